From an optimization exercise on the open Yosys and OpenROAD flow, aimed at small area, a short achievable clock period and few clock cycles; shortcuts taken in it are not production practice.
The RTL was checked by simulation tests, not by an equivalence proof against the original design.
The runs stand in the order in which they began. Some may have run side by side, so a run need not build on the results above it, and the first need not be the original design.
Not every run is shown, and edits may drop behaviour that the tests do not exercise.
Power and IR drop assume default switching activity.

--- design/flow/constraint.sdc ---
create_clock -name core_clock -period 7.0 [get_ports {clk}]
set_input_delay 1.4000 -clock core_clock [delete_from_list [all_inputs] [get_ports {clk}]]
set_output_delay 1.4000 -clock core_clock [all_outputs]
set_load 0.01 [all_outputs]
--- design/flow/design.v ---
module crc32_table (
    input  wire [7:0]  idx,
    output reg  [31:0] val
);
    always @(*) begin
        case (idx)
            8'h00: val = 32'h00000000;
            8'h01: val = 32'h77073096;
            8'h02: val = 32'hEE0E612C;
            8'h03: val = 32'h990951BA;
            8'h04: val = 32'h076DC419;
            8'h05: val = 32'h706AF48F;
            8'h06: val = 32'hE963A535;
            8'h07: val = 32'h9E6495A3;
            8'h08: val = 32'h0EDB8832;
            8'h09: val = 32'h79DCB8A4;
            8'h0A: val = 32'hE0D5E91E;
            8'h0B: val = 32'h97D2D988;
            8'h0C: val = 32'h09B64C2B;
            8'h0D: val = 32'h7EB17CBD;
            8'h0E: val = 32'hE7B82D07;
            8'h0F: val = 32'h90BF1D91;
            8'h10: val = 32'h1DB71064;
            8'h11: val = 32'h6AB020F2;
            8'h12: val = 32'hF3B97148;
            8'h13: val = 32'h84BE41DE;
            8'h14: val = 32'h1ADAD47D;
            8'h15: val = 32'h6DDDE4EB;
            8'h16: val = 32'hF4D4B551;
            8'h17: val = 32'h83D385C7;
            8'h18: val = 32'h136C9856;
            8'h19: val = 32'h646BA8C0;
            8'h1A: val = 32'hFD62F97A;
            8'h1B: val = 32'h8A65C9EC;
            8'h1C: val = 32'h14015C4F;
            8'h1D: val = 32'h63066CD9;
            8'h1E: val = 32'hFA0F3D63;
            8'h1F: val = 32'h8D080DF5;
            8'h20: val = 32'h3B6E20C8;
            8'h21: val = 32'h4C69105E;
            8'h22: val = 32'hD56041E4;
            8'h23: val = 32'hA2677172;
            8'h24: val = 32'h3C03E4D1;
            8'h25: val = 32'h4B04D447;
            8'h26: val = 32'hD20D85FD;
            8'h27: val = 32'hA50AB56B;
            8'h28: val = 32'h35B5A8FA;
            8'h29: val = 32'h42B2986C;
            8'h2A: val = 32'hDBBBC9D6;
            8'h2B: val = 32'hACBCF940;
            8'h2C: val = 32'h32D86CE3;
            8'h2D: val = 32'h45DF5C75;
            8'h2E: val = 32'hDCD60DCF;
            8'h2F: val = 32'hABD13D59;
            8'h30: val = 32'h26D930AC;
            8'h31: val = 32'h51DE003A;
            8'h32: val = 32'hC8D75180;
            8'h33: val = 32'hBFD06116;
            8'h34: val = 32'h21B4F4B5;
            8'h35: val = 32'h56B3C423;
            8'h36: val = 32'hCFBA9599;
            8'h37: val = 32'hB8BDA50F;
            8'h38: val = 32'h2802B89E;
            8'h39: val = 32'h5F058808;
            8'h3A: val = 32'hC60CD9B2;
            8'h3B: val = 32'hB10BE924;
            8'h3C: val = 32'h2F6F7C87;
            8'h3D: val = 32'h58684C11;
            8'h3E: val = 32'hC1611DAB;
            8'h3F: val = 32'hB6662D3D;
            8'h40: val = 32'h76DC4190;
            8'h41: val = 32'h01DB7106;
            8'h42: val = 32'h98D220BC;
            8'h43: val = 32'hEFD5102A;
            8'h44: val = 32'h71B18589;
            8'h45: val = 32'h06B6B51F;
            8'h46: val = 32'h9FBFE4A5;
            8'h47: val = 32'hE8B8D433;
            8'h48: val = 32'h7807C9A2;
            8'h49: val = 32'h0F00F934;
            8'h4A: val = 32'h9609A88E;
            8'h4B: val = 32'hE10E9818;
            8'h4C: val = 32'h7F6A0DBB;
            8'h4D: val = 32'h086D3D2D;
            8'h4E: val = 32'h91646C97;
            8'h4F: val = 32'hE6635C01;
            8'h50: val = 32'h6B6B51F4;
            8'h51: val = 32'h1C6C6162;
            8'h52: val = 32'h856530D8;
            8'h53: val = 32'hF262004E;
            8'h54: val = 32'h6C0695ED;
            8'h55: val = 32'h1B01A57B;
            8'h56: val = 32'h8208F4C1;
            8'h57: val = 32'hF50FC457;
            8'h58: val = 32'h65B0D9C6;
            8'h59: val = 32'h12B7E950;
            8'h5A: val = 32'h8BBEB8EA;
            8'h5B: val = 32'hFCB9887C;
            8'h5C: val = 32'h62DD1DDF;
            8'h5D: val = 32'h15DA2D49;
            8'h5E: val = 32'h8CD37CF3;
            8'h5F: val = 32'hFBD44C65;
            8'h60: val = 32'h4DB26158;
            8'h61: val = 32'h3AB551CE;
            8'h62: val = 32'hA3BC0074;
            8'h63: val = 32'hD4BB30E2;
            8'h64: val = 32'h4ADFA541;
            8'h65: val = 32'h3DD895D7;
            8'h66: val = 32'hA4D1C46D;
            8'h67: val = 32'hD3D6F4FB;
            8'h68: val = 32'h4369E96A;
            8'h69: val = 32'h346ED9FC;
            8'h6A: val = 32'hAD678846;
            8'h6B: val = 32'hDA60B8D0;
            8'h6C: val = 32'h44042D73;
            8'h6D: val = 32'h33031DE5;
            8'h6E: val = 32'hAA0A4C5F;
            8'h6F: val = 32'hDD0D7CC9;
            8'h70: val = 32'h5005713C;
            8'h71: val = 32'h270241AA;
            8'h72: val = 32'hBE0B1010;
            8'h73: val = 32'hC90C2086;
            8'h74: val = 32'h5768B525;
            8'h75: val = 32'h206F85B3;
            8'h76: val = 32'hB966D409;
            8'h77: val = 32'hCE61E49F;
            8'h78: val = 32'h5EDEF90E;
            8'h79: val = 32'h29D9C998;
            8'h7A: val = 32'hB0D09822;
            8'h7B: val = 32'hC7D7A8B4;
            8'h7C: val = 32'h59B33D17;
            8'h7D: val = 32'h2EB40D81;
            8'h7E: val = 32'hB7BD5C3B;
            8'h7F: val = 32'hC0BA6CAD;
            8'h80: val = 32'hEDB88320;
            8'h81: val = 32'h9ABFB3B6;
            8'h82: val = 32'h03B6E20C;
            8'h83: val = 32'h74B1D29A;
            8'h84: val = 32'hEAD54739;
            8'h85: val = 32'h9DD277AF;
            8'h86: val = 32'h04DB2615;
            8'h87: val = 32'h73DC1683;
            8'h88: val = 32'hE3630B12;
            8'h89: val = 32'h94643B84;
            8'h8A: val = 32'h0D6D6A3E;
            8'h8B: val = 32'h7A6A5AA8;
            8'h8C: val = 32'hE40ECF0B;
            8'h8D: val = 32'h9309FF9D;
            8'h8E: val = 32'h0A00AE27;
            8'h8F: val = 32'h7D079EB1;
            8'h90: val = 32'hF00F9344;
            8'h91: val = 32'h8708A3D2;
            8'h92: val = 32'h1E01F268;
            8'h93: val = 32'h6906C2FE;
            8'h94: val = 32'hF762575D;
            8'h95: val = 32'h806567CB;
            8'h96: val = 32'h196C3671;
            8'h97: val = 32'h6E6B06E7;
            8'h98: val = 32'hFED41B76;
            8'h99: val = 32'h89D32BE0;
            8'h9A: val = 32'h10DA7A5A;
            8'h9B: val = 32'h67DD4ACC;
            8'h9C: val = 32'hF9B9DF6F;
            8'h9D: val = 32'h8EBEEFF9;
            8'h9E: val = 32'h17B7BE43;
            8'h9F: val = 32'h60B08ED5;
            8'hA0: val = 32'hD6D6A3E8;
            8'hA1: val = 32'hA1D1937E;
            8'hA2: val = 32'h38D8C2C4;
            8'hA3: val = 32'h4FDFF252;
            8'hA4: val = 32'hD1BB67F1;
            8'hA5: val = 32'hA6BC5767;
            8'hA6: val = 32'h3FB506DD;
            8'hA7: val = 32'h48B2364B;
            8'hA8: val = 32'hD80D2BDA;
            8'hA9: val = 32'hAF0A1B4C;
            8'hAA: val = 32'h36034AF6;
            8'hAB: val = 32'h41047A60;
            8'hAC: val = 32'hDF60EFC3;
            8'hAD: val = 32'hA867DF55;
            8'hAE: val = 32'h316E8EEF;
            8'hAF: val = 32'h4669BE79;
            8'hB0: val = 32'hCB61B38C;
            8'hB1: val = 32'hBC66831A;
            8'hB2: val = 32'h256FD2A0;
            8'hB3: val = 32'h5268E236;
            8'hB4: val = 32'hCC0C7795;
            8'hB5: val = 32'hBB0B4703;
            8'hB6: val = 32'h220216B9;
            8'hB7: val = 32'h5505262F;
            8'hB8: val = 32'hC5BA3BBE;
            8'hB9: val = 32'hB2BD0B28;
            8'hBA: val = 32'h2BB45A92;
            8'hBB: val = 32'h5CB36A04;
            8'hBC: val = 32'hC2D7FFA7;
            8'hBD: val = 32'hB5D0CF31;
            8'hBE: val = 32'h2CD99E8B;
            8'hBF: val = 32'h5BDEAE1D;
            8'hC0: val = 32'h9B64C2B0;
            8'hC1: val = 32'hEC63F226;
            8'hC2: val = 32'h756AA39C;
            8'hC3: val = 32'h026D930A;
            8'hC4: val = 32'h9C0906A9;
            8'hC5: val = 32'hEB0E363F;
            8'hC6: val = 32'h72076785;
            8'hC7: val = 32'h05005713;
            8'hC8: val = 32'h95BF4A82;
            8'hC9: val = 32'hE2B87A14;
            8'hCA: val = 32'h7BB12BAE;
            8'hCB: val = 32'h0CB61B38;
            8'hCC: val = 32'h92D28E9B;
            8'hCD: val = 32'hE5D5BE0D;
            8'hCE: val = 32'h7CDCEFB7;
            8'hCF: val = 32'h0BDBDF21;
            8'hD0: val = 32'h86D3D2D4;
            8'hD1: val = 32'hF1D4E242;
            8'hD2: val = 32'h68DDB3F8;
            8'hD3: val = 32'h1FDA836E;
            8'hD4: val = 32'h81BE16CD;
            8'hD5: val = 32'hF6B9265B;
            8'hD6: val = 32'h6FB077E1;
            8'hD7: val = 32'h18B74777;
            8'hD8: val = 32'h88085AE6;
            8'hD9: val = 32'hFF0F6A70;
            8'hDA: val = 32'h66063BCA;
            8'hDB: val = 32'h11010B5C;
            8'hDC: val = 32'h8F659EFF;
            8'hDD: val = 32'hF862AE69;
            8'hDE: val = 32'h616BFFD3;
            8'hDF: val = 32'h166CCF45;
            8'hE0: val = 32'hA00AE278;
            8'hE1: val = 32'hD70DD2EE;
            8'hE2: val = 32'h4E048354;
            8'hE3: val = 32'h3903B3C2;
            8'hE4: val = 32'hA7672661;
            8'hE5: val = 32'hD06016F7;
            8'hE6: val = 32'h4969474D;
            8'hE7: val = 32'h3E6E77DB;
            8'hE8: val = 32'hAED16A4A;
            8'hE9: val = 32'hD9D65ADC;
            8'hEA: val = 32'h40DF0B66;
            8'hEB: val = 32'h37D83BF0;
            8'hEC: val = 32'hA9BCAE53;
            8'hED: val = 32'hDEBB9EC5;
            8'hEE: val = 32'h47B2CF7F;
            8'hEF: val = 32'h30B5FFE9;
            8'hF0: val = 32'hBDBDF21C;
            8'hF1: val = 32'hCABAC28A;
            8'hF2: val = 32'h53B39330;
            8'hF3: val = 32'h24B4A3A6;
            8'hF4: val = 32'hBAD03605;
            8'hF5: val = 32'hCDD70693;
            8'hF6: val = 32'h54DE5729;
            8'hF7: val = 32'h23D967BF;
            8'hF8: val = 32'hB3667A2E;
            8'hF9: val = 32'hC4614AB8;
            8'hFA: val = 32'h5D681B02;
            8'hFB: val = 32'h2A6F2B94;
            8'hFC: val = 32'hB40BBE37;
            8'hFD: val = 32'hC30C8EA1;
            8'hFE: val = 32'h5A05DF1B;
            8'hFF: val = 32'h2D02EF8D;
            default: val = 32'h00000000;
        endcase
    end
endmodule
module frame_extractor (
    input  wire        clk,
    input  wire        rst,             
    input  wire        in_valid,
    output wire        in_ready,
    input  wire [31:0] in_data,
    output reg         out_valid,
    input  wire        out_ready,
    output reg         out_last,
    output reg  [4:0]  out_info,        
    output reg  [31:0] out_stored,
    output reg  [31:0] out_calc,
    output reg  [7:0]  out_type,
    output reg  [31:0] out_length,
    output reg  [31:0] out_data_start,
    output reg  [31:0] out_data_end,
    output reg  [31:0] out_vlq_count
);
    localparam [1:0] KIND_FRAME    = 2'd0;
    localparam [1:0] KIND_MISMATCH = 2'd1;
    localparam [1:0] KIND_NONE     = 2'd2;
    localparam [2:0] S_HDR   = 3'd0;    
    localparam [2:0] S_RUNS  = 3'd1;    
    localparam [2:0] S_BYTES = 3'd2;    
    localparam [2:0] S_START = 3'd3;    
    localparam [2:0] S_PARSE = 3'd4;    
    localparam [2:0] S_FIN   = 3'd5;    
    localparam [2:0] S_EMIT  = 3'd6;    
    reg [2:0] state;
    reg [7:0]  stream [0:255];
    reg [8:0]  runlen [0:31];
    reg [8:0]  stream_len;
    reg [5:0]  run_count;
    reg [8:0]  load_idx;       
    reg [8:0]  head;           
    reg [5:0]  run_head;       
    reg [8:0]  j;              
    reg        sig_bad;
    reg [31:0] stored;
    reg [7:0]  ftype;
    reg [31:0] vlq_acc;
    reg [31:0] vlq_cnt;
    reg        vlq_term;
    reg        vlq_ovf;
    reg [31:0] remaining;
    reg [31:0] crc;
    assign in_ready = (state == S_HDR) || (state == S_RUNS) || (state == S_BYTES);
    wire [8:0] rem      = stream_len - head;          
    wire [8:0] rd_addr  = head + j;
    wire [7:0] cur      = stream[rd_addr[7:0]];
    wire       need_more = (j < rem) &&
                           ((j < 9'd2) ||
                            (!sig_bad && ((j < 9'd7) || !vlq_term || (remaining != 32'd0))));
    wire [31:0] tbl_val;
    crc32_table u_table (
        .idx (crc[7:0] ^ cur),
        .val (tbl_val)
    );
    wire [31:0] crc_next = tbl_val ^ (crc >> 8);
    wire [31:0] vlq_next = {vlq_acc[24:0], cur[6:0]};
    wire        mismatch  = (rem < 9'd2) || sig_bad;
    wire        trunc     = !vlq_term || (remaining != 32'd0);
    wire [31:0] calc      = ~crc;
    wire        chk_valid = !trunc && !vlq_ovf && (calc == stored);
    wire [31:0] ds        = 32'd7 + vlq_cnt;
    wire [31:0] de        = ds + vlq_acc;
    wire        have_run  = (run_head < run_count);
    wire [8:0]  front     = runlen[run_head[4:0]];
    wire [8:0]  drop      = (have_run && (front < rem)) ? front : rem;
    wire [8:0]  consumed  = de[8:0];                  
    task automatic clear_parse;
        begin
            j         <= 9'd0;
            sig_bad   <= 1'b0;
            stored    <= 32'd0;
            ftype     <= 8'd0;
            vlq_acc   <= 32'd0;
            vlq_cnt   <= 32'd0;
            vlq_term  <= 1'b0;
            vlq_ovf   <= 1'b0;
            remaining <= 32'd0;
            crc       <= 32'hFFFFFFFF;
        end
    endtask
    always @(posedge clk) begin
        if (rst) begin
            state     <= S_HDR;
            out_valid <= 1'b0;
            out_last  <= 1'b0;
            load_idx  <= 9'd0;
            head      <= 9'd0;
            run_head  <= 6'd0;
            clear_parse;
        end else begin
            case (state)
                S_HDR: begin
                    if (in_valid) begin
                        stream_len <= in_data[8:0];
                        run_count  <= in_data[21:16];
                        load_idx   <= 9'd0;
                        if (in_data[21:16] != 6'd0)
                            state <= S_RUNS;
                        else if (in_data[8:0] != 9'd0)
                            state <= S_BYTES;
                        else
                            state <= S_START;
                    end
                end
                S_RUNS: begin
                    if (in_valid) begin
                        runlen[load_idx[4:0]] <= in_data[8:0];
                        if (load_idx + 9'd1 < {3'd0, run_count})
                            runlen[load_idx[4:0] + 5'd1] <= in_data[24:16];
                        if (load_idx + 9'd2 >= {3'd0, run_count}) begin
                            load_idx <= 9'd0;
                            state    <= (stream_len != 9'd0) ? S_BYTES : S_START;
                        end else begin
                            load_idx <= load_idx + 9'd2;
                        end
                    end
                end
                S_BYTES: begin
                    if (in_valid) begin
                        stream[load_idx[7:0]] <= in_data[7:0];
                        if (load_idx + 9'd1 < stream_len) stream[load_idx[7:0] + 8'd1] <= in_data[15:8];
                        if (load_idx + 9'd2 < stream_len) stream[load_idx[7:0] + 8'd2] <= in_data[23:16];
                        if (load_idx + 9'd3 < stream_len) stream[load_idx[7:0] + 8'd3] <= in_data[31:24];
                        if (load_idx + 9'd4 >= stream_len) begin
                            load_idx <= 9'd0;
                            state    <= S_START;
                        end else begin
                            load_idx <= load_idx + 9'd4;
                        end
                    end
                end
                S_START: begin
                    head     <= 9'd0;
                    run_head <= 6'd0;
                    clear_parse;
                    if (stream_len == 9'd0) begin
                        out_valid      <= 1'b1;
                        out_last       <= 1'b1;
                        out_info       <= {3'b000, KIND_NONE};
                        out_stored     <= 32'd0;
                        out_calc       <= 32'd0;
                        out_type       <= 8'd0;
                        out_length     <= 32'd0;
                        out_data_start <= 32'd0;
                        out_data_end   <= 32'd0;
                        out_vlq_count  <= 32'd0;
                        state          <= S_EMIT;
                    end else begin
                        state <= S_PARSE;
                    end
                end
                S_PARSE: begin
                    if (need_more) begin
                        j <= j + 9'd1;
                        if (j == 9'd0) begin
                            if (cur != 8'h44) sig_bad <= 1'b1;
                        end else if (j == 9'd1) begin
                            if (cur != 8'h00) sig_bad <= 1'b1;
                        end else if (j == 9'd2)
                            stored[31:24] <= cur;
                        else if (j == 9'd3)
                            stored[23:16] <= cur;
                        else if (j == 9'd4)
                            stored[15:8] <= cur;
                        else if (j == 9'd5)
                            stored[7:0] <= cur;
                        else if (j == 9'd6)
                            ftype <= cur;
                        else if (!vlq_term) begin
                            if (vlq_acc[31:25] != 7'd0)
                                vlq_ovf <= 1'b1;
                            vlq_acc <= vlq_next;
                            vlq_cnt <= vlq_cnt + 32'd1;
                            if (!cur[7]) begin
                                vlq_term  <= 1'b1;
                                remaining <= vlq_next;
                            end
                        end else begin
                            crc       <= crc_next;
                            remaining <= remaining - 32'd1;
                        end
                    end else begin
                        state <= S_FIN;
                    end
                end
                S_FIN: begin
                    out_valid <= 1'b1;
                    state     <= S_EMIT;
                    if (mismatch) begin
                        out_info       <= {3'b000, KIND_MISMATCH};
                        out_stored     <= 32'd0;
                        out_calc       <= 32'd0;
                        out_type       <= 8'd0;
                        out_length     <= 32'd0;
                        out_data_start <= {23'd0, head};
                        out_data_end   <= {23'd0, head} + {23'd0, drop};
                        out_vlq_count  <= 32'd0;
                        head           <= head + drop;
                        out_last       <= (drop == rem);
                        if (have_run)
                            run_head <= run_head + 6'd1;
                    end else begin
                        out_info       <= {vlq_ovf, trunc, chk_valid, KIND_FRAME};
                        out_stored     <= stored;
                        out_calc       <= calc;
                        out_type       <= ftype;
                        out_length     <= vlq_acc;
                        out_data_start <= {23'd0, head} + ds;
                        out_data_end   <= {23'd0, head} + de;
                        out_vlq_count  <= vlq_cnt;
                        if (chk_valid) begin
                            head     <= head + consumed;
                            out_last <= (consumed == rem);
                            if (have_run && ({23'd0, front} > de))
                                runlen[run_head[4:0]] <= front - consumed;
                            else if (have_run)
                                run_head <= run_head + 6'd1;
                        end else begin
                            head     <= head + drop;
                            out_last <= (drop == rem);
                            if (have_run)
                                run_head <= run_head + 6'd1;
                        end
                    end
                end
                S_EMIT: begin
                    if (out_ready) begin
                        out_valid <= 1'b0;
                        clear_parse;
                        state <= out_last ? S_HDR : S_PARSE;
                    end
                end
                default: state <= S_HDR;
            endcase
        end
    end
endmodule
--- design/flow/config.mk ---
export PLATFORM = sky130hd
export DESIGN_NAME = frame_extractor
export DESIGN_NICKNAME = frame_extractor
export VERILOG_FILES = /design/flow/design.v
export SDC_FILE = /design/flow/constraint.sdc
export NUM_CORES = 4
export LEC_CHECK = 0
export CAP_MARGIN = 20
export CORE_MARGIN = 2
export CORE_UTILIZATION = 40
export SLEW_MARGIN = 20
export SYNTH_MEMORY_MAX_BITS = 16384
--- design/flow/run.sh ---
#!/bin/bash
# synth_recipe.tcl (not shown) runs the flow's synth.tcl, then flattens the netlist and writes it again
# the make line also repeats each setting of config.mk as NAME=value (left out here)
make -C /OpenROAD-flow-scripts/flow DESIGN_CONFIG=/design/flow/config.mk WORK_HOME=/design/flow/orfs CLKGATE_MAP_FILE= SYNTH_SCRIPT=/design/flow/synth_recipe.tcl finish
==> notes.md, run 1 <==
Outcome:
- The run finished with no timing, DRC or antenna violations.

Clocking:
- The clock tree buffer depth is 4.
- Clock latency on the worst-skew pair, taken at its later pin, is 0.96 ns.
- TritonCTS built the clock tree.
- The clock transition at the registers of the reported paths is 0.06 ns.
- The quantity of gates resized following cts is 0.
- The number of buffers inserted during clock tree synthesis is 320.
- Post-CTS timing repair inserted 0 buffers for setup.
- The hold buffer count at cts is 0.
- The level count of the clock H-tree is 5.
- The number of clock sinks is 2769.
- The clock tree root buffer cell is sky130_fd_sc_hd__clkbuf_16.

Logic synthesis:
- A synthesized cell averages 12.1 um^2.
- Counting flops with a built-in enable in the synthesized netlist gives 2556.
- The most used flip-flop cell after synthesis is sky130_fd_sc_hd__edfxtp_1.
- The post-synthesis register bit count is 2769.
- Sorting the synthesized cells by area gives the leading types as sky130_fd_sc_hd__edfxtp_1 50%, sky130_fd_sc_hd__mux4_2 9.9%, sky130_fd_sc_hd__mux2i_1 7.3%.
- The netlist area before placement is 155000 um^2.
- The top-area cell type share of the netlist area is 49.5%.
- The async set or reset register ratio after synthesis is 0%.
- The number of different library cells used by synthesis comes to 98.
- The cell taking the most area after synthesis is sky130_fd_sc_hd__edfxtp_1.
- The cell count after synthesis came out at 12800.
- The fraction of the yosys area taken by sequential cells is 52.3%.
- The number of warnings issued by yosys is 2.

Floorplan:
- The overall die area is 393000 um^2.
- The floorplan has 228 rows.
- The initial standard-cell utilization of the core is 40.2%.
- The area inside the core boundary is 386000 um^2.
- 244 I/O pins were placed.
- In this run the vertical extent of the chip is 627 um.
- The floorplan step set the die width to 627 um.

Run:
- The number of max-cap violations is 0.

Setup path:
- The most critical setup path has its endpoint at runlen[5][4]$_DFFE_PP_.
- The data required time at the worst endpoint is 7.64 ns.
- The register-to-register setup slack is 0.47 ns.
- Data on the critical path arrives at its endpoint at 7.17 ns.
- For the worst flop-to-flop path, the logic depth is 22.
- The maximum fanout count along the critical path is 21.
- STA classifies the critical path startpoint as a register.
- The worst register-to-register path ends at runlen[5][4]$_DFFE_PP_.
- The worst setup path is captured at a register.
- The startpoint identified for the worst register-to-register timing path is vlq_cnt[0]$_SDFFE_PP0P_.
- The worst setup path is of the reg -> reg kind.
- The critical path startpoint is vlq_cnt[0]$_SDFFE_PP0P_.

Route:
- The post-detailed-route DRC marker count is 0.
- The length of the first detailed-routing pass in iterations is 7.
- Using the TritonRoute via totals, the vias-per-cell ratio works out to 6.29.
- The detailed router finished its first iteration with 16600 violations.
- Once detail routing completed, the nets flagged for antenna violations numbered 0.
- The total via count after detailed routing is 114000.
- The final layout contains routed wiring with a total length of 587000 um.
- The average routed wire per standard cell is 32.5 um.

STA:
- The hold violation count in the final report came to 0.
- The slew at the pin with the worst max-slew slack is 1.32 ns.
- The minimum period implied by the final worst setup slack is 6.53 ns.
- The number of max-slew violations in the final report came to 0.
- Of the available clock period, the critical path in the final layout requires 93.3%.
- Setup violations remaining at the end of the flow were counted as 0.
- Based on the critical path, the design can be clocked at up to 153 MHz.
- Clock skew on the completed layout was measured at 0.0593 ns.
- The worst slew margin relative to its limit is 12.0%.
- Setup repair after global routing left no endpoint under its margin.

Global route:
- In the global route stage, overall resource usage came out at 29.1%.
- The number of antenna violations at the first check in global routing is 25.
- The global-route congestion overflow total is 0.
- The pin count of the biggest net entering global routing is 161.
- The via count of the first global-routing pass is 107000.
- The first global-routing pass estimated 825000 um of wire.

Pwr:
- The worst-case IR drop observed on VDD is 201 uV.
- The cell leakage power is 0.0619 uW.
- The power per cell area is 236 nW/um^2.

Placed design:
- The post-place instance area is 164000 um^2.
- The count of input and output buffers is 243.
- The number of cells after detailed placement is 17500.
- Detailed placement finished with a half-perimeter wire length of 356000 um.
- The global placement routability congestion is 0.924.

Cells and area:
- From synthesis to final layout, the design area changed by 12.1%.
- The count of cells in the finished layout, fillers not included, comes to 18100.
- The proportion of layout cells with a drive suffix above 1 is 21.0%.
- Summing all non-filler instances in the final layout gives an area of 174000 um^2.
- The library cell used most frequently in the layout, excluding fill and tap cells, is sky130_fd_sc_hd__edfxtp_1.
- Leaving out fill and tap cells, the most frequent cells in the layout are 2556 x sky130_fd_sc_hd__edfxtp_1, 1638 x sky130_fd_sc_hd__nand2_1, 1374 x sky130_fd_sc_hd__o21ai_0.
- The count of nets after finishing is 12800.

Min path:
- The worst min-delay path category is reg -> reg.
[critical path: stages (launching register included)]
cell	delay [ns]
sky130_fd_sc_hd__dfxtp_1	0.40
sky130_fd_sc_hd__inv_1	0.13
sky130_fd_sc_hd__ha_1	0.25
sky130_fd_sc_hd__nand2b_1	0.13
sky130_fd_sc_hd__nand2_1	0.16
sky130_fd_sc_hd__or3_1	0.50
sky130_fd_sc_hd__nor3_2	0.41
sky130_fd_sc_hd__nand2_1	0.17
sky130_fd_sc_hd__xor2_2	0.33
sky130_fd_sc_hd__inv_1	0.09
sky130_fd_sc_hd__ha_1	0.40
sky130_fd_sc_hd__nand3_1	0.12
sky130_fd_sc_hd__nor2_1	0.21
sky130_fd_sc_hd__o2111ai_1	0.27
sky130_fd_sc_hd__a32oi_1	0.44
sky130_fd_sc_hd__xnor2_1	0.22
sky130_fd_sc_hd__nand4_1	0.13
sky130_fd_sc_hd__nor4_1	0.36
sky130_fd_sc_hd__nand3_1	0.19
sky130_fd_sc_hd__buf_4	0.28
sky130_fd_sc_hd__mux2_2	0.58
sky130_fd_sc_hd__buf_4	0.33
sky130_fd_sc_hd__a21oi_1	0.10
[cell type report]
class	count	area, um^2
clock buffers	409	8550
clock inverters	169	1480
inverters	280	1060
flip-flops and latches	2769	81000
fillers	34900	212000
diodes	23	57.6
repair buffers	711	6820
well taps	5175	6470
multi-input cells	8544	68300
[per-layer routing]
metal	up-vias	routed length [um]	track usage (%)
met1	56900	226000	39.0
met3	1522	70800	6.96
met5	-	34	0
met2	7765	259000	44.4
li1	47500	-	-
met4	6	31900	14.1
[sequential cells by signal, summed over array words and instances, names as in the netlist, 5 cells and up, named ones only]
name            cells
vlq_acc            32
ftype               8
head                9
run_count           6
vlq_cnt            32
out_calc           32
out_data_end       32
stream_len          9
remaining          32
out_info            5
out_data_start     32
crc                32
j                   9
out_type            8
stored             32
out_vlq_count      32
stream           2048
out_length         32
run_head            6
runlen            288
load_idx            8
out_stored         32
[power by group]
| group | switching (uW) | leakage [uW] | internal [uW] | total [uW] |
|---|---|---|---|---|
| clock | 7190 | 0.00490 | 9480 | 16700 |
| combinational | 3870 | 0.0325 | 2230 | 6110 |
| sequential | 81.9 | 0.0245 | 18100 | 18200 |
[worst min-delay path by stage]
| stage | startpoint | end | cells past startpoint |
|---|---|---|---|
| final | remaining[27]$_SDFFE_PP0P_ | remaining[27]$_SDFFE_PP0P_ | 2 |
| after global routing | remaining[27]$_SDFFE_PP0P_ | remaining[27]$_SDFFE_PP0P_ | 2 |
| after CTS | remaining[27]$_SDFFE_PP0P_ | remaining[27]$_SDFFE_PP0P_ | 2 |
| after detailed placement | remaining[11]$_SDFFE_PP0P_ | remaining[11]$_SDFFE_PP0P_ | 2 |
| after global placement | remaining[27]$_SDFFE_PP0P_ | remaining[27]$_SDFFE_PP0P_ | 2 |
| after floorplan | remaining[27]$_SDFFE_PP0P_ | remaining[27]$_SDFFE_PP0P_ | 2 |
[kinds of logic after synthesis]
| group | count (synthesis) | share of synthesized area, % |
|---|---|---|
| AOI/OAI and AO/OA | 2200 | 7.87 |
| muxes | 2760 | 24.1 |
| buffers and inverters | 1528 | 3.93 |
| DFF | 2769 | 52.3 |
| adders and majority gates | 170 | 1.41 |
| and+or+nand+nor | 3097 | 8.51 |
| xor gates and xnor gates | 317 | 1.93 |
[cell usage after synthesis (183+ instances only)]
| library cell | count |
|---|---|
| sky130_fd_sc_hd__a21oi_1 | 311 |
| sky130_fd_sc_hd__clkbuf_1 | 1082 |
| sky130_fd_sc_hd__dfxtp_1 | 213 |
| sky130_fd_sc_hd__edfxtp_1 | 2556 |
| sky130_fd_sc_hd__inv_1 | 272 |
| sky130_fd_sc_hd__mux2_2 | 952 |
| sky130_fd_sc_hd__mux2i_1 | 1124 |
| sky130_fd_sc_hd__mux4_2 | 680 |
| sky130_fd_sc_hd__nand2_1 | 1654 |
| sky130_fd_sc_hd__nor2_1 | 766 |
| sky130_fd_sc_hd__o21ai_0 | 1398 |
| sky130_fd_sc_hd__xnor2_1 | 183 |
[metrics by stage]
stage	setup WS (ns)	total power [uW]	TNS [ns]	hold WS [ns]	util (%)
floorplan	-0.295	22300	-60.46	0.443	-
global placement	0.345	24500	0	0.461	42.4
detailed placement	0.498	24500	0	0.466	42.4
CTS	0.457	40900	0	0.481	45.0
global route	0.0805	41900	0	0.519	45.1
finish	0.469	41000	0	0.486	45.1
Testbench counts, summed over its fixed seeds: cycles 87,243.
==> run 2: changes to the inputs <==
==> design/flow/design.v (replaced) <==
module crc32_word (
    input  wire [31:0] r,       
    input  wire [31:0] d,       
    output reg  [31:0] q        
);
    integer i;
    always @(*) begin
        q = r ^ d;
        for (i = 0; i < 32; i = i + 1)
            q = q[0] ? ((q >> 1) ^ 32'hEDB88320) : (q >> 1);
    end
endmodule
module frame_extractor (
    input  wire        clk,
    input  wire        rst,             
    input  wire        in_valid,
    output wire        in_ready,
    input  wire [31:0] in_data,
    output reg         out_valid,
    input  wire        out_ready,
    output reg         out_last,
    output reg  [4:0]  out_info,        
    output wire [31:0] out_stored,
    output wire [31:0] out_calc,
    output wire [7:0]  out_type,
    output wire [31:0] out_length,
    output wire [31:0] out_data_start,
    output wire [31:0] out_data_end,
    output wire [31:0] out_vlq_count
);
    localparam [1:0] L_HDR   = 2'd0;
    localparam [1:0] L_RUNS  = 2'd1;
    localparam [1:0] L_BYTES = 2'd2;
    reg [1:0]  lstate;
    reg [3:0]  lruns;           
    reg [5:0]  lwords;          
    reg        lbytes;          
    reg        in_ready_q;
    reg        pend_valid;      
    reg        pend_runs_done;
    reg [8:0]  pend_L;
    reg [5:0]  pend_C;
    reg        ib_run, ib_byte, ib_lastrun;
    reg [31:0] ib_data;
    reg [5:0]  run_acc;         
    reg [5:0]  run_wp;          
    reg [7:0]  wacc;            
    reg [7:0]  wr_ptr;          
    reg [31:0] mem  [0:63];
    reg [8:0]  fifo [0:31];
    reg [5:0]  rnext;           
    reg [7:0]  rel_ptr;         
    wire       take;
    assign in_ready = in_ready_q;
    wire       acc     = in_valid & in_ready_q;
    wire       acc_hdr = acc & (lstate == L_HDR);
    wire       acc_run = acc & (lstate == L_RUNS);
    wire       acc_byt = acc & (lstate == L_BYTES);
    wire [8:0] hL      = in_data[8:0];
    wire [5:0] hC      = in_data[21:16];
    wire [9:0] hL3     = {1'b0, hL} + 10'd3;
    wire [6:0] hwords  = hL3[8:2];
    wire [6:0] hC1     = {1'b0, hC} + 7'd1;
    wire [4:0] hbeats  = hC1[5:1];
    reg [1:0]  lstate_n;
    always @(*) begin
        lstate_n = lstate;
        if (acc) begin
            case (lstate)
                L_HDR:   lstate_n = (hC != 6'd0) ? L_RUNS : (hL != 9'd0) ? L_BYTES : L_HDR;
                L_RUNS:  if (lruns == 4'd0) lstate_n = lbytes ? L_BYTES : L_HDR;
                default: if (lwords == 6'd0) lstate_n = L_HDR;
            endcase
        end
    end
    wire [5:0] used_r = run_acc - rnext;
    wire [7:0] used_w = wacc - rel_ptr;       
    reg        ready_n;
    always @(*) begin
        case (lstate_n)
            L_HDR:   ready_n = !pend_valid && !acc_hdr;
            L_RUNS:  ready_n = acc_run ? (used_r <= 6'd28) : (used_r <= 6'd30);
            default: ready_n = used_w[7] || (acc_byt ? (used_w <= 8'd62) : (used_w <= 8'd63));
        endcase
    end
    always @(posedge clk) begin
        ib_data <= in_data;
        if (rst) begin
            lstate         <= L_HDR;
            in_ready_q     <= 1'b1;
            pend_valid     <= 1'b0;
            pend_runs_done <= 1'b0;
            ib_run         <= 1'b0;
            ib_byte        <= 1'b0;
            run_acc        <= 6'd0;
            run_wp         <= 6'd0;
            wacc           <= 8'd0;
            wr_ptr         <= 8'd0;
        end else begin
            lstate     <= lstate_n;
            in_ready_q <= ready_n;
            ib_run     <= acc_run;
            ib_byte    <= acc_byt;
            ib_lastrun <= (lruns == 4'd0);
            if (acc_hdr) begin
                pend_valid     <= 1'b1;
                pend_L         <= hL;
                pend_C         <= hC;
                pend_runs_done <= (hC == 6'd0);
                lruns          <= hbeats[3:0] - 4'd1;
                lwords         <= hwords[5:0] - 6'd1;
                lbytes         <= (hL != 9'd0);
            end
            if (acc_run) begin
                lruns   <= lruns - 4'd1;
                run_acc <= run_acc + 6'd2;
            end
            if (acc_byt) begin
                lwords <= lwords - 6'd1;
                wacc   <= wacc + 8'd1;
            end
            if (ib_run) begin
                run_wp <= run_wp + 6'd2;
                if (ib_lastrun) pend_runs_done <= 1'b1;
            end
            if (ib_byte)
                wr_ptr <= wr_ptr + 8'd1;
            if (take)
                pend_valid <= 1'b0;
        end
    end
    always @(posedge clk) begin
        if (ib_byte)
            mem[wr_ptr[5:0]] <= ib_data;
        if (ib_run) begin
            fifo[{run_wp[4:1], 1'b0}] <= ib_data[8:0];
            fifo[{run_wp[4:1], 1'b1}] <= ib_data[24:16];
        end
    end
    localparam [2:0] X_IDLE  = 3'd0;    
    localparam [2:0] X_P0    = 3'd1;    
    localparam [2:0] X_P1    = 3'd2;    
    localparam [2:0] X_VLQ   = 3'd3;    
    localparam [2:0] X_SETUP = 3'd4;    
    localparam [2:0] X_PAY   = 3'd5;    
    localparam [2:0] X_MISM  = 3'd6;    
    localparam [2:0] X_HOLD  = 3'd7;    
    reg [2:0]  xs;
    reg [6:0]  nwords;          
    reg [5:0]  runs_left;       
    reg [5:0]  cur_slots;       
    reg [7:0]  bbase;           
    reg [5:0]  rbase;           
    reg [8:0]  front;           
    reg [8:0]  h;               
    reg [8:0]  rem;             
    reg [8:0]  p;               
    reg [8:0]  left;            
    reg [31:0] w0, w1;          
    reg        v0, v1;
    reg [7:0]  rp_abs;          
    reg [6:0]  rp_rel;          
    reg [31:0] stored;
    reg [7:0]  ftype;
    reg [31:0] vacc;            
    reg [7:0]  k;               
    reg        ovf;
    reg        trunc_r;
    reg [31:0] crc;
    reg [1:0]  tq;              
    reg        first;           
    reg [6:0]  chunks;          
    reg        dec_pending;     
    reg [9:0]  ods;
    reg [31:0] ode;
    assign out_stored     = stored;
    assign out_calc       = ~crc;
    assign out_type       = ftype;
    assign out_length     = vacc;
    assign out_data_start = {22'd0, ods};
    assign out_data_end   = ode;
    assign out_vlq_count  = {24'd0, k};
    wire out_hold = out_valid & ~out_ready;
    wire sgo      = v0 & v1 & ~out_hold;
    wire dec      = dec_pending & out_ready;
    wire       have_run    = (runs_left != 6'd0);
    wire       drop_is_rem = !have_run || (front >= rem);
    wire [8:0] drop        = drop_is_rem ? rem : front;
    wire [8:0] h_drop      = h + drop;
    wire [8:0] rem_drop    = rem - drop;
    wire [8:0] fifo_rd     = fifo[rnext[4:0]];
    wire [8:0] c_valid     = p - h;                
    assign take = (xs == X_IDLE) && pend_valid && pend_runs_done &&
                  ((pend_L != 9'd0) || !out_hold);
    wire [63:0] wpair = {w1, w0};
    wire [31:0] V     = wpair >> {p[1:0], 3'b000};
    wire [7:0]  V0 = V[7:0], V1 = V[15:8], V2 = V[23:16], V3 = V[31:24];
    wire        lft0 = (left != 9'd0);
    wire        lft1 = (left > 9'd1);
    wire        lft2 = (left > 9'd2);
    wire        lft3 = (left > 9'd3);
    wire [7:0]  m0 = lft0 ? V0 : 8'd0;
    wire [7:0]  m1 = lft1 ? V1 : 8'd0;
    wire [7:0]  m2 = lft2 ? V2 : 8'd0;
    wire [7:0]  m3 = lft3 ? V3 : 8'd0;
    wire        p0_mism = !lft1 || (V0 != 8'h44) || (V1 != 8'h00);
    wire        p1_novlq = !lft3;                  
    wire [8:0]  n8       = left - 9'd4;            
    wire        p1_le    = ({2'b00, V3[6:0]} <= n8);
    wire [8:0]  p1_pay   = p1_le ? {2'b00, V3[6:0]} : n8;
    wire        s_le     = (vacc[31:9] == 23'd0) && (vacc[8:0] <= left);
    wire [8:0]  s_pay    = s_le ? vacc[8:0] : left;
    wire [8:0]  ds_k     = 9'd7 + {1'b0, k};
    wire [1:0]  lead = 2'd0 - tq;                  
    reg  [31:0] crc_init;
    always @(*) begin
        case (tq)
            2'd0: crc_init = 32'hFFFFFFFF;
            2'd1: crc_init = 32'hA32E2681;
            2'd2: crc_init = 32'h9A1C9D90;
            default: crc_init = 32'hF0958FD9;
        endcase
    end
    wire [31:0] pay_data = {V3,
                            (first && lead == 2'd3) ? 8'd0 : V2,
                            (first && lead >= 2'd2) ? 8'd0 : V1,
                            (first && lead != 2'd0) ? 8'd0 : V0};
    wire [31:0] crc_next;
    crc32_word u_crc (
        .r (first ? crc_init : crc),
        .d (pay_data),
        .q (crc_next)
    );
    reg [2:0] adv;
    always @(*) begin
        adv = 3'd0;
        case (xs)
            X_P0:  adv = p0_mism ? 3'd0 : 3'd4;
            X_P1:  if (p1_novlq)
                       adv = 3'd0;
                   else if (V3[7] || p1_pay == 9'd0 || p1_pay[1:0] == 2'd0)
                       adv = 3'd4;
                   else
                       adv = {1'b0, p1_pay[1:0]};
            X_VLQ: adv = lft0 ? 3'd1 : 3'd0;
            X_PAY: adv = 3'd4;
            default: adv = 3'd0;
        endcase
    end
    wire [2:0] lane_sum = {1'b0, p[1:0]} + adv;
    wire       shift    = sgo & lane_sum[2];
    wire [8:0] p_adv    = p + {6'd0, adv};
    wire [8:0] left_adv = (left > {6'd0, adv}) ? (left - {6'd0, adv}) : 9'd0;
    wire [7:0] wdiff = wr_ptr - rp_abs;
    wire       avail = (rp_rel >= nwords) || ((wdiff != 8'd0) && (wdiff <= 8'd64));
    wire       s0v   = shift ? v1 : v0;
    wire       s1v   = shift ? 1'b0 : v1;
    wire       fetch = avail && !(s0v && s1v) && (xs != X_IDLE);
    wire [31:0] rdata = mem[rp_abs[5:0]];
    task automatic jump(input [8:0] tgt, input [8:0] tleft);
        begin
            p      <= tgt;
            left   <= tleft;
            v0     <= 1'b0;
            v1     <= 1'b0;
            rp_abs <= bbase + {1'b0, tgt[8:2]};
            rp_rel <= {2'b00, tgt[8:2]};
        end
    endtask
    task automatic consume_run;
        begin
            runs_left <= runs_left - 6'd1;
            front     <= fifo_rd;
            rnext     <= rnext + 6'd1;
        end
    endtask
    task automatic job_done;
        begin
            bbase     <= bbase + {1'b0, nwords};
            rbase     <= rbase + cur_slots;
            rnext     <= rbase + cur_slots;
            runs_left <= 6'd0;
            h         <= 9'd0;
            xs        <= X_IDLE;
            v0        <= 1'b0;
            v1        <= 1'b0;
        end
    endtask
    task automatic finish_frame(input tr, input ov, input ok, input lastv);
        begin
            out_valid   <= 1'b1;
            out_info    <= {ov, tr, ok, 2'b00};
            out_last    <= ok ? lastv : drop_is_rem;
            dec_pending <= 1'b1;
        end
    endtask
    always @(posedge clk) begin
        if (rst) begin
            xs          <= X_IDLE;
            out_valid   <= 1'b0;
            out_last    <= 1'b0;
            dec_pending <= 1'b0;
            bbase       <= 8'd0;
            rbase       <= 6'd0;
            rnext       <= 6'd0;
            rel_ptr     <= 8'd0;
            runs_left   <= 6'd0;
            h           <= 9'd0;
            v0          <= 1'b0;
            v1          <= 1'b0;
        end else begin
            rel_ptr <= bbase + {1'b0, h[8:2]};
            if (out_valid && out_ready)
                out_valid <= 1'b0;
            if (shift) begin
                w0 <= w1;
                v0 <= v1;
                v1 <= 1'b0;
            end
            if (fetch) begin
                if (!s0v) begin
                    w0 <= rdata;
                    v0 <= 1'b1;
                end else begin
                    w1 <= rdata;
                    v1 <= 1'b1;
                end
                rp_abs <= rp_abs + 8'd1;
                rp_rel <= rp_rel + 7'd1;
            end
            if (sgo) begin
                p    <= p_adv;
                left <= left_adv;
                case (xs)
                    X_P0: begin
                        stored <= p0_mism ? 32'd0 : {m2, m3, 16'd0};
                        ftype  <= 8'd0;
                        vacc   <= 32'd0;
                        k      <= 8'd0;
                        ovf    <= 1'b0;
                        crc    <= 32'hFFFFFFFF;
                        xs     <= p0_mism ? X_MISM : X_P1;
                    end
                    X_P1: begin
                        stored[15:0] <= {m0, m1};
                        ftype        <= m2;
                        if (p1_novlq) begin
                            ods <= {1'b0, h} + 10'd7;
                            ode <= {23'd0, h} + 32'd7;
                            finish_frame(1'b1, 1'b0, 1'b0, 1'b0);
                            xs  <= X_HOLD;
                        end else begin
                            vacc <= {25'd0, V3[6:0]};
                            k    <= 8'd1;
                            ods  <= {1'b0, h} + 10'd8;
                            ode  <= {23'd0, h} + 32'd8 + {25'd0, V3[6:0]};
                            if (V3[7]) begin
                                xs <= X_VLQ;
                            end else if (p1_pay == 9'd0) begin
                                finish_frame(!p1_le, 1'b0,
                                             p1_le && (stored[31:16] == 16'd0) && (m0 == 8'd0) && (m1 == 8'd0),
                                             (left == 9'd4));
                                xs <= X_P0;
                            end else begin
                                trunc_r <= !p1_le;
                                tq      <= p1_pay[1:0];
                                first   <= 1'b1;
                                chunks  <= p1_pay[8:2] + {6'd0, (p1_pay[1:0] != 2'd0)};
                                xs      <= X_PAY;
                            end
                        end
                    end
                    X_VLQ: begin
                        if (!lft0) begin
                            ods <= {1'b0, h} + {1'b0, ds_k};
                            ode <= {23'd0, h} + {23'd0, ds_k} + vacc;
                            finish_frame(1'b1, ovf, 1'b0, 1'b0);
                            xs  <= X_HOLD;
                        end else begin
                            if (vacc[31:25] != 7'd0) ovf <= 1'b1;
                            vacc <= {vacc[24:0], V0[6:0]};
                            k    <= k + 8'd1;
                            if (!V0[7]) xs <= X_SETUP;
                        end
                    end
                    X_SETUP: begin
                        ods <= {1'b0, h} + {1'b0, ds_k};
                        ode <= {23'd0, h} + {23'd0, ds_k} + vacc;
                        if (s_pay == 9'd0) begin
                            finish_frame(!s_le, ovf, s_le && !ovf && (stored == 32'd0),
                                         (left == 9'd0));
                            xs <= X_P0;
                        end else begin
                            trunc_r <= !s_le;
                            tq      <= s_pay[1:0];
                            first   <= 1'b1;
                            chunks  <= s_pay[8:2] + {6'd0, (s_pay[1:0] != 2'd0)};
                            xs      <= X_PAY;
                            jump(p - {7'd0, 2'd0 - s_pay[1:0]}, left + {7'd0, 2'd0 - s_pay[1:0]});
                        end
                    end
                    X_PAY: begin
                        crc    <= crc_next;
                        first  <= 1'b0;
                        chunks <= chunks - 7'd1;
                        if (chunks == 7'd1) begin
                            finish_frame(trunc_r, ovf,
                                         !trunc_r && !ovf && (~crc_next == stored),
                                         (left == 9'd4));
                            xs <= X_P0;
                        end
                    end
                    default: ;
                endcase
            end
            if (xs == X_MISM && !out_hold) begin
                out_valid <= 1'b1;
                out_info  <= 5'b00001;
                out_last  <= drop_is_rem;
                ods       <= {1'b0, h};
                ode       <= {23'd0, h_drop};
                h         <= h_drop;
                rem       <= rem_drop;
                if (have_run) consume_run;
                if (drop_is_rem) begin
                    job_done;
                end else begin
                    xs <= X_P0;
                    jump(h_drop, rem_drop);
                end
            end
            if (dec) begin
                dec_pending <= 1'b0;
                if (out_info[2]) begin
                    h   <= p;
                    rem <= left;
                    if (have_run && (c_valid < front))
                        front <= front - c_valid;
                    else if (have_run)
                        consume_run;
                    if (out_last) job_done;
                end else begin
                    h   <= h_drop;
                    rem <= rem_drop;
                    if (have_run) consume_run;
                    if (out_last) begin
                        job_done;
                    end else begin
                        xs <= X_P0;
                        jump(h_drop, rem_drop);
                    end
                end
            end
            if (take) begin
                nwords    <= (pend_L + 9'd3) >> 2;
                runs_left <= pend_C;
                cur_slots <= (pend_C + 6'd1) & 6'b111110;
                if (pend_C != 6'd0) begin
                    front <= fifo_rd;
                    rnext <= rnext + 6'd1;
                end
                h      <= 9'd0;
                rem    <= pend_L;
                stored <= 32'd0;
                ftype  <= 8'd0;
                vacc   <= 32'd0;
                k      <= 8'd0;
                ovf    <= 1'b0;
                crc    <= 32'hFFFFFFFF;
                if (pend_L == 9'd0) begin
                    out_valid <= 1'b1;
                    out_last  <= 1'b1;
                    out_info  <= 5'b00010;
                    ods       <= 10'd0;
                    ode       <= 32'd0;
                    rbase     <= rbase + ((pend_C + 6'd1) & 6'b111110);
                    rnext     <= rbase + ((pend_C + 6'd1) & 6'b111110);
                end else begin
                    xs <= X_P0;
                    jump(9'd0, pend_L);
                end
            end
        end
    end
endmodule
==> run 2 against run 1 <==
Against the previous run:
- largest cell class unchanged
- fmax is 3.2% lower
- die area is 21% lower
- register-to-register slack worse by 0.22 ns
- critical path type unchanged
- highest routed layer unchanged
- critical path depth is 5 lower
- largest power group unchanged
==> notes.md, run 2 <==
STA:
- The share of the clock period used by the worst path is 96.4% (was 93.3%).
- The maximum achievable frequency is 148 MHz (was 153 MHz).
- The setup slack after layout is 0.252 ns (was 0.469 ns).
- The maximum clock skew at final layout is 0.0557 ns (was 0.0593 ns).
- The worst slew margin relative to its limit came to 18.4% (was 12.0%).
- The setup-violating endpoint count in the final report is 0 (unchanged).
- The setup TNS is 0 ns (unchanged).
- The hold violation count in the final report is 0 (unchanged).
- The number of max-slew violations in the final report is 0 (unchanged).
- Unrepaired setup endpoints after global routing: false (unchanged).
- The minimum period implied by the final worst setup slack is 6.75 ns (was 6.53 ns).
- The slew at the pin with the worst max-slew slack is 1.22 ns (was 1.32 ns).

Logic synthesis:
- The netlist area before placement is 123000 um^2 (was 155000 um^2).
- The instance count of the mapped netlist is 6996 (was 12800).
- The average cell area after synthesis was 17.6 um^2 (was 12.1 um^2).
- The number of warnings issued by yosys is 2 (unchanged).
- The count of flip-flops with a built-in enable after synthesis is 2661 (was 2556).
- The post-synthesis register bit count is 2781 (was 2769).
- The cell taking the most area after synthesis is sky130_fd_sc_hd__edfxtp_1 (unchanged).
- The most frequent cell after synthesis is sky130_fd_sc_hd__edfxtp_1 (unchanged).
- The top-area cell type share of the netlist area is 65.0% (was 49.5%).
- The most used flip-flop cell after synthesis is sky130_fd_sc_hd__edfxtp_1 (unchanged).
- List of most frequent post-synthesis cells: 2661 x sky130_fd_sc_hd__edfxtp_1, 772 x sky130_fd_sc_hd__mux4_2, 401 x sky130_fd_sc_hd__nor2_1, 314 x sky130_fd_sc_hd__nand2_1, 306 x sky130_fd_sc_hd__xnor2_1 (was 2556 x sky130_fd_sc_hd__edfxtp_1, 1654 x sky130_fd_sc_hd__nand2_1, 1398 x sky130_fd_sc_hd__o21ai_0, 1124 x sky130_fd_sc_hd__mux2i_1, 1082 x sky130_fd_sc_hd__clkbuf_1).
- Biggest area contributors in the synthesized netlist: sky130_fd_sc_hd__edfxtp_1 65%, sky130_fd_sc_hd__mux4_2 14%, sky130_fd_sc_hd__xnor2_1 2.2% (was sky130_fd_sc_hd__edfxtp_1 50%, sky130_fd_sc_hd__mux4_2 9.9%, sky130_fd_sc_hd__mux2i_1 7.3%).
- The fraction of the yosys area taken by sequential cells was 67.0% (was 52.3%).
- The async set or reset register ratio after synthesis is 0% (unchanged).
- The unique cell type count in the Yosys netlist is 94 (was 98).

Setup path:
- The logic depth of the worst register-to-register path is 17 (was 22).
- The stage delay of the slowest cell on the critical path is 0.66 ns (was 0.58 ns).
- The worst setup path category is reg -> reg (unchanged).
- The cell with the largest stage delay on the worst path is sky130_fd_sc_hd__xnor3_1 (was sky130_fd_sc_hd__mux2_2).
- The capturing element type of the critical path is a register (unchanged).
- The data required time at the worst endpoint is 7.68 ns (was 7.64 ns).
- The maximum fanout count along the critical path is 8 (was 21).
- The dominant cell type by count on the critical path is sky130_fd_sc_hd__xnor3_1.
- The worst path arrival time is 7.43 ns (was 7.17 ns).
- Series of cell instances along the critical path: buf_4 > mux2_2 > mux2i_1 > a21oi_1 > xnor3_1 > xnor3_1 > xnor2_2 > xnor3_1 > xnor2_2 > xor3_1 > nand3_1 > o21ai_0 > or4_1 > or4_1 > nor4_2 > o21ai_1 > a21oi_1 (was inv_1 > ha_1 > nand2b_1 > nand2_1 > or3_1 > nor3_2 > nand2_1 > xor2_2 > inv_1 > ha_1 > nand3_1 > nor2_1 > o2111ai_1 > a32oi_1 > xnor2_1 > nand4_1 > nor4_1 > nand3_1 > buf_4 > mux2_2 > buf_4 > a21oi_1).
- The startpoint class of the critical path is a register (unchanged).

Global route:
- The pin count of the biggest net entering global routing is 136 (was 161).
- The number of antenna violations at the first check in global routing is 14 (was 25).
- The via count of the first global-routing pass is 67300 (was 107000).
- The total global-route track usage came to 21.2% (was 29.1%).
- The global-route congestion overflow total is 0 (unchanged).
- The wire length of the first global-routing pass is 482000 um (was 825000 um).

Floorplan:
- The total number of placement rows is 203 (was 228).
- The top-level port count is 244 (unchanged).
- The initial standard-cell utilization of the core is 40.2% (about the same).
- The area inside the core boundary is 306000 um^2 (was 386000 um^2).
- The height of the chip is 558 um (was 627 um).
- The die span in x is 558 um (was 627 um).
- The overall die area is 312000 um^2 (was 393000 um^2).

Run:
- The number of max-cap violations came to 0 (unchanged).

Cells and area:
- Most used cells in the layout excluding fill and tap cells: 2661 x sky130_fd_sc_hd__edfxtp_1, 772 x sky130_fd_sc_hd__mux4_2, 351 x sky130_fd_sc_hd__nor2_1 (was 2556 x sky130_fd_sc_hd__edfxtp_1, 1638 x sky130_fd_sc_hd__nand2_1, 1374 x sky130_fd_sc_hd__o21ai_0).
- The area growth from synthesis to final layout is 14.6% (was 12.1%).
- The most common library cell in the layout ignoring fill and taps is sky130_fd_sc_hd__edfxtp_1 (unchanged).
- The flip-flop count of the largest register, all copies and words added was 2048 (unchanged).
- The count of nets after finishing is 7651 (was 12800).
- The proportion of layout cells with a drive suffix above 1 came to 21.7% (was 21.0%).

Route:
- The number of DRC violations after detailed-routing iteration 0 is 7218 (was 16600).
- The total wire length came to 335000 um (was 587000 um).
- The average routed wire per standard cell is 28.5 um (was 32.5 um).
- The number of antenna-violating nets in the routed design came to 0 (unchanged).
- The length of the first detailed-routing pass in iterations is 8 (was 7).
- The total via count after detailed routing was 67000 (was 114000).
- The post-detailed-route DRC marker count is 0 (unchanged).
- The number of vias per cell after detailed routing is 5.71 (was 6.29).

Clocking:
- The clock tree buffer depth is 4 (unchanged).
- The number of buffers inserted during clock tree synthesis is 304 (was 320).
- The clock transition at the registers of the reported paths is 0.06 ns (about the same).
- The clock tree from TritonCTS is built (unchanged).
- The clock tree root buffer cell is sky130_fd_sc_hd__clkbuf_16 (unchanged).
- The latest clock arrival within the worst-skew pair was 0.87 ns (was 0.96 ns).
- The number of clock sinks is 2781 (was 2769).
- The level count of the clock H-tree is 5 (unchanged).

Placed design:
- The count of input and output buffers is 197 (was 243).
- The setup slack at placement is 0.0777 ns (was 0.498 ns).
- The HPWL after detailed placement is 203000 um (was 356000 um).
- The global placement routability congestion came to 0.917 (was 0.924).

Min path:
- The worst min-delay path category is reg -> reg (unchanged).
- The cell depth of the worst min-delay path came to 2 (unchanged).

Pwr:
- The maximum ir drop on the vdd rail is 262 uV (was 201 uV).
- The overall power consumption is 41100 uW (was 41000 uW).
- The cell leakage power is 0.0466 uW (was 0.0619 uW).
- The power per cell area is 292 nW/um^2 (was 236 nW/um^2).

Outcome:
- Run status: timing/DRC/antenna clean (unchanged).
==> run 2: cell types whose count changed after synthesis, sizes merged, moves of 92 or more <==
cell,before,now
xnor2,197,322
nand2,1654,314
clkbuf,1083,239
dfxtp,213,120
o22ai,150,24
mux2,955,40
nor2,766,401
edfxtp,2556,2661
o21ai,1404,158
mux4,680,772
and3,139,38
mux2i,1125,106
==> run 2: final cells by class <==
class,count,area [um^2]
Fill cell,26000,165000
Sequential cell,2781,82400
Multi-Input combinational cell,3656,38800
Clock buffer,388,8060
Tap cell,4100,5130
Timing Repair Buffer,426,3920
Clock inverter,151,1630
Inverter,219,827
Antenna cell,8,20.0
==> run 2: what timing repair did <==
action	in CTS	in global routing
hold buffers	0	0
setup buffers	0	5
gates resized for setup	0	2
endpoints found under the setup margin	0	44
==> run 2: layer usage <==
metal  GRT usage (%)  vias to the layer above  routed length [um]
met4            5.57                        4                8720
li1                -                    28500                   -
met2            35.0                     2621              162000
met3            2.94                      517               22200
met1            29.7                    35300              142000
met5               0                        -                  27
==> run 2: cells by family (layout without fill, tap and decap cells) <==
family,Yosys count,after routing,synth area share (%)
DFF,2781,2781,67.0
other,1,54,0.00305
adders and majority gates,227,227,2.48
muxes,918,918,15.4
AOI/OAI and AO/OA,796,796,4.11
xor gates and xnor gates,550,550,4.82
and+or+nand+nor,1119,1119,4.16
buffers and inverters,604,1184,2.04
==> run 2: per-stage QoR <==
stage                     hold WS [ns]  instance area (um^2)  cells  utilization (%)
after detailed placement         0.502                131000  11200             42.8
after floorplan                  0.470                123000   7041                -
after global routing             0.537                141000  11700             46.0
after global placement           0.483                131000  11200             42.8
final                            0.515                141000  11700             46.0
after CTS                        0.511                141000  11700             46.0
==> run 2: worst paths after layout <==
path | startpoint | end | slack [ns]
worst max-delay path | p[0]$_DFFE_PN_ | out_info[2]$_DFFE_PN_ | 0.25
worst min-delay path | run_acc[2]$_SDFFE_PP0P_ | run_acc[2]$_SDFFE_PP0P_ | 0.52
worst max register to register | p[0]$_DFFE_PN_ | out_info[2]$_DFFE_PN_ | 0.25
worst min register to register | run_acc[2]$_SDFFE_PP0P_ | run_acc[2]$_SDFFE_PP0P_ | 0.52
==> run 2: worst max-delay path: cells and delay by family, from the launching register on <==
family | cells | cell delay (ns)
DFF | 1 | 0.53
muxes | 2 | 0.78
xor gates and xnor gates | 6 | 2.82
AOI/OAI and AO/OA | 4 | 0.48
buffers and inverters | 1 | 0.19
and+or+nand+nor | 4 | 1.77
==> run 2: power by group <==
| part | switching [uW] | total, uW | internal [uW] |
|---|---|---|---|
| sequential | 213 | 18500 | 18300 |
| clock | 6540 | 15800 | 9240 |
| combinational | 3730 | 6790 | 3070 |
Testbench counts for the RTL of run 2, summed over its fixed seeds: cycles 20,202.
==> run 3: changes to the inputs <==
==> design/flow/design.v (replaced) <==
module crc32_word (
    input  wire [31:0] r,       
    input  wire [31:0] d,       
    output reg  [31:0] q        
);
    integer i;
    always @(*) begin
        q = r ^ d;
        for (i = 0; i < 32; i = i + 1)
            q = q[0] ? ((q >> 1) ^ 32'hEDB88320) : (q >> 1);
    end
endmodule
module frame_extractor (
    input  wire        clk,
    input  wire        rst,             
    input  wire        in_valid,
    output wire        in_ready,
    input  wire [31:0] in_data,
    output reg         out_valid,
    input  wire        out_ready,
    output reg         out_last,
    output reg  [4:0]  out_info,        
    output reg  [31:0] out_stored,
    output reg  [31:0] out_calc,
    output reg  [7:0]  out_type,
    output reg  [31:0] out_length,
    output wire [31:0] out_data_start,
    output reg  [31:0] out_data_end,
    output wire [31:0] out_vlq_count
);
    localparam [1:0] L_HDR   = 2'd0;
    localparam [1:0] L_RUNS  = 2'd1;
    localparam [1:0] L_BYTES = 2'd2;
    reg [1:0]  lstate;
    reg [5:0]  lrc;             
    reg [8:0]  lbc;             
    reg        lbytes;          
    reg        in_ready_q;
    reg        pend_valid;      
    reg        pend_runs_done;
    reg [8:0]  pend_L;
    reg [5:0]  pend_C;
    reg        q1_valid;        
    reg        q1_runs_done;
    reg [8:0]  q1_L;
    reg [5:0]  q1_C;
    reg        ib_run, ib_byte, ib_lastrun;
    reg [31:0] ib_data;
    reg [5:0]  run_acc;         
    reg [5:0]  run_wp;          
    reg [7:0]  wacc;            
    reg [7:0]  wr_ptr;          
    reg [31:0] mem  [0:63];
    reg [8:0]  fifo [0:31];
    reg [5:0]  rnext;           
    reg [7:0]  rel_ptr;         
    wire       take;
    assign in_ready = in_ready_q;
    wire       acc     = in_valid & in_ready_q;
    wire       acc_hdr = acc & (lstate == L_HDR);
    wire       acc_run = acc & (lstate == L_RUNS);
    wire       acc_byt = acc & (lstate == L_BYTES);
    wire [8:0] hL      = in_data[8:0];
    wire [5:0] hC      = in_data[21:16];
    reg [1:0]  lstate_n;
    always @(*) begin
        lstate_n = lstate;
        if (acc) begin
            case (lstate)
                L_HDR:   lstate_n = (hC != 6'd0) ? L_RUNS : (hL != 9'd0) ? L_BYTES : L_HDR;
                L_RUNS:  if (lrc <= 6'd2) lstate_n = lbytes ? L_BYTES : L_HDR;
                default: if (lbc <= 9'd4) lstate_n = L_HDR;
            endcase
        end
    end
    wire [5:0] used_r = run_acc - rnext;
    wire [7:0] used_w = wacc - rel_ptr;       
    reg        ready_n;
    always @(*) begin
        case (lstate_n)
            L_HDR:   ready_n = !q1_valid && !(pend_valid && acc_hdr);
            L_RUNS:  ready_n = acc_run ? (used_r <= 6'd28) : (used_r <= 6'd30);
            default: ready_n = used_w[7] || (acc_byt ? (used_w <= 8'd62) : (used_w <= 8'd63));
        endcase
    end
    always @(posedge clk) begin
        ib_data <= in_data;
        if (rst) begin
            lstate         <= L_HDR;
            in_ready_q     <= 1'b1;
            pend_valid     <= 1'b0;
            pend_runs_done <= 1'b0;
            q1_valid       <= 1'b0;
            ib_run         <= 1'b0;
            ib_byte        <= 1'b0;
            run_acc        <= 6'd0;
            run_wp         <= 6'd0;
            wacc           <= 8'd0;
            wr_ptr         <= 8'd0;
        end else begin
            lstate     <= lstate_n;
            in_ready_q <= ready_n;
            ib_run     <= acc_run;
            ib_byte    <= acc_byt;
            ib_lastrun <= (lrc <= 6'd2);
            if (acc_hdr) begin
                lrc            <= hC;
                lbc            <= hL;
                lbytes         <= (hL != 9'd0);
            end
            if (acc_run) begin
                lrc     <= lrc - 6'd2;
                run_acc <= run_acc + 6'd2;
            end
            if (acc_byt) begin
                lbc  <= lbc - 9'd4;
                wacc <= wacc + 8'd1;
            end
            if (ib_run)
                run_wp <= run_wp + 6'd2;
            if (ib_byte)
                wr_ptr <= wr_ptr + 8'd1;
            if (take) begin
                pend_valid     <= q1_valid;
                pend_L         <= q1_L;
                pend_C         <= q1_C;
                pend_runs_done <= q1_runs_done || (ib_run && ib_lastrun);
                q1_valid       <= 1'b0;
                if (acc_hdr) begin
                    if (q1_valid) begin
                        q1_valid     <= 1'b1;
                        q1_L         <= hL;
                        q1_C         <= hC;
                        q1_runs_done <= (hC == 6'd0);
                    end else begin
                        pend_valid     <= 1'b1;
                        pend_L         <= hL;
                        pend_C         <= hC;
                        pend_runs_done <= (hC == 6'd0);
                    end
                end
            end else begin
                if (ib_run && ib_lastrun) begin
                    if (q1_valid) q1_runs_done <= 1'b1;
                    else          pend_runs_done <= 1'b1;
                end
                if (acc_hdr) begin
                    if (pend_valid) begin
                        q1_valid     <= 1'b1;
                        q1_L         <= hL;
                        q1_C         <= hC;
                        q1_runs_done <= (hC == 6'd0);
                    end else begin
                        pend_valid     <= 1'b1;
                        pend_L         <= hL;
                        pend_C         <= hC;
                        pend_runs_done <= (hC == 6'd0);
                    end
                end
            end
        end
    end
    always @(posedge clk) begin
        if (ib_byte)
            mem[wr_ptr[5:0]] <= ib_data;
        if (ib_run) begin
            fifo[{run_wp[4:1], 1'b0}] <= ib_data[8:0];
            fifo[{run_wp[4:1], 1'b1}] <= ib_data[24:16];
        end
    end
    localparam [2:0] X_IDLE  = 3'd0;    
    localparam [2:0] X_P0    = 3'd1;    
    localparam [2:0] X_P1    = 3'd2;    
    localparam [2:0] X_VLQ   = 3'd3;    
    localparam [2:0] X_SETUP = 3'd4;    
    localparam [2:0] X_PAY   = 3'd5;    
    localparam [2:0] X_MISM  = 3'd6;    
    localparam [2:0] X_FIN0  = 3'd7;    
    reg [2:0]  xs;
    reg        hold;            
    reg [6:0]  nwords;          
    reg [5:0]  runs_left;       
    reg [5:0]  cur_slots;       
    reg [7:0]  bbase;           
    reg [5:0]  rbase;           
    reg [8:0]  front;           
    reg [8:0]  h;               
    reg [8:0]  rem;             
    reg        hchg;            
    reg        drop_is_rem_q;
    reg [8:0]  h_drop_q;
    reg [8:0]  rem_drop_q;
    reg [8:0]  p;               
    reg [8:0]  left;            
    reg [31:0] w0, w1;          
    reg        v0, v1;
    reg [7:0]  rp_abs;          
    reg [6:0]  rp_rel;          
    reg [8:0]  fstart;          
    reg [8:0]  n8r;             
    reg [31:0] stored;
    reg [7:0]  ftype;
    reg [31:0] vacc;            
    reg [7:0]  k;               
    reg        ovf;
    reg        trunc_r;
    reg [8:0]  ds_r;            
    reg        fin_cont;        
    reg [1:0]  tq;              
    reg        first;           
    reg [6:0]  chunks;          
    reg [31:0] pd;
    reg        pd_v, pd_first;
    reg [1:0]  pd_tq;
    reg [31:0] crc;
    reg        rec_pending;     
    reg        fin1, fin2;      
    reg        dec_q;           
    reg        rec_tr, rec_ov, rec_pay0, rec_lastv;
    reg [8:0]  rec_p;           
    reg [8:0]  rec_left;        
    reg [8:0]  rec_c;           
    reg        cv_lt_q;         
    reg [8:0]  front_c_q;       
    reg [9:0]  ods;
    reg [7:0]  ovq;
    assign out_data_start = {22'd0, ods};
    assign out_vlq_count  = {24'd0, ovq};
    wire       have_run = (runs_left != 6'd0);
    wire       dir      = !have_run || (front >= rem);
    wire [8:0] drop     = dir ? rem : front;
    wire [8:0] fifo_rd  = fifo[rnext[4:0]];
    wire       busy = rec_pending | dec_q | hchg;
    assign take = (xs == X_IDLE) && pend_valid && pend_runs_done &&
                  ((pend_L != 9'd0) || !rec_pending);
    wire [63:0] wpair = {w1, w0};
    wire [31:0] V     = wpair >> {p[1:0], 3'b000};
    wire [7:0]  V0 = V[7:0], V1 = V[15:8], V2 = V[23:16], V3 = V[31:24];
    wire        lft0 = (left != 9'd0);
    wire        lft1 = (left > 9'd1);
    wire        lft2 = (left > 9'd2);
    wire        lft3 = (left > 9'd3);
    wire [7:0]  m0 = lft0 ? V0 : 8'd0;
    wire [7:0]  m1 = lft1 ? V1 : 8'd0;
    wire [7:0]  m2 = lft2 ? V2 : 8'd0;
    wire [7:0]  m3 = lft3 ? V3 : 8'd0;
    wire        p0_mism = !lft1 || (V0 != 8'h44) || (V1 != 8'h00);
    wire        p1_novlq = !lft3;                  
    wire        p1_le    = ({2'b00, V3[6:0]} <= n8r);
    wire [8:0]  p1_pay   = p1_le ? {2'b00, V3[6:0]} : n8r;
    wire        s_le     = (vacc[31:9] == 23'd0) && (vacc[8:0] <= left);
    wire [8:0]  s_pay    = s_le ? vacc[8:0] : left;
    wire [8:0]  ds_k     = 9'd7 + {1'b0, k};
    wire [1:0]  lead = 2'd0 - tq;
    wire [31:0] pay_word = first ? (V << {lead, 3'b000}) : V;
    reg [2:0] adv;
    always @(*) begin
        case (xs)
            X_P0:    adv = 3'd4;
            X_P1:    adv = p1_novlq ? 3'd0 : 3'd4;
            X_VLQ:   adv = lft0 ? 3'd1 : 3'd0;
            X_PAY:   adv = (first && tq != 2'd0) ? {1'b0, tq} : 3'd4;
            default: adv = 3'd0;
        endcase
    end
    wire       pay_last = (xs == X_PAY) && (chunks == 7'd1);
    wire       step     = v0 & v1 & ~(pay_last & rec_pending);
    wire [2:0] lane_sum = {1'b0, p[1:0]} + adv;
    wire       shift    = step & lane_sum[2];
    wire [8:0] p_adv    = p + {6'd0, adv};
    wire [8:0] left_adv = (left > {6'd0, adv}) ? (left - {6'd0, adv}) : 9'd0;
    wire [7:0] wdiff = wr_ptr - rp_abs;
    wire       avail = (rp_rel >= nwords) || ((wdiff != 8'd0) && (wdiff <= 8'd64));
    wire       s0v   = shift ? v1 : v0;
    wire       s1v   = shift ? 1'b0 : v1;
    wire       fetch = avail && !(s0v && s1v) && (xs != X_IDLE);
    wire [31:0] rdata = mem[rp_abs[5:0]];
    reg  [31:0] crc_init;
    always @(*) begin
        case (pd_tq)
            2'd0: crc_init = 32'hFFFFFFFF;
            2'd1: crc_init = 32'hA32E2681;
            2'd2: crc_init = 32'h9A1C9D90;
            default: crc_init = 32'hF0958FD9;
        endcase
    end
    wire [31:0] crc_next;
    crc32_word u_crc (
        .r (pd_first ? crc_init : crc),
        .d (pd),
        .q (crc_next)
    );
    wire [31:0] calc = rec_pay0 ? 32'd0 : ~crc;
    wire        chk  = !rec_tr && !rec_ov && (calc == out_stored);
    task automatic jump(input [8:0] tgt, input [8:0] tleft);
        begin
            p      <= tgt;
            left   <= tleft;
            v0     <= 1'b0;
            v1     <= 1'b0;
            rp_abs <= bbase + {1'b0, tgt[8:2]};
            rp_rel <= {2'b00, tgt[8:2]};
        end
    endtask
    task automatic consume_run;
        begin
            runs_left <= runs_left - 6'd1;
            front     <= fifo_rd;
            rnext     <= rnext + 6'd1;
        end
    endtask
    task automatic job_done;
        begin
            bbase     <= bbase + {1'b0, nwords};
            rbase     <= rbase + cur_slots;
            rnext     <= rbase + cur_slots;
            runs_left <= 6'd0;
            h         <= 9'd0;
            xs        <= X_IDLE;
            v0        <= 1'b0;
            v1        <= 1'b0;
        end
    endtask
    task automatic finish_frame(input [8:0] pe, input [8:0] pleft, input pay0);
        begin
            out_stored  <= stored;
            out_type    <= ftype;
            out_length  <= vacc;
            ovq         <= k;
            ods         <= {1'b0, fstart} + {1'b0, ds_r};
            out_data_end <= {23'd0, fstart} + {23'd0, ds_r} + vacc;
            rec_tr      <= trunc_r;
            rec_ov      <= ovf;
            rec_pay0    <= pay0;
            rec_lastv   <= (pleft == 9'd0);
            rec_p       <= pe;
            rec_left    <= pleft;
            rec_c       <= pe - fstart;
            rec_pending <= 1'b1;
            fin1        <= 1'b1;
        end
    endtask
    always @(posedge clk) begin
        if (rst) begin
            xs          <= X_IDLE;
            hold        <= 1'b0;
            out_valid   <= 1'b0;
            out_last    <= 1'b0;
            rec_pending <= 1'b0;
            fin1        <= 1'b0;
            fin2        <= 1'b0;
            dec_q       <= 1'b0;
            pd_v        <= 1'b0;
            hchg        <= 1'b1;
            bbase       <= 8'd0;
            rbase       <= 6'd0;
            rnext       <= 6'd0;
            rel_ptr     <= 8'd0;
            runs_left   <= 6'd0;
            h           <= 9'd0;
            v0          <= 1'b0;
            v1          <= 1'b0;
        end else begin
            rel_ptr       <= bbase + {1'b0, h[8:2]};
            hchg          <= 1'b0;
            drop_is_rem_q <= dir;
            h_drop_q      <= h + drop;
            rem_drop_q    <= rem - drop;
            if (out_valid && out_ready) begin
                out_valid   <= 1'b0;
                rec_pending <= 1'b0;
            end
            pd_v <= 1'b0;
            if (pd_v)
                crc <= crc_next;
            fin1  <= 1'b0;
            fin2  <= fin1;
            dec_q <= fin2;
            if (fin2) begin
                out_calc    <= calc;
                out_info    <= {rec_ov, rec_tr, chk, 2'b00};
                out_last    <= chk ? rec_lastv : drop_is_rem_q;
                out_valid   <= 1'b1;
                cv_lt_q     <= (rec_c < front);
                front_c_q   <= front - rec_c;
            end
            if (shift) begin
                w0 <= w1;
                v0 <= v1;
                v1 <= 1'b0;
            end
            if (fetch) begin
                if (!s0v) begin
                    w0 <= rdata;
                    v0 <= 1'b1;
                end else begin
                    w1 <= rdata;
                    v1 <= 1'b1;
                end
                rp_abs <= rp_abs + 8'd1;
                rp_rel <= rp_rel + 7'd1;
            end
            if (step) begin
                p    <= p_adv;
                left <= left_adv;
                case (xs)
                    X_P0: begin
                        fstart <= p;
                        n8r    <= left - 9'd8;
                        stored <= {m2, m3, 16'd0};
                        xs     <= p0_mism ? X_MISM : X_P1;
                    end
                    X_P1: begin
                        stored[15:0] <= {m0, m1};
                        ftype        <= m2;
                        ovf          <= 1'b0;
                        if (p1_novlq) begin
                            vacc     <= 32'd0;
                            k        <= 8'd0;
                            ds_r     <= 9'd7;
                            trunc_r  <= 1'b1;
                            fin_cont <= 1'b0;
                            xs       <= X_FIN0;
                        end else begin
                            vacc <= {25'd0, V3[6:0]};
                            k    <= 8'd1;
                            ds_r <= 9'd8;
                            trunc_r <= !p1_le;
                            if (V3[7]) begin
                                xs <= X_VLQ;
                            end else if (p1_pay == 9'd0) begin
                                fin_cont <= 1'b1;
                                xs       <= X_FIN0;
                            end else begin
                                tq     <= p1_pay[1:0];
                                first  <= 1'b1;
                                chunks <= p1_pay[8:2] + {6'd0, (p1_pay[1:0] != 2'd0)};
                                xs     <= X_PAY;
                            end
                        end
                    end
                    X_VLQ: begin
                        if (!lft0) begin
                            ds_r     <= ds_k;
                            trunc_r  <= 1'b1;
                            fin_cont <= 1'b0;
                            xs       <= X_FIN0;
                        end else begin
                            if (vacc[31:25] != 7'd0) ovf <= 1'b1;
                            vacc <= {vacc[24:0], V0[6:0]};
                            k    <= k + 8'd1;
                            if (!V0[7]) xs <= X_SETUP;
                        end
                    end
                    X_SETUP: begin
                        ds_r    <= ds_k;
                        trunc_r <= !s_le;
                        if (s_pay == 9'd0) begin
                            fin_cont <= 1'b1;
                            xs       <= X_FIN0;
                        end else begin
                            tq     <= s_pay[1:0];
                            first  <= 1'b1;
                            chunks <= s_pay[8:2] + {6'd0, (s_pay[1:0] != 2'd0)};
                            xs     <= X_PAY;
                        end
                    end
                    X_PAY: begin
                        pd       <= pay_word;
                        pd_v     <= 1'b1;
                        pd_first <= first;
                        pd_tq    <= tq;
                        first    <= 1'b0;
                        chunks   <= chunks - 7'd1;
                        if (chunks == 7'd1) begin
                            finish_frame(p_adv, left_adv, 1'b0);
                            xs <= X_P0;
                        end
                    end
                    X_FIN0: begin
                        if (!rec_pending && !hold) begin
                            finish_frame(p, left, 1'b1);
                            xs   <= fin_cont ? X_P0 : X_FIN0;
                            hold <= !fin_cont;
                        end
                    end
                    default: ;
                endcase
            end
            if (xs == X_MISM && !busy) begin
                out_valid   <= 1'b1;
                rec_pending <= 1'b1;
                out_info    <= 5'b00001;
                out_last    <= drop_is_rem_q;
                out_stored  <= 32'd0;
                out_calc    <= 32'd0;
                out_type    <= 8'd0;
                out_length  <= 32'd0;
                ovq         <= 8'd0;
                ods         <= {1'b0, h};
                out_data_end <= {23'd0, h_drop_q};
                h           <= h_drop_q;
                rem         <= rem_drop_q;
                hchg        <= 1'b1;
                if (have_run) consume_run;
                if (drop_is_rem_q) begin
                    job_done;
                end else begin
                    xs <= X_P0;
                    jump(h_drop_q, rem_drop_q);
                end
            end
            if (dec_q) begin
                hchg <= 1'b1;
                if (out_info[2]) begin
                    h   <= rec_p;
                    rem <= rec_left;
                    if (have_run && cv_lt_q)
                        front <= front_c_q;
                    else if (have_run)
                        consume_run;
                    if (out_last) job_done;
                end else begin
                    hold        <= 1'b0;
                    h           <= h_drop_q;
                    rem         <= rem_drop_q;
                    if (have_run) consume_run;
                    if (out_last) begin
                        job_done;
                    end else begin
                        xs <= X_P0;
                        jump(h_drop_q, rem_drop_q);
                    end
                end
            end
            if (take) begin
                nwords    <= (pend_L + 9'd3) >> 2;
                runs_left <= pend_C;
                cur_slots <= (pend_C + 6'd1) & 6'b111110;
                if (pend_C != 6'd0) begin
                    front <= fifo_rd;
                    rnext <= rnext + 6'd1;
                end
                h    <= 9'd0;
                rem  <= pend_L;
                hchg <= 1'b1;
                if (pend_L == 9'd0) begin
                    out_valid    <= 1'b1;
                    rec_pending  <= 1'b1;
                    out_last     <= 1'b1;
                    out_info     <= 5'b00010;
                    out_stored   <= 32'd0;
                    out_calc     <= 32'd0;
                    out_type     <= 8'd0;
                    out_length   <= 32'd0;
                    ovq          <= 8'd0;
                    ods          <= 10'd0;
                    out_data_end <= 32'd0;
                    rbase        <= rbase + ((pend_C + 6'd1) & 6'b111110);
                    rnext        <= rbase + ((pend_C + 6'd1) & 6'b111110);
                end else begin
                    xs <= X_P0;
                    jump(9'd0, pend_L);
                end
            end
        end
    end
endmodule
--- a/design/flow/config.mk
+++ b/design/flow/config.mk
@@ -9,4 +9,5 @@
 export CORE_MARGIN = 2
 export CORE_UTILIZATION = 40
+export SETUP_SLACK_MARGIN = 3.0
 export SLEW_MARGIN = 20
 export SYNTH_MEMORY_MAX_BITS = 16384
==> run 3 against run 2 <==
Against the previous run:
- total power fell by 0.88%
- critical path depth rose by 7
- first-iteration DRC count rose by 7.5%
- hold slack got worse by 0.094 ns
- largest power group unchanged
==> notes.md, run 3 <==
Clocking:
- The number of clock sinks was 3044 (was 2781).
- The clock tree buffer depth was 4 (unchanged).
- The clock tree root buffer cell is sky130_fd_sc_hd__clkbuf_16 (unchanged).
- The hold buffer count at cts is 0 (unchanged).
- The latest clock arrival within the worst-skew pair is 0.89 ns (was 0.87 ns).
- The level count of the clock H-tree was 5 (unchanged).
- The number of buffers inserted during clock tree synthesis came to 323 (was 304).
- The clock tree from TritonCTS is built (unchanged).
- The clock transition at the registers of the reported paths is 0.06 ns (about the same).

Route:
- The total wire length is 354000 um (was 335000 um).
- The number of antenna-violating nets in the routed design was 0 (unchanged).
- The total via count after detailed routing is 71100 (was 67000).
- The length of the first detailed-routing pass in iterations was 7 (was 8).
- The number of vias per cell after detailed routing is 5.69 (was 5.71).
- The post-detailed-route DRC marker count is 0 (unchanged).
- The number of DRC violations after detailed-routing iteration 0 is 7759 (was 7218).
- The average routed wire per standard cell is 28.3 um (was 28.5 um).

STA:
- The slew at the pin with the worst max-slew slack is 1.10 ns (was 1.22 ns).
- The maximum clock skew at final layout is 0.0751 ns (was 0.0557 ns).
- The number of max-slew violations in the final report is 0 (unchanged).
- The setup TNS is 0 ns (unchanged).
- The share of the clock period used by the worst path came to 58.5% (was 96.4%).
- The hold violation count in the final report is 0 (unchanged).
- Unrepaired setup endpoints after global routing: true (was false).
- The setup-violating endpoint count in the final report came to 0 (unchanged).
- The maximum achievable frequency came to 244 MHz (was 148 MHz).
- The worst slew margin relative to its limit is 26.7% (was 18.4%).
- The minimum period implied by the final worst setup slack is 4.10 ns (was 6.75 ns).

Setup path:
- The cell with the largest stage delay on the worst path is sky130_fd_sc_hd__edfxtp_1 (was sky130_fd_sc_hd__xnor3_1).
- Series of cell instances along the critical path: inv_2 > ha_4 > nand2b_4 > a21o_1 > a21o_1 > a21o_1 > a21o_1 > a21o_1 > a21oi_2 > nor2b_1 > o21ai_2 > nand2_4 > buf_4 > mux2_2 > ha_4 > inv_1 > nor2_2 > nor2_2 > o21bai_1 > a21oi_2 > o21bai_1 > a21oi_2 > xnor2_1 > xnor2_1 (was buf_4 > mux2_2 > mux2i_1 > a21oi_1 > xnor3_1 > xnor3_1 > xnor2_2 > xnor3_1 > xnor2_2 > xor3_1 > nand3_1 > o21ai_0 > or4_1 > or4_1 > nor4_2 > o21ai_1 > a21oi_1).
- The worst path arrival time was 4.66 ns (was 7.43 ns).
- The critical path startpoint is front[0]$_DFFE_PN_ (was p[0]$_DFFE_PN_).
- The dominant cell type by count on the critical path is sky130_fd_sc_hd__a21o_1 (was sky130_fd_sc_hd__xnor3_1).
- The end of the critical path is h_drop_q[8]$_DFFE_PN_ (was out_info[2]$_DFFE_PN_).
- The capture point of the worst reg-to-reg path is h_drop_q[8]$_DFFE_PN_ (was out_info[2]$_DFFE_PN_).
- The beginning of the worst register-to-register path is front[0]$_DFFE_PN_ (was p[0]$_DFFE_PN_).
- The startpoint class of the critical path is a register (unchanged).
- The maximum fanout count along the critical path is 7 (was 8).
- The capturing element type of the critical path is a register (unchanged).
- The register-to-register setup slack is 2.90 ns (was 0.25 ns).
- The stage delay of the slowest cell on the critical path was 0.43 ns (was 0.66 ns).
- The worst setup path category was reg -> reg (unchanged).
- The data required time at the worst endpoint is 7.56 ns (was 7.68 ns).
- The logic depth of the worst register-to-register path is 24 (was 17).

Logic synthesis:
- The average cell area after synthesis was 17.5 um^2 (was 17.6 um^2).
- The unique cell type count in the Yosys netlist came to 83 (was 94).
- The most frequent cell after synthesis is sky130_fd_sc_hd__edfxtp_1 (unchanged).
- Biggest area contributors in the synthesized netlist: sky130_fd_sc_hd__edfxtp_1 67%, sky130_fd_sc_hd__mux4_2 13%, sky130_fd_sc_hd__xnor2_1 2.0% (was sky130_fd_sc_hd__edfxtp_1 65%, sky130_fd_sc_hd__mux4_2 14%, sky130_fd_sc_hd__xnor2_1 2.2%).
- The cell taking the most area after synthesis is sky130_fd_sc_hd__edfxtp_1 (unchanged).
- The top-area cell type share of the netlist area is 67.3% (was 65.0%).
- The most used flip-flop cell after synthesis is sky130_fd_sc_hd__edfxtp_1 (unchanged).
- The fraction of the yosys area taken by sequential cells is 69.2% (was 67.0%).
- The netlist area before placement is 130000 um^2 (was 123000 um^2).
- List of most frequent post-synthesis cells: 2917 x sky130_fd_sc_hd__edfxtp_1, 756 x sky130_fd_sc_hd__mux4_2, 494 x sky130_fd_sc_hd__nor2_1, 434 x sky130_fd_sc_hd__nand2_1, 298 x sky130_fd_sc_hd__a21oi_1 (was 2661 x sky130_fd_sc_hd__edfxtp_1, 772 x sky130_fd_sc_hd__mux4_2, 401 x sky130_fd_sc_hd__nor2_1, 314 x sky130_fd_sc_hd__nand2_1, 306 x sky130_fd_sc_hd__xnor2_1).
- The async set or reset register ratio after synthesis is 0% (unchanged).
- The post-synthesis register bit count is 3044 (was 2781).
- The instance count of the mapped netlist was 7435 (was 6996).
- The count of flip-flops with a built-in enable after synthesis was 2917 (was 2661).
- The number of warnings issued by yosys is 2 (unchanged).

Min path:
- The worst min-delay path category is reg -> reg (unchanged).

Outcome:
- Run status: timing/DRC/antenna clean (unchanged).

Cells and area:
- The area growth from synthesis to final layout is 16.0% (was 14.6%).
- The multi-input logic area is 39600 um^2 (was 38800 um^2).
- The proportion of layout cells with a drive suffix above 1 is 24.0% (was 21.7%).
- The most common library cell in the layout ignoring fill and taps is sky130_fd_sc_hd__edfxtp_1 (unchanged).
- The share of the core filled with cells in the final layout came to 46.6% (was 46.0%).
- The flip-flop count of the largest register, all copies and words added is 2048 (unchanged).
- Most used cells in the layout excluding fill and tap cells: 2917 x sky130_fd_sc_hd__edfxtp_1, 756 x sky130_fd_sc_hd__mux4_2, 430 x sky130_fd_sc_hd__nand2_1 (was 2661 x sky130_fd_sc_hd__edfxtp_1, 772 x sky130_fd_sc_hd__mux4_2, 351 x sky130_fd_sc_hd__nor2_1).
- The area of all placed cells without fillers is 151000 um^2 (was 141000 um^2).
- The sequential cell area in the final layout came to 90300 um^2 (was 82400 um^2).
- The count of nets after finishing is 8154 (was 7651).
- The count of filler cells inserted in the layout is 27300 (was 26000).

Global route:
- The wire length of the first global-routing pass is 507000 um (was 482000 um).
- The global-route congestion overflow total is 0 (unchanged).
- The pin count of the biggest net entering global routing was 116 (was 136).
- The total global-route track usage is 21.0% (was 21.2%).
- The number of antenna violations at the first check in global routing is 14 (unchanged).
- The via count of the first global-routing pass was 70500 (was 67300).

Placed design:
- The count of input and output buffers was 197 (unchanged).
- The HPWL after detailed placement is 204000 um (was 203000 um).
- The global placement routability congestion is 0.900 (was 0.917).
- The post-place instance area was 138000 um^2 (was 131000 um^2).

Pwr:
- The cell leakage power came to 0.0493 uW (was 0.0466 uW).
- The maximum ir drop on the vdd rail is 233 uV (was 262 uV).
- The power per cell area was 270 nW/um^2 (was 292 nW/um^2).

Floorplan:
- The top-level port count was 244 (unchanged).
- The die span in x is 575 um (was 558 um).
- The area inside the core boundary is 324000 um^2 (was 306000 um^2).
- The overall die area is 330000 um^2 (was 312000 um^2).
- The initial standard-cell utilization of the core is 40.2% (about the same).
- The total number of placement rows came to 209 (was 203).
- The height of the chip came to 575 um (was 558 um).

Run:
- The number of max-cap violations is 0 (unchanged).
==> run 3: cell types whose count changed after synthesis, sizes merged, moves of 22 or more <==
cell,previous run,this run
a21oi,260,299
clkbuf,239,277
o21ai,158,195
nand2,314,434
mux2i,106,135
a22oi,44,13
inv,217,176
and3,38,16
ha,199,168
nor2,401,494
and2,10,39
xnor3,49,3
edfxtp,2661,2917
==> run 3: area by class of cell <==
cell class | instances | share of cell area, %
timing repair buffer | 540 | 3.32
multi-input combinational | 3840 | 26.2
clock buffer | 415 | 5.77
tap | 4325 | 3.58
antenna | 2 | 0.00331
clock inverter | 156 | 0.914
inverter | 177 | 0.456
sequential | 3044 | 59.8
==> run 3: per-stage QoR <==
| stage | setup WS (ns) | hold slack (ns) | instances | total power [uW] |
|---|---|---|---|---|
| after floorplan | 2.88 | 0.400 | 7480 | 23000 |
| after global placement | 2.01 | 0.406 | 11800 | 24400 |
| after detailed placement | 1.90 | 0.406 | 11800 | 24400 |
| after CTS | 2.90 | 0.415 | 12400 | 41000 |
| after global routing | 2.61 | 0.431 | 12500 | 42000 |
| final | 2.90 | 0.422 | 12500 | 40700 |
==> run 3: report_power, final <==
part           internal [uW]  switching, uW
Combinational           1680           2030
Clock                   9630           6960
Sequential             20100            282
Total                  31500           9280
==> run 3: worst min path at each step <==
stage | from | slack [ns] | endpoint | cells after the start
after floorplan | ovf$_DFFE_PP_ | 0.40 | rec_ov$_DFFE_PP_ | 0
after global placement | trunc_r$_DFFE_PP_ | 0.41 | rec_tr$_DFFE_PP_ | 0
after detailed placement | trunc_r$_DFFE_PP_ | 0.41 | rec_tr$_DFFE_PP_ | 0
after CTS | trunc_r$_DFFE_PP_ | 0.42 | rec_tr$_DFFE_PP_ | 0
after global routing | trunc_r$_DFFE_PP_ | 0.43 | rec_tr$_DFFE_PP_ | 0
final | trunc_r$_DFFE_PP_ | 0.42 | rec_tr$_DFFE_PP_ | 0
==> run 3: routing by layer <==
layer	up-vias	GRT usage [%]	wire length (um)	part of all wire [%]
li1	30200	-	-	-
met1	37700	29.4	148000	42
met2	2694	34.6	173000	49
met3	543	2.72	23100	6.5
met4	4	5.98	10300	2.9
met5	-	0	27	0.0076
==> run 3: what timing repair did <==
item                       CTS  global route
setup buffers               62            98
cloned                       4             1
setup endpoints to repair  235           159
pin swaps                   52            83
resized for setup           97           126
==> run 3: kinds of logic (layout without fill, tap and decap cells) <==
group                      after synthesis  count (layout)  synth area share, %
DFF                                   3044            3044                 69.2
and+or+nand+nor                       1317            1318                 4.43
muxes                                  947             947                 14.6
AOI/OAI and AO/OA                      837             837                 3.96
buffers and inverters                  597            1288                 1.87
xor gates and xnor gates               500             500                 3.92
adders and majority gates              192             192                 1.98
other                                    1              48              0.00288
==> run 3: worst max-delay path, delay by kind of cell, from the launching register on <==
family          cells  cell delay [ns]
xor+xnor            2             0.26
flops               1             0.43
mux                 1             0.31
fa+ha+maj           2             0.47
simple gates        5             0.50
compound gates     11             1.55
buf+inv             3             0.30
Testbench counts for the RTL of run 3, summed over its fixed seeds: cycles 21,786.
==> run 4: changes to the inputs <==
==> design/flow/design.v (replaced) <==
module crc32_word (
    input  wire [31:0] r,       
    input  wire [31:0] d,       
    output wire [31:0] q        
);
    wire [31:0] x = r ^ d;
    assign q[0] = ^(x & 32'h04D101DF);
    assign q[1] = ^(x & 32'h09A203BE);
    assign q[2] = ^(x & 32'h1344077D);
    assign q[3] = ^(x & 32'h26880EFA);
    assign q[4] = ^(x & 32'h4D101DF4);
    assign q[5] = ^(x & 32'h9A203BE9);
    assign q[6] = ^(x & 32'h3091760D);
    assign q[7] = ^(x & 32'h6122EC1A);
    assign q[8] = ^(x & 32'hC245D835);
    assign q[9] = ^(x & 32'h805AB1B5);
    assign q[10] = ^(x & 32'h046462B5);
    assign q[11] = ^(x & 32'h08C8C56A);
    assign q[12] = ^(x & 32'h11918AD4);
    assign q[13] = ^(x & 32'h232315A9);
    assign q[14] = ^(x & 32'h46462B53);
    assign q[15] = ^(x & 32'h8C8C56A6);
    assign q[16] = ^(x & 32'h1DC9AC92);
    assign q[17] = ^(x & 32'h3B935924);
    assign q[18] = ^(x & 32'h7726B249);
    assign q[19] = ^(x & 32'hEE4D6493);
    assign q[20] = ^(x & 32'hD84BC8F9);
    assign q[21] = ^(x & 32'hB446902D);
    assign q[22] = ^(x & 32'h6C5C2184);
    assign q[23] = ^(x & 32'hD8B84309);
    assign q[24] = ^(x & 32'hB5A187CC);
    assign q[25] = ^(x & 32'h6F920E46);
    assign q[26] = ^(x & 32'hDF241C8C);
    assign q[27] = ^(x & 32'hBA9938C7);
    assign q[28] = ^(x & 32'h71E37051);
    assign q[29] = ^(x & 32'hE3C6E0A3);
    assign q[30] = ^(x & 32'hC35CC098);
    assign q[31] = ^(x & 32'h826880EF);
endmodule
module frame_extractor (
    input  wire        clk,
    input  wire        rst,             
    input  wire        in_valid,
    output wire        in_ready,
    input  wire [31:0] in_data,
    output reg         out_valid,
    input  wire        out_ready,
    output reg         out_last,
    output reg  [4:0]  out_info,        
    output reg  [31:0] out_stored,
    output reg  [31:0] out_calc,
    output reg  [7:0]  out_type,
    output reg  [31:0] out_length,
    output wire [31:0] out_data_start,
    output reg  [31:0] out_data_end,
    output wire [31:0] out_vlq_count
);
    localparam [1:0] L_HDR   = 2'd0;
    localparam [1:0] L_RUNS  = 2'd1;
    localparam [1:0] L_BYTES = 2'd2;
    reg [1:0]  lstate;
    reg [5:0]  lrc;             
    reg [8:0]  lbc;             
    reg        lbytes;          
    reg        in_ready_q;
    reg        pend_valid;      
    reg        pend_runs_done;
    reg [8:0]  pend_L;
    reg [5:0]  pend_C;
    reg        q1_valid;        
    reg        q1_runs_done;
    reg [8:0]  q1_L;
    reg [5:0]  q1_C;
    reg [5:0]  run_acc;         
    reg [7:0]  wacc;            
    reg [31:0] memE [0:31];     
    reg [31:0] memO [0:31];     
    reg [8:0]  fifo [0:31];
    reg [5:0]  rnext;           
    reg [7:0]  rel_ptr;         
    wire       take;
    assign in_ready = in_ready_q;
    wire       acc     = in_valid & in_ready_q;
    wire       acc_hdr = acc & (lstate == L_HDR);
    wire       acc_run = acc & (lstate == L_RUNS);
    wire       acc_byt = acc & (lstate == L_BYTES);
    wire [8:0] hL      = in_data[8:0];
    wire [5:0] hC      = in_data[21:16];
    reg [1:0]  lstate_n;
    always @(*) begin
        lstate_n = lstate;
        if (acc) begin
            case (lstate)
                L_HDR:   lstate_n = (hC != 6'd0) ? L_RUNS : (hL != 9'd0) ? L_BYTES : L_HDR;
                L_RUNS:  if (lrc <= 6'd2) lstate_n = lbytes ? L_BYTES : L_HDR;
                default: if (lbc <= 9'd4) lstate_n = L_HDR;
            endcase
        end
    end
    wire [5:0] used_r = run_acc - rnext;
    wire [7:0] used_w = wacc - rel_ptr;       
    reg        ready_n;
    always @(*) begin
        case (lstate_n)
            L_HDR:   ready_n = !q1_valid && !(pend_valid && acc_hdr);
            L_RUNS:  ready_n = acc_run ? (used_r <= 6'd28) : (used_r <= 6'd30);
            default: ready_n = used_w[7] || (acc_byt ? (used_w <= 8'd62) : (used_w <= 8'd63));
        endcase
    end
    always @(posedge clk) begin
        if (rst) begin
            lstate         <= L_HDR;
            in_ready_q     <= 1'b1;
            pend_valid     <= 1'b0;
            pend_runs_done <= 1'b0;
            q1_valid       <= 1'b0;
            run_acc        <= 6'd0;
            wacc           <= 8'd0;
        end else begin
            lstate     <= lstate_n;
            in_ready_q <= ready_n;
            if (acc_hdr) begin
                lrc            <= hC;
                lbc            <= hL;
                lbytes         <= (hL != 9'd0);
            end
            if (acc_run) begin
                lrc     <= lrc - 6'd2;
                run_acc <= run_acc + 6'd2;
            end
            if (acc_byt) begin
                lbc  <= lbc - 9'd4;
                wacc <= wacc + 8'd1;
            end
            if (take) begin
                pend_valid     <= q1_valid;
                pend_L         <= q1_L;
                pend_C         <= q1_C;
                pend_runs_done <= q1_runs_done || (acc_run && lrc <= 6'd2);
                q1_valid       <= 1'b0;
                if (acc_hdr) begin
                    if (q1_valid) begin
                        q1_valid     <= 1'b1;
                        q1_L         <= hL;
                        q1_C         <= hC;
                        q1_runs_done <= (hC == 6'd0);
                    end else begin
                        pend_valid     <= 1'b1;
                        pend_L         <= hL;
                        pend_C         <= hC;
                        pend_runs_done <= (hC == 6'd0);
                    end
                end
            end else begin
                if (acc_run && lrc <= 6'd2) begin
                    if (q1_valid) q1_runs_done <= 1'b1;
                    else          pend_runs_done <= 1'b1;
                end
                if (acc_hdr) begin
                    if (pend_valid) begin
                        q1_valid     <= 1'b1;
                        q1_L         <= hL;
                        q1_C         <= hC;
                        q1_runs_done <= (hC == 6'd0);
                    end else begin
                        pend_valid     <= 1'b1;
                        pend_L         <= hL;
                        pend_C         <= hC;
                        pend_runs_done <= (hC == 6'd0);
                    end
                end
            end
        end
    end
    always @(posedge clk) begin
        if (acc_byt && !wacc[0])
            memE[wacc[5:1]] <= in_data;
        if (acc_byt && wacc[0])
            memO[wacc[5:1]] <= in_data;
        if (acc_run) begin
            fifo[{run_acc[4:1], 1'b0}] <= in_data[8:0];
            fifo[{run_acc[4:1], 1'b1}] <= in_data[24:16];
        end
    end
    localparam [2:0] X_IDLE  = 3'd0;    
    localparam [2:0] X_HDR   = 3'd1;    
    localparam [2:0] X_VLQ   = 3'd3;    
    localparam [2:0] X_SETUP = 3'd4;    
    localparam [2:0] X_PAY   = 3'd5;    
    localparam [2:0] X_MISM  = 3'd6;    
    localparam [2:0] X_FIN0  = 3'd7;    
    reg [2:0]  xs;
    reg        hold;            
    reg        idle_d;          
    reg [6:0]  nwords;          
    reg [5:0]  runs_left;       
    reg [5:0]  cur_slots;       
    reg [7:0]  bbase;           
    reg [5:0]  rbase;           
    reg [8:0]  front;           
    reg [8:0]  h;               
    reg [8:0]  rem;             
    reg        hc1, hc2, hc3;   
    reg        dq1;             
    reg        pre_d;           
    reg        dir1;
    reg [8:0]  drop1;
    reg        drop_is_rem_q;
    reg [8:0]  h_drop_q;
    reg [8:0]  rem_drop_q;
    reg [8:0]  p;               
    reg [9:0]  left;            
    reg [31:0] w0, w1, w2, w3, w4;
    reg [2:0]  cnt;             
    reg [7:0]  ra;              
    reg [7:0]  wgap;            
    reg [7:0]  rleft;           
    reg [31:0] rq0, rq1;        
    reg        rv0, rv1;
    reg [8:0]  fstart;          
    reg [8:0]  o;               
    reg [31:0] stored;
    reg [7:0]  ftype;
    reg [31:0] vacc;            
    reg [7:0]  k;               
    reg        ovf;
    reg        trunc_r;
    reg [9:0]  fs_ds;           
    reg        fin_cont;        
    reg [1:0]  tq;              
    reg        first;           
    reg [8:0]  pr;              
    reg [31:0] pa;              
    reg        pa_v, pa_first;
    reg [1:0]  pa_tq;
    reg [31:0] crc;
    reg        rec_pending;     
    reg        fin1, fin2;      
    reg        dec_q;           
    reg        rec_tr, rec_ov, rec_pay0, rec_lastv;
    reg [8:0]  rec_p;           
    reg [8:0]  rec_left;        
    reg [8:0]  rec_c;           
    reg [8:0]  pv_front;        
    reg        pv_cons;         
    reg        pv_have;         
    reg        pvd_dir;         
    reg [8:0]  pvd_drop;
    reg [9:0]  ods;
    reg [7:0]  ovq;
    assign out_data_start = {22'd0, ods};
    assign out_vlq_count  = {24'd0, ovq};
    wire       have_run = (runs_left != 6'd0);
    wire [8:0] fifo_rd  = fifo[rnext[4:0]];
    wire [8:0] pend_L3    = pend_L + 9'd3;
    wire [6:0] pend_words = pend_L3[8:2];
    wire       busy = rec_pending | dec_q | hc1 | hc2;
    assign take = (xs == X_IDLE) && pend_valid && pend_runs_done &&
                  ((pend_L != 9'd0) || !rec_pending);
    wire [95:0] wtrip = {w2, w1, w0};
    wire [63:0] B     = wtrip >> {p[1:0], 3'b000};
    wire [31:0] V     = B[31:0];
    wire [7:0]  V0 = B[7:0],   V1 = B[15:8],  V2 = B[23:16], V3 = B[31:24];
    wire [7:0]  B4 = B[39:32], B5 = B[47:40], B6 = B[55:48], B7 = B[63:56];
    wire        lft0 = !left[9] && (left[8:0] > 9'd0);
    wire        lft1 = !left[9] && (left[8:0] > 9'd1);
    wire        lft2 = !left[9] && (left[8:0] > 9'd2);
    wire        lft3 = !left[9] && (left[8:0] > 9'd3);
    wire        lft4 = !left[9] && (left[8:0] > 9'd4);
    wire        lft5 = !left[9] && (left[8:0] > 9'd5);
    wire        lft6 = !left[9] && (left[8:0] > 9'd6);
    wire        lft7 = !left[9] && (left[8:0] > 9'd7);
    wire        hdr_mism  = !lft1 || (V0 != 8'h44) || (V1 != 8'h00);
    wire [9:0]  n8        = left - 10'd8;          
    wire        hdr_le    = (n8[8:7] != 2'd0) || (B7[6:0] <= n8[6:0]);
    wire [8:0]  hdr_pay   = hdr_le ? {2'b00, B7[6:0]} : n8[8:0];
    wire        hdr_pay0  = (B7[6:0] == 7'd0) || (n8 == 10'd0);
    wire        s_le     = (vacc[31:9] == 23'd0) && (vacc[8:0] <= left[8:0]);
    wire [8:0]  s_pay    = s_le ? vacc[8:0] : left[8:0];
    wire [1:0]  lead     = 2'd0 - tq;
    wire [31:0] pay_word = first ? (V << {lead, 3'b000}) : V;
    reg  [31:0] crc_init;
    always @(*) begin
        case (pa_tq)
            2'd0:    crc_init = 32'hFFFFFFFF;
            2'd1:    crc_init = 32'hA32E2681;
            2'd2:    crc_init = 32'h9A1C9D90;
            default: crc_init = 32'hF0958FD9;
        endcase
    end
    wire [31:0] crc_next;
    crc32_word u_crc (
        .r (pa_first ? crc_init : crc),
        .d (pa),
        .q (crc_next)
    );
    wire [31:0] calc = rec_pay0 ? 32'd0 : ~crc;
    wire        chk  = !rec_tr && !rec_ov && (calc == out_stored);
    reg [3:0] adv;
    always @(*) begin
        case (xs)
            X_HDR:   adv = lft7 ? 4'd8 : 4'd0;
            X_VLQ:   adv = lft0 ? 4'd1 : 4'd0;
            X_PAY:   adv = (first && tq != 2'd0) ? {2'b00, tq} : 4'd4;
            default: adv = 4'd0;
        endcase
    end
    wire       pay_last = (xs == X_PAY) && (pr <= 9'd4);
    wire       enough   = (xs == X_HDR && p[1:0] != 2'd0) ? (cnt >= 3'd3) : (cnt >= 3'd2);
    wire       step     = enough & ~(pay_last & rec_pending);
    reg  [1:0] nsh;
    always @(*) begin
        case (xs)
            X_HDR:   nsh = lft7 ? 2'd2 : 2'd0;
            X_VLQ:   nsh = {1'b0, lft0 && (p[1:0] == 2'd3)};
            X_PAY:   nsh = (first && tq != 2'd0) ? {1'b0, ({1'b0, p[1:0]} + {1'b0, tq}) >= 3'd4} : 2'd1;
            default: nsh = 2'd0;
        endcase
    end
    wire [1:0] nshift   = step ? nsh : 2'd0;
    wire [8:0] p_adv    = p + {5'd0, adv};
    wire [9:0] left_adv = left - {6'd0, adv};
    wire [8:0] o_adv    = o + {5'd0, adv};
    wire [2:0] cnt_s = cnt - {1'b0, nshift};
    wire [2:0] cnt_n = cnt_s + {2'b00, rv0} + {2'b00, rv1};
    wire       written0 = !wgap[7] && (wgap != 8'd0);
    wire       written1 = !wgap[7] && (wgap > 8'd1);
    wire       avail0   = rleft[7] || (rleft == 8'd0) || written0;
    wire       avail1   = avail0 && (rleft[7] || (rleft <= 8'd1) || written1);
    wire       mism_go  = (xs == X_MISM) && !busy && !hc3 && !dq1 && pre_d;
    wire       dec_ok   = dec_q && out_info[2];
    wire       pre_mism = ((xs == X_MISM) || (step && xs == X_HDR && hdr_mism)) && !mism_go;
    wire [7:0] ra_pre   = bbase + {1'b0, h_drop_q[8:2]};
    wire       take_go  = take && idle_d && (pend_L != 9'd0) && written0;
    wire       restart  = mism_go || take_go;
    wire       can_rd   = restart || ((xs != X_IDLE) && (xs != X_MISM));
    wire [2:0] held     = cnt + {2'b00, rv0} + {2'b00, rv1};
    wire [2:0] space    = restart ? 3'd5 : (3'd5 - held);
    wire [1:0] n_issue  = !can_rd ? 2'd0 :
                          take_go ? (written1 ? 2'd2 : 2'd1) :
                          (avail1 && space >= 3'd2) ? 2'd2 :
                          (avail0 && space != 3'd0) ? 2'd1 : 2'd0;
    wire [4:0] ie = ra[5:1] + {4'd0, ra[0]};
    wire [31:0] rdE = memE[ie];
    wire [31:0] rdO = memO[ra[5:1]];
    wire       pv_dir  = !pv_have || (pv_front >= rec_left);
    wire [8:0] pv_drop = pv_dir ? rec_left : pv_front;
    task automatic jump(input [8:0] tgt, input [8:0] tleft, input [6:0] nw);
        begin
            p      <= tgt;
            left   <= {1'b0, tleft};
            cnt    <= 3'd0;
            rv0    <= 1'b0;
            rv1    <= 1'b0;
            ra     <= bbase + {1'b0, tgt[8:2]};
            wgap   <= (wacc - bbase - {1'b0, tgt[8:2]}) + {7'd0, acc_byt};
            rleft  <= {1'b0, nw} - {1'b0, tgt[8:2]};
        end
    endtask
    task automatic jump_pre(input [8:0] tgt, input [8:0] tleft);
        begin
            p    <= tgt;
            left <= {1'b0, tleft};
            cnt  <= 3'd0;
        end
    endtask
    task automatic consume_run;
        begin
            runs_left <= runs_left - 6'd1;
            front     <= fifo_rd;
            rnext     <= rnext + 6'd1;
        end
    endtask
    task automatic job_done;
        begin
            bbase     <= bbase + {1'b0, nwords};
            rbase     <= rbase + cur_slots;
            rnext     <= rbase + cur_slots;
            runs_left <= 6'd0;
            h         <= 9'd0;
            xs        <= X_IDLE;
            cnt       <= 3'd0;
            rv0       <= 1'b0;
            rv1       <= 1'b0;
        end
    endtask
    task automatic finish_frame(input pay0);
        begin
            out_stored   <= stored;
            out_type     <= ftype;
            out_length   <= vacc;
            ovq          <= k;
            ods          <= fs_ds;
            out_data_end <= {22'd0, fs_ds} + vacc;
            rec_tr       <= trunc_r;
            rec_ov       <= ovf;
            rec_pay0     <= pay0;
            rec_lastv    <= (left == {7'd0, adv});
            rec_p        <= p_adv;
            rec_left     <= left_adv[8:0];
            rec_c        <= o_adv;
            rec_pending  <= 1'b1;
            fin1         <= 1'b1;
        end
    endtask
    always @(posedge clk) begin
        rq0 <= ra[0] ? rdO : rdE;
        rq1 <= ra[0] ? rdE : rdO;
        if (rst) begin
            xs          <= X_IDLE;
            hold        <= 1'b0;
            idle_d      <= 1'b0;
            out_valid   <= 1'b0;
            out_last    <= 1'b0;
            rec_pending <= 1'b0;
            fin1        <= 1'b0;
            fin2        <= 1'b0;
            dec_q       <= 1'b0;
            pa_v        <= 1'b0;
            hc1         <= 1'b1;
            hc2         <= 1'b1;
            hc3         <= 1'b1;
            dq1         <= 1'b0;
            pre_d       <= 1'b0;
            bbase       <= 8'd0;
            rbase       <= 6'd0;
            rnext       <= 6'd0;
            rel_ptr     <= 8'd0;
            runs_left   <= 6'd0;
            h           <= 9'd0;
            cnt         <= 3'd0;
            rv0         <= 1'b0;
            rv1         <= 1'b0;
        end else begin
            rel_ptr <= bbase + {1'b0, h[8:2]};
            hc1           <= 1'b0;
            hc2           <= hc1;
            hc3           <= hc2;
            dq1           <= dec_ok;
            pre_d         <= pre_mism;
            dir1          <= !have_run || (front >= rem);
            drop1         <= (!have_run || (front >= rem)) ? rem : front;
            drop_is_rem_q <= dir1;
            h_drop_q      <= h + drop1;
            rem_drop_q    <= rem - drop1;
            if (out_valid && out_ready) begin
                out_valid   <= 1'b0;
                rec_pending <= 1'b0;
            end
            pa_v <= 1'b0;
            if (pa_v)
                crc <= crc_next;
            fin1  <= 1'b0;
            fin2  <= fin1;
            dec_q <= fin2;
            if (fin1) begin
                pv_front <= (have_run && rec_c < front) ? front - rec_c : fifo_rd;
                pv_cons  <= have_run && !(rec_c < front);
                pv_have  <= have_run && ((rec_c < front) || (runs_left != 6'd1));
            end
            if (fin2) begin
                pvd_dir  <= pv_dir;
                pvd_drop <= pv_drop;
                out_calc  <= calc;
                out_info  <= {rec_ov, rec_tr, chk, 2'b00};
                out_last  <= chk ? rec_lastv : drop_is_rem_q;
                out_valid <= 1'b1;
            end
            if (nshift == 2'd1) begin
                w0 <= w1;
                w1 <= w2;
                w2 <= w3;
                w3 <= w4;
            end else if (nshift == 2'd2) begin
                w0 <= w2;
                w1 <= w3;
                w2 <= w4;
            end
            if (rv0) begin
                case (cnt_s)
                    3'd0:    w0 <= rq0;
                    3'd1:    w1 <= rq0;
                    3'd2:    w2 <= rq0;
                    3'd3:    w3 <= rq0;
                    default: w4 <= rq0;
                endcase
            end
            if (rv1) begin
                case (cnt_s)
                    3'd0:    w1 <= rq1;
                    3'd1:    w2 <= rq1;
                    3'd2:    w3 <= rq1;
                    default: w4 <= rq1;
                endcase
            end
            cnt   <= cnt_n;
            rv0   <= (n_issue != 2'd0);
            rv1   <= n_issue[1];
            ra    <= ra + {6'd0, n_issue};
            wgap  <= (wgap - {6'd0, n_issue}) + {7'd0, acc_byt};
            rleft <= rleft - {6'd0, n_issue};
            if (step) begin
                p    <= p_adv;
                left <= left_adv;
                o    <= o_adv;
                case (xs)
                    X_HDR: begin
                        fstart       <= p;
                        o            <= 9'd8;
                        stored       <= {lft2 ? V2 : 8'd0, lft3 ? V3 : 8'd0,
                                         lft4 ? B4 : 8'd0, lft5 ? B5 : 8'd0};
                        ftype        <= lft6 ? B6 : 8'd0;
                        ovf          <= 1'b0;
                        tq           <= hdr_pay[1:0];
                        first        <= 1'b1;
                        pr           <= hdr_pay;
                        if (hdr_mism) begin
                            xs <= X_MISM;
                        end else if (!lft7) begin
                            vacc     <= 32'd0;
                            k        <= 8'd0;
                            fs_ds    <= {1'b0, p} + 10'd7;
                            trunc_r  <= 1'b1;
                            fin_cont <= 1'b0;
                            xs       <= X_FIN0;
                        end else begin
                            vacc     <= {25'd0, B7[6:0]};
                            k        <= 8'd1;
                            fs_ds    <= {1'b0, p} + 10'd8;
                            trunc_r  <= !hdr_le;
                            fin_cont <= 1'b1;
                            if (B7[7])
                                xs <= X_VLQ;
                            else if (hdr_pay0)
                                xs <= X_FIN0;
                            else
                                xs <= X_PAY;
                        end
                    end
                    X_VLQ: begin
                        if (!lft0) begin
                            fs_ds    <= {1'b0, p};
                            trunc_r  <= 1'b1;
                            fin_cont <= 1'b0;
                            xs       <= X_FIN0;
                        end else begin
                            if (vacc[31:25] != 7'd0) ovf <= 1'b1;
                            vacc <= {vacc[24:0], V0[6:0]};
                            k    <= k + 8'd1;
                            if (!V0[7]) xs <= X_SETUP;
                        end
                    end
                    X_SETUP: begin
                        fs_ds    <= {1'b0, p};
                        trunc_r  <= !s_le;
                        tq       <= s_pay[1:0];
                        first    <= 1'b1;
                        pr       <= s_pay;
                        fin_cont <= 1'b1;
                        xs       <= (s_pay == 9'd0) ? X_FIN0 : X_PAY;
                    end
                    X_PAY: begin
                        pa       <= pay_word;
                        pa_v     <= 1'b1;
                        pa_first <= first;
                        pa_tq    <= tq;
                        first    <= 1'b0;
                        pr       <= pr - {6'd0, adv};
                        if (pay_last) begin
                            finish_frame(1'b0);
                            xs <= X_HDR;
                        end
                    end
                    X_FIN0: begin
                        if (!rec_pending && !hold) begin
                            finish_frame(1'b1);
                            xs   <= fin_cont ? X_HDR : X_FIN0;
                            hold <= !fin_cont;
                        end
                    end
                    default: ;
                endcase
            end
            if (mism_go) begin
                out_valid    <= 1'b1;
                rec_pending  <= 1'b1;
                out_info     <= 5'b00001;
                out_last     <= drop_is_rem_q;
                out_stored   <= 32'd0;
                out_calc     <= 32'd0;
                out_type     <= 8'd0;
                out_length   <= 32'd0;
                ovq          <= 8'd0;
                ods          <= {1'b0, h};
                out_data_end <= {23'd0, h_drop_q};
                h            <= h_drop_q;
                rem          <= rem_drop_q;
                hc1          <= 1'b1;
                if (have_run) consume_run;
                if (drop_is_rem_q) begin
                    job_done;
                end else begin
                    xs <= X_HDR;
                    jump_pre(h_drop_q, rem_drop_q);
                end
            end
            if (dec_q) begin
                if (out_info[2]) begin
                    h             <= rec_p;
                    rem           <= rec_left;
                    front         <= pv_front;
                    dir1          <= pvd_dir;
                    drop1         <= pvd_drop;
                    drop_is_rem_q <= pvd_dir;
                    h_drop_q      <= rec_p + pvd_drop;
                    rem_drop_q    <= rec_left - pvd_drop;
                    if (pv_cons) begin
                        runs_left <= runs_left - 6'd1;
                        rnext     <= rnext + 6'd1;
                    end
                    if (out_last) job_done;
                end else begin
                    hold <= 1'b0;
                    hc1  <= 1'b1;
                    h    <= h_drop_q;
                    rem  <= rem_drop_q;
                    if (have_run) consume_run;
                    if (out_last) begin
                        job_done;
                    end else begin
                        xs <= X_HDR;
                        jump(h_drop_q, rem_drop_q, nwords);
                    end
                end
            end
            if (take) begin
                nwords    <= pend_words;
                runs_left <= pend_C;
                cur_slots <= (pend_C + 6'd1) & 6'b111110;
                if (pend_C != 6'd0) begin
                    front <= fifo_rd;
                    rnext <= rnext + 6'd1;
                end
                h   <= 9'd0;
                rem <= pend_L;
                hc1 <= 1'b1;
                if (pend_L == 9'd0) begin
                    out_valid    <= 1'b1;
                    rec_pending  <= 1'b1;
                    out_last     <= 1'b1;
                    out_info     <= 5'b00010;
                    out_stored   <= 32'd0;
                    out_calc     <= 32'd0;
                    out_type     <= 8'd0;
                    out_length   <= 32'd0;
                    ovq          <= 8'd0;
                    ods          <= 10'd0;
                    out_data_end <= 32'd0;
                    rbase        <= rbase + ((pend_C + 6'd1) & 6'b111110);
                    rnext        <= rbase + ((pend_C + 6'd1) & 6'b111110);
                end else if (take_go) begin
                    xs    <= X_HDR;
                    rleft <= {1'b0, pend_words} - {6'd0, n_issue};
                    jump_pre(9'd0, pend_L);
                end else begin
                    xs <= X_HDR;
                    jump(9'd0, pend_L, pend_words);
                end
            end
            idle_d <= (xs == X_IDLE) && !(take && pend_L != 9'd0);
            if (pre_mism) begin
                ra    <= ra_pre;
                wgap  <= (wacc - bbase - {1'b0, h_drop_q[8:2]}) + {7'd0, acc_byt};
                rleft <= {1'b0, nwords} - {1'b0, h_drop_q[8:2]};
            end
            if (xs == X_IDLE && !(take && pend_L != 9'd0)) begin
                ra   <= bbase;
                wgap <= (wacc - bbase) + {7'd0, acc_byt};
            end
        end
    end
endmodule
--- a/design/flow/config.mk
+++ b/design/flow/config.mk
@@ -9,5 +9,5 @@
 export CORE_MARGIN = 2
 export CORE_UTILIZATION = 40
-export SETUP_SLACK_MARGIN = 3.0
+export SETUP_SLACK_MARGIN = 3.5
 export SLEW_MARGIN = 20
 export SYNTH_MEMORY_MAX_BITS = 16384
==> run 4 against run 3 <==
Against the previous run:
- clock power grew 8%
- total power grew 7.3%
- synthesized cell count grew 19%
- first-iteration DRC count grew 35%
- highest routed layer is now met4
- critical path depth shrank 7
- clock-buffer cell count grew 18
- global-route usage grew 1.1 points
- routed wire length grew 16%
- cell count grew 16%
==> notes.md, run 4 <==
Pwr:
- The power spent charging and discharging nets is 10400 uW (was 9280 uW).
- The power per cell area is 261 nW/um^2 (was 270 nW/um^2).
- The cell leakage power was 0.0559 uW (was 0.0493 uW).
- The clock share of power is 41.1% (was 40.7%).
- The maximum ir drop on the vdd rail is 200 uV (was 233 uV).
- The combinational share of power was 9.2% (was 9.1%).
- The switching fraction of total power came to 23.8% (was 22.8%).
- The internal portion of total power came to 33300 uW (was 31500 uW).
- The overall power consumption is 43700 uW (was 40700 uW).
- The part of the power in registers is 49.7% (was 50.1%).

Min path:
- The worst min-delay path category is reg -> reg (unchanged).

Floorplan:
- The top-level port count came to 244 (unchanged).
- The overall die area is 358000 um^2 (was 330000 um^2).
- The die span in x is 599 um (was 575 um).
- The height of the chip is 599 um (was 575 um).
- The initial standard-cell utilization of the core is 40.1% (was 40.2%).
- The area inside the core boundary is 352000 um^2 (was 324000 um^2).
- The total number of placement rows is 218 (was 209).

Outcome:
- Run status: timing/DRC/antenna clean (unchanged).

Setup path:
- The beginning of the worst register-to-register path is left[6]$_DFFE_PN_ (was front[0]$_DFFE_PN_).
- The data required time at the worst endpoint was 7.70 ns (was 7.56 ns).
- The startpoint class of the critical path is a register (unchanged).
- The capture point of the worst reg-to-reg path is w3[0]$_DFFE_PN_ (was h_drop_q[8]$_DFFE_PN_).
- The register-to-register setup slack came to 3.04 ns (was 2.90 ns).
- The maximum fanout count along the critical path came to 16 (was 7).
- The worst path arrival time was 4.66 ns (about the same).
- The capturing element type of the critical path is a register (unchanged).
- The worst setup path category is reg -> reg (unchanged).
- The critical path startpoint was left[6]$_DFFE_PN_ (was front[0]$_DFFE_PN_).
- The end of the critical path is w3[0]$_DFFE_PN_ (was h_drop_q[8]$_DFFE_PN_).
- The logic depth of the worst register-to-register path came to 17 (was 24).

Logic synthesis:
- Biggest area contributors in the synthesized netlist: sky130_fd_sc_hd__edfxtp_1 64%, sky130_fd_sc_hd__mux4_2 12%, sky130_fd_sc_hd__mux2i_1 2.4% (was sky130_fd_sc_hd__edfxtp_1 67%, sky130_fd_sc_hd__mux4_2 13%, sky130_fd_sc_hd__xnor2_1 2.0%).
- The cell taking the most area after synthesis is sky130_fd_sc_hd__edfxtp_1 (unchanged).
- The post-synthesis register bit count is 3187 (was 3044).
- The fraction of the yosys area taken by sequential cells is 66.6% (was 69.2%).
- The number of warnings issued by yosys is 1 (was 2).
- The unique cell type count in the Yosys netlist is 95 (was 83).
- The instance count of the mapped netlist is 8868 (was 7435).
- The count of flip-flops with a built-in enable after synthesis is 3035 (was 2917).
- List of most frequent post-synthesis cells: 3035 x sky130_fd_sc_hd__edfxtp_1, 748 x sky130_fd_sc_hd__mux4_2, 678 x sky130_fd_sc_hd__nand2_1, 579 x sky130_fd_sc_hd__nor2_1, 417 x sky130_fd_sc_hd__a21oi_1 (was 2917 x sky130_fd_sc_hd__edfxtp_1, 756 x sky130_fd_sc_hd__mux4_2, 494 x sky130_fd_sc_hd__nor2_1, 434 x sky130_fd_sc_hd__nand2_1, 298 x sky130_fd_sc_hd__a21oi_1).
- The most frequent cell after synthesis is sky130_fd_sc_hd__edfxtp_1 (unchanged).
- The average cell area after synthesis came to 16.0 um^2 (was 17.5 um^2).
- The netlist area before placement is 141000 um^2 (was 130000 um^2).
- The async set or reset register ratio after synthesis is 0% (unchanged).
- The top-area cell type share of the netlist area is 64.4% (was 67.3%).
- The most used flip-flop cell after synthesis is sky130_fd_sc_hd__edfxtp_1 (unchanged).

Clocking:
- The number of clock sinks is 3187 (was 3044).
- The level count of the clock H-tree is 5 (unchanged).
- The latest clock arrival within the worst-skew pair is 0.97 ns (was 0.89 ns).
- The clock tree from TritonCTS was built (unchanged).
- The clock tree buffer depth is 4 (unchanged).
- The clock transition at the registers of the reported paths is 0.07 ns (was 0.06 ns).
- The number of buffers inserted during clock tree synthesis is 343 (was 323).
- The clock tree root buffer cell is sky130_fd_sc_hd__clkbuf_16 (unchanged).

Cells and area:
- The most common library cell in the layout ignoring fill and taps is sky130_fd_sc_hd__edfxtp_1 (unchanged).
- The count of nets after finishing is 9799 (was 8154).
- The area growth from synthesis to final layout is 18.5% (was 16.0%).
- Most used cells in the layout excluding fill and tap cells: 3035 x sky130_fd_sc_hd__edfxtp_1, 748 x sky130_fd_sc_hd__mux4_2, 631 x sky130_fd_sc_hd__nand2_1 (was 2917 x sky130_fd_sc_hd__edfxtp_1, 756 x sky130_fd_sc_hd__mux4_2, 430 x sky130_fd_sc_hd__nand2_1).
- The area of all placed cells without fillers is 168000 um^2 (was 151000 um^2).
- The share of the core filled with cells in the final layout is 47.6% (was 46.6%).
- The proportion of layout cells with a drive suffix above 1 is 24.3% (was 24.0%).

STA:
- The minimum period implied by the final worst setup slack was 3.96 ns (was 4.10 ns).
- The worst slew margin relative to its limit is 24.8% (was 26.7%).
- The worst slack on hold paths is 0.435 ns (was 0.422 ns).
- The share of the clock period used by the worst path is 56.6% (was 58.5%).
- The number of max-slew violations in the final report is 0 (unchanged).
- Unrepaired setup endpoints after global routing: true (unchanged).
- The setup-violating endpoint count in the final report is 0 (unchanged).
- The hold violation count in the final report is 0 (unchanged).
- The slew at the pin with the worst max-slew slack is 1.13 ns (was 1.10 ns).
- The maximum achievable frequency came to 252 MHz (was 244 MHz).
- The setup TNS was 0 ns (unchanged).
- The maximum clock skew at final layout was 0.0986 ns (was 0.0751 ns).

Global route:
- The total global-route track usage was 22.2% (was 21.0%).
- The via count of the first global-routing pass is 81800 (was 70500).
- The pin count of the biggest net entering global routing is 163 (was 116).
- The wire length of the first global-routing pass is 585000 um (was 507000 um).
- The global-route congestion overflow total is 0 (unchanged).
- The number of antenna violations at the first check in global routing is 12 (was 14).
- The global-route met3 utilization was 3.46% (was 2.72%).
- The met1 usage was 31.1% (was 29.4%).
- The layer with the highest usage was met2 (unchanged).
- The routing usage on met2 is 35.7% (was 34.6%).

Placed design:
- The post-place instance area is 150000 um^2 (was 138000 um^2).
- The HPWL after detailed placement is 250000 um (was 204000 um).
- The count of input and output buffers is 197 (unchanged).
- The global placement routability congestion was 0.901 (was 0.900).

Route:
- The number of antenna-violating nets in the routed design is 0 (unchanged).
- The length of the first detailed-routing pass in iterations is 6 (was 7).
- The number of vias per cell after detailed routing is 5.80 (was 5.69).
- The number of DRC violations after detailed-routing iteration 0 is 10400 (was 7759).
- The post-detailed-route DRC marker count is 0 (unchanged).
- The total wire length was 410000 um (was 354000 um).
- The average routed wire per standard cell is 28.2 um (was 28.3 um).
- The total via count after detailed routing is 84300 (was 71100).

Run:
- The number of max-cap violations is 0 (unchanged).
-- run 4: final cells by class --
cell class / count / area (um^2)
fillers: 29600 / 185000
flip-flops and latches: 3187 / 94200
multi-input cells: 5005 / 47300
clock buffers: 433 / 9180
repair buffers: 766 / 8280
well taps: 4730 / 5920
clock inverters: 193 / 1880
inverters: 210 / 893
diodes: 13 / 32.5
repair inverters: 3 / 26.3
-- run 4: power by group through the flow --
stage / logic (uW) / clock network (uW) / registers [uW]
floorplan: 2210 / 0 / 21900
global placement: 3550 / 0 / 22100
detailed placement: 3600 / 0 / 22100
CTS: 3870 / 18300 / 21700
global route: 4250 / 19000 / 21700
finish: 4010 / 18000 / 21700
-- run 4: critical path: stages, from the launching register on --
cell,delay [ns]
sky130_fd_sc_hd__edfxtp_1,0.40
sky130_fd_sc_hd__or4_4,0.58
sky130_fd_sc_hd__nor3_4,0.17
sky130_fd_sc_hd__a41oi_2,0.13
sky130_fd_sc_hd__buf_4,0.17
sky130_fd_sc_hd__a31oi_4,0.15
sky130_fd_sc_hd__or2_4,0.23
sky130_fd_sc_hd__inv_12,0.04
sky130_fd_sc_hd__ha_4,0.15
sky130_fd_sc_hd__fa_2,0.38
sky130_fd_sc_hd__xnor2_4,0.20
sky130_fd_sc_hd__buf_6,0.14
sky130_fd_sc_hd__buf_6,0.09
sky130_fd_sc_hd__nand4_1,0.24
sky130_fd_sc_hd__buf_4,0.26
sky130_fd_sc_hd__buf_8,0.16
sky130_fd_sc_hd__o21ai_0,0.15
sky130_fd_sc_hd__o21ai_1,0.09
-- run 4: kinds of logic after synthesis --
group / after synthesis / share of synthesized area, %
compound gates: 1261 / 5.45
xor+xnor: 498 / 3.10
fa+ha+maj: 247 / 2.33
buf+inv: 742 / 2.13
flops: 3187 / 66.6
mux: 1152 / 14.8
other cells: 1 / 0.00265
simple gates: 1780 / 5.61
-- run 4: stage by stage --
step,std cells,setup WS (ns)
detailed placement,13500,1.05
CTS,14400,3.09
global placement,13500,1.24
floorplan,8913,2.61
global route,14500,2.98
finish,14500,3.04
-- run 4: per-layer routing --
layer	wire length (um)	share of wire (%)
met1	169000	41
met2	195000	48
met3	33900	8.3
met4	12100	3.0
met5	0	0
-- run 4: worst min path at each step --
stage	startpoint	endpoint	slack (ns)	depth (start not counted)
6_report	trunc_r$_DFFE_PP_	rec_tr$_DFFE_PP_	0.44	0
5_1_grt	trunc_r$_DFFE_PP_	rec_tr$_DFFE_PP_	0.45	0
2_1_floorplan	ovf$_DFFE_PP_	rec_ov$_DFFE_PP_	0.40	0
3_5_place_dp	trunc_r$_DFFE_PP_	rec_tr$_DFFE_PP_	0.43	0
4_1_cts	trunc_r$_DFFE_PP_	rec_tr$_DFFE_PP_	0.44	0
3_3_place_gp	hc2$_SDFF_PP1_	hc3$_SDFF_PP1_	0.42	1
-- run 4: what timing repair did --
action,in CTS,in global routing
endpoints found under the setup margin,1917,736
pin swaps,116,159
cloned,44,19
setup buffers,173,133
gates resized for setup,377,220
hold buffers,0,0
Testbench counts for the RTL of run 4, summed over its fixed seeds: cycles 20,105.
==> run 5: changes to the inputs <==
--- a/design/flow/design.v
+++ b/design/flow/design.v
@@ -211,8 +211,10 @@
     reg [8:0]  p;               
     reg [9:0]  left;            
+    reg [7:0]  lq;              
     reg [31:0] w0, w1, w2, w3, w4;
     reg [2:0]  cnt;             
     reg [7:0]  ra;              
     reg [7:0]  wgap;            
+    reg        byt_d;           
     reg [7:0]  rleft;           
     reg [31:0] rq0, rq1;        
@@ -263,12 +265,19 @@
     wire [7:0]  V0 = B[7:0],   V1 = B[15:8],  V2 = B[23:16], V3 = B[31:24];
     wire [7:0]  B4 = B[39:32], B5 = B[47:40], B6 = B[55:48], B7 = B[63:56];
-    wire        lft0 = !left[9] && (left[8:0] > 9'd0);
-    wire        lft1 = !left[9] && (left[8:0] > 9'd1);
-    wire        lft2 = !left[9] && (left[8:0] > 9'd2);
-    wire        lft3 = !left[9] && (left[8:0] > 9'd3);
-    wire        lft4 = !left[9] && (left[8:0] > 9'd4);
-    wire        lft5 = !left[9] && (left[8:0] > 9'd5);
-    wire        lft6 = !left[9] && (left[8:0] > 9'd6);
-    wire        lft7 = !left[9] && (left[8:0] > 9'd7);
+    function [7:0] gtf(input [9:0] x);
+        integer i;
+        begin
+            for (i = 0; i < 8; i = i + 1)
+                gtf[i] = !x[9] && (x[8:0] > i);
+        end
+    endfunction
+    wire        lft0 = lq[0];
+    wire        lft1 = lq[1];
+    wire        lft2 = lq[2];
+    wire        lft3 = lq[3];
+    wire        lft4 = lq[4];
+    wire        lft5 = lq[5];
+    wire        lft6 = lq[6];
+    wire        lft7 = lq[7];
     wire        hdr_mism  = !lft1 || (V0 != 8'h44) || (V1 != 8'h00);
     wire [9:0]  n8        = left - 10'd8;          
@@ -350,9 +359,10 @@
             p      <= tgt;
             left   <= {1'b0, tleft};
+            lq     <= gtf({1'b0, tleft});
             cnt    <= 3'd0;
             rv0    <= 1'b0;
             rv1    <= 1'b0;
             ra     <= bbase + {1'b0, tgt[8:2]};
-            wgap   <= (wacc - bbase - {1'b0, tgt[8:2]}) + {7'd0, acc_byt};
+            wgap   <= wacc - bbase - {1'b0, tgt[8:2]};
             rleft  <= {1'b0, nw} - {1'b0, tgt[8:2]};
         end
@@ -362,4 +372,5 @@
             p    <= tgt;
             left <= {1'b0, tleft};
+            lq   <= gtf({1'b0, tleft});
             cnt  <= 3'd0;
         end
@@ -422,4 +433,5 @@
             hc3         <= 1'b1;
             dq1         <= 1'b0;
+            byt_d       <= 1'b0;
             pre_d       <= 1'b0;
             bbase       <= 8'd0;
@@ -498,9 +510,11 @@
             rv1   <= n_issue[1];
             ra    <= ra + {6'd0, n_issue};
-            wgap  <= (wgap - {6'd0, n_issue}) + {7'd0, acc_byt};
+            wgap  <= wgap - {6'd0, n_issue} + {7'd0, byt_d};
+            byt_d <= acc_byt;
             rleft <= rleft - {6'd0, n_issue};
             if (step) begin
                 p    <= p_adv;
                 left <= left_adv;
+                lq   <= gtf(left_adv);
                 o    <= o_adv;
                 case (xs)
@@ -671,10 +685,10 @@
             if (pre_mism) begin
                 ra    <= ra_pre;
-                wgap  <= (wacc - bbase - {1'b0, h_drop_q[8:2]}) + {7'd0, acc_byt};
+                wgap  <= wacc - bbase - {1'b0, h_drop_q[8:2]};
                 rleft <= {1'b0, nwords} - {1'b0, h_drop_q[8:2]};
             end
             if (xs == X_IDLE && !(take && pend_L != 9'd0)) begin
                 ra   <= bbase;
-                wgap <= (wacc - bbase) + {7'd0, acc_byt};
+                wgap <= wacc - bbase;
             end
         end
--- a/design/flow/config.mk
+++ b/design/flow/config.mk
@@ -8,5 +8,6 @@
 export CAP_MARGIN = 20
 export CORE_MARGIN = 2
-export CORE_UTILIZATION = 40
+export CORE_UTILIZATION = 60
+export CTS_BUF_LIST = sky130_fd_sc_hd__clkbuf_8
 export SETUP_SLACK_MARGIN = 3.5
 export SLEW_MARGIN = 20
==> run 5 against run 4 <==
Against the previous run:
- combinational power down 13%
- sequential cell count up 9
- setup slack better by 0.092 ns
- clock power down 16%
==> notes.md, run 5 <==
Logic synthesis:
- Biggest area contributors in the synthesized netlist: sky130_fd_sc_hd__edfxtp_1 65%, sky130_fd_sc_hd__mux4_2 12%, sky130_fd_sc_hd__mux2i_1 2.3% (was sky130_fd_sc_hd__edfxtp_1 64%, sky130_fd_sc_hd__mux4_2 12%, sky130_fd_sc_hd__mux2i_1 2.4%).
- The number of warnings issued by yosys is 1 (unchanged).
- The arithmetic-cell share of the synthesized area counting full adders, half adders and majority gates is 2.24% (was 2.33%).
- The top-area cell type share of the netlist area was 64.6% (was 64.4%).
- The most frequent cell after synthesis is sky130_fd_sc_hd__edfxtp_1 (unchanged).
- The most used flip-flop cell after synthesis is sky130_fd_sc_hd__edfxtp_1 (unchanged).
- List of most frequent post-synthesis cells: 3043 x sky130_fd_sc_hd__edfxtp_1, 776 x sky130_fd_sc_hd__mux4_2, 663 x sky130_fd_sc_hd__nand2_1, 526 x sky130_fd_sc_hd__nor2_1, 415 x sky130_fd_sc_hd__a21oi_1 (was 3035 x sky130_fd_sc_hd__edfxtp_1, 748 x sky130_fd_sc_hd__mux4_2, 678 x sky130_fd_sc_hd__nand2_1, 579 x sky130_fd_sc_hd__nor2_1, 417 x sky130_fd_sc_hd__a21oi_1).
- The cell taking the most area after synthesis is sky130_fd_sc_hd__edfxtp_1 (unchanged).
- The synthesized-area fraction occupied by xor and xnor cells is 3.04% (was 3.10%).
- The unique cell type count in the Yosys netlist is 83 (was 95).
- The instance count of the mapped netlist is 8760 (was 8868).
- The mux share of post-synthesis cell area is 15.1% (was 14.8%).
- The fraction of the yosys area taken by sequential cells is 66.7% (was 66.6%).
- The average cell area after synthesis is 16.2 um^2 (was 16.0 um^2).
- The synthesized-area fraction occupied by ao, oa, aoi and oai cells is 5.60% (was 5.45%).
- The count of flip-flops with a built-in enable after synthesis came to 3043 (was 3035).
- The post-synthesis simple-gate area fraction is 5.28% (was 5.61%).
- The post-synthesis register bit count came to 3196 (was 3187).
- The netlist area before placement is 142000 um^2 (was 141000 um^2).
- The async set or reset register ratio after synthesis is 0% (unchanged).
- The dominant combinational cell family by area after synthesis is multiplexers (unchanged).

Floorplan:
- The height of the chip was 490 um (was 599 um).
- The die span in x is 490 um (was 599 um).
- The total number of placement rows came to 178 (was 218).
- The overall die area is 240000 um^2 (was 358000 um^2).
- The top-level port count is 244 (unchanged).
- The area inside the core boundary is 235000 um^2 (was 352000 um^2).
- The initial standard-cell utilization of the core came to 60.2% (was 40.1%).

Setup path:
- The maximum fanout count along the critical path was 3 (was 16).
- The startpoint class of the critical path is a register (unchanged).
- The worst path arrival time was 4.61 ns (was 4.66 ns).
- The data required time at the worst endpoint is 7.74 ns (was 7.70 ns).
- The capturing element type of the critical path is a register (unchanged).
- The worst setup path category is reg -> reg (unchanged).
- The capture point of the worst reg-to-reg path is wgap[6]$_DFFE_PN_ (was w3[0]$_DFFE_PN_).
- The beginning of the worst register-to-register path is wgap[7]$_DFFE_PN_ (was left[6]$_DFFE_PN_).
- The register-to-register setup slack came to 3.13 ns (was 3.04 ns).
- The logic depth of the worst register-to-register path is 22 (was 17).

Min path:
- The worst min-delay path category is reg -> reg (unchanged).
- The launch instance of the worst min-delay path is trunc_r$_DFFE_PP_ (unchanged).
- The worst hold endpoint is rec_tr$_DFFE_PP_ (unchanged).
- The cell depth of the worst min-delay path is 0 (unchanged).

Pwr:
- The internal portion of total power was 30500 uW (was 33300 uW).
- The combinational share of power is 8.6% (was 9.2%).
- The power spent charging and discharging nets is 9920 uW (was 10400 uW).
- The switching fraction of total power is 24.5% (was 23.8%).
- The cell leakage power was 0.0562 uW (was 0.0559 uW).
- The power per cell area is 245 nW/um^2 (was 261 nW/um^2).
- The part of the power in registers was 53.7% (was 49.7%).
- The maximum ir drop on the vdd rail came to 198 uV (was 200 uV).
- The clock share of power is 37.7% (was 41.1%).

Clocking:
- The clock tree root buffer cell is sky130_fd_sc_hd__clkbuf_8 (was sky130_fd_sc_hd__clkbuf_16).
- The latest clock arrival within the worst-skew pair is 1.07 ns (was 0.97 ns).
- The number of buffers inserted during clock tree synthesis is 541 (was 343).
- The clock tree from TritonCTS is built (unchanged).
- The hold buffer count at cts is 0 (unchanged).
- The clock transition at the registers of the reported paths is 0.06 ns (was 0.07 ns).
- The level count of the clock H-tree came to 6 (was 5).
- The clock tree buffer depth is 4 (unchanged).
- The number of clock sinks is 3196 (was 3187).

Global route:
- The total global-route track usage is 32.6% (was 22.2%).
- The pin count of the biggest net entering global routing is 205 (was 163).
- The wire length of the first global-routing pass is 567000 um (was 585000 um).
- The number of antenna violations at the first check in global routing is 15 (was 12).
- The global-route congestion overflow total is 0 (unchanged).
- The via count of the first global-routing pass is 82100 (was 81800).

Cells and area:
- The most common library cell in the layout ignoring fill and taps is sky130_fd_sc_hd__edfxtp_1 (unchanged).
- The count of filler cells inserted in the layout is 15300 (was 29600).
- Most used cells in the layout excluding fill and tap cells: 3043 x sky130_fd_sc_hd__edfxtp_1, 776 x sky130_fd_sc_hd__mux4_2, 621 x sky130_fd_sc_hd__nand2_1 (was 3035 x sky130_fd_sc_hd__edfxtp_1, 748 x sky130_fd_sc_hd__mux4_2, 631 x sky130_fd_sc_hd__nand2_1).
- The share of the core filled with cells in the final layout is 70.2% (was 47.6%).
- The area of all placed cells without fillers is 165000 um^2 (was 168000 um^2).
- The multi-input logic area is 47500 um^2 (was 47300 um^2).
- The count of nets after finishing is 9880 (was 9799).
- The proportion of layout cells with a drive suffix above 1 is 26.1% (was 24.3%).
- The area growth from synthesis to final layout is 16.5% (was 18.5%).
- The sequential cell area in the final layout was 94500 um^2 (was 94200 um^2).

STA:
- The number of max-slew violations in the final report came to 0 (unchanged).
- The share of the clock period used by the worst path is 55.3% (was 56.6%).
- The maximum clock skew at final layout is 0.101 ns (was 0.0986 ns).
- The slew at the pin with the worst max-slew slack was 1.15 ns (was 1.13 ns).
- The worst slew margin relative to its limit is 23.5% (was 24.8%).
- The setup-violating endpoint count in the final report is 0 (unchanged).
- The setup TNS is 0 ns (unchanged).
- The hold violation count in the final report is 0 (unchanged).
- Unrepaired setup endpoints after global routing: true (unchanged).
- The maximum achievable frequency was 258 MHz (was 252 MHz).
- The setup slack after layout is 3.13 ns (was 3.04 ns).
- The minimum period implied by the final worst setup slack is 3.87 ns (was 3.96 ns).

Placed design:
- The global placement routability congestion is 0.927 (was 0.901).
- The setup slack at placement came to 1.54 ns (was 1.05 ns).
- The HPWL after detailed placement is 244000 um (was 250000 um).
- The post-place instance area came to 149000 um^2 (was 150000 um^2).
- The count of input and output buffers came to 197 (unchanged).

Route:
- The average routed wire per standard cell is 30.3 um (was 28.2 um).
- The total via count after detailed routing is 85100 (was 84300).
- The number of DRC violations after detailed-routing iteration 0 is 10400 (about the same).
- The number of vias per cell after detailed routing is 6.48 (was 5.80).
- The number of antenna-violating nets in the routed design is 0 (unchanged).
- The total wire length is 398000 um (was 410000 um).
- The length of the first detailed-routing pass in iterations came to 8 (was 6).
- The post-detailed-route DRC marker count is 0 (unchanged).

Outcome:
- Run status: timing/DRC/antenna clean (unchanged).

Run:
- The number of max-cap violations is 0 (unchanged).
run 5: worst max-delay path by stage:
stage	startpoint	endpoint	slack, ns	cells past startpoint
floorplan	in_valid	fifo[0][0]$_DFFE_PP_	2.86	4
global placement	xs[0]$_SDFF_PP0_	w3[2]$_DFFE_PN_	1.72	15
detailed placement	xs[0]$_SDFF_PP0_	w2[23]$_DFFE_PN_	1.54	14
CTS	wgap[7]$_DFFE_PN_	wgap[7]$_DFFE_PN_	3.15	18
global route	wgap[4]$_DFFE_PN_	wgap[7]$_DFFE_PN_	2.95	18
finish	wgap[7]$_DFFE_PN_	wgap[6]$_DFFE_PN_	3.13	22
run 5: critical path, stage by stage, from the launching register on:
cell and delay [ns]:
sky130_fd_sc_hd__edfxtp_1 0.37, sky130_fd_sc_hd__inv_2 0.06, sky130_fd_sc_hd__ha_4 0.15, sky130_fd_sc_hd__and4b_2 0.25, sky130_fd_sc_hd__a211o_4 0.35, sky130_fd_sc_hd__nor3_4 0.20
sky130_fd_sc_hd__inv_2 0.06, sky130_fd_sc_hd__and3_4 0.18, sky130_fd_sc_hd__o21ai_2 0.13, sky130_fd_sc_hd__o21ai_2 0.10, sky130_fd_sc_hd__ha_4 0.25, sky130_fd_sc_hd__inv_4 0.05
sky130_fd_sc_hd__ha_4 0.13, sky130_fd_sc_hd__inv_2 0.04, sky130_fd_sc_hd__fa_2 0.33, sky130_fd_sc_hd__nand2b_4 0.16, sky130_fd_sc_hd__a21oi_4 0.13, sky130_fd_sc_hd__o21ai_1 0.08
sky130_fd_sc_hd__a21oi_1 0.18, sky130_fd_sc_hd__nor2_1 0.08, sky130_fd_sc_hd__xnor2_1 0.13, sky130_fd_sc_hd__mux2i_1 0.13, sky130_fd_sc_hd__o21ai_1 0.07
run 5: power groups by stage:
stage	Clock, uW	Sequential [uW]	Combinational [uW]
2_1_floorplan	0	21900	1950
3_3_place_gp	0	22100	3100
3_5_place_dp	0	22100	3150
4_1_cts	15400	21700	3390
5_1_grt	16300	21700	3700
6_report	15200	21700	3490
run 5: repair_timing:
action | CTS | global route
gates cloned | 31 | 28
setup endpoints to repair | 1263 | 706
pin swaps | 91 | 89
gates resized for setup | 330 | 309
setup buffers | 195 | 86
run 5: area by class of cell:
class	instances	share of cell area [%]
diodes	7	0.0106
clock buffers	556	4.64
clock inverters	363	1.16
inverters	206	0.499
multi-input cells	4896	28.8
flip-flops and latches	3196	57.3
well taps	3150	2.39
repair buffers	765	5.17
repair inverters	1	0.00228
run 5: kinds of logic (layout without fill, tap and decap cells):
group           after synthesis  in the layout
flops                      3196           3196
buf+inv                     728           1891
mux                        1153           1153
compound gates             1270           1271
other cells                   1             53
simple gates               1684           1698
fa+ha+maj                   237            237
xor+xnor                    491            491
run 5: stage by stage:
| step | power [uW] | hold WS (ns) | cells |
|---|---|---|---|
| 2_1_floorplan | 23800 | 0.400 | 8805 |
| 3_3_place_gp | 25200 | 0.409 | 11800 |
| 3_5_place_dp | 25200 | 0.427 | 11900 |
| 4_1_cts | 40500 | 0.430 | 13000 |
| 5_1_grt | 41700 | 0.436 | 13100 |
| 6_report | 40500 | 0.437 | 13100 |
run 5: per-layer routing:
layer  part of all wire [%]  wire [um]  vias up  GRT usage [%]
li1                       -          -    36000              -
met1                     40     160000    43700           47.7
met2                     47     187000     4597           50.4
met3                    9.3      37000      795           5.70
met4                    3.6      14400       12           10.8
met5                  0.021         84        -              0
Testbench counts for the RTL of run 5, summed over its fixed seeds: cycles 20,120.
==> run 6: changes to the inputs <==
--- a/design/flow/config.mk
+++ b/design/flow/config.mk
@@ -9,5 +9,5 @@
 export CORE_MARGIN = 2
 export CORE_UTILIZATION = 60
-export CTS_BUF_LIST = sky130_fd_sc_hd__clkbuf_8
+export CTS_BUF_LIST = sky130_fd_sc_hd__clkbuf_4
 export SETUP_SLACK_MARGIN = 3.5
 export SLEW_MARGIN = 20
==> run 6 against run 5 <==
Against the previous run:
- cell count increased by 4.3%
- register-to-register slack hardly changed
- synthesized area unchanged
- clock skew up 0.075 ns
- utilization rose by 0.28 points
- setup slack lost 0.012 ns
- clock power about the same
- via count rose by 2.6%
- critical path type unchanged
- critical endpoint unchanged
==> notes.md, run 6 <==
Outcome:
- Run status: timing/DRC/antenna clean (unchanged).

STA:
- The maximum clock skew at final layout is 0.176 ns (was 0.101 ns).
- The worst slew margin relative to its limit came to 7.49% (was 23.5%).
- The minimum period implied by the final worst setup slack was 3.88 ns (was 3.87 ns).
- The slew at the pin with the worst max-slew slack is 1.39 ns (was 1.15 ns).
- The setup TNS is 0 ns (unchanged).
- The setup-violating endpoint count in the final report is 0 (unchanged).
- The number of max-slew violations in the final report is 0 (unchanged).
- The maximum achievable frequency was 257 MHz (was 258 MHz).
- The hold violation count in the final report came to 0 (unchanged).
- The share of the clock period used by the worst path is 55.5% (was 55.3%).
- The setup slack after layout is 3.12 ns (was 3.13 ns).
- Unrepaired setup endpoints after global routing: true (unchanged).

Setup path:
- The worst setup path category is reg -> reg (unchanged).
- The maximum fanout count along the critical path came to 3 (unchanged).
- The cell with the largest stage delay on the worst path is sky130_fd_sc_hd__edfxtp_1 (unchanged).
- The sum of buffers and inverters on the critical path is 4 (unchanged).
- The family with the most delay on the worst path was compound AO/OA/AOI/OAI gates (unchanged).
- The startpoint class of the critical path is a register (unchanged).
- The register-to-register setup slack was 3.12 ns (was 3.13 ns).
- The logic depth of the worst register-to-register path is 22 (unchanged).
- The critical path depth in cells came to 22 (unchanged).
- The capturing element type of the critical path is a register (unchanged).
- The data required time at the worst endpoint is 8.08 ns (was 7.74 ns).
- The end of the critical path is wgap[6]$_DFFE_PN_ (unchanged).
- The worst path arrival time is 4.96 ns (was 4.61 ns).
- The stage delay of the slowest cell on the critical path came to 0.38 ns (was 0.37 ns).
- The capture point of the worst reg-to-reg path is wgap[6]$_DFFE_PN_ (unchanged).
- The critical path startpoint is wgap[4]$_DFFE_PN_ (was wgap[7]$_DFFE_PN_).
- Series of cell instances along the critical path: inv_2 > ha_4 > and4b_2 > a211o_4 > nor3_4 > inv_2 > and3_4 > o21ai_2 > o21ai_2 > ha_4 > inv_2 > ha_4 > inv_1 > fa_2 > nand2b_4 > a21oi_4 > o21ai_1 > a21oi_1 > nor2_1 > xnor2_1 > mux2i_1 > o21ai_1 (was inv_2 > ha_4 > and4b_2 > a211o_4 > nor3_4 > inv_2 > and3_4 > o21ai_2 > o21ai_2 > ha_4 > inv_4 > ha_4 > inv_2 > fa_2 > nand2b_4 > a21oi_4 > o21ai_1 > a21oi_1 > nor2_1 > xnor2_1 > mux2i_1 > o21ai_1).
- The beginning of the worst register-to-register path is wgap[4]$_DFFE_PN_ (was wgap[7]$_DFFE_PN_).

Placed design:
- The setup slack at placement is 1.54 ns (unchanged).
- The HPWL after detailed placement came to 244000 um (unchanged).
- The post-place instance area was 149000 um^2 (unchanged).
- The global placement routability congestion is 0.927 (unchanged).
- The count of input and output buffers came to 197 (unchanged).

Route:
- The average routed wire per standard cell is 29.2 um (was 30.3 um).
- The number of vias per cell after detailed routing came to 6.38 (was 6.48).
- The post-detailed-route DRC marker count is 0 (unchanged).
- The total via count after detailed routing is 87400 (was 85100).
- The number of DRC violations after detailed-routing iteration 0 was 10700 (was 10400).
- The total wire length came to 400000 um (was 398000 um).
- The number of antenna-violating nets in the routed design is 0 (unchanged).
- The length of the first detailed-routing pass in iterations is 7 (was 8).

Global route:
- The number of antenna violations at the first check in global routing was 14 (was 15).
- The total global-route track usage was 33.1% (was 32.6%).
- The global-route congestion overflow total was 0 (unchanged).
- The wire length of the first global-routing pass is 576000 um (was 567000 um).
- The via count of the first global-routing pass is 85400 (was 82100).
- The pin count of the biggest net entering global routing is 205 (unchanged).

Logic synthesis:
- The synthesized-area fraction occupied by xor and xnor cells was 3.04% (unchanged).
- The post-synthesis simple-gate area fraction is 5.28% (unchanged).
- The arithmetic-cell share of the synthesized area counting full adders, half adders and majority gates is 2.24% (unchanged).
- The post-synthesis register bit count is 3196 (unchanged).
- The most frequent cell after synthesis is sky130_fd_sc_hd__edfxtp_1 (unchanged).
- The count of flip-flops with a built-in enable after synthesis is 3043 (unchanged).
- The number of warnings issued by yosys was 1 (unchanged).
- The cell taking the most area after synthesis is sky130_fd_sc_hd__edfxtp_1 (unchanged).
- Biggest area contributors in the synthesized netlist: sky130_fd_sc_hd__edfxtp_1 65%, sky130_fd_sc_hd__mux4_2 12%, sky130_fd_sc_hd__mux2i_1 2.3% (unchanged).
- List of most frequent post-synthesis cells: 3043 x sky130_fd_sc_hd__edfxtp_1, 776 x sky130_fd_sc_hd__mux4_2, 663 x sky130_fd_sc_hd__nand2_1, 526 x sky130_fd_sc_hd__nor2_1, 415 x sky130_fd_sc_hd__a21oi_1 (unchanged).
- The fraction of the yosys area taken by sequential cells is 66.7% (unchanged).
- The async set or reset register ratio after synthesis is 0% (unchanged).
- The instance count of the mapped netlist is 8760 (unchanged).
- The dominant combinational cell family by area after synthesis is multiplexers (unchanged).
- The top-area cell type share of the netlist area is 64.6% (unchanged).
- The average cell area after synthesis was 16.2 um^2 (unchanged).
- The synthesized-area fraction occupied by ao, oa, aoi and oai cells came to 5.60% (unchanged).
- The mux share of post-synthesis cell area came to 15.1% (unchanged).
- The netlist area before placement is 142000 um^2 (unchanged).
- The unique cell type count in the Yosys netlist came to 83 (unchanged).
- The most used flip-flop cell after synthesis is sky130_fd_sc_hd__edfxtp_1 (unchanged).

Cells and area:
- The count of filler cells inserted in the layout is 15600 (was 15300).
- Most used cells in the layout excluding fill and tap cells: 3043 x sky130_fd_sc_hd__edfxtp_1, 1176 x sky130_fd_sc_hd__clkbuf_4, 776 x sky130_fd_sc_hd__mux4_2 (was 3043 x sky130_fd_sc_hd__edfxtp_1, 776 x sky130_fd_sc_hd__mux4_2, 621 x sky130_fd_sc_hd__nand2_1).
- The count of nets after finishing is 10200 (was 9880).
- The share of the core filled with cells in the final layout came to 70.5% (was 70.2%).
- The proportion of layout cells with a drive suffix above 1 came to 32.5% (was 26.1%).
- The most common library cell in the layout ignoring fill and taps was sky130_fd_sc_hd__edfxtp_1 (unchanged).
- The area of all placed cells without fillers came to 166000 um^2 (was 165000 um^2).
- The area growth from synthesis to final layout is 17.0% (was 16.5%).

Floorplan:
- The top-level port count is 244 (unchanged).
- The initial standard-cell utilization of the core was 60.2% (unchanged).
- The total number of placement rows is 178 (unchanged).
- The area inside the core boundary came to 235000 um^2 (unchanged).
- The overall die area is 240000 um^2 (unchanged).
- The die span in x came to 490 um (unchanged).
- The height of the chip is 490 um (unchanged).

Pwr:
- The power per cell area is 246 nW/um^2 (was 245 nW/um^2).
- The clock share of power is 38.0% (was 37.7%).
- The overall power consumption is 40700 uW (was 40500 uW).
- The power spent charging and discharging nets is 10000 uW (was 9920 uW).
- The combinational share of power came to 8.6% (about the same).
- The part of the power in registers was 53.4% (was 53.7%).
- The maximum ir drop on the vdd rail is 214 uV (was 198 uV).
- The cell leakage power is 0.0570 uW (was 0.0562 uW).
- The internal portion of total power is 30700 uW (was 30500 uW).
- The switching fraction of total power is 24.6% (was 24.5%).

Clocking:
- The number of clock sinks is 3196 (unchanged).
- The clock transition at the registers of the reported paths is 0.07 ns (was 0.06 ns).
- The clock tree root buffer cell was sky130_fd_sc_hd__clkbuf_4 (was sky130_fd_sc_hd__clkbuf_8).
- The clock tree buffer depth came to 4 (unchanged).
- The latest clock arrival within the worst-skew pair is 1.50 ns (was 1.07 ns).
- The level count of the clock H-tree is 6 (unchanged).
- The clock tree from TritonCTS is built (unchanged).
- The number of buffers inserted during clock tree synthesis was 814 (was 541).

Run:
- The number of max-cap violations is 0 (unchanged).

Min path:
- The worst min-delay path category is in -> reg (was reg -> reg).
[run 6: changes by cell type in the layout (fill, tap and decap cells not counted), sizes merged, moves of 4 or more]
cell / change
buf: +226
bufinv: -4
clkbuf: +613
clkdlybuf4s15: +14
clkdlybuf4s50: -130
clkinv: +47
clkinvlp: -6
diode: +7
dlygate4sd2: -24
dlymetal6s2s: -7
inv: -177
[run 6: worst min-delay path by stage]
stage / startpoint / to / depth (start not counted)
after floorplan: ovf$_DFFE_PP_ / rec_ov$_DFFE_PP_ / 0
after global placement: trunc_r$_DFFE_PP_ / rec_tr$_DFFE_PP_ / 0
after detailed placement: ovf$_DFFE_PP_ / rec_ov$_DFFE_PP_ / 0
after CTS: in_data[22] / memO[18][22]$_DFFE_PP_ / 1
after global routing: in_data[22] / memO[18][22]$_DFFE_PP_ / 1
final: in_data[22] / memO[18][22]$_DFFE_PP_ / 1
[run 6: what timing repair did]
action                                  in CTS  in global routing
hold buffers                                 0                  0
endpoints found under the setup margin     938                541
gates cloned                                49                 11
setup buffers                              261                 95
pin swaps                                  100                 79
endpoints found under the hold margin        0                  0
resized for setup                         1108                193
[run 6: cell type report]
type                            count  area, um^2  area share, %
Inverter                          206         807          0.487
Tap cell                         3150        3940           2.38
Antenna cell                       14        35.0         0.0212
Clock buffer                     1176        8830           5.33
Sequential cell                  3196       94500           57.1
Multi-Input combinational cell   4897       47700           28.8
Timing Repair Buffer              839        8540           5.16
Clock inverter                    223        1210          0.732
Timing Repair inverter              1        3.75        0.00227
[run 6: kinds of logic (layout without fill, tap and decap cells)]
family          after synthesis  count (layout)
other cells                   1              60
simple gates               1684            1699
xor+xnor                    491             491
fa+ha+maj                   237             237
buf+inv                     728            2445
flops                      3196            3196
mux                        1153            1153
compound gates             1270            1271
[run 6: layer usage]
layer | wire [um] | share of wire, % | global-route usage, %
met5 | 85 | 0.021 | 0
met4 | 14000 | 3.5 | 12.0
met3 | 37300 | 9.3 | 6.29
met2 | 189000 | 47 | 51.3
met1 | 160000 | 40 | 47.4
[run 6: power by group through the flow]
stage               Combinational (uW)  Sequential, uW  Clock, uW
floorplan                         1950           21900          0
global placement                  3100           22100          0
detailed placement                3150           22100          0
CTS                               3400           21700      15700
global route                      3720           21700      16700
finish                            3520           21700      15500
[run 6: per-stage QoR]
step           std cells  hold slack [ns]
6_report           13700            0.301
5_1_grt            13700            0.181
4_1_cts            13600            0.166
3_5_place_dp       11900            0.427
3_3_place_gp       11800            0.409
2_1_floorplan       8805            0.400
==> run 7: changes to the inputs <==
--- a/design/flow/design.v
+++ b/design/flow/design.v
@@ -232,4 +232,5 @@
     reg [1:0]  tq;              
     reg        first;           
+    reg        fcross;          
     reg [8:0]  pr;              
     reg [31:0] pa;              
@@ -323,5 +324,5 @@
             X_HDR:   nsh = lft7 ? 2'd2 : 2'd0;
             X_VLQ:   nsh = {1'b0, lft0 && (p[1:0] == 2'd3)};
-            X_PAY:   nsh = (first && tq != 2'd0) ? {1'b0, ({1'b0, p[1:0]} + {1'b0, tq}) >= 3'd4} : 2'd1;
+            X_PAY:   nsh = first ? {1'b0, fcross} : 2'd1;
             default: nsh = 2'd0;
         endcase
@@ -350,4 +351,8 @@
                           (avail1 && space >= 3'd2) ? 2'd2 :
                           (avail0 && space != 3'd0) ? 2'd1 : 2'd0;
+    wire [7:0] wg_b     = wgap + {7'd0, byt_d};
+    wire [7:0] rd_wgap  = n_issue[1] ? (wg_b - 8'd2) : n_issue[0] ? (wg_b - 8'd1) : wg_b;
+    wire [7:0] rd_ra    = n_issue[1] ? (ra + 8'd2) : n_issue[0] ? (ra + 8'd1) : ra;
+    wire [7:0] rd_rleft = n_issue[1] ? (rleft - 8'd2) : n_issue[0] ? (rleft - 8'd1) : rleft;
     wire [4:0] ie = ra[5:1] + {4'd0, ra[0]};
     wire [31:0] rdE = memE[ie];
@@ -509,8 +514,8 @@
             rv0   <= (n_issue != 2'd0);
             rv1   <= n_issue[1];
-            ra    <= ra + {6'd0, n_issue};
-            wgap  <= wgap - {6'd0, n_issue} + {7'd0, byt_d};
+            ra    <= rd_ra;
+            wgap  <= rd_wgap;
             byt_d <= acc_byt;
-            rleft <= rleft - {6'd0, n_issue};
+            rleft <= rd_rleft;
             if (step) begin
                 p    <= p_adv;
@@ -527,4 +532,6 @@
                         ovf          <= 1'b0;
                         tq           <= hdr_pay[1:0];
+                        fcross       <= (hdr_pay[1:0] == 2'd0) ||
+                                        (({1'b0, p[1:0]} + {1'b0, hdr_pay[1:0]}) >= 3'd4);
                         first        <= 1'b1;
                         pr           <= hdr_pay;
@@ -569,4 +576,6 @@
                         trunc_r  <= !s_le;
                         tq       <= s_pay[1:0];
+                        fcross   <= (s_pay[1:0] == 2'd0) ||
+                                    (({1'b0, p[1:0]} + {1'b0, s_pay[1:0]}) >= 3'd4);
                         first    <= 1'b1;
                         pr       <= s_pay;
--- a/design/flow/config.mk
+++ b/design/flow/config.mk
@@ -9,5 +9,5 @@
 export CORE_MARGIN = 2
 export CORE_UTILIZATION = 60
-export CTS_BUF_LIST = sky130_fd_sc_hd__clkbuf_4
+export CTS_BUF_LIST = sky130_fd_sc_hd__clkbuf_8
 export SETUP_SLACK_MARGIN = 3.5
 export SLEW_MARGIN = 20
==> run 7 against run 6 <==
Against the previous run:
- cell count shrank 2.3%
- synthesized cell count grew 1.8%
- sequential share of layout area shrank 0.35 points
- sequential cell count increased by 1
- clock skew down 0.055 ns
- first-iteration DRC count grew 7.4%
- register-to-register slack gained 0.04 ns
- non-clock buffer count is 41 lower
- global-route usage grew 0.66 points
- clock-buffer cell count fell by 610
- clock power about the same
==> notes.md, run 7 <==
Pwr:
- The cell leakage power was 0.0576 uW (was 0.0570 uW).
- The overall power consumption came to 40700 uW (about the same).
- The clock share of power is 38.2% (was 38.0%).
- The internal portion of total power is 30700 uW (about the same).
- The power spent charging and discharging nets is 10100 uW (was 10000 uW).
- The power per cell area came to 245 nW/um^2 (was 246 nW/um^2).
- The switching fraction of total power is 24.7% (was 24.6%).
- The maximum ir drop on the vdd rail is 233 uV (was 214 uV).
- The part of the power in registers is 53.4% (about the same).
- The combinational share of power is 8.5% (was 8.6%).

Global route:
- The total global-route track usage is 33.7% (was 33.1%).
- The pin count of the biggest net entering global routing is 166 (was 205).
- The via count of the first global-routing pass is 84600 (was 85400).
- The global-route congestion overflow total is 0 (unchanged).
- The wire length of the first global-routing pass is 590000 um (was 576000 um).
- The number of antenna violations at the first check in global routing is 22 (was 14).

STA:
- The share of the clock period used by the worst path is 55.0% (was 55.5%).
- The number of max-slew violations in the final report is 0 (unchanged).
- The worst slew margin relative to its limit came to 19.1% (was 7.49%).
- The slew at the pin with the worst max-slew slack is 1.21 ns (was 1.39 ns).
- The maximum achievable frequency is 260 MHz (was 257 MHz).
- The minimum period implied by the final worst setup slack is 3.85 ns (was 3.88 ns).
- Unrepaired setup endpoints after global routing: true (unchanged).
- The setup TNS is 0 ns (unchanged).
- The hold violation count in the final report is 0 (unchanged).
- The maximum clock skew at final layout is 0.121 ns (was 0.176 ns).
- The setup-violating endpoint count in the final report was 0 (unchanged).

Cells and area:
- The share of the core filled with cells in the final layout was 70.8% (was 70.5%).
- Most used cells in the layout excluding fill and tap cells: 3044 x sky130_fd_sc_hd__edfxtp_1, 742 x sky130_fd_sc_hd__mux4_2, 614 x sky130_fd_sc_hd__nand2_1 (was 3043 x sky130_fd_sc_hd__edfxtp_1, 1176 x sky130_fd_sc_hd__clkbuf_4, 776 x sky130_fd_sc_hd__mux4_2).
- The most common library cell in the layout ignoring fill and taps is sky130_fd_sc_hd__edfxtp_1 (unchanged).
- The count of nets after finishing is 10100 (was 10200).
- The proportion of layout cells with a drive suffix above 1 was 26.6% (was 32.5%).
- The area growth from synthesis to final layout is 17.3% (was 17.0%).
- The count of filler cells inserted in the layout was 15400 (was 15600).

Setup path:
- The startpoint class of the critical path is a register (unchanged).
- The cell with the largest stage delay on the worst path is sky130_fd_sc_hd__or4_4 (was sky130_fd_sc_hd__edfxtp_1).
- The critical path depth in cells was 17 (was 22).
- The capture point of the worst reg-to-reg path was w1[6]$_DFFE_PN_ (was wgap[6]$_DFFE_PN_).
- The sum of buffers and inverters on the critical path is 7 (was 4).
- The dominant cell type by count on the critical path is sky130_fd_sc_hd__buf_6.
- The family with the most delay on the worst path is simple AND/OR/NAND/NOR gates (was compound AO/OA/AOI/OAI gates).
- The beginning of the worst register-to-register path is pr[4]$_DFFE_PP_ (was wgap[4]$_DFFE_PN_).
- The data required time at the worst endpoint is 7.76 ns (was 8.08 ns).
- The capturing element type of the critical path is a register (unchanged).
- The worst setup path category is reg -> reg (unchanged).
- The logic depth of the worst register-to-register path is 17 (was 22).
- The maximum fanout count along the critical path is 8 (was 3).
- Series of cell instances along the critical path: or4_4 > nor4b_4 > buf_4 > a31oi_4 > nand2_8 > inv_12 > ha_4 > inv_2 > fa_2 > buf_12 > nor3_4 > buf_6 > buf_6 > buf_16 > a211oi_2 > a21oi_1 > o21ai_1 (was inv_2 > ha_4 > and4b_2 > a211o_4 > nor3_4 > inv_2 > and3_4 > o21ai_2 > o21ai_2 > ha_4 > inv_2 > ha_4 > inv_1 > fa_2 > nand2b_4 > a21oi_4 > o21ai_1 > a21oi_1 > nor2_1 > xnor2_1 > mux2i_1 > o21ai_1).
- The stage delay of the slowest cell on the critical path was 0.57 ns (was 0.38 ns).
- The register-to-register setup slack is 3.15 ns (was 3.12 ns).
- The worst path arrival time was 4.61 ns (was 4.96 ns).

Logic synthesis:
- List of most frequent post-synthesis cells: 3044 x sky130_fd_sc_hd__edfxtp_1, 738 x sky130_fd_sc_hd__mux4_2, 659 x sky130_fd_sc_hd__nand2_1, 571 x sky130_fd_sc_hd__nor2_1, 498 x sky130_fd_sc_hd__a21oi_1 (was 3043 x sky130_fd_sc_hd__edfxtp_1, 776 x sky130_fd_sc_hd__mux4_2, 663 x sky130_fd_sc_hd__nand2_1, 526 x sky130_fd_sc_hd__nor2_1, 415 x sky130_fd_sc_hd__a21oi_1).
- The top-area cell type share of the netlist area is 64.3% (was 64.6%).
- The average cell area after synthesis was 15.9 um^2 (was 16.2 um^2).
- The most used flip-flop cell after synthesis is sky130_fd_sc_hd__edfxtp_1 (unchanged).
- The post-synthesis register bit count is 3197 (was 3196).
- The number of warnings issued by yosys was 1 (unchanged).
- The netlist area before placement came to 142000 um^2 (about the same).
- The most frequent cell after synthesis is sky130_fd_sc_hd__edfxtp_1 (unchanged).
- The unique cell type count in the Yosys netlist is 93 (was 83).
- The instance count of the mapped netlist is 8918 (was 8760).
- The fraction of the yosys area taken by sequential cells is 66.5% (was 66.7%).
- The cell taking the most area after synthesis is sky130_fd_sc_hd__edfxtp_1 (unchanged).
- The count of flip-flops with a built-in enable after synthesis is 3044 (was 3043).
- Biggest area contributors in the synthesized netlist: sky130_fd_sc_hd__edfxtp_1 64%, sky130_fd_sc_hd__mux4_2 12%, sky130_fd_sc_hd__mux2i_1 3.1% (was sky130_fd_sc_hd__edfxtp_1 65%, sky130_fd_sc_hd__mux4_2 12%, sky130_fd_sc_hd__mux2i_1 2.3%).
- The async set or reset register ratio after synthesis is 0% (unchanged).

Floorplan:
- The initial standard-cell utilization of the core was 60.3% (was 60.2%).
- The die span in x is 491 um (was 490 um).
- The top-level port count was 244 (unchanged).
- The overall die area is 241000 um^2 (was 240000 um^2).
- The total number of placement rows came to 178 (unchanged).
- The height of the chip is 491 um (was 490 um).
- The area inside the core boundary is 235000 um^2 (about the same).

Route:
- The total wire length is 417000 um (was 400000 um).
- The total via count after detailed routing is 87000 (was 87400).
- The number of DRC violations after detailed-routing iteration 0 was 11500 (was 10700).
- The post-detailed-route DRC marker count is 0 (unchanged).
- The average routed wire per standard cell is 31.1 um (was 29.2 um).
- The number of vias per cell after detailed routing came to 6.50 (was 6.38).
- The number of antenna-violating nets in the routed design is 0 (unchanged).
- The length of the first detailed-routing pass in iterations is 7 (unchanged).

Outcome:
- Run status: timing/DRC/antenna clean (unchanged).

Placed design:
- The HPWL after detailed placement is 247000 um (was 244000 um).
- The count of input and output buffers is 197 (unchanged).
- The global placement routability congestion is 0.937 (was 0.927).

Clocking:
- The clock tree from TritonCTS was built (unchanged).
- The clock tree buffer depth is 4 (unchanged).
- The latest clock arrival within the worst-skew pair came to 1.12 ns (was 1.50 ns).
- The hold buffer count at cts is 0 (unchanged).
- The number of buffers inserted during clock tree synthesis came to 543 (was 814).
- The clock transition at the registers of the reported paths is 0.06 ns (was 0.07 ns).
- The clock tree root buffer cell is sky130_fd_sc_hd__clkbuf_8 (was sky130_fd_sc_hd__clkbuf_4).
- The level count of the clock H-tree is 6 (unchanged).
- The number of clock sinks is 3197 (was 3196).

Min path:
- The worst min-delay path category was reg -> reg (was in -> reg).
- The worst hold endpoint is rec_tr$_DFFE_PP_ (was memO[18][22]$_DFFE_PP_).
- The cell depth of the worst min-delay path is 0 (was 1).
- The launch instance of the worst min-delay path is trunc_r$_DFFE_PP_ (was in_data[22]).

Run:
- The number of max-cap violations is 0 (unchanged).
## run 7: cell count changes after synthesis, moves of 39 or more
cell                      before  now
sky130_fd_sc_hd__a221o_1      65    2
sky130_fd_sc_hd__o21ai_0     347  389
sky130_fd_sc_hd__nor2_1      526  571
sky130_fd_sc_hd__buf_2         5   44
sky130_fd_sc_hd__mux2i_1     330  447
sky130_fd_sc_hd__a21oi_1     415  498
sky130_fd_sc_hd__nand3_1      67  109
## run 7: logic make-up after synthesis
| kind of cell | Yosys count | share of synthesized area [%] |
|---|---|---|
| flops | 3197 | 66.5 |
| simple gates | 1722 | 5.35 |
| buf+inv | 722 | 2.12 |
| other cells | 1 | 0.00264 |
| mux | 1244 | 15.4 |
| compound gates | 1301 | 5.36 |
| fa+ha+maj | 228 | 2.14 |
| xor+xnor | 503 | 3.15 |
## run 7: what timing repair did
| item | in CTS | in global routing |
|---|---|---|
| cloned | 71 | 20 |
| setup endpoints to repair | 2317 | 852 |
| resized for setup | 477 | 407 |
| setup buffers | 219 | 119 |
| pin swaps | 146 | 156 |
## run 7: metal layers
layer	routed length, um	vias to the layer above	track usage [%]	share of wire, %
li1	-	36600	-	-
met1	162000	44400	48.3	39
met2	195000	5041	52.0	47
met3	39800	955	5.84	9.5
met4	20400	10	13.9	4.9
met5	70	-	0	0.017
## run 7: power groups by stage
stage               Clock [uW]  Sequential (uW)  Combinational, uW
CTS                      15700            21700               3310
detailed placement           0            22100               3150
finish                   15500            21700               3450
global placement             0            22100               3100
floorplan                    0            21900               1920
global route             16500            21800               3630
## run 7: worst register-to-register path, stage by stage (launching register included)
cell and delay (ns):
sky130_fd_sc_hd__edfxtp_1 0.39, sky130_fd_sc_hd__or4_4 0.57, sky130_fd_sc_hd__nor4b_4 0.22, sky130_fd_sc_hd__buf_4 0.19, sky130_fd_sc_hd__a31oi_4 0.16, sky130_fd_sc_hd__nand2_8 0.16, sky130_fd_sc_hd__inv_12 0.05, sky130_fd_sc_hd__ha_4 0.15
sky130_fd_sc_hd__inv_2 0.05, sky130_fd_sc_hd__fa_2 0.47, sky130_fd_sc_hd__buf_12 0.16, sky130_fd_sc_hd__nor3_4 0.22, sky130_fd_sc_hd__buf_6 0.21, sky130_fd_sc_hd__buf_6 0.13, sky130_fd_sc_hd__buf_16 0.15, sky130_fd_sc_hd__a211oi_2 0.06
sky130_fd_sc_hd__a21oi_1 0.18, sky130_fd_sc_hd__o21ai_1 0.08
## run 7: cell type report
cell class | count | area (um^2) | area share [%]
Antenna cell | 13 | 32.5 | 0.0195
Clock buffer | 566 | 7790 | 4.68
Clock inverter | 383 | 2060 | 1.24
Inverter | 197 | 800 | 0.480
Multi-Input combinational cell | 5083 | 48300 | 29.0
Sequential cell | 3197 | 94500 | 56.7
Tap cell | 3150 | 3940 | 2.37
Timing Repair Buffer | 798 | 9140 | 5.48
Timing Repair inverter | 1 | 8.76 | 0.00526
## run 7: worst max path at each step
stage	start	endpoint	slack, ns
after detailed placement	xs[0]$_SDFF_PP0_	w3[19]$_DFFE_PN_	1.41
final	pr[4]$_DFFE_PP_	w1[6]$_DFFE_PN_	3.15
after global placement	xs[0]$_SDFF_PP0_	w3[26]$_DFFE_PN_	1.55
after CTS	p[0]$_DFFE_PN_	fcross$_DFFE_PP_	3.20
after floorplan	in_valid	fifo[0][0]$_DFFE_PP_	2.80
after global routing	pr[4]$_DFFE_PP_	w1[5]$_DFFE_PN_	3.07
## run 7: metrics by stage
| step | cell area (um^2) | cells | hold slack (ns) | setup WS (ns) |
|---|---|---|---|---|
| after floorplan | 143000 | 8963 | 0.400 | 2.80 |
| after CTS | 163000 | 13200 | 0.453 | 3.20 |
| after detailed placement | 149000 | 12000 | 0.426 | 1.41 |
| after global routing | 167000 | 13400 | 0.472 | 3.07 |
| final | 167000 | 13400 | 0.452 | 3.15 |
| after global placement | 148000 | 12000 | 0.414 | 1.55 |
Testbench counts for the RTL of run 7, summed over its fixed seeds: cycles 20,120.
==> run 8: changes to the inputs <==
--- a/design/flow/config.mk
+++ b/design/flow/config.mk
@@ -8,5 +8,5 @@
 export CAP_MARGIN = 20
 export CORE_MARGIN = 2
-export CORE_UTILIZATION = 60
+export CORE_UTILIZATION = 65
 export CTS_BUF_LIST = sky130_fd_sc_hd__clkbuf_8
 export SETUP_SLACK_MARGIN = 3.5
==> run 8 against run 7 <==
Against the previous run:
- still clean
- fmax down 0.92%
- sequential power about the same
- clock-buffer cell count fell by 13
- clock power about the same
- cell area is 1.2% lower
- critical path depth up 3
- register-to-register slack got worse by 0.04 ns
- hold slack lost 0.027 ns
- via count up 0.27%
- critical endpoint is now w1[3]$_DFFE_PN_
==> notes.md, run 8 <==
Placed design:
- The HPWL after detailed placement is 237000 um (was 247000 um).
- The count of input and output buffers came to 197 (unchanged).
- The global placement routability congestion came to 0.952 (was 0.937).
- The setup slack at placement is 1.62 ns (was 1.41 ns).

STA:
- The setup-violating endpoint count in the final report is 0 (unchanged).
- Unrepaired setup endpoints after global routing: true (unchanged).
- The maximum clock skew at final layout is 0.0849 ns (was 0.121 ns).
- The slew at the pin with the worst max-slew slack is 1.22 ns (was 1.21 ns).
- The share of the clock period used by the worst path was 55.5% (was 55.0%).
- The number of max-slew violations in the final report is 0 (unchanged).
- The setup TNS was 0 ns (unchanged).
- The maximum achievable frequency is 258 MHz (was 260 MHz).
- The setup slack after layout came to 3.12 ns (was 3.15 ns).
- The worst slew margin relative to its limit was 19.0% (was 19.1%).
- The minimum period implied by the final worst setup slack was 3.88 ns (was 3.85 ns).
- The hold violation count in the final report is 0 (unchanged).

Outcome:
- Run status: timing/DRC/antenna clean (unchanged).

Floorplan:
- The height of the chip is 471 um (was 491 um).
- The area inside the core boundary came to 217000 um^2 (was 235000 um^2).
- The top-level port count is 244 (unchanged).
- The die span in x is 471 um (was 491 um).
- The initial standard-cell utilization of the core is 65.4% (was 60.3%).
- The overall die area is 222000 um^2 (was 241000 um^2).
- The total number of placement rows was 171 (was 178).

Logic synthesis:
- The most frequent cell after synthesis is sky130_fd_sc_hd__edfxtp_1 (unchanged).
- List of most frequent post-synthesis cells: 3044 x sky130_fd_sc_hd__edfxtp_1, 738 x sky130_fd_sc_hd__mux4_2, 659 x sky130_fd_sc_hd__nand2_1, 571 x sky130_fd_sc_hd__nor2_1, 498 x sky130_fd_sc_hd__a21oi_1 (unchanged).
- The post-synthesis simple-gate area fraction is 5.35% (unchanged).
- The synthesized-area fraction occupied by ao, oa, aoi and oai cells is 5.36% (unchanged).
- The fraction of the yosys area taken by sequential cells is 66.5% (unchanged).
- The instance count of the mapped netlist is 8918 (unchanged).
- Biggest area contributors in the synthesized netlist: sky130_fd_sc_hd__edfxtp_1 64%, sky130_fd_sc_hd__mux4_2 12%, sky130_fd_sc_hd__mux2i_1 3.1% (unchanged).
- The number of warnings issued by yosys came to 1 (unchanged).
- The arithmetic-cell share of the synthesized area counting full adders, half adders and majority gates came to 2.14% (unchanged).
- The average cell area after synthesis is 15.9 um^2 (unchanged).
- The async set or reset register ratio after synthesis came to 0% (unchanged).
- The post-synthesis register bit count was 3197 (unchanged).
- The netlist area before placement is 142000 um^2 (unchanged).
- The mux share of post-synthesis cell area was 15.4% (unchanged).
- The synthesized-area fraction occupied by xor and xnor cells is 3.15% (unchanged).
- The dominant combinational cell family by area after synthesis is multiplexers (unchanged).
- The unique cell type count in the Yosys netlist came to 93 (unchanged).
- The top-area cell type share of the netlist area came to 64.3% (unchanged).
- The most used flip-flop cell after synthesis is sky130_fd_sc_hd__edfxtp_1 (unchanged).
- The count of flip-flops with a built-in enable after synthesis is 3044 (unchanged).
- The cell taking the most area after synthesis is sky130_fd_sc_hd__edfxtp_1 (unchanged).

Route:
- The met3 layer wire length in the routed design came to 44900 um (was 39800 um).
- The total wire length is 408000 um (was 417000 um).
- The total via count after detailed routing is 87200 (was 87000).
- The number of vias per cell after detailed routing came to 6.73 (was 6.50).
- The average routed wire per standard cell was 31.4 um (was 31.1 um).
- The number of antenna-violating nets in the routed design came to 0 (unchanged).
- The met2 wirelength from detailed routing is 188000 um (was 195000 um).
- The uppermost metal layer occupied by signal nets is met5 (unchanged).
- The length of the first detailed-routing pass in iterations is 6 (was 7).
- The number of DRC violations after detailed-routing iteration 0 came to 12400 (was 11500).
- The routed metal-1 wire length is 155000 um (was 162000 um).
- The post-detailed-route DRC marker count is 0 (unchanged).

Clocking:
- The clock tree from TritonCTS is built (unchanged).
- The latest clock arrival within the worst-skew pair was 1.12 ns (about the same).
- The clock tree root buffer cell is sky130_fd_sc_hd__clkbuf_8 (unchanged).
- The level count of the clock H-tree is 6 (unchanged).
- The clock tree buffer depth is 4 (unchanged).
- The number of buffers inserted during clock tree synthesis was 531 (was 543).
- The clock transition at the registers of the reported paths is 0.06 ns (about the same).
- The number of clock sinks is 3197 (unchanged).

Cells and area:
- The most common library cell in the layout ignoring fill and taps is sky130_fd_sc_hd__edfxtp_1 (unchanged).
- The proportion of layout cells with a drive suffix above 1 is 25.5% (was 26.6%).
- The sequential cell area in the final layout is 94500 um^2 (about the same).
- Most used cells in the layout excluding fill and tap cells: 3044 x sky130_fd_sc_hd__edfxtp_1, 741 x sky130_fd_sc_hd__mux4_2, 614 x sky130_fd_sc_hd__nand2_1 (was 3044 x sky130_fd_sc_hd__edfxtp_1, 742 x sky130_fd_sc_hd__mux4_2, 614 x sky130_fd_sc_hd__nand2_1).
- The share of the core filled with cells in the final layout is 75.8% (was 70.8%).
- The multi-input logic area is 48000 um^2 (was 48300 um^2).
- The count of nets after finishing came to 10000 (was 10100).
- The count of filler cells inserted in the layout was 12400 (was 15400).
- The area growth from synthesis to final layout came to 15.9% (was 17.3%).

Global route:
- The via count of the first global-routing pass is 82600 (was 84600).
- The pin count of the biggest net entering global routing is 164 (was 166).
- The total global-route track usage is 34.6% (was 33.7%).
- The wire length of the first global-routing pass is 561000 um (was 590000 um).
- The global-route congestion overflow total is 0 (unchanged).
- The number of antenna violations at the first check in global routing is 7 (was 22).

Setup path:
- Series of cell instances along the critical path: buf_12 > clkinv_16 > ha_4 > or3_4 > o22ai_4 > a31oi_4 > nand2_8 > clkinv_8 > ha_4 > inv_2 > fa_2 > xor2_4 > nand2_4 > nor3_4 > buf_6 > buf_6 > buf_16 > a211oi_2 > a21oi_1 > o21ai_1 (was or4_4 > nor4b_4 > buf_4 > a31oi_4 > nand2_8 > inv_12 > ha_4 > inv_2 > fa_2 > buf_12 > nor3_4 > buf_6 > buf_6 > buf_16 > a211oi_2 > a21oi_1 > o21ai_1).
- The stage delay of the slowest cell on the critical path was 0.44 ns (was 0.57 ns).
- The worst setup path category is reg -> reg (unchanged).
- The sum of buffers and inverters on the critical path is 7 (unchanged).
- The startpoint class of the critical path was a register (unchanged).
- The family with the most delay on the worst path was buffers and inverters (was simple AND/OR/NAND/NOR gates).
- The cell with the largest stage delay on the worst path is sky130_fd_sc_hd__edfxtp_1 (was sky130_fd_sc_hd__or4_4).
- The data required time at the worst endpoint was 7.80 ns (was 7.76 ns).
- The worst path arrival time was 4.69 ns (was 4.61 ns).
- The capturing element type of the critical path was a register (unchanged).
- The maximum fanout count along the critical path is 9 (was 8).

Pwr:
- The overall power consumption is 40400 uW (was 40700 uW).
- The power per cell area is 246 nW/um^2 (was 245 nW/um^2).
- The cell leakage power is 0.0569 uW (was 0.0576 uW).
- The maximum ir drop on the vdd rail is 265 uV (was 233 uV).

Min path:
- The worst min-delay path category was reg -> reg (unchanged).

Run:
- The number of max-cap violations is 0 (unchanged).
[run 8: cell counts after synthesis]
Identical to the previous run, type by type.
[run 8: logic make-up after synthesis]
| logic type | after synthesis |
|---|---|
| buffers and inverters | 722 |
| muxes | 1244 |
| DFF | 3197 |
| adders and majority gates | 228 |
| and+or+nand+nor | 1722 |
| other | 1 |
| AOI/OAI and AO/OA | 1301 |
| xor gates and xnor gates | 503 |
[run 8: final timing paths]
path / from / to / slack (ns) / cells after the start
worst max-delay path: p[0]$_DFFE_PN_ / w1[3]$_DFFE_PN_ / 3.12 / 20
worst min-delay path: trunc_r$_DFFE_PP_ / rec_tr$_DFFE_PP_ / 0.43 / 0
worst max register to register: p[0]$_DFFE_PN_ / w1[3]$_DFFE_PN_ / 3.12 / 20
worst min register to register: trunc_r$_DFFE_PP_ / rec_tr$_DFFE_PP_ / 0.43 / 0
[run 8: per-stage QoR]
stage                     hold WS, ns  instance area (um^2)  cells
after floorplan                 0.400                143000   8963
after global placement          0.419                148000  11700
after detailed placement        0.418                148000  11700
after CTS                       0.429                160000  12700
after global routing            0.429                165000  13000
final                           0.425                165000  13000
[run 8: layer usage]
layer	global-route usage, %	vias up
met3	6.46	1022
met4	13.2	2
met1	51.3	44100
li1	-	36300
met5	0	-
met2	51.9	5818
[run 8: cell type report]
cell class	instances	share of cell area, %
Sequential cell	3197	57.4
Antenna cell	3	0.00456
Timing Repair Buffer	724	4.93
Clock buffer	553	4.62
Inverter	197	0.500
Tap cell	2854	2.17
Clock inverter	355	1.17
Timing Repair inverter	2	0.0122
Multi-Input combinational cell	5087	29.2
[run 8: what timing repair did]
action | CTS | global route
pin swaps | 42 | 161
gates cloned | 39 | 72
setup buffers | 127 | 147
hold endpoints to repair | 0 | 0
gates resized for setup | 246 | 518
endpoints found under the setup margin | 1170 | 1483
hold buffers | 0 | 0
[run 8: power by group]
group | total (uW) | leakage (uW) | switching (uW) | internal (uW)
sequential | 21800 | 0.0290 | 522 | 21300
combinational | 3380 | 0.0224 | 1960 | 1410
clock | 15300 | 0.00549 | 7450 | 7820
==> run 9: changes to the inputs <==
--- a/design/flow/config.mk
+++ b/design/flow/config.mk
@@ -8,7 +8,7 @@
 export CAP_MARGIN = 20
 export CORE_MARGIN = 2
-export CORE_UTILIZATION = 65
+export CORE_UTILIZATION = 60
 export CTS_BUF_LIST = sky130_fd_sc_hd__clkbuf_8
-export SETUP_SLACK_MARGIN = 3.5
+export SETUP_SLACK_MARGIN = 3.8
 export SLEW_MARGIN = 20
 export SYNTH_MEMORY_MAX_BITS = 16384
==> run 9 against run 8 <==
Against the previous run:
- synthesized area unchanged
- critical endpoint is now w3[14]$_DFFE_PN_
- highest routed layer unchanged
- sequential cell count unchanged
- die area up 8.3%
- critical path depth down 1
- largest cell class unchanged
- register-to-register slack better by 0.07 ns
==> notes.md, run 9 <==
Outcome:
- Run status: timing/DRC/antenna clean (unchanged).

STA:
- The worst slack on hold paths came to 0.418 ns (was 0.425 ns).
- The setup-violating endpoint count in the final report is 0 (unchanged).
- The worst slew margin relative to its limit is 21.1% (was 19.0%).
- Unrepaired setup endpoints after global routing: true (unchanged).
- The share of the clock period used by the worst path is 54.5% (was 55.5%).
- The minimum period implied by the final worst setup slack is 3.81 ns (was 3.88 ns).
- The maximum achievable frequency is 262 MHz (was 258 MHz).
- The hold violation count in the final report is 0 (unchanged).
- The maximum clock skew at final layout came to 0.110 ns (was 0.0849 ns).
- The setup TNS is 0 ns (unchanged).
- The number of max-slew violations in the final report was 0 (unchanged).
- The slew at the pin with the worst max-slew slack is 1.18 ns (was 1.22 ns).

Logic synthesis:
- The synthesized-area fraction occupied by ao, oa, aoi and oai cells is 5.36% (unchanged).
- The top-area cell type share of the netlist area was 64.3% (unchanged).
- The unique cell type count in the Yosys netlist came to 93 (unchanged).
- The arithmetic-cell share of the synthesized area counting full adders, half adders and majority gates is 2.14% (unchanged).
- The mux share of post-synthesis cell area is 15.4% (unchanged).
- The netlist area before placement came to 142000 um^2 (unchanged).
- List of most frequent post-synthesis cells: 3044 x sky130_fd_sc_hd__edfxtp_1, 738 x sky130_fd_sc_hd__mux4_2, 659 x sky130_fd_sc_hd__nand2_1, 571 x sky130_fd_sc_hd__nor2_1, 498 x sky130_fd_sc_hd__a21oi_1 (unchanged).
- The average cell area after synthesis is 15.9 um^2 (unchanged).
- The most frequent cell after synthesis is sky130_fd_sc_hd__edfxtp_1 (unchanged).
- The instance count of the mapped netlist was 8918 (unchanged).
- The cell taking the most area after synthesis was sky130_fd_sc_hd__edfxtp_1 (unchanged).
- The post-synthesis simple-gate area fraction is 5.35% (unchanged).
- Biggest area contributors in the synthesized netlist: sky130_fd_sc_hd__edfxtp_1 64%, sky130_fd_sc_hd__mux4_2 12%, sky130_fd_sc_hd__mux2i_1 3.1% (unchanged).
- The most used flip-flop cell after synthesis is sky130_fd_sc_hd__edfxtp_1 (unchanged).
- The post-synthesis register bit count came to 3197 (unchanged).
- The number of warnings issued by yosys came to 1 (unchanged).
- The async set or reset register ratio after synthesis is 0% (unchanged).
- The dominant combinational cell family by area after synthesis is multiplexers (unchanged).
- The count of flip-flops with a built-in enable after synthesis is 3044 (unchanged).
- The synthesized-area fraction occupied by xor and xnor cells is 3.15% (unchanged).
- The fraction of the yosys area taken by sequential cells was 66.5% (unchanged).

Global route:
- The number of antenna violations at the first check in global routing came to 12 (was 7).
- The pin count of the biggest net entering global routing was 151 (was 164).
- The via count of the first global-routing pass was 86200 (was 82600).
- The total global-route track usage is 34.4% (was 34.6%).
- The global-route congestion overflow total is 0 (unchanged).
- The wire length of the first global-routing pass is 601000 um (was 561000 um).

Setup path:
- The family with the most delay on the worst path is simple AND/OR/NAND/NOR gates (was buffers and inverters).
- The worst setup path category is reg -> reg (unchanged).
- The data required time at the worst endpoint came to 7.93 ns (was 7.80 ns).
- The cell with the largest stage delay on the worst path is sky130_fd_sc_hd__or4_4 (was sky130_fd_sc_hd__edfxtp_1).
- The stage delay of the slowest cell on the critical path is 0.57 ns (was 0.44 ns).
- The maximum fanout count along the critical path is 9 (unchanged).
- The startpoint class of the critical path was a register (unchanged).
- The sum of buffers and inverters on the critical path is 8 (was 7).
- The worst path arrival time is 4.75 ns (was 4.69 ns).
- The capturing element type of the critical path is a register (unchanged).
- Series of cell instances along the critical path: or4_4 > nor4b_4 > buf_4 > a31oi_4 > nand2_8 > clkinv_4 > ha_4 > inv_2 > fa_2 > xor2_4 > buf_6 > buf_6 > nand3_4 > buf_12 > buf_12 > buf_16 > nand3_1 > o21ai_0 > o21ai_0 (was buf_12 > clkinv_16 > ha_4 > or3_4 > o22ai_4 > a31oi_4 > nand2_8 > clkinv_8 > ha_4 > inv_2 > fa_2 > xor2_4 > nand2_4 > nor3_4 > buf_6 > buf_6 > buf_16 > a211oi_2 > a21oi_1 > o21ai_1).
- The register-to-register setup slack is 3.19 ns (was 3.12 ns).

Cells and area:
- The count of filler cells inserted in the layout is 15300 (was 12400).
- The sequential cell area in the final layout was 94500 um^2 (about the same).
- Most used cells in the layout excluding fill and tap cells: 3044 x sky130_fd_sc_hd__edfxtp_1, 742 x sky130_fd_sc_hd__mux4_2, 615 x sky130_fd_sc_hd__nand2_1 (was 3044 x sky130_fd_sc_hd__edfxtp_1, 741 x sky130_fd_sc_hd__mux4_2, 614 x sky130_fd_sc_hd__nand2_1).
- The multi-input logic area was 49400 um^2 (was 48000 um^2).
- The most common library cell in the layout ignoring fill and taps is sky130_fd_sc_hd__edfxtp_1 (unchanged).
- The share of the core filled with cells in the final layout is 71.5% (was 75.8%).
- The proportion of layout cells with a drive suffix above 1 was 30.0% (was 25.5%).
- The area growth from synthesis to final layout is 18.5% (was 15.9%).
- The count of nets after finishing came to 10200 (was 10000).

Pwr:
- The cell leakage power is 0.0585 uW (was 0.0569 uW).
- The power per cell area is 242 nW/um^2 (was 246 nW/um^2).
- The maximum ir drop on the vdd rail is 286 uV (was 265 uV).

Clocking:
- The clock tree buffer depth came to 4 (unchanged).
- The number of clock sinks is 3197 (unchanged).
- The latest clock arrival within the worst-skew pair is 1.14 ns (was 1.12 ns).
- The clock transition at the registers of the reported paths was 0.07 ns (was 0.06 ns).
- The level count of the clock H-tree is 6 (unchanged).
- The clock tree root buffer cell was sky130_fd_sc_hd__clkbuf_8 (unchanged).
- The clock tree from TritonCTS is built (unchanged).
- The hold buffer count at cts is 0 (unchanged).
- The number of buffers inserted during clock tree synthesis was 541 (was 531).

Run:
- The number of max-cap violations was 0 (unchanged).

Placed design:
- The global placement routability congestion is 0.922 (was 0.952).
- The count of input and output buffers was 197 (unchanged).
- The HPWL after detailed placement is 241000 um (was 237000 um).

Floorplan:
- The area inside the core boundary came to 235000 um^2 (was 217000 um^2).
- The height of the chip is 491 um (was 471 um).
- The total number of placement rows is 178 (was 171).
- The initial standard-cell utilization of the core is 60.3% (was 65.4%).
- The die span in x came to 491 um (was 471 um).
- The top-level port count is 244 (unchanged).
- The overall die area came to 241000 um^2 (was 222000 um^2).

Route:
- The total wire length is 423000 um (was 408000 um).
- The number of vias per cell after detailed routing is 6.53 (was 6.73).
- The total via count after detailed routing was 88300 (was 87200).
- The number of DRC violations after detailed-routing iteration 0 came to 11800 (was 12400).
- The average routed wire per standard cell is 31.3 um (was 31.4 um).
- The post-detailed-route DRC marker count came to 0 (unchanged).
- The number of antenna-violating nets in the routed design came to 0 (unchanged).
- The length of the first detailed-routing pass in iterations came to 9 (was 6).

Min path:
- The worst min-delay path category is reg -> reg (unchanged).
==> run 9: changes by cell type in the layout (fill, tap and decap cells not counted), sizes merged, moves of 6 or more <==
cell / previous run / this run
diode: 3 / 9
clkbuf: 589 / 573
inv: 391 / 401
dlygate4sd2: 58 / 1
clkdlybuf4s50: 105 / 1
clkdlybuf4s15: 0 / 41
bufbuf: 6 / 14
buf: 519 / 866
nor2: 607 / 599
clkinv: 128 / 148
==> run 9: path summary, 6_finish.rpt <==
check	start	end	depth (start not counted)
worst max register to register	pr[6]$_DFFE_PP_	w3[14]$_DFFE_PN_	19
worst min register to register	trunc_r$_DFFE_PP_	rec_tr$_DFFE_PP_	0
worst min-delay path	trunc_r$_DFFE_PP_	rec_tr$_DFFE_PP_	0
worst max-delay path	pr[6]$_DFFE_PP_	w3[14]$_DFFE_PN_	19
==> run 9: timing repair <==
item | 4_1_cts | 5_1_grt
endpoints found under the setup margin | 3032 | 985
pin swaps | 188 | 148
cloned | 89 | 14
endpoints found under the hold margin | 0 | 0
gates resized for setup | 1144 | 517
setup buffers | 360 | 111
==> run 9: routing by layer <==
metal / wire length, um / GRT usage, % / vias to the layer above / part of all wire (%)
li1: - / - / 36800 / -
met1: 160000 / 47.7 / 45100 / 38
met2: 199000 / 54.0 / 5237 / 47
met3: 42400 / 6.43 / 1134 / 10
met4: 22200 / 15.1 / 4 / 5.2
met5: 27 / 0 / - / 0.0064
==> run 9: through the flow <==
stage	cells	instance area, um^2	setup slack, ns	power [uW]
2_1_floorplan	8963	143000	2.93	23800
3_3_place_gp	12000	149000	1.52	25100
3_5_place_dp	12000	149000	1.41	25100
4_1_cts	13400	165000	3.29	40600
5_1_grt	13500	168000	3.09	41900
6_report	13500	168000	3.19	40800
==> run 9: area by class of cell <==
type                            instances  share of cell area (%)
Sequential cell                      3197                    56.1
Inverter                              197                   0.485
Timing Repair Buffer                  934                    5.89
Antenna cell                            9                  0.0134
Clock buffer                          563                    4.60
Timing Repair inverter                  1                 0.00520
Tap cell                             3150                    2.34
Multi-Input combinational cell       5082                    29.3
Clock inverter                        380                    1.17
==> run 9: logic make-up (layout without fill, tap and decap cells) <==
family	Yosys count	in the layout
fa+ha+maj	228	228
compound gates	1301	1301
mux	1244	1244
xor+xnor	503	503
flops	3197	3197
buf+inv	722	2075
other cells	1	55
simple gates	1722	1760
==> run 9: power breakdown <==
part	switching, uW	internal (uW)	total (uW)	leakage, uW
registers	546	21300	21800	0.0290
logic	1970	1530	3500	0.0238
clock network	7570	7860	15400	0.00563
total	10100	30700	40800	0.0585
==> run 9: worst register-to-register path, delay by kind of cell, from the launching register on <==
family	cells	cell delay, ns
AND/OR/NAND/NOR	5	1.12
AO/OA/AOI/OAI	3	0.52
adder cells (fa/ha/maj)	2	0.41
buffers and inverters	8	1.00
XOR/XNOR	1	0.22
flip-flops	1	0.41

re-timing with driven ports:
In the flow no input, the clock included, has a driving cell. The finished layouts below were timed again as built, in two steps.
Step 1: set_driving_cell puts a clkbuf_16 on clk and a buf_2 on each other input, an assumption about the parent block.
Step 2, shift: input delay + t, output delay - t, t = (earliest + latest rising clock arrival at the registers) / 2. This alone moves slack from input paths to output paths.
Slacks: no drivers / after step 1 / after step 2; pairs: no drivers / after step 1.
run | t, ns | slack for setup (ns) | worst register clock-pin slew, ns | cell pins on the clock port's net
run 1 | 1.048 | 0.469 / 0.469 / 0.469 | 0.07 / 0.07 | 1
run 2 | 0.936 | 0.252 / 0.252 / 0.252 | 0.07 / 0.07 | 1
run 3 | 0.950 | 2.902 / 2.902 / 2.450 | 0.07 / 0.07 | 1
run 4 | 1.042 | 3.036 / 3.036 / 2.296 | 0.07 / 0.07 | 1
run 5 | 1.120 | 3.128 / 3.128 / 2.369 | 0.07 / 0.07 | 1
run 6 | 1.492 | 3.116 / 3.116 / 2.135 | 0.08 / 0.08 | 1
run 7 | 1.156 | 3.153 / 3.153 / 2.288 | 0.07 / 0.07 | 1
run 8 | 1.168 | 3.118 / 3.118 / 2.096 | 0.08 / 0.08 | 1
run 9 | 1.177 | 3.188 / 3.188 / 2.801 | 0.07 / 0.07 | 1
After both steps setup and hold are still met in every run listed. The setup slack of run 8, which loses most, moves by 0.000 ns with the drivers and by -1.022 ns with both steps.
